Source: an optimization exercise on an open RTL-to-GDS flow (aim: small area, a short achievable clock period and few clock cycles). Production flows keep margins and buffers that such runs may drop. At most, simulation tests tie the RTL to the original design; equivalence was not proved. Runs are listed by start time; runs that overlapped did not see each other's results, and the first one shown may already differ from the original design. Not every run is shown, and edits may drop behaviour that the tests do not exercise. Only the layout flow was run in runs 4, 9 and 10; the RTL was not checked for function there.

--- design.v ---
module psg_chan #(
    parameter KIND = 1                  
) (
    input  wire         clk,
    input  wire         rst,
    input  wire         do_init,
    input  wire         do_setvol,
    input  wire         do_setpitch,
    input  wire         do_release,
    input  wire         do_tick,
    input  wire         do_stop,
    input  wire         do_env,         
    input  wire         do_adv,         
    input  wire [7:0]   op_velocity,
    input  wire [31:0]  op_duration,
    input  wire [31:0]  op_adsr,        
    input  wire [7:0]   op_vol,
    input  wire [7:0]   op_pan,
    input  wire [47:0]  op_inc,
    input  wire [127:0] op_arg,         
    output reg          tick_res,       
    output wire         dead,
    output wire [5:0]   vel_o,
    output wire [1:0]   panpot_o,
    output reg  signed [10:0] smp       
);
    localparam [2:0] S_INIT = 3'd0, S_RISE = 3'd1, S_DEC = 3'd2, S_PLAY = 3'd3,
                     S_REL  = 3'd4, S_DYING = 3'd5, S_DEAD = 3'd6;
    localparam [1:0] P_LEFT = 2'd0, P_CENTER = 2'd1, P_RIGHT = 2'd2;
    reg [2:0]   state, nxt;
    reg [3:0]   step;
    reg [5:0]   vel, peak, sus;
    reg [1:0]   panpot;
    reg [2:0]   a_r, d_r, r_r;
    reg [3:0]   s_r;
    reg [7:0]   note_vel;
    reg [31:0]  dur;
    reg [47:0]  inc;
    reg [31:0]  frac;
    reg [14:0]  pos;
    reg [1:0]   duty;
    reg         npat;
    reg [127:0] wave;
    reg [8:0]   wsum;
    wire late = (state >= S_REL);
    assign dead     = (state == S_DEAD);
    assign vel_o    = vel;
    assign panpot_o = panpot;
    function [5:0] calc_peak(input [7:0] nv, input [7:0] v);
        reg [15:0] prod;
        begin
            prod = nv * v;
            calc_peak = prod[15:10];
        end
    endfunction
    function [5:0] calc_sus(input [5:0] pk, input [3:0] s);
        reg [9:0] t;
        begin
            t = pk * s + 10'd15;
            calc_sus = t[9:4];
        end
    endfunction
    function [1:0] calc_panpot(input [7:0] pan);
        begin
            if ($signed(pan) < -8'sd21)      calc_panpot = P_LEFT;
            else if ($signed(pan) > 8'sd20)  calc_panpot = P_RIGHT;
            else                             calc_panpot = P_CENTER;
        end
    endfunction
    wire [7:0] vol_nv   = do_init ? op_velocity : note_vel;
    wire [3:0] vol_s    = do_init ? op_adsr[19:16] : s_r;
    wire [5:0] new_peak = calc_peak(vol_nv, op_vol);
    wire [5:0] new_sus  = calc_sus(new_peak, vol_s);
    reg [8:0] arg_nsum;
    integer k;
    always @* begin
        arg_nsum = 9'd0;
        for (k = 0; k < 32; k = k + 1)
            arg_nsum = arg_nsum + op_arg[4*k +: 4];
    end
    reg [2:0] e_state, e_next;
    reg [3:0] e_step;
    reg [5:0] e_vel;
    always @* begin
        e_state = state;
        e_next  = nxt;
        e_step  = step;
        e_vel   = vel;
        case (state)
            S_INIT: begin
                e_next = S_RISE;
                e_step = 4'd0;
                if ((a_r | d_r) == 3'd0 || (sus == 6'd0 && peak == 6'd0)) begin
                    e_state = S_PLAY;  e_vel = sus;
                end else if (a_r == 3'd0 && s_r < 4'd15) begin
                    e_state = S_DEC;
                    e_vel   = (peak == 6'd0) ? sus : ((peak - 6'd1 > sus) ? peak - 6'd1 : sus);
                end else if (a_r == 3'd0) begin
                    e_state = S_PLAY;  e_vel = sus;
                end else begin
                    e_state = S_RISE;  e_vel = 6'd1;
                end
            end
            S_RISE: begin
                e_step = step + 4'd1;
                if (e_step >= {1'b0, a_r}) begin
                    if (nxt == S_DEC) begin
                        e_state = S_DEC;
                        dec_entry;
                    end else if (nxt == S_PLAY) begin
                        e_state = S_PLAY;
                        e_step  = 4'd0;
                    end else if (nxt == S_REL) begin
                        e_state = S_REL;
                        rel_entry;
                    end else begin
                        e_step = 4'd0;
                        e_vel  = vel + 6'd1;
                        if ({1'b0, vel} + 7'd1 >= {1'b0, peak}) begin
                            e_vel  = peak;
                            e_next = (d_r == 3'd0 || peak == sus) ? S_PLAY : S_DEC;
                        end
                    end
                end
            end
            S_DEC: begin
                e_step = step + 4'd1;
                if (e_step >= {1'b0, d_r}) begin
                    if (nxt == S_PLAY) begin
                        e_state = S_PLAY;
                        e_step  = 4'd0;
                    end else if (nxt == S_REL) begin
                        e_state = S_REL;
                        rel_entry;
                    end else begin
                        dec_entry;
                    end
                end
            end
            S_PLAY: begin
                if (nxt == S_REL) begin
                    e_state = S_REL;
                    e_step  = step + 4'd1;
                    rel_entry;
                end else begin
                    e_step = 4'd0;
                end
            end
            S_REL: begin
                e_step = step + 4'd1;
                if (e_step >= {1'b0, r_r}) begin
                    if (nxt == S_DYING) e_state = S_DEAD;
                    else                rel_entry;
                end
            end
            default: ;
        endcase
    end
    task dec_entry;
        begin
            e_step = 4'd0;
            if ({1'b0, vel} <= {1'b0, sus} + 7'd1) begin
                e_vel  = sus;
                e_next = S_PLAY;
            end else begin
                e_vel = vel - 6'd1;
            end
        end
    endtask
    task rel_entry;
        begin
            if (r_r == 3'd0) begin
                e_vel   = 6'd0;
                e_state = S_DEAD;
            end else begin
                e_step = 4'd0;
                if (vel <= 6'd1) begin
                    e_next = S_DYING;
                    e_vel  = 6'd0;
                end else begin
                    e_vel = vel - 6'd1;
                end
            end
        end
    endtask
    wire [48:0] acc_t = {17'd0, frac} + {1'b0, inc};
    wire [16:0] pos_delta = acc_t[48:32];
    wire [14:0] pos_sum = pos + pos_delta[14:0];
    reg [14:0] pos_mask;
    always @* begin
        if (KIND == 1)      pos_mask = 15'h0007;
        else if (KIND == 2) pos_mask = 15'h001f;
        else                pos_mask = npat ? 15'h007f : 15'h7fff;
    end
    wire [14:0] idx = pos & pos_mask;
    function signed [10:0] square_val(input [1:0] d, input [2:0] i);
        begin
            case (d)
                2'd0: square_val = (i == 3'd0) ? 11'sd448 : -11'sd64;
                2'd1: square_val = (i <= 3'd1) ? 11'sd384 : -11'sd128;
                2'd2: square_val = (i <= 3'd3) ? 11'sd256 : -11'sd256;
                default: square_val = (i <= 3'd5) ? 11'sd128 : -11'sd384;
            endcase
        end
    endfunction
    localparam [224:0] JUMP0 = 225'h8000800080008000800080008000800080008000800080008000e000;
    localparam [224:0] JUMP1 = 225'h40004000400040004000400040004000400040004000400070003000;
    localparam [224:0] JUMP2 = 225'h10001000100010001000100010001000100010001c000c000c000c00;
    localparam [224:0] JUMP3 = 225'h1000100010001000100010001c000c000c000c000c000c000c000c0;
    localparam [224:0] JUMP4 = 225'hc000c000c000c000c000c000c000c000c000c000c000c000f000d000;
    localparam [224:0] JUMP5 = 225'h50005000500050005000500050005000500050005c004c007c003c00;
    localparam [224:0] JUMP6 = 225'h11001100110011001100110011c010c010c010c01cc00cc00cc00cc0;
    localparam [224:0] JUMP7 = 225'hc100c100c100c100c100c100c1c0c0c0c0c0c0c0c0c0c0c0f0c0d0c0;
    localparam [224:0] JUMP8 = 225'h90009000900090009000900090009000900090009c008c008c00ec00;
    localparam [224:0] JUMP9 = 225'h41004100410041004100410041c040c040c040c040c040c070c030c0;
    localparam [224:0] JUMP10 = 225'hd000d000d000d000d000d000d000d000d000d000dc00cc00fc00dc00;
    localparam [224:0] JUMP11 = 225'h51005100510051005100510051c050c050c050c05cc04cc07cc03cc0;
    localparam [224:0] JUMP12 = 225'hd100d100d100d100d100d100d1c0d0c0d0c0d0c0dcc0ccc0fcc0dcc0;
    localparam [224:0] JUMP13 = 225'h91009100910091009100910091c090c090c090c09cc08cc08cc0ecc0;
    localparam [224:0] JUMP14 = 225'h81008100810081008100810081c080c080c080c080c080c080c0e0c0;
    function [14:0] jump(input [224:0] m, input [14:0] v);
        integer c;
        begin
            jump = 15'd0;
            for (c = 0; c < 15; c = c + 1)
                if (v[c]) jump = jump ^ m[15*c +: 15];
        end
    endfunction
    function fine_bit(input [14:0] p);
        reg [14:0] v;
        begin
            v = 15'h4000;
            if (p[0])  v = jump(JUMP0,  v);
            if (p[1])  v = jump(JUMP1,  v);
            if (p[2])  v = jump(JUMP2,  v);
            if (p[3])  v = jump(JUMP3,  v);
            if (p[4])  v = jump(JUMP4,  v);
            if (p[5])  v = jump(JUMP5,  v);
            if (p[6])  v = jump(JUMP6,  v);
            if (p[7])  v = jump(JUMP7,  v);
            if (p[8])  v = jump(JUMP8,  v);
            if (p[9])  v = jump(JUMP9,  v);
            if (p[10]) v = jump(JUMP10, v);
            if (p[11]) v = jump(JUMP11, v);
            if (p[12]) v = jump(JUMP12, v);
            if (p[13]) v = jump(JUMP13, v);
            if (p[14]) v = jump(JUMP14, v);
            fine_bit = v[0];
        end
    endfunction
    localparam [127:0] ROUGH = 128'h7f54cee9637b5b2470be57344f143040;
    reg [3:0] nib;
    reg       nbit;
    always @* begin
        nib  = 4'd0;
        nbit = 1'b0;
        smp  = 11'sd0;
        if (KIND == 1) begin
            smp = square_val(duty, idx[2:0]);
        end else if (KIND == 2) begin
            nib = wave[{idx[4:1], ~idx[0], 2'b00} +: 4];
            smp = $signed({2'b00, nib, 5'b00000}) - $signed({2'b00, wsum});
        end else begin
            nbit = npat ? ROUGH[idx[6:0]] : fine_bit(idx);
            smp  = nbit ? 11'sd256 : -11'sd256;
        end
    end
    always @(posedge clk) begin
        if (rst) begin
            state    <= S_DEAD;
            nxt      <= S_INIT;
            step     <= 4'd0;
            vel      <= 6'd0;
            peak     <= 6'd0;
            sus      <= 6'd0;
            panpot   <= P_CENTER;
            a_r      <= 3'd0;
            d_r      <= 3'd0;
            s_r      <= 4'd0;
            r_r      <= 3'd0;
            note_vel <= 8'd0;
            dur      <= 32'd0;
            inc      <= 48'd0;
            frac     <= 32'd0;
            pos      <= 15'd0;
            duty     <= 2'd0;
            npat     <= 1'b0;
            wave     <= 128'd0;
            wsum     <= 9'd0;
            tick_res <= 1'b0;
        end else begin
            if (do_init) begin
                state    <= S_INIT;
                note_vel <= op_velocity;
                dur      <= op_duration;
                a_r      <= op_adsr[2:0];
                d_r      <= op_adsr[10:8];
                s_r      <= op_adsr[19:16];
                r_r      <= op_adsr[26:24];
                if (KIND == 1) duty <= op_arg[1:0];
                if (KIND == 2) begin
                    wave <= op_arg;
                    wsum <= arg_nsum;
                end
                if (KIND == 3) npat <= op_arg[0];
                panpot   <= calc_panpot(op_pan);
                peak     <= new_peak;
                sus      <= new_sus;
                inc      <= op_inc;
            end
            if (do_setvol && !late) begin
                panpot <= calc_panpot(op_pan);
                peak   <= new_peak;
                sus    <= new_sus;
                if (state == S_PLAY) vel <= new_sus;
            end
            if (do_setpitch)
                inc <= op_inc;
            if (do_release && !late) begin
                if (r_r == 3'd0) begin
                    vel   <= 6'd0;
                    state <= S_DEAD;
                end else if (vel == 6'd0) begin
                    state <= S_DEAD;
                end else begin
                    nxt <= S_REL;
                end
            end
            if (do_tick) begin
                if (late) begin
                    tick_res <= 1'b0;
                end else if (dur == 32'd0) begin
                    tick_res <= 1'b1;
                end else begin
                    dur <= dur - 32'd1;
                    if (dur != 32'd1) begin
                        tick_res <= 1'b1;
                    end else begin
                        tick_res <= 1'b0;
                        if (vel == 6'd0 || r_r == 3'd0) begin
                            if (r_r == 3'd0) vel <= 6'd0;
                            state <= S_DEAD;
                        end else begin
                            state <= S_REL;
                        end
                    end
                end
            end
            if (do_stop)
                state <= S_DEAD;
            if (do_env) begin
                state <= e_state;
                nxt   <= e_next;
                step  <= e_step;
                vel   <= e_vel;
            end
            if (do_adv) begin
                frac <= acc_t[31:0];
                pos  <= pos_sum & pos_mask;
            end
        end
    end
endmodule
module psg_voice #(
    parameter NFRAMES = 16              
) (
    input  wire         clk,
    input  wire         rst,
    input  wire         cmd_valid,
    output wire         cmd_ready,
    input  wire [3:0]   cmd_op,
    input  wire [1:0]   cmd_ch,
    input  wire [7:0]   cmd_velocity,
    input  wire [31:0]  cmd_duration,
    input  wire [31:0]  cmd_adsr,       
    input  wire [7:0]   cmd_vol,
    input  wire [7:0]   cmd_pan,
    input  wire [47:0]  cmd_inc,
    input  wire [127:0] cmd_arg,
    output reg          rsp_valid,
    output reg  [1:0]   rsp_status,
    output wire         rsp_tick,
    output wire         smp_valid,
    input  wire         smp_ready,
    output wire         smp_last,
    output wire signed [17:0] smp_left,
    output wire signed [17:0] smp_right
);
    localparam [3:0] OP_INIT_PCM8 = 4'h1, OP_INIT_SQUARE = 4'h2, OP_INIT_WAVE = 4'h3,
                     OP_INIT_NOISE = 4'h4, OP_SET_VOLUME = 4'h5, OP_SET_PITCH = 4'h6,
                     OP_RELEASE = 4'h7, OP_TICK_NOTE = 4'h8, OP_PROCESS = 4'h9,
                     OP_STOP = 4'hA, OP_MIX_BLOCK = 4'hB;
    localparam [1:0] ST_OK = 2'd0, ST_REFUSED = 2'd1, ST_FAULT = 2'd2, ST_HALTED = 2'd3;
    localparam FW = $clog2(NFRAMES);
    reg          busy;                  
    reg [FW-1:0] frame;
    reg [3:0]    mask;                  
    reg          faulted;
    reg          tick_cmd;
    reg [1:0]    tick_ch;
    assign cmd_ready = !busy;
    wire accept = cmd_valid && cmd_ready;
    wire op_reserved = (cmd_op == 4'h0) || (cmd_op >= 4'hC);
    wire op_refused  = op_reserved || (cmd_op == OP_MIX_BLOCK && cmd_ch != 2'd0);
    reg  kind_bad;
    always @* begin
        case (cmd_op)
            OP_INIT_PCM8:   kind_bad = 1'b1;
            OP_INIT_SQUARE: kind_bad = (cmd_ch != 2'd0) && (cmd_ch != 2'd1);
            OP_INIT_WAVE:   kind_bad = (cmd_ch != 2'd2);
            OP_INIT_NOISE:  kind_bad = (cmd_ch != 2'd3);
            default:        kind_bad = 1'b0;
        endcase
    end
    wire run = accept && !faulted && !op_refused && !kind_bad;
    wire [3:0] ch_sel   = 4'b0001 << cmd_ch;
    wire       is_init  = (cmd_op == OP_INIT_SQUARE) || (cmd_op == OP_INIT_WAVE) ||
                          (cmd_op == OP_INIT_NOISE);
    wire       is_block = (cmd_op == OP_PROCESS) || (cmd_op == OP_MIX_BLOCK);
    wire [3:0] blk_mask = (cmd_op == OP_MIX_BLOCK) ? 4'b1111 : ch_sel;
    wire [3:0] do_init     = (run && is_init)                   ? ch_sel   : 4'b0;
    wire [3:0] do_setvol   = (run && cmd_op == OP_SET_VOLUME)   ? ch_sel   : 4'b0;
    wire [3:0] do_setpitch = (run && cmd_op == OP_SET_PITCH)    ? ch_sel   : 4'b0;
    wire [3:0] do_release  = (run && cmd_op == OP_RELEASE)      ? ch_sel   : 4'b0;
    wire [3:0] do_tick     = (run && cmd_op == OP_TICK_NOTE)    ? ch_sel   : 4'b0;
    wire [3:0] do_stop     = (run && cmd_op == OP_STOP)         ? ch_sel   : 4'b0;
    wire [3:0] do_env      = (run && is_block)                  ? blk_mask : 4'b0;
    wire frame_done = busy && smp_ready;
    wire last_frame = (frame == NFRAMES - 1);
    wire [3:0]         dead;
    wire [3:0]         tick_res;
    wire [5:0]         vel    [0:3];
    wire [1:0]         panpot [0:3];
    wire signed [10:0] smp    [0:3];
    genvar g;
    generate
        for (g = 0; g < 4; g = g + 1) begin : ch
            psg_chan #(.KIND(g < 2 ? 1 : (g == 2 ? 2 : 3))) u_chan (
                .clk         (clk),
                .rst         (rst),
                .do_init     (do_init[g]),
                .do_setvol   (do_setvol[g]),
                .do_setpitch (do_setpitch[g]),
                .do_release  (do_release[g]),
                .do_tick     (do_tick[g]),
                .do_stop     (do_stop[g]),
                .do_env      (do_env[g]),
                .do_adv      (frame_done && mask[g] && !dead[g]),
                .op_velocity (cmd_velocity),
                .op_duration (cmd_duration),
                .op_adsr     (cmd_adsr),
                .op_vol      (cmd_vol),
                .op_pan      (cmd_pan),
                .op_inc      (cmd_inc),
                .op_arg      (cmd_arg),
                .tick_res    (tick_res[g]),
                .dead        (dead[g]),
                .vel_o       (vel[g]),
                .panpot_o    (panpot[g]),
                .smp         (smp[g])
            );
        end
    endgenerate
    reg signed [17:0] sum_l, sum_r;
    reg signed [17:0] term;
    integer i;
    always @* begin
        sum_l = 18'sd0;
        sum_r = 18'sd0;
        for (i = 0; i < 4; i = i + 1) begin
            term = smp[i] * $signed({1'b0, vel[i]});
            if (mask[i] && !dead[i]) begin
                if (panpot[i] != 2'd2) sum_l = sum_l + term;
                if (panpot[i] != 2'd0) sum_r = sum_r + term;
            end
        end
    end
    assign smp_valid = busy;
    assign smp_last  = busy && last_frame;
    assign smp_left  = sum_l;
    assign smp_right = sum_r;
    assign rsp_tick  = rsp_valid && tick_cmd && tick_res[tick_ch];
    always @(posedge clk) begin
        if (rst) begin
            busy       <= 1'b0;
            frame      <= {FW{1'b0}};
            mask       <= 4'b0;
            faulted    <= 1'b0;
            rsp_valid  <= 1'b0;
            rsp_status <= ST_OK;
            tick_cmd   <= 1'b0;
            tick_ch    <= 2'd0;
        end else begin
            rsp_valid <= 1'b0;
            tick_cmd  <= 1'b0;
            if (accept) begin
                tick_ch <= cmd_ch;
                if (faulted) begin
                    rsp_valid  <= 1'b1;
                    rsp_status <= ST_HALTED;
                end else if (op_refused) begin
                    rsp_valid  <= 1'b1;
                    rsp_status <= ST_REFUSED;
                end else if (kind_bad) begin
                    rsp_valid  <= 1'b1;
                    rsp_status <= ST_FAULT;
                    faulted    <= 1'b1;
                end else if (is_block) begin
                    rsp_status <= ST_OK;
                    busy  <= 1'b1;
                    frame <= {FW{1'b0}};
                    mask  <= blk_mask;
                end else begin
                    rsp_valid  <= 1'b1;
                    rsp_status <= ST_OK;
                    tick_cmd   <= (cmd_op == OP_TICK_NOTE);
                end
            end
            if (frame_done) begin
                frame <= frame + 1'b1;
                if (last_frame) begin
                    busy       <= 1'b0;
                    rsp_valid  <= 1'b1;
                end
            end
        end
    end
endmodule
--- run.sh ---
#!/bin/bash
# synth_recipe.tcl (not shown) runs the flow's synth.tcl, then flattens the netlist and writes it again
# the make line also repeats each setting of config.mk as NAME=value (left out here)
make -C /OpenROAD-flow-scripts/flow DESIGN_CONFIG=/design/flow/config.mk WORK_HOME=/design/flow/orfs CLKGATE_MAP_FILE= SYNTH_SCRIPT=/design/flow/synth_recipe.tcl finish
--- config.mk ---
export PLATFORM = sky130hd
export DESIGN_NAME = psg_voice
export DESIGN_NICKNAME = psg_voice
export VERILOG_FILES = /design/flow/design.v
export SDC_FILE = /design/flow/constraint.sdc
export NUM_CORES = 4
export LEC_CHECK = 0
export CAP_MARGIN = 20
export CORE_MARGIN = 2
export CORE_UTILIZATION = 40
export SLEW_MARGIN = 20
--- constraint.sdc ---
create_clock -name core_clock -period 18.0 [get_ports {clk}]
set_input_delay 3.6000 -clock core_clock [delete_from_list [all_inputs] [get_ports {clk}]]
set_output_delay 3.6000 -clock core_clock [all_outputs]
set_load 0.01 [all_outputs]
==> impl_metrics.toml, run 1 <==
[finish]
fill_cells = 18312
area_delta_synth_final_pct = 11.9
layout-drive-gt1-share = 0.0532
register_area_um2 = 16000
multi_input_area_um2 = 54100
nNetsFinal = 11019

[sta]
clock.fmax_ghz = 0.0577
min_period_over_period = 0.963
slew_headroom = 0.223
finalHoldViolations = 0
tightest_slew_ns = 1.16
fin_skew_ns = 0.0535
setup_viol_count_final = 0
drv_slew = 0
fin_tns_setup_ns = 0
period_needed_ns = 17.34

[drt]
drtIter0Drc = 5025
drc_errors = 0
drt_wl_total_um = 222000
avgViaCountPerCell = 5.44
drt_first_pass_iters = 8
detail-route-antenna-nets = 0
avgRoutedWirePerCell_um = 18.2
dr_total_vias = 66320

[die]
start_util = 0.403
io_pins = 317
die_w_um = 436
fp.coreArea_um2 = 186000
rows = 158
die_area_um2 = 190000
die_h_um = 436

[logic_synthesis]
synth_area_leaders = "dfxtp_1 21%, ha_1 12%, fa_1 11%"
synth.avg_cell_area_um2 = 7.80
syn-cell-area_um2 = 74700
synth-xor-area-share = 0.0704
synth_top_area_cell = "dfxtp_1"
synth_flop_cell = "dfxtp_1"
synth_top_area_share = 0.215
synthMuxAreaShare = 0.0372
synth-edff-count = 0
synth_warnings = 4
yosys.area_share.simple = 0.205
synth_compound_area_frac = 0.178
async_reset_ff_frac = 0
syn_nets = 10967
ys_seq_area_frac = 0.215
ys_ff_latch = 801
yosysUniqueCellTypes = 120
synth_comb_area_leader = "adder cells"
synthCells = 9581
synth_adder_area_share = 0.228

[worst_setup_path]
slowest_stage = "clkdlybuf4s50_1"
ff2ff_path_depth = 44
crit_path_max_fanout = 21
end_kind = "output port"
worst_ep_required_time_ns = 14.40
worstPathArrival_ns = 13.74
critPathLaunchType = "flop"
crit_top_cell = "xnor2_1"
cp_slowest_stage_delay_ns = 0.55
crit_type = "reg2out"

[grt]
grt_util_all_layers = 0.229
grt_pass1_wl_um = 354000
grt_pass1_vias = 64548
antenna_found_initial = 41
grt.overflow.total = 0
grt_max_degree = 166

[clocking]
path_clk_slew_ns = 0.07
clockBufferDepth = 3
cts_buffers = 93
cts_hold_buf = 0
cts.sink_count = 801
cts_tree = "done"
clk_latency_ns = 0.76
cts-root-buf = "clkbuf_16"
htreeDepth = 3

[place]
place_congestion = 0.925
dp_hpwl_um = 168000
place.port_buffers = 296

[run]
maxCapViolCount = 0

[hold_path]
hold_depth = 2
hp-class = "reg2reg"

[status]
status = "timing/DRC/antenna clean"
layer usage:
metal	GRT usage	up-vias	share of wire
met1	0.311	31616	0.46
met5	0	-	0.0018
met3	0.0391	342	0.063
met4	0.0689	60	0.026
met2	0.369	1716	0.45
li1	-	32586	-
final cells by class:
type | instances | area share
clock inverter | 35 | 0.00672
antenna | 10 | 0.000299
tap | 2480 | 0.0371
timing repair buffer | 424 | 0.0474
inverter | 839 | 0.0377
clock buffer | 133 | 0.0320
multi-input combinational | 7474 | 0.647
sequential | 801 | 0.192
registers in the layout, indices dropped and copies added (netlist names), 8 cells and up:
name,cells
ch.u_chan.a_r,12
ch.u_chan.d_r,12
ch.u_chan.dur,128
ch.u_chan.frac,128
ch.u_chan.inc,154
ch.u_chan.note_vel,32
ch.u_chan.nxt,12
ch.u_chan.panpot,8
ch.u_chan.peak,24
ch.u_chan.pos,26
ch.u_chan.r_r,12
ch.u_chan.s_r,16
ch.u_chan.state,12
ch.u_chan.step,16
ch.u_chan.sus,24
ch.u_chan.vel,24
ch.u_chan.wave,128
ch.u_chan.wsum,9
what timing repair did:
item                       in CTS  in global routing
hold endpoints to repair        0                  0
setup buffers                   0                 22
pin swaps                       0                  8
gates resized for setup        11                 33
setup endpoints to repair       3                  6
logic make-up after synthesis:
kind of cell | count (synthesis)
flops | 801
buf+inv | 1306
simple gates | 3441
xor+xnor | 548
fa+ha+maj | 1115
mux | 210
compound gates | 2160
worst max-delay path: cells and delay by family, from the launching register on:
family	cells	cell delay, ns
multiplexers	4	1.43
AND/OR/NAND/NOR	4	0.82
adder cells (fa/ha/maj)	8	3.31
flip-flops	1	0.47
XOR/XNOR	16	3.59
AO/OA/AOI/OAI	9	2.24
buffers and inverters	7	1.11
path summary, 6_finish.rpt:
path                                       startpoint                     to  slack (ns)
worst max-delay path              ch[3].u_chan.pos[1]          smp_right[17]        0.66
worst min-delay path            ch[2].u_chan.wave[35]  ch[2].u_chan.wave[35]        0.45
worst max register to register                   busy    ch[3].u_chan.vel[5]        7.06
worst min register to register  ch[2].u_chan.wave[35]  ch[2].u_chan.wave[35]        0.45
cell usage in the layout (no fill, tap or decap), types with 98 or more instances in the layout:
master and count:
a21oi_1 986, and2_1 159, buf_4 124, clkdlybuf4s50_1 295
dfxtp_1 796, fa_1 410, ha_1 698, inv_1 836
mux2i_1 125, nand2_1 1584, nand2b_1 98, nand3_1 141
nor2_1 756, nor2b_1 159, nor3_1 237, o21ai_0 379
xnor2_1 363, xor2_1 139
metrics by stage:
step | instances | util | worst slack, ns | hold slack, ns | cell area [µm²]
2_1_floorplan | 9581 | - | 2.67 | 0.432 | 74700
4_1_cts | 12163 | 0.448 | 0.00237 | 0.452 | 83200
5_1_grt | 12192 | 0.451 | -0.0414 | 0.467 | 83600
3_5_place_dp | 11995 | 0.430 | 0.471 | 0.444 | 79900
6_report | 12196 | 0.451 | 0.663 | 0.452 | 83700
3_3_place_gp | 11995 | 0.430 | 0.570 | 0.439 | 79900
cells in the mapped netlist, types with 76 or more instances:
master    instances
and2_1          164
nand2_1        1589
inv_1           836
nor2b_1         162
xnor2_1         367
xor2_1          144
nand3_1         142
clkbuf_1        406
nor2_1          760
nor3_1          240
a21o_1           77
nand2b_1         98
fa_1            410
o21ai_0         381
a21oi_1         989
ha_1            702
mux2i_1         129
o21bai_1         76
dfxtp_1         801
Testbench counts, summed over its fixed seeds: cycles 57,080.
Power of run 1 is not shown: the default activity estimate is doubtful for this run.
==> run 2: changes to the inputs <==
==> design.v (replaced) <==
module psg_chan #(
    parameter KIND = 1                  
) (
    input  wire         clk,
    input  wire         rst,
    input  wire         do_init,
    input  wire         do_setvol,      
    input  wire         do_setpitch,
    input  wire         do_release,
    input  wire         do_tick,
    input  wire         do_stop,
    input  wire         do_env,         
    input  wire         do_adv,         
    input  wire         first,          
    input  wire         do_vol2,
    input  wire         vol2_setvel,    
    input  wire [5:0]   vol2_peak,
    input  wire [5:0]   vol2_sus,
    input  wire [7:0]   op_velocity,
    input  wire [31:0]  op_duration,
    input  wire [31:0]  op_adsr,        
    input  wire [1:0]   op_panpot,
    input  wire [47:0]  op_inc,
    input  wire [127:0] op_arg,
    output reg          tick_res,       
    output wire         late,
    output wire [7:0]   note_vel_o,
    output wire [3:0]   s_o,
    output wire         alive_f,        
    output wire [1:0]   panpot_o,
    output wire signed [15:0] term      
);
    localparam [2:0] S_INIT = 3'd0, S_RISE = 3'd1, S_DEC = 3'd2, S_PLAY = 3'd3,
                     S_REL  = 3'd4, S_DYING = 3'd5, S_DEAD = 3'd6;
    localparam [1:0] P_LEFT = 2'd0, P_CENTER = 2'd1, P_RIGHT = 2'd2;
    localparam PW = (KIND == 1) ? 3 : ((KIND == 2) ? 5 : 15);
    reg [2:0]    state, nxt;
    reg [3:0]    step;
    reg [5:0]    vel, peak, sus;
    reg [1:0]    panpot;
    reg [2:0]    a_r, d_r, r_r;
    reg [3:0]    s_r;
    reg [7:0]    note_vel;
    reg [31:0]   dur;
    reg [PW+31:0] inc;
    reg [31:0]   frac;
    reg [PW-1:0] pos;
    reg [1:0]    duty;
    reg          npat;
    reg [127:0]  wave;
    reg [8:0]    wsum;
    assign late       = (state >= S_REL);
    assign note_vel_o = note_vel;
    assign s_o        = s_r;
    assign panpot_o   = panpot;
    reg [2:0] e_state, e_next;
    reg [3:0] e_step;
    reg [5:0] e_vel;
    always @* begin
        e_state = state;
        e_next  = nxt;
        e_step  = step;
        e_vel   = vel;
        case (state)
            S_INIT: begin
                e_next = S_RISE;
                e_step = 4'd0;
                if ((a_r | d_r) == 3'd0 || (sus == 6'd0 && peak == 6'd0)) begin
                    e_state = S_PLAY;  e_vel = sus;
                end else if (a_r == 3'd0 && s_r < 4'd15) begin
                    e_state = S_DEC;
                    e_vel   = (peak == 6'd0) ? sus : ((peak - 6'd1 > sus) ? peak - 6'd1 : sus);
                end else if (a_r == 3'd0) begin
                    e_state = S_PLAY;  e_vel = sus;
                end else begin
                    e_state = S_RISE;  e_vel = 6'd1;
                end
            end
            S_RISE: begin
                e_step = step + 4'd1;
                if (e_step >= {1'b0, a_r}) begin
                    if (nxt == S_DEC) begin
                        e_state = S_DEC;
                        dec_entry;
                    end else if (nxt == S_PLAY) begin
                        e_state = S_PLAY;
                        e_step  = 4'd0;
                    end else if (nxt == S_REL) begin
                        e_state = S_REL;
                        rel_entry;
                    end else begin
                        e_step = 4'd0;
                        e_vel  = vel + 6'd1;
                        if ({1'b0, vel} + 7'd1 >= {1'b0, peak}) begin
                            e_vel  = peak;
                            e_next = (d_r == 3'd0 || peak == sus) ? S_PLAY : S_DEC;
                        end
                    end
                end
            end
            S_DEC: begin
                e_step = step + 4'd1;
                if (e_step >= {1'b0, d_r}) begin
                    if (nxt == S_PLAY) begin
                        e_state = S_PLAY;
                        e_step  = 4'd0;
                    end else if (nxt == S_REL) begin
                        e_state = S_REL;
                        rel_entry;
                    end else begin
                        dec_entry;
                    end
                end
            end
            S_PLAY: begin
                if (nxt == S_REL) begin
                    e_state = S_REL;
                    e_step  = step + 4'd1;
                    rel_entry;
                end else begin
                    e_step = 4'd0;
                end
            end
            S_REL: begin
                e_step = step + 4'd1;
                if (e_step >= {1'b0, r_r}) begin
                    if (nxt == S_DYING) e_state = S_DEAD;
                    else                rel_entry;
                end
            end
            default: ;
        endcase
    end
    task dec_entry;
        begin
            e_step = 4'd0;
            if ({1'b0, vel} <= {1'b0, sus} + 7'd1) begin
                e_vel  = sus;
                e_next = S_PLAY;
            end else begin
                e_vel = vel - 6'd1;
            end
        end
    endtask
    task rel_entry;
        begin
            if (r_r == 3'd0) begin
                e_vel   = 6'd0;
                e_state = S_DEAD;
            end else begin
                e_step = 4'd0;
                if (vel <= 6'd1) begin
                    e_next = S_DYING;
                    e_vel  = 6'd0;
                end else begin
                    e_vel = vel - 6'd1;
                end
            end
        end
    endtask
    wire [5:0] lvl = first ? e_vel : vel;
    assign alive_f = first ? (e_state != S_DEAD) : (state != S_DEAD);
    wire [32:0]   acc_f   = {1'b0, frac} + {1'b0, inc[31:0]};
    wire [PW-1:0] pos_sum = pos + inc[PW+31:32] + acc_f[32];
    wire [PW-1:0] idx     = (KIND == 3 && npat) ? (pos & 7'h7f) : pos;
    wire [PW-1:0] pos_nx  = (KIND == 3 && npat) ? (pos_sum & 7'h7f) : pos_sum;
    function [14:0] fine_r(input [6:0] b);
        case (b)
            7'd0: fine_r = 15'h0001;
            7'd1: fine_r = 15'h0002;
            7'd2: fine_r = 15'h0004;
            7'd3: fine_r = 15'h0008;
            7'd4: fine_r = 15'h0010;
            7'd5: fine_r = 15'h0020;
            7'd6: fine_r = 15'h0040;
            7'd7: fine_r = 15'h0080;
            7'd8: fine_r = 15'h0100;
            7'd9: fine_r = 15'h0200;
            7'd10: fine_r = 15'h0400;
            7'd11: fine_r = 15'h0800;
            7'd12: fine_r = 15'h1000;
            7'd13: fine_r = 15'h2000;
            7'd14: fine_r = 15'h4001;
            7'd15: fine_r = 15'h0003;
            7'd16: fine_r = 15'h0006;
            7'd17: fine_r = 15'h000c;
            7'd18: fine_r = 15'h0018;
            7'd19: fine_r = 15'h0030;
            7'd20: fine_r = 15'h0060;
            7'd21: fine_r = 15'h00c0;
            7'd22: fine_r = 15'h0180;
            7'd23: fine_r = 15'h0300;
            7'd24: fine_r = 15'h0600;
            7'd25: fine_r = 15'h0c00;
            7'd26: fine_r = 15'h1800;
            7'd27: fine_r = 15'h3000;
            7'd28: fine_r = 15'h6001;
            7'd29: fine_r = 15'h4002;
            7'd30: fine_r = 15'h0005;
            7'd31: fine_r = 15'h000a;
            7'd32: fine_r = 15'h0014;
            7'd33: fine_r = 15'h0028;
            7'd34: fine_r = 15'h0050;
            7'd35: fine_r = 15'h00a0;
            7'd36: fine_r = 15'h0140;
            7'd37: fine_r = 15'h0280;
            7'd38: fine_r = 15'h0500;
            7'd39: fine_r = 15'h0a00;
            7'd40: fine_r = 15'h1400;
            7'd41: fine_r = 15'h2800;
            7'd42: fine_r = 15'h5001;
            7'd43: fine_r = 15'h2003;
            7'd44: fine_r = 15'h4007;
            7'd45: fine_r = 15'h000f;
            7'd46: fine_r = 15'h001e;
            7'd47: fine_r = 15'h003c;
            7'd48: fine_r = 15'h0078;
            7'd49: fine_r = 15'h00f0;
            7'd50: fine_r = 15'h01e0;
            7'd51: fine_r = 15'h03c0;
            7'd52: fine_r = 15'h0780;
            7'd53: fine_r = 15'h0f00;
            7'd54: fine_r = 15'h1e00;
            7'd55: fine_r = 15'h3c00;
            7'd56: fine_r = 15'h7801;
            7'd57: fine_r = 15'h7002;
            7'd58: fine_r = 15'h6004;
            7'd59: fine_r = 15'h4008;
            7'd60: fine_r = 15'h0011;
            7'd61: fine_r = 15'h0022;
            7'd62: fine_r = 15'h0044;
            7'd63: fine_r = 15'h0088;
            7'd64: fine_r = 15'h0110;
            7'd65: fine_r = 15'h0220;
            7'd66: fine_r = 15'h0440;
            7'd67: fine_r = 15'h0880;
            7'd68: fine_r = 15'h1100;
            7'd69: fine_r = 15'h2200;
            7'd70: fine_r = 15'h4401;
            7'd71: fine_r = 15'h0803;
            7'd72: fine_r = 15'h1006;
            7'd73: fine_r = 15'h200c;
            7'd74: fine_r = 15'h4019;
            7'd75: fine_r = 15'h0033;
            7'd76: fine_r = 15'h0066;
            7'd77: fine_r = 15'h00cc;
            7'd78: fine_r = 15'h0198;
            7'd79: fine_r = 15'h0330;
            7'd80: fine_r = 15'h0660;
            7'd81: fine_r = 15'h0cc0;
            7'd82: fine_r = 15'h1980;
            7'd83: fine_r = 15'h3300;
            7'd84: fine_r = 15'h6601;
            7'd85: fine_r = 15'h4c02;
            7'd86: fine_r = 15'h1805;
            7'd87: fine_r = 15'h300a;
            7'd88: fine_r = 15'h6015;
            7'd89: fine_r = 15'h402a;
            7'd90: fine_r = 15'h0055;
            7'd91: fine_r = 15'h00aa;
            7'd92: fine_r = 15'h0154;
            7'd93: fine_r = 15'h02a8;
            7'd94: fine_r = 15'h0550;
            7'd95: fine_r = 15'h0aa0;
            7'd96: fine_r = 15'h1540;
            7'd97: fine_r = 15'h2a80;
            7'd98: fine_r = 15'h5501;
            7'd99: fine_r = 15'h2a03;
            7'd100: fine_r = 15'h5407;
            7'd101: fine_r = 15'h280f;
            7'd102: fine_r = 15'h501f;
            7'd103: fine_r = 15'h203f;
            7'd104: fine_r = 15'h407f;
            7'd105: fine_r = 15'h00ff;
            7'd106: fine_r = 15'h01fe;
            7'd107: fine_r = 15'h03fc;
            7'd108: fine_r = 15'h07f8;
            7'd109: fine_r = 15'h0ff0;
            7'd110: fine_r = 15'h1fe0;
            7'd111: fine_r = 15'h3fc0;
            7'd112: fine_r = 15'h7f81;
            7'd113: fine_r = 15'h7f02;
            7'd114: fine_r = 15'h7e04;
            7'd115: fine_r = 15'h7c08;
            7'd116: fine_r = 15'h7810;
            7'd117: fine_r = 15'h7020;
            7'd118: fine_r = 15'h6040;
            7'd119: fine_r = 15'h4080;
            7'd120: fine_r = 15'h0101;
            7'd121: fine_r = 15'h0202;
            7'd122: fine_r = 15'h0404;
            7'd123: fine_r = 15'h0808;
            7'd124: fine_r = 15'h1010;
            7'd125: fine_r = 15'h2020;
            7'd126: fine_r = 15'h4041;
            7'd127: fine_r = 15'h0083;
            default: fine_r = 15'h0000;
        endcase
    endfunction
    function [14:0] fine_w(input [7:0] a);
        case (a)
            8'd0: fine_w = 15'h4000;
            8'd1: fine_w = 15'h3040;
            8'd2: fine_w = 15'h2400;
            8'd3: fine_w = 15'h1b24;
            8'd4: fine_w = 15'h1040;
            8'd5: fine_w = 15'h3c20;
            8'd6: fine_w = 15'h0924;
            8'd7: fine_w = 15'h1dd2;
            8'd8: fine_w = 15'h3400;
            8'd9: fine_w = 15'h1734;
            8'd10: fine_w = 15'h1940;
            8'd11: fine_w = 15'h3ae9;
            8'd12: fine_w = 15'h0d34;
            8'd13: fine_w = 15'h12da;
            8'd14: fine_w = 15'h3649;
            8'd15: fine_w = 15'h7040;
            8'd16: fine_w = 15'h1440;
            8'd17: fine_w = 15'h3f24;
            8'd18: fine_w = 15'h0b64;
            8'd19: fine_w = 15'h2c60;
            8'd20: fine_w = 15'h3504;
            8'd21: fine_w = 15'h14f6;
            8'd22: fine_w = 15'h29d2;
            8'd23: fine_w = 15'h2334;
            8'd24: fine_w = 15'h0e74;
            8'd25: fine_w = 15'h23a9;
            8'd26: fine_w = 15'h37dd;
            8'd27: fine_w = 15'h1fee;
            8'd28: fine_w = 15'h2493;
            8'd29: fine_w = 15'h4609;
            8'd30: fine_w = 15'h6400;
            8'd31: fine_w = 15'h2b64;
            8'd32: fine_w = 15'h3440;
            8'd33: fine_w = 15'h2704;
            8'd34: fine_w = 15'h1964;
            8'd35: fine_w = 15'h21f2;
            8'd36: fine_w = 15'h3d24;
            8'd37: fine_w = 15'h0ae6;
            8'd38: fine_w = 15'h2d40;
            8'd39: fine_w = 15'h2ddd;
            8'd40: fine_w = 15'h1474;
            8'd41: fine_w = 15'h2833;
            8'd42: fine_w = 15'h3b7d;
            8'd43: fine_w = 15'h629a;
            8'd44: fine_w = 15'h2209;
            8'd45: fine_w = 15'h4f64;
            8'd46: fine_w = 15'h1f24;
            8'd47: fine_w = 15'h1344;
            8'd48: fine_w = 15'h3e60;
            8'd49: fine_w = 15'h3896;
            8'd50: fine_w = 15'h1cd6;
            8'd51: fine_w = 15'h37c2;
            8'd52: fine_w = 15'h27a6;
            8'd53: fine_w = 15'h009d;
            8'd54: fine_w = 15'h39a9;
            8'd55: fine_w = 15'h3c47;
            8'd56: fine_w = 15'h134e;
            8'd57: fine_w = 15'h59e7;
            8'd58: fine_w = 15'h4093;
            8'd59: fine_w = 15'h6d6d;
            8'd60: fine_w = 15'h5040;
            8'd61: fine_w = 15'h0c60;
            8'd62: fine_w = 15'h2d24;
            8'd63: fine_w = 15'h06f6;
            8'd64: fine_w = 15'h2440;
            8'd65: fine_w = 15'h2b14;
            8'd66: fine_w = 15'h1064;
            8'd67: fine_w = 15'h273b;
            8'd68: fine_w = 15'h3934;
            8'd69: fine_w = 15'h05ee;
            8'd70: fine_w = 15'h2f09;
            8'd71: fine_w = 15'h4aa9;
            8'd72: fine_w = 15'h1974;
            8'd73: fine_w = 15'h2dfe;
            8'd74: fine_w = 15'h3d2d;
            8'd75: fine_w = 15'h5c20;
            8'd76: fine_w = 15'h2144;
            8'd77: fine_w = 15'h2bd2;
            8'd78: fine_w = 15'h22b6;
            8'd79: fine_w = 15'h0f54;
            8'd80: fine_w = 15'h3b70;
            8'd81: fine_w = 15'h375f;
            8'd82: fine_w = 15'h1e0f;
            8'd83: fine_w = 15'h3cda;
            8'd84: fine_w = 15'h2ae7;
            8'd85: fine_w = 15'h65a0;
            8'd86: fine_w = 15'h53dd;
            8'd87: fine_w = 15'h348a;
            8'd88: fine_w = 15'h10d3;
            8'd89: fine_w = 15'h610d;
            8'd90: fine_w = 15'h7d64;
            8'd91: fine_w = 15'h0a96;
            8'd92: fine_w = 15'h0964;
            8'd93: fine_w = 15'h2de2;
            8'd94: fine_w = 15'h3424;
            8'd95: fine_w = 15'h0c2f;
            8'd96: fine_w = 15'h2950;
            8'd97: fine_w = 15'h22d5;
            8'd98: fine_w = 15'h163d;
            8'd99: fine_w = 15'h4f47;
            8'd100: fine_w = 15'h367d;
            8'd101: fine_w = 15'h6757;
            8'd102: fine_w = 15'h2459;
            8'd103: fine_w = 15'h71de;
            8'd104: fine_w = 15'h1c69;
            8'd105: fine_w = 15'h77f2;
            8'd106: fine_w = 15'h03f2;
            8'd107: fine_w = 15'h2486;
            8'd108: fine_w = 15'h19c6;
            8'd109: fine_w = 15'h380b;
            8'd110: fine_w = 15'h257f;
            8'd111: fine_w = 15'h0b85;
            8'd112: fine_w = 15'h34e8;
            8'd113: fine_w = 15'h597a;
            8'd114: fine_w = 15'h793a;
            8'd115: fine_w = 15'h512a;
            8'd116: fine_w = 15'h430e;
            8'd117: fine_w = 15'h5587;
            8'd118: fine_w = 15'h6db7;
            8'd119: fine_w = 15'h6b9b;
            8'd120: fine_w = 15'h7400;
            8'd121: fine_w = 15'h2774;
            8'd122: fine_w = 15'h3d40;
            8'd123: fine_w = 15'h21cd;
            8'd124: fine_w = 15'h1d74;
            8'd125: fine_w = 15'h2efa;
            8'd126: fine_w = 15'h3f6d;
            8'd127: fine_w = 15'h6d92;
            8'd128: fine_w = 15'h2040;
            8'd129: fine_w = 15'h2810;
            8'd130: fine_w = 15'h1224;
            8'd131: fine_w = 15'h1689;
            8'd132: fine_w = 15'h3830;
            8'd133: fine_w = 15'h062c;
            8'd134: fine_w = 15'h1f9b;
            8'd135: fine_w = 15'h5374;
            8'd136: fine_w = 15'h1a34;
            8'd137: fine_w = 15'h1c8d;
            8'd138: fine_w = 15'h3cb9;
            8'd139: fine_w = 15'h338e;
            8'd140: fine_w = 15'h1197;
            8'd141: fine_w = 15'h52ff;
            8'd142: fine_w = 15'h4dd2;
            8'd143: fine_w = 15'h0850;
            8'd144: fine_w = 15'h3a34;
            8'd145: fine_w = 15'h04ad;
            8'd146: fine_w = 15'h2eb9;
            8'd147: fine_w = 15'h3e1c;
            8'd148: fine_w = 15'h19b7;
            8'd149: fine_w = 15'h4cef;
            8'd150: fine_w = 15'h4940;
            8'd151: fine_w = 15'h06b9;
            8'd152: fine_w = 15'h2034;
            8'd153: fine_w = 15'h0f37;
            8'd154: fine_w = 15'h2219;
            8'd155: fine_w = 15'h4368;
            8'd156: fine_w = 15'h1f2d;
            8'd157: fine_w = 15'h4582;
            8'd158: fine_w = 15'h3264;
            8'd159: fine_w = 15'h3e99;
            8'd160: fine_w = 15'h2a14;
            8'd161: fine_w = 15'h10a5;
            8'd162: fine_w = 15'h27ab;
            8'd163: fine_w = 15'h5558;
            8'd164: fine_w = 15'h05af;
            8'd165: fine_w = 15'h4ff9;
            8'd166: fine_w = 15'h268d;
            8'd167: fine_w = 15'h2f03;
            8'd168: fine_w = 15'h2d2e;
            8'd169: fine_w = 15'h6171;
            8'd170: fine_w = 15'h5c45;
            8'd171: fine_w = 15'h5aaf;
            8'd172: fine_w = 15'h77e6;
            8'd173: fine_w = 15'h0cfd;
            8'd174: fine_w = 15'h148d;
            8'd175: fine_w = 15'h3ab1;
            8'd176: fine_w = 15'h370e;
            8'd177: fine_w = 15'h72f3;
            8'd178: fine_w = 15'h50f7;
            8'd179: fine_w = 15'h4a56;
            8'd180: fine_w = 15'h6974;
            8'd181: fine_w = 15'h098e;
            8'd182: fine_w = 15'h022d;
            8'd183: fine_w = 15'h4c5f;
            8'd184: fine_w = 15'h3d34;
            8'd185: fine_w = 15'h06ea;
            8'd186: fine_w = 15'h2d49;
            8'd187: fine_w = 15'h7b1b;
            8'd188: fine_w = 15'h1870;
            8'd189: fine_w = 15'h2e3c;
            8'd190: fine_w = 15'h0dbf;
            8'd191: fine_w = 15'h45fd;
            8'd192: fine_w = 15'h2204;
            8'd193: fine_w = 15'h1aa1;
            8'd194: fine_w = 15'h2322;
            8'd195: fine_w = 15'h60fa;
            8'd196: fine_w = 15'h0ba3;
            8'd197: fine_w = 15'h4e72;
            8'd198: fine_w = 15'h716b;
            8'd199: fine_w = 15'h3bde;
            8'd200: fine_w = 15'h2ba3;
            8'd201: fine_w = 15'h5652;
            8'd202: fine_w = 15'h636b;
            8'd203: fine_w = 15'h364c;
            8'd204: fine_w = 15'h2383;
            8'd205: fine_w = 15'h4842;
            8'd206: fine_w = 15'h67f9;
            8'd207: fine_w = 15'h38a5;
            8'd208: fine_w = 15'h3983;
            8'd209: fine_w = 15'h43d8;
            8'd210: fine_w = 15'h6b59;
            8'd211: fine_w = 15'h45d1;
            8'd212: fine_w = 15'h3f19;
            8'd213: fine_w = 15'h4ab5;
            8'd214: fine_w = 15'h107d;
            8'd215: fine_w = 15'h7df1;
            8'd216: fine_w = 15'h3539;
            8'd217: fine_w = 15'h5527;
            8'd218: fine_w = 15'h15cf;
            8'd219: fine_w = 15'h6bc1;
            8'd220: fine_w = 15'h2fbb;
            8'd221: fine_w = 15'h5f5c;
            8'd222: fine_w = 15'h0126;
            8'd223: fine_w = 15'h7a5b;
            8'd224: fine_w = 15'h2881;
            8'd225: fine_w = 15'h2e88;
            8'd226: fine_w = 15'h7ac8;
            8'd227: fine_w = 15'h75ac;
            8'd228: fine_w = 15'h5ac8;
            8'd229: fine_w = 15'h6d8c;
            8'd230: fine_w = 15'h48c8;
            8'd231: fine_w = 15'h601e;
            8'd232: fine_w = 15'h40e8;
            8'd233: fine_w = 15'h7e0e;
            8'd234: fine_w = 15'h447a;
            8'd235: fine_w = 15'h70e7;
            8'd236: fine_w = 15'h5e7a;
            8'd237: fine_w = 15'h7b7d;
            8'd238: fine_w = 15'h52da;
            8'd239: fine_w = 15'h0609;
            8'd240: fine_w = 15'h5440;
            8'd241: fine_w = 15'h0f64;
            8'd242: fine_w = 15'h2f64;
            8'd243: fine_w = 15'h3744;
            8'd244: fine_w = 15'h2544;
            8'd245: fine_w = 15'h28d6;
            8'd246: fine_w = 15'h20f6;
            8'd247: fine_w = 15'h3ee6;
            8'd248: fine_w = 15'h3a74;
            8'd249: fine_w = 15'h349d;
            8'd250: fine_w = 15'h2e9d;
            8'd251: fine_w = 15'h2507;
            8'd252: fine_w = 15'h29a7;
            8'd253: fine_w = 15'h54d3;
            8'd254: fine_w = 15'h5249;
            8'd255: fine_w = 15'h5b24;
            default: fine_w = 15'h0000;
        endcase
    endfunction
    localparam [127:0] ROUGH = 128'h7f54cee9637b5b2470be57344f143040;
    reg signed [15:0] t;
    reg signed [4:0]  sq_k;             
    reg [3:0]         nib;
    reg               nbit;
    reg [14:0]        fr, fw;
    always @* begin
        t    = 16'sd0;
        sq_k = 5'sd0;
        nib  = 4'd0;
        nbit = 1'b0;
        fr   = 15'd0;
        fw   = 15'd0;
        if (KIND == 1) begin
            case (duty)
                2'd0: sq_k = (idx[2:0] == 3'd0) ? 5'sd7 : -5'sd1;
                2'd1: sq_k = (idx[2:0] <= 3'd1) ? 5'sd6 : -5'sd2;
                2'd2: sq_k = (idx[2:0] <= 3'd3) ? 5'sd4 : -5'sd4;
                default: sq_k = (idx[2:0] <= 3'd5) ? 5'sd2 : -5'sd6;
            endcase
            t = (sq_k * $signed({1'b0, lvl})) <<< 6;
        end else if (KIND == 2) begin
            nib = wave[{idx[4:1], ~idx[0], 2'b00} +: 4];
            t = ($signed({2'b00, nib, 5'b00000}) - $signed({2'b00, wsum})) * $signed({1'b0, lvl});
        end else begin
            fr   = fine_r(idx[6:0]);
            fw   = fine_w(idx[14:7]);
            nbit = npat ? ROUGH[idx[6:0]] : ^(fr & fw);
            t    = nbit ? $signed({2'b00, lvl, 8'd0}) : -$signed({2'b00, lvl, 8'd0});
        end
    end
    assign term = t;
    reg [8:0] nsum;
    integer k;
    always @* begin
        nsum = 9'd0;
        for (k = 0; k < 32; k = k + 1)
            nsum = nsum + wave[4*k +: 4];
    end
    always @* begin
        if (late)               tick_res = 1'b0;
        else if (dur == 32'd0)  tick_res = 1'b1;
        else                    tick_res = (dur != 32'd1);
    end
    always @(posedge clk) begin
        if (rst) begin
            state <= S_DEAD;
            nxt   <= S_INIT;
            step  <= 4'd0;
            vel   <= 6'd0;
            frac  <= 32'd0;
            pos   <= {PW{1'b0}};
        end else begin
            if (do_init)
                state <= S_INIT;
            if (do_vol2 && vol2_setvel && state == S_PLAY)
                vel <= vol2_sus;
            if (do_release) begin
                if (r_r == 3'd0) begin
                    vel   <= 6'd0;
                    state <= S_DEAD;
                end else if (vel == 6'd0) begin
                    state <= S_DEAD;
                end else begin
                    nxt <= S_REL;
                end
            end
            if (do_tick && !late && dur == 32'd1) begin
                if (vel == 6'd0 || r_r == 3'd0) begin
                    if (r_r == 3'd0) vel <= 6'd0;
                    state <= S_DEAD;
                end else begin
                    state <= S_REL;
                end
            end
            if (do_stop)
                state <= S_DEAD;
            if (do_env) begin
                state <= e_state;
                nxt   <= e_next;
                step  <= e_step;
                vel   <= e_vel;
            end
            if (do_adv) begin
                frac <= acc_f[31:0];
                pos  <= pos_nx;
            end
        end
    end
    always @(posedge clk) begin
        if (do_init) begin
            note_vel <= op_velocity;
            dur      <= op_duration;
            a_r      <= op_adsr[2:0];
            d_r      <= op_adsr[10:8];
            s_r      <= op_adsr[19:16];
            r_r      <= op_adsr[26:24];
            if (KIND == 1) duty <= op_arg[1:0];
            if (KIND == 2) wave <= op_arg;
            if (KIND == 3) npat <= op_arg[0];
        end
        if (do_init || do_setvol)
            panpot <= op_panpot;
        if (do_init || do_setpitch)
            inc <= op_inc[PW+31:0];
        if (do_tick && !late && dur != 32'd0)
            dur <= dur - 32'd1;
        if (do_vol2) begin
            peak <= vol2_peak;
            sus  <= vol2_sus;
        end
        if (KIND == 2)
            wsum <= nsum;
    end
endmodule
module psg_voice #(
    parameter NFRAMES = 16              
) (
    input  wire         clk,
    input  wire         rst,
    input  wire         cmd_valid,
    output wire         cmd_ready,
    input  wire [3:0]   cmd_op,
    input  wire [1:0]   cmd_ch,
    input  wire [7:0]   cmd_velocity,
    input  wire [31:0]  cmd_duration,
    input  wire [31:0]  cmd_adsr,       
    input  wire [7:0]   cmd_vol,
    input  wire [7:0]   cmd_pan,
    input  wire [47:0]  cmd_inc,
    input  wire [127:0] cmd_arg,
    output reg          rsp_valid,
    output reg  [1:0]   rsp_status,
    output reg          rsp_tick,
    output reg          smp_valid,
    input  wire         smp_ready,
    output reg          smp_last,
    output reg  signed [17:0] smp_left,
    output reg  signed [17:0] smp_right
);
    localparam [3:0] OP_INIT_PCM8 = 4'h1, OP_INIT_SQUARE = 4'h2, OP_INIT_WAVE = 4'h3,
                     OP_INIT_NOISE = 4'h4, OP_SET_VOLUME = 4'h5, OP_SET_PITCH = 4'h6,
                     OP_RELEASE = 4'h7, OP_TICK_NOTE = 4'h8, OP_PROCESS = 4'h9,
                     OP_STOP = 4'hA, OP_MIX_BLOCK = 4'hB;
    localparam [1:0] ST_OK = 2'd0, ST_REFUSED = 2'd1, ST_FAULT = 2'd2, ST_HALTED = 2'd3;
    localparam [1:0] P_LEFT = 2'd0, P_CENTER = 2'd1, P_RIGHT = 2'd2;
    localparam FW = $clog2(NFRAMES);
    reg          ready;                 
    reg          faulted;
    reg [FW-1:0] nleft;                 
    reg          bmix;                  
    reg [1:0]    bch;                   
    reg          bpend;                 
    reg          bpend_mix;
    reg [1:0]    bpend_ch;
    reg          brsp;                  
    reg          q_valid;               
    reg [1:0]    q_status;
    reg          q_tick;
    reg          v2;                    
    reg [1:0]    v2_ch;
    reg          v2_setvel;
    reg [7:0]    v2_vol;
    assign cmd_ready = ready;
    wire accept = cmd_valid && ready;
    wire op_reserved = (cmd_op == 4'h0) || (cmd_op >= 4'hC);
    wire op_refused  = op_reserved || (cmd_op == OP_MIX_BLOCK && cmd_ch != 2'd0);
    reg  kind_bad;
    always @* begin
        case (cmd_op)
            OP_INIT_PCM8:   kind_bad = 1'b1;
            OP_INIT_SQUARE: kind_bad = (cmd_ch != 2'd0) && (cmd_ch != 2'd1);
            OP_INIT_WAVE:   kind_bad = (cmd_ch != 2'd2);
            OP_INIT_NOISE:  kind_bad = (cmd_ch != 2'd3);
            default:        kind_bad = 1'b0;
        endcase
    end
    wire run = accept && !faulted && !op_refused && !kind_bad;
    wire [3:0] ch_sel   = 4'b0001 << cmd_ch;
    wire       is_init  = (cmd_op == OP_INIT_SQUARE) || (cmd_op == OP_INIT_WAVE) ||
                          (cmd_op == OP_INIT_NOISE);
    wire       is_block = (cmd_op == OP_PROCESS) || (cmd_op == OP_MIX_BLOCK);
    wire       run_blk  = run && is_block;
    wire [3:0] late;
    wire [3:0] do_init     = (run && is_init)                   ? ch_sel : 4'b0;
    wire [3:0] do_setvol   = (run && cmd_op == OP_SET_VOLUME)   ? (ch_sel & ~late) : 4'b0;
    wire [3:0] do_setpitch = (run && cmd_op == OP_SET_PITCH)    ? ch_sel : 4'b0;
    wire [3:0] do_release  = (run && cmd_op == OP_RELEASE)      ? (ch_sel & ~late) : 4'b0;
    wire [3:0] do_tick     = (run && cmd_op == OP_TICK_NOTE)    ? ch_sel : 4'b0;
    wire [3:0] do_stop     = (run && cmd_op == OP_STOP)         ? ch_sel : 4'b0;
    wire       vol_go      = |(do_init | do_setvol);
    wire [1:0] op_panpot = ($signed(cmd_pan) < -8'sd21) ? P_LEFT :
                           ($signed(cmd_pan) >  8'sd20) ? P_RIGHT : P_CENTER;
    wire out_free = !smp_valid || smp_ready;
    wire idle     = (nleft == {FW{1'b0}});            
    wire start    = (run_blk || bpend) && out_free;   
    wire cont     = !idle && smp_valid && smp_ready;  
    wire load     = start || cont;
    wire       f_mix = !idle ? bmix : (bpend ? bpend_mix : (cmd_op == OP_MIX_BLOCK));
    wire [1:0] f_ch  = !idle ? bch  : (bpend ? bpend_ch  : cmd_ch);
    wire [3:0] f_sel = f_mix ? 4'b1111 : (4'b0001 << f_ch);
    wire [7:0]  nv_o [0:3];
    wire [3:0]  s_o  [0:3];
    wire [15:0] v2_prod = nv_o[v2_ch] * v2_vol;
    wire [5:0]  v2_peak = v2_prod[15:10];
    wire [9:0]  v2_t    = v2_peak * s_o[v2_ch] + 10'd15;
    wire [5:0]  v2_sus  = v2_t[9:4];
    wire [3:0]  do_vol2 = v2 ? (4'b0001 << v2_ch) : 4'b0;
    wire [3:0]         tick_res;
    wire [3:0]         alive;
    wire [1:0]         panpot [0:3];
    wire signed [15:0] term   [0:3];
    genvar g;
    generate
        for (g = 0; g < 4; g = g + 1) begin : ch
            psg_chan #(.KIND(g < 2 ? 1 : (g == 2 ? 2 : 3))) u_chan (
                .clk         (clk),
                .rst         (rst),
                .do_init     (do_init[g]),
                .do_setvol   (do_setvol[g]),
                .do_setpitch (do_setpitch[g]),
                .do_release  (do_release[g]),
                .do_tick     (do_tick[g]),
                .do_stop     (do_stop[g]),
                .do_env      (start && f_sel[g]),
                .do_adv      (load && f_sel[g] && alive[g]),
                .first       (idle),
                .do_vol2     (do_vol2[g]),
                .vol2_setvel (v2_setvel),
                .vol2_peak   (v2_peak),
                .vol2_sus    (v2_sus),
                .op_velocity (cmd_velocity),
                .op_duration (cmd_duration),
                .op_adsr     (cmd_adsr),
                .op_panpot   (op_panpot),
                .op_inc      (cmd_inc),
                .op_arg      (cmd_arg),
                .tick_res    (tick_res[g]),
                .late        (late[g]),
                .note_vel_o  (nv_o[g]),
                .s_o         (s_o[g]),
                .alive_f     (alive[g]),
                .panpot_o    (panpot[g]),
                .term        (term[g])
            );
        end
    endgenerate
    reg signed [17:0] all_l, all_r;
    reg signed [17:0] one_l [0:3];
    reg signed [17:0] one_r [0:3];
    integer i;
    always @* begin
        all_l = 18'sd0;
        all_r = 18'sd0;
        for (i = 0; i < 4; i = i + 1) begin
            one_l[i] = (alive[i] && panpot[i] != P_RIGHT) ? term[i] : 18'sd0;
            one_r[i] = (alive[i] && panpot[i] != P_LEFT)  ? term[i] : 18'sd0;
            all_l = all_l + one_l[i];
            all_r = all_r + one_r[i];
        end
    end
    wire signed [17:0] mix_l = f_mix ? all_l : one_l[f_ch];
    wire signed [17:0] mix_r = f_mix ? all_r : one_r[f_ch];
    wire last_out = smp_valid && smp_ready && idle && smp_last;   
    reg       n_q_valid, n_brsp, n_v2, n_bpend;
    reg [FW-1:0] n_nleft;
    always @* begin
        n_nleft = nleft;
        if (start)     n_nleft = NFRAMES - 1;
        else if (cont) n_nleft = nleft - 1'b1;
        n_bpend   = (bpend || run_blk) && !start;
        n_brsp    = (brsp && !last_out) || start;
        n_q_valid = (q_valid && (brsp || last_out)) || (accept && !run_blk);
        n_v2      = vol_go;
    end
    always @(posedge clk) begin
        if (rst) begin
            ready     <= 1'b1;
            faulted   <= 1'b0;
            nleft     <= {FW{1'b0}};
            bpend     <= 1'b0;
            brsp      <= 1'b0;
            q_valid   <= 1'b0;
            v2        <= 1'b0;
            smp_valid <= 1'b0;
            smp_last  <= 1'b0;
            rsp_valid <= 1'b0;
        end else begin
            nleft   <= n_nleft;
            bpend   <= n_bpend;
            brsp    <= n_brsp;
            q_valid <= n_q_valid;
            v2      <= n_v2;
            ready   <= (n_nleft == {FW{1'b0}}) && !n_bpend && !n_v2 && !(n_q_valid && n_brsp);
            if (accept && !faulted && !op_refused && kind_bad)
                faulted <= 1'b1;
            if (load) begin
                smp_valid <= 1'b1;
                smp_last  <= cont && (nleft == 1);
            end else if (smp_valid && smp_ready) begin
                smp_valid <= 1'b0;
            end
            if (last_out) begin
                rsp_valid <= 1'b1;
            end else begin
                rsp_valid <= q_valid && !brsp;
            end
        end
    end
    always @(posedge clk) begin
        if (last_out) begin
            rsp_status <= ST_OK;
            rsp_tick   <= 1'b0;
        end else begin
            rsp_status <= q_status;
            rsp_tick   <= q_tick;
        end
        if (accept && !run_blk) begin
            if (faulted)          q_status <= ST_HALTED;
            else if (op_refused)  q_status <= ST_REFUSED;
            else if (kind_bad)    q_status <= ST_FAULT;
            else                  q_status <= ST_OK;
            q_tick <= run && (cmd_op == OP_TICK_NOTE) && tick_res[cmd_ch];
        end
        if (run_blk && !start) begin
            bpend_mix <= (cmd_op == OP_MIX_BLOCK);
            bpend_ch  <= cmd_ch;
        end
        if (start) begin
            bmix <= f_mix;
            bch  <= f_ch;
        end
        if (load) begin
            smp_left  <= mix_l;
            smp_right <= mix_r;
        end
        if (vol_go) begin
            v2_ch     <= cmd_ch;
            v2_vol    <= cmd_vol;
            v2_setvel <= !is_init && (cmd_op == OP_SET_VOLUME);
        end
    end
endmodule
==> impl_metrics.toml, run 2 <==
[status]
status = "timing/DRC/antenna clean"

[clocking]
clockBufferDepth = 3
cts_hold_buf = 0
clk_latency_ns = 0.73
post_cts.repair.setup_buffers = 0
cts.sink_count = 854
cts-root-buf = "clkbuf_16"
cts_resized = 0
htreeDepth = 3
cts_buffers = 95
path_clk_slew_ns = 0.06
cts_tree = "done"

[grt]
grt.overflow.total = 0
antenna_found_initial = 23
grt_util_all_layers = 0.268
grt_max_degree = 90
grt_pass1_wl_um = 372000
grt_pass1_vias = 59979

[logic_synthesis]
async_reset_ff_frac = 0
synth-edff-count = 611
yosysMostFrequentCell = "nand2_1"
synth_top_area_share = 0.261
ys_ff_latch = 854
synth_common_cells = "811 x nand2_1, 744 x a21oi_1, 686 x nor2_1"
synth_warnings = 8
ys_seq_area_frac = 0.330
yosysUniqueCellTypes = 96
syn_nets = 8988
synth.avg_cell_area_um2 = 8.89
synth_area_leaders = "edfxtp_1 26%, ha_1 9.1%, fa_1 8.0%"
synthCells = 7918
synth_flop_cell = "edfxtp_1"
synth_top_area_cell = "edfxtp_1"
syn-cell-area_um2 = 70400

[finish]
area_delta_synth_final_pct = 12.5
regMostFlops = "ch.u_chan.inc"
layout_commonest_cell = "nand2_1"
layout_common_cells = "810 x nand2_1, 744 x a21oi_1, 680 x nor2_1, 638 x inv_1, 611 x edfxtp_1"
register_area_um2 = 23200
fill_cells = 16768
layout-drive-gt1-share = 0.0592
multi_input_area_um2 = 43300
nNetsFinal = 9115
largest_register_ffs = 154
fin_area_um2 = 79200

[die]
rows = 153
io_pins = 317
die_w_um = 424
die_h_um = 424
fp.coreArea_um2 = 174000
start_util = 0.404
die_area_um2 = 179000

[drt]
drtIter0Drc = 6268
detail-route-antenna-nets = 0
drt_wl_total_um = 247000
dr_total_vias = 61483
avgRoutedWirePerCell_um = 23.6
avgViaCountPerCell = 5.88
drt_first_pass_iters = 6
drc_errors = 0

[place]
place_congestion = 0.992
dp_hpwl_um = 184000
placed_area_um2 = 75800
place.port_buffers = 296

[sta]
drv_slew = 0
fin_skew_ns = 0.0363
finalHoldViolations = 0
slew_headroom = 0.224
fin_tns_setup_ns = 0
setup_viol_count_final = 0
clock.fmax_ghz = 0.0874
tightest_slew_ns = 1.15
min_period_over_period = 0.636
rsz0062_at_grt = "no"
period_needed_ns = 11.44

[worst_setup_path]
slowest_stage = "a21oi_1"
cp_slowest_stage_delay_ns = 0.58
end_kind = "flop"
worstPathArrival_ns = 11.88
crit_path_max_fanout = 13
crit_type = "reg2reg"
critPathLaunchType = "flop"
crit_top_cell = "a21oi_1"
worst_ep_required_time_ns = 18.44

[hold_path]
hp-class = "reg2reg"

[run]
maxCapViolCount = 0
[run 2: cell type report]
class                           instances  share of cell area
Clock buffer                          129              0.0351
Sequential cell                       854               0.293
Antenna cell                           14            0.000443
Clock inverter                         48             0.00605
Tap cell                             2325              0.0367
Multi-Input combinational cell       6015               0.547
Timing Repair Buffer                  435              0.0509
Inverter                              644              0.0306
[run 2: logic make-up after synthesis]
logic type	count (synthesis)	share of synthesized area
DFF	854	0.330
and+or+nand+nor	2549	0.169
muxes	121	0.0275
AOI/OAI and AO/OA	2136	0.192
adders and majority gates	796	0.172
xor gates and xnor gates	413	0.0520
buffers and inverters	1049	0.0577
[run 2: final timing paths]
kind                   startpoint                    to  slack [ns]  cells after the start
max           ch[2].u_chan.sus[1]         smp_right[17]        6.56                     44
min          ch[1].u_chan.frac[2]  ch[1].u_chan.frac[2]        0.46                      2
min reg2reg  ch[1].u_chan.frac[2]  ch[1].u_chan.frac[2]        0.46                      2
max reg2reg   ch[2].u_chan.sus[1]         smp_right[17]        6.56                     44
[run 2: per-stage QoR]
stage / cells / hold slack [ns] / setup slack (ns) / utilization
2_1_floorplan: 7918 / 0.420 / 8.04 / -
3_3_place_gp: 10271 / 0.439 / 6.69 / 0.435
3_5_place_dp: 10272 / 0.449 / 6.68 / 0.435
4_1_cts: 10449 / 0.458 / 6.62 / 0.454
5_1_grt: 10459 / 0.473 / 5.87 / 0.454
6_report: 10464 / 0.456 / 6.56 / 0.454
[run 2: per-layer routing]
layer	share of wire	up-vias	track usage
li1	-	28629	-
met5	0.000032	-	0
met4	0.052	2	0.129
met3	0.073	513	0.0401
met2	0.45	2491	0.424
met1	0.43	29848	0.360
[run 2: critical path: cells and delay by family (launching register included)]
kind            cells  cell delay [ns]
fa+ha+maj          10             4.31
compound gates     19             4.11
simple gates        7             1.51
flops               1             0.56
xor+xnor            3             0.40
buf+inv             5             0.24
Testbench counts for the RTL of run 2, summed over its fixed seeds: cycles 55,108.
Power of run 2 is not shown: the default activity estimate is doubtful for this run.
==> run 3: changes to the inputs <==
--- a/design.v
+++ b/design.v
@@ -6,16 +6,17 @@
     input  wire         do_init,
     input  wire         do_setvol,      
     input  wire         do_setpitch,
-    input  wire         do_release,
+    input  wire         do_release,     
     input  wire         do_tick,
     input  wire         do_stop,
     input  wire         do_env,         
     input  wire         do_adv,         
-    input  wire         first,          
-    input  wire         do_vol2,
-    input  wire         vol2_setvel,    
-    input  wire [5:0]   vol2_peak,
-    input  wire [5:0]   vol2_sus,
+    input  wire         spec_en,        
+    input  wire         do_peak,
+    input  wire [5:0]   peak_in,
+    input  wire         do_sus,
+    input  wire         sus_setvel,     
+    input  wire [5:0]   sus_in,
     input  wire [7:0]   op_velocity,
     input  wire [31:0]  op_duration,
     input  wire [31:0]  op_adsr,        
@@ -24,15 +25,18 @@
     input  wire [127:0] op_arg,
     output reg          tick_res,       
     output wire         late,
+    output wire         env_wr,         
     output wire [7:0]   note_vel_o,
     output wire [3:0]   s_o,
-    output wire         alive_f,        
+    output wire [5:0]   peak_o,
+    output wire         ea,             
     output wire [1:0]   panpot_o,
-    output wire signed [15:0] term      
+    output reg  signed [15:0] term,     
+    output wire [5:0]   ev_o,           
+    output wire signed [10:0] dw_o      
 );
     localparam [2:0] S_INIT = 3'd0, S_RISE = 3'd1, S_DEC = 3'd2, S_PLAY = 3'd3,
                      S_REL  = 3'd4, S_DYING = 3'd5, S_DEAD = 3'd6;
-    localparam [1:0] P_LEFT = 2'd0, P_CENTER = 2'd1, P_RIGHT = 2'd2;
     localparam PW = (KIND == 1) ? 3 : ((KIND == 2) ? 5 : 15);
     reg [2:0]    state, nxt;
     reg [3:0]    step;
@@ -48,10 +52,11 @@
     reg [1:0]    duty;
     reg          npat;
     reg [127:0]  wave;
-    reg [8:0]    wsum;
+    reg signed [9:0] nws;               
     assign late       = (state >= S_REL);
     assign note_vel_o = note_vel;
     assign s_o        = s_r;
+    assign peak_o     = peak;
     assign panpot_o   = panpot;
     reg [2:0] e_state, e_next;
     reg [3:0] e_step;
@@ -158,11 +163,58 @@
             end
         end
     endtask
-    wire [5:0] lvl = first ? e_vel : vel;
-    assign alive_f = first ? (e_state != S_DEAD) : (state != S_DEAD);
-    wire [32:0]   acc_f   = {1'b0, frac} + {1'b0, inc[31:0]};
-    wire [PW-1:0] pos_sum = pos + inc[PW+31:32] + acc_f[32];
-    wire [PW-1:0] idx     = (KIND == 3 && npat) ? (pos & 7'h7f) : pos;
+    reg [5:0]        ev;
+    reg              ea_r;
+    reg signed [9:0] qh, ql;            
+    reg signed [6:0] evn;               
+    assign ev_o = ev;
+    assign ea   = ea_r;
+    wire [8:0] v1 = {3'b0, e_vel};
+    wire [8:0] v2 = {2'b0, e_vel, 1'b0};
+    wire [8:0] v4 = {1'b0, e_vel, 2'b0};
+    wire [8:0] v8 = {e_vel, 3'b0};
+    reg  signed [9:0] qh_n, ql_n;
+    always @* begin
+        case (duty)
+            2'd0:    begin qh_n = $signed({1'b0, v8 - v1}); ql_n = -$signed({1'b0, v1}); end
+            2'd1:    begin qh_n = $signed({1'b0, v4 + v2}); ql_n = -$signed({1'b0, v2}); end
+            2'd2:    begin qh_n = $signed({1'b0, v4});      ql_n = -$signed({1'b0, v4}); end
+            default: begin qh_n = $signed({1'b0, v2});      ql_n = -$signed({1'b0, v4 + v2}); end
+        endcase
+    end
+    always @(posedge clk) begin
+        if (spec_en) begin
+            ev   <= e_vel;
+            ea_r <= (e_state != S_DEAD);
+            if (KIND == 1) begin
+                qh <= qh_n;
+                ql <= ql_n;
+            end
+            if (KIND == 3)
+                evn <= -$signed({1'b0, e_vel});
+        end
+    end
+    function carry32(input [31:0] a, input [31:0] b);
+        reg [31:0] g, p;
+        integer lv, j;
+        begin
+            g = a & b;
+            p = a | b;
+            for (lv = 1; lv < 32; lv = lv * 2)
+                for (j = 31; j >= lv; j = j - 1) begin
+                    g[j] = g[j] | (p[j] & g[j - lv]);
+                    p[j] = p[j] & p[j - lv];
+                end
+            carry32 = g[31];
+        end
+    endfunction
+    wire          c32     = carry32(frac, inc[31:0]);
+    wire [31:0]   frac_nx = frac + inc[31:0];
+    wire          hold    = (KIND == 2) && rc;
+    wire [PW-1:0] inc_i   = hold ? {PW{1'b0}} : inc[PW+31:32];
+    wire [PW-1:0] ps0     = pos + inc_i;
+    wire [PW-1:0] ps1     = pos + inc_i + 1'b1;
+    wire [PW-1:0] pos_sum = (c32 && !hold) ? ps1 : ps0;
     wire [PW-1:0] pos_nx  = (KIND == 3 && npat) ? (pos_sum & 7'h7f) : pos_sum;
     function [14:0] fine_r(input [6:0] b);
         case (b)
@@ -559,49 +611,44 @@
         endcase
     endfunction
     localparam [127:0] ROUGH = 128'h7f54cee9637b5b2470be57344f143040;
-    reg signed [15:0] t;
-    reg signed [4:0]  sq_k;             
-    reg [3:0]         nib;
-    reg               nbit;
-    reg [14:0]        fr, fw;
+    reg               nf, nr;           
+    reg signed [10:0] dw;               
+    reg               rc;               
+    assign dw_o = dw;
+    wire [14:0] npos = pos_nx;
+    wire        nf_n = ^(fine_r(npos[6:0]) & fine_w(npos[14:7]));
+    wire        nr_n = ROUGH[npos[6:0]];
+    wire [4:0]        waddr = pos_nx;   
+    wire [3:0]        nib_n = wave[{waddr[4:1], ~waddr[0], 2'b00} +: 4];
+    wire signed [10:0] dw_n = $signed({2'b00, nib_n, 5'b00000}) + nws;
+    reg               wbusy;
+    reg [1:0]         wq;
+    wire [31:0] wquar = wave[32*wq +: 32];
+    wire [6:0]  qsum  = ((wquar[3:0] + wquar[7:4]) + (wquar[11:8] + wquar[15:12])) +
+                        ((wquar[19:16] + wquar[23:20]) + (wquar[27:24] + wquar[31:28]));
+    reg sq_hi;
     always @* begin
-        t    = 16'sd0;
-        sq_k = 5'sd0;
-        nib  = 4'd0;
-        nbit = 1'b0;
-        fr   = 15'd0;
-        fw   = 15'd0;
-        if (KIND == 1) begin
-            case (duty)
-                2'd0: sq_k = (idx[2:0] == 3'd0) ? 5'sd7 : -5'sd1;
-                2'd1: sq_k = (idx[2:0] <= 3'd1) ? 5'sd6 : -5'sd2;
-                2'd2: sq_k = (idx[2:0] <= 3'd3) ? 5'sd4 : -5'sd4;
-                default: sq_k = (idx[2:0] <= 3'd5) ? 5'sd2 : -5'sd6;
-            endcase
-            t = (sq_k * $signed({1'b0, lvl})) <<< 6;
-        end else if (KIND == 2) begin
-            nib = wave[{idx[4:1], ~idx[0], 2'b00} +: 4];
-            t = ($signed({2'b00, nib, 5'b00000}) - $signed({2'b00, wsum})) * $signed({1'b0, lvl});
-        end else begin
-            fr   = fine_r(idx[6:0]);
-            fw   = fine_w(idx[14:7]);
-            nbit = npat ? ROUGH[idx[6:0]] : ^(fr & fw);
-            t    = nbit ? $signed({2'b00, lvl, 8'd0}) : -$signed({2'b00, lvl, 8'd0});
-        end
-    end
-    assign term = t;
-    reg [8:0] nsum;
-    integer k;
-    always @* begin
-        nsum = 9'd0;
-        for (k = 0; k < 32; k = k + 1)
-            nsum = nsum + wave[4*k +: 4];
+        case (duty)
+            2'd0:    sq_hi = (pos[2:0] == 3'd0);
+            2'd1:    sq_hi = (pos[2:0] <= 3'd1);
+            2'd2:    sq_hi = (pos[2:0] <= 3'd3);
+            default: sq_hi = (pos[2:0] <= 3'd5);
+        endcase
+        if (KIND == 1)
+            term = sq_hi ? $signed({qh, 6'd0}) : $signed({ql, 6'd0});
+        else if (KIND == 3)
+            term = (npat ? nr : nf) ? $signed({2'b00, ev, 8'd0}) : $signed({evn, 8'd0});
+        else
+            term = 16'sd0;
     end
+    wire tick_exp = do_tick && !late && (dur == 32'd1);
     always @* begin
         if (late)               tick_res = 1'b0;
         else if (dur == 32'd0)  tick_res = 1'b1;
         else                    tick_res = (dur != 32'd1);
     end
+    assign env_wr = do_init || do_peak || do_sus || do_release || tick_exp || do_stop ||
+                    do_env || (KIND == 2 && (wbusy || rc));
     always @(posedge clk) begin
         if (rst) begin
             state <= S_DEAD;
@@ -610,11 +657,15 @@
             vel   <= 6'd0;
             frac  <= 32'd0;
             pos   <= {PW{1'b0}};
+            nf    <= 1'b0;
+            nr    <= 1'b0;
+            wbusy <= 1'b0;
+            rc    <= 1'b0;
         end else begin
             if (do_init)
                 state <= S_INIT;
-            if (do_vol2 && vol2_setvel && state == S_PLAY)
-                vel <= vol2_sus;
+            if (do_sus && sus_setvel && state == S_PLAY)
+                vel <= sus_in;
             if (do_release) begin
                 if (r_r == 3'd0) begin
                     vel   <= 6'd0;
@@ -625,7 +676,7 @@
                     nxt <= S_REL;
                 end
             end
-            if (do_tick && !late && dur == 32'd1) begin
+            if (tick_exp) begin
                 if (vel == 6'd0 || r_r == 3'd0) begin
                     if (r_r == 3'd0) vel <= 6'd0;
                     state <= S_DEAD;
@@ -642,8 +693,22 @@
                 vel   <= e_vel;
             end
             if (do_adv) begin
-                frac <= acc_f[31:0];
+                frac <= frac_nx;
                 pos  <= pos_nx;
+                if (KIND == 3) begin
+                    nf <= nf_n;
+                    nr <= nr_n;
+                end
+            end
+            if (KIND == 2) begin
+                rc <= wbusy && (wq == 2'd3) && !do_init;
+                if (do_init) begin
+                    wbusy <= 1'b1;
+                    wq    <= 2'd0;
+                end else if (wbusy) begin
+                    wq <= wq + 1'b1;
+                    if (wq == 2'd3) wbusy <= 1'b0;
+                end
             end
         end
     end
@@ -665,12 +730,18 @@
             inc <= op_inc[PW+31:0];
         if (do_tick && !late && dur != 32'd0)
             dur <= dur - 32'd1;
-        if (do_vol2) begin
-            peak <= vol2_peak;
-            sus  <= vol2_sus;
+        if (do_peak)
+            peak <= peak_in;
+        if (do_sus)
+            sus <= sus_in;
+        if (KIND == 2) begin
+            if (do_adv || rc)
+                dw <= dw_n;
+            if (do_init)
+                nws <= 10'sd0;
+            else if (wbusy)
+                nws <= nws - $signed({3'b000, qsum});
         end
-        if (KIND == 2)
-            wsum <= nsum;
     end
 endmodule
 module psg_voice #(
@@ -721,6 +792,11 @@
     reg [1:0]    v2_ch;
     reg          v2_setvel;
     reg [7:0]    v2_vol;
+    reg          v3;                    
+    reg [1:0]    v3_ch;
+    reg          v3_setvel;
+    reg [5:0]    v3_pk;
+    reg [3:0]    fr1;                   
     assign cmd_ready = ready;
     wire accept = cmd_valid && ready;
     wire op_reserved = (cmd_op == 4'h0) || (cmd_op >= 4'hC);
@@ -751,25 +827,76 @@
     wire       vol_go      = |(do_init | do_setvol);
     wire [1:0] op_panpot = ($signed(cmd_pan) < -8'sd21) ? P_LEFT :
                            ($signed(cmd_pan) >  8'sd20) ? P_RIGHT : P_CENTER;
+    function [35:0] csa(input [17:0] a, input [17:0] b, input [17:0] c);
+        begin
+            csa[17:0]  = a ^ b ^ c;
+            csa[35:18] = {((a[16:0] & b[16:0]) | (a[16:0] & c[16:0]) | (b[16:0] & c[16:0])), 1'b0};
+        end
+    endfunction
+    function [17:0] add18(input [17:0] a, input [17:0] b);
+        reg [17:0] g, p, x;
+        integer lv, j;
+        begin
+            g = a & b;
+            p = a ^ b;
+            x = p;
+            for (lv = 1; lv < 18; lv = lv * 2)
+                for (j = 17; j >= lv; j = j - 1) begin
+                    g[j] = g[j] | (p[j] & g[j - lv]);
+                    p[j] = p[j] & p[j - lv];
+                end
+            add18 = x ^ {g[16:0], 1'b0};
+        end
+    endfunction
     wire out_free = !smp_valid || smp_ready;
     wire idle     = (nleft == {FW{1'b0}});            
-    wire start    = (run_blk || bpend) && out_free;   
-    wire cont     = !idle && smp_valid && smp_ready;  
-    wire load     = start || cont;
     wire       f_mix = !idle ? bmix : (bpend ? bpend_mix : (cmd_op == OP_MIX_BLOCK));
     wire [1:0] f_ch  = !idle ? bch  : (bpend ? bpend_ch  : cmd_ch);
     wire [3:0] f_sel = f_mix ? 4'b1111 : (4'b0001 << f_ch);
+    wire [3:0] fresh    = fr1;
+    wire       f_fresh  = f_mix ? (&fresh) : fresh[f_ch];
+    wire start     = (run_blk || bpend) && out_free && f_fresh;    
+    wire cont      = !idle && smp_valid && smp_ready;              
+    wire load      = start || cont;
+    wire last_load = cont && (nleft == 1);
+    wire spec_en   = (idle && !start) || last_load;
     wire [7:0]  nv_o [0:3];
     wire [3:0]  s_o  [0:3];
-    wire [15:0] v2_prod = nv_o[v2_ch] * v2_vol;
+    wire [5:0]  pk_o [0:3];
+    wire [7:0]  mv = nv_o[v2_ch];
+    wire [17:0] mr0 = v2_vol[0] ? {10'd0, mv}       : 18'd0;
+    wire [17:0] mr1 = v2_vol[1] ? {9'd0, mv, 1'b0}  : 18'd0;
+    wire [17:0] mr2 = v2_vol[2] ? {8'd0, mv, 2'b0}  : 18'd0;
+    wire [17:0] mr3 = v2_vol[3] ? {7'd0, mv, 3'b0}  : 18'd0;
+    wire [17:0] mr4 = v2_vol[4] ? {6'd0, mv, 4'b0}  : 18'd0;
+    wire [17:0] mr5 = v2_vol[5] ? {5'd0, mv, 5'b0}  : 18'd0;
+    wire [17:0] mr6 = v2_vol[6] ? {4'd0, mv, 6'b0}  : 18'd0;
+    wire [17:0] mr7 = v2_vol[7] ? {3'd0, mv, 7'b0}  : 18'd0;
+    wire [35:0] m1 = csa(mr0, mr1, mr2);
+    wire [35:0] m2 = csa(mr3, mr4, mr5);
+    wire [35:0] m3 = csa(m1[17:0], m1[35:18], m2[17:0]);
+    wire [35:0] m4 = csa(m2[35:18], mr6, mr7);
+    wire [35:0] m5 = csa(m3[17:0], m3[35:18], m4[17:0]);
+    wire [35:0] m6 = csa(m5[17:0], m5[35:18], m4[35:18]);
+    wire [17:0] v2_prod = add18(m6[17:0], m6[35:18]);
     wire [5:0]  v2_peak = v2_prod[15:10];
-    wire [9:0]  v2_t    = v2_peak * s_o[v2_ch] + 10'd15;
-    wire [5:0]  v2_sus  = v2_t[9:4];
-    wire [3:0]  do_vol2 = v2 ? (4'b0001 << v2_ch) : 4'b0;
+    wire [3:0]  sv = s_o[v3_ch];
+    wire [17:0] sr0 = sv[0] ? {12'd0, v3_pk}       : 18'd0;
+    wire [17:0] sr1 = sv[1] ? {11'd0, v3_pk, 1'b0} : 18'd0;
+    wire [17:0] sr2 = sv[2] ? {10'd0, v3_pk, 2'b0} : 18'd0;
+    wire [17:0] sr3 = sv[3] ? {9'd0, v3_pk, 3'b0}  : 18'd0;
+    wire [35:0] s1 = csa(sr0, sr1, sr2);
+    wire [35:0] s2 = csa(s1[17:0], s1[35:18], sr3);
+    wire [35:0] s3 = csa(s2[17:0], s2[35:18], 18'd15);
+    wire [17:0] v3_t   = add18(s3[17:0], s3[35:18]);
+    wire [5:0]  v3_sus = v3_t[9:4];
     wire [3:0]         tick_res;
-    wire [3:0]         alive;
+    wire [3:0]         env_wr;
+    wire [3:0]         ea;
     wire [1:0]         panpot [0:3];
     wire signed [15:0] term   [0:3];
+    wire [5:0]         ev     [0:3];
+    wire signed [10:0] dw     [0:3];
     genvar g;
     generate
         for (g = 0; g < 4; g = g + 1) begin : ch
@@ -783,12 +910,13 @@
                 .do_tick     (do_tick[g]),
                 .do_stop     (do_stop[g]),
                 .do_env      (start && f_sel[g]),
-                .do_adv      (load && f_sel[g] && alive[g]),
-                .first       (idle),
-                .do_vol2     (do_vol2[g]),
-                .vol2_setvel (v2_setvel),
-                .vol2_peak   (v2_peak),
-                .vol2_sus    (v2_sus),
+                .do_adv      (load && f_sel[g] && ea[g]),
+                .spec_en     (spec_en),
+                .do_peak     (v2 && v2_ch == g),
+                .peak_in     (v2_peak),
+                .do_sus      (v3 && v3_ch == g),
+                .sus_setvel  (v3_setvel),
+                .sus_in      (v3_sus),
                 .op_velocity (cmd_velocity),
                 .op_duration (cmd_duration),
                 .op_adsr     (cmd_adsr),
@@ -797,32 +925,82 @@
                 .op_arg      (cmd_arg),
                 .tick_res    (tick_res[g]),
                 .late        (late[g]),
+                .env_wr      (env_wr[g]),
                 .note_vel_o  (nv_o[g]),
                 .s_o         (s_o[g]),
-                .alive_f     (alive[g]),
+                .peak_o      (pk_o[g]),
+                .ea          (ea[g]),
                 .panpot_o    (panpot[g]),
-                .term        (term[g])
+                .term        (term[g]),
+                .ev_o        (ev[g]),
+                .dw_o        (dw[g])
             );
         end
     endgenerate
-    reg signed [17:0] all_l, all_r;
-    reg signed [17:0] one_l [0:3];
-    reg signed [17:0] one_r [0:3];
-    integer i;
-    always @* begin
-        all_l = 18'sd0;
-        all_r = 18'sd0;
-        for (i = 0; i < 4; i = i + 1) begin
-            one_l[i] = (alive[i] && panpot[i] != P_RIGHT) ? term[i] : 18'sd0;
-            one_r[i] = (alive[i] && panpot[i] != P_LEFT)  ? term[i] : 18'sd0;
-            all_l = all_l + one_l[i];
-            all_r = all_r + one_r[i];
+    wire [3:0] gl, gr;
+    genvar h;
+    generate
+        for (h = 0; h < 4; h = h + 1) begin : gate
+            assign gl[h] = ea[h] && (panpot[h] != P_RIGHT);
+            assign gr[h] = ea[h] && (panpot[h] != P_LEFT);
+        end
+    endgenerate
+    wire [17:0] t0 = {{2{term[0][15]}}, term[0]};
+    wire [17:0] t1 = {{2{term[1][15]}}, term[1]};
+    wire [17:0] t3 = {{2{term[3][15]}}, term[3]};
+    wire [17:0] dwx = {{7{dw[2][10]}}, dw[2]};
+    wire [5:0]  evw = ev[2];
+    wire [17:0] w0 = evw[0] ? dwx        : 18'd0;
+    wire [17:0] w1 = evw[1] ? (dwx << 1) : 18'd0;
+    wire [17:0] w2 = evw[2] ? (dwx << 2) : 18'd0;
+    wire [17:0] w3 = evw[3] ? (dwx << 3) : 18'd0;
+    wire [17:0] w4 = evw[4] ? (dwx << 4) : 18'd0;
+    wire [17:0] w5 = evw[5] ? (dwx << 5) : 18'd0;
+    wire [35:0] wa = csa(w0, w1, w2);
+    wire [35:0] wb = csa(w3, w4, w5);
+    wire [35:0] wc = csa(wa[17:0], wa[35:18], wb[17:0]);
+    wire [35:0] wd = csa(wc[17:0], wc[35:18], wb[35:18]);
+    wire [17:0] wt = add18(wd[17:0], wd[35:18]);
+    function [17:0] side(input [3:0] gg, input [17:0] a0, input [17:0] a1, input [17:0] a3,
+                         input [17:0] x0, input [17:0] x1, input [17:0] x2,
+                         input [17:0] x3, input [17:0] x4, input [17:0] x5);
+        reg [17:0] b0, b1, b3, y0, y1, y2, y3, y4, y5;
+        reg [35:0] c1, c2, c3, c4, c5, c6, c7;
+        begin
+            b0 = gg[0] ? a0 : 18'd0;
+            b1 = gg[1] ? a1 : 18'd0;
+            b3 = gg[3] ? a3 : 18'd0;
+            y0 = gg[2] ? x0 : 18'd0;
+            y1 = gg[2] ? x1 : 18'd0;
+            y2 = gg[2] ? x2 : 18'd0;
+            y3 = gg[2] ? x3 : 18'd0;
+            y4 = gg[2] ? x4 : 18'd0;
+            y5 = gg[2] ? x5 : 18'd0;
+            c1 = csa(b0, b1, b3);
+            c2 = csa(y0, y1, y2);
+            c3 = csa(y3, y4, y5);
+            c4 = csa(c1[17:0], c1[35:18], c2[17:0]);
+            c5 = csa(c2[35:18], c3[17:0], c3[35:18]);
+            c6 = csa(c4[17:0], c4[35:18], c5[17:0]);
+            c7 = csa(c6[17:0], c6[35:18], c5[35:18]);
+            side = add18(c7[17:0], c7[35:18]);
         end
+    endfunction
+    wire [17:0] all_l = side(gl, t0, t1, t3, w0, w1, w2, w3, w4, w5);
+    wire [17:0] all_r = side(gr, t0, t1, t3, w0, w1, w2, w3, w4, w5);
+    reg [17:0] one_l, one_r;
+    always @* begin
+        case (f_ch)
+            2'd0:    begin one_l = gl[0] ? t0 : 18'd0; one_r = gr[0] ? t0 : 18'd0; end
+            2'd1:    begin one_l = gl[1] ? t1 : 18'd0; one_r = gr[1] ? t1 : 18'd0; end
+            2'd2:    begin one_l = gl[2] ? wt : 18'd0; one_r = gr[2] ? wt : 18'd0; end
+            default: begin one_l = gl[3] ? t3 : 18'd0; one_r = gr[3] ? t3 : 18'd0; end
+        endcase
     end
-    wire signed [17:0] mix_l = f_mix ? all_l : one_l[f_ch];
-    wire signed [17:0] mix_r = f_mix ? all_r : one_r[f_ch];
+    wire [17:0] mix_l = f_mix ? all_l : one_l;
+    wire [17:0] mix_r = f_mix ? all_r : one_r;
     wire last_out = smp_valid && smp_ready && idle && smp_last;   
-    reg       n_q_valid, n_brsp, n_v2, n_bpend;
+    reg       n_q_valid, n_brsp, n_v2, n_v3, n_bpend;
     reg [FW-1:0] n_nleft;
     always @* begin
         n_nleft = nleft;
@@ -832,6 +1010,7 @@
         n_brsp    = (brsp && !last_out) || start;
         n_q_valid = (q_valid && (brsp || last_out)) || (accept && !run_blk);
         n_v2      = vol_go;
+        n_v3      = v2;
     end
     always @(posedge clk) begin
         if (rst) begin
@@ -842,6 +1021,8 @@
             brsp      <= 1'b0;
             q_valid   <= 1'b0;
             v2        <= 1'b0;
+            v3        <= 1'b0;
+            fr1       <= 4'b0;
             smp_valid <= 1'b0;
             smp_last  <= 1'b0;
             rsp_valid <= 1'b0;
@@ -851,7 +1032,10 @@
             brsp    <= n_brsp;
             q_valid <= n_q_valid;
             v2      <= n_v2;
-            ready   <= (n_nleft == {FW{1'b0}}) && !n_bpend && !n_v2 && !(n_q_valid && n_brsp);
+            v3      <= n_v3;
+            fr1     <= spec_en ? ~env_wr : 4'b0;
+            ready   <= (n_nleft == {FW{1'b0}}) && !n_bpend && !n_v2 && !(n_v3 && v2_setvel) &&
+                       !(n_q_valid && n_brsp);
             if (accept && !faulted && !op_refused && kind_bad)
                 faulted <= 1'b1;
             if (load) begin
@@ -899,5 +1083,10 @@
             v2_vol    <= cmd_vol;
             v2_setvel <= !is_init && (cmd_op == OP_SET_VOLUME);
         end
+        if (v2) begin
+            v3_ch     <= v2_ch;
+            v3_setvel <= v2_setvel;
+            v3_pk     <= v2_peak;
+        end
     end
 endmodule
==> impl_metrics.toml, run 3 <==
[logic_synthesis]
synth-edff-count = 687
ys_ff_latch = 940
syn_nets = 10292
ys_seq_area_frac = 0.322
synth_area_leaders = "edfxtp_1 26%, ha_1 10%, fa_1 6.8%"
synthCells = 9111
synth_compound_area_frac = 0.196
synth-xor-area-share = 0.0502
synth_adder_area_share = 0.168
synth_common_cells = "888 x inv_1, 879 x nand2_1, 780 x nor2_1"
synth_comb_area_leader = "compound AO/OA/AOI/OAI gates"
synth_top_area_share = 0.258
synth_flop_cell = "edfxtp_1"
yosysMostFrequentCell = "inv_1"
async_reset_ff_frac = 0
syn-cell-area_um2 = 79800
synthMuxAreaShare = 0.0316
synth.avg_cell_area_um2 = 8.76
synth_top_area_cell = "edfxtp_1"
yosys.area_share.simple = 0.166
yosysUniqueCellTypes = 124
synth_warnings = 4

[worst_setup_path]
end_kind = "flop"
slowest_stage = "nand3_2"
worstPathArrival_ns = 9.78
cp_slowest_stage_delay_ns = 0.95
crit_path_max_fanout = 44
worst_ep_required_time_ns = 18.37
critPathBufInv = 6
worstSetupStartpoint = "cmd_ch[0]"
reg2reg_from = "ch[3].u_chan.inc[0]"
critPathTopFamily = "simple AND/OR/NAND/NOR gates"
crit_type = "in2reg"
path_cells = "clkdlybuf4s50_1 -> buf_4 -> mux2i_1 -> a21o_1 -> inv_1 -> nor2_1 -> nand2_1 -> a21oi_1 -> o221a_2 -> nand2b_1 -> inv_1 -> nor2_1 -> inv_2 -> buf_4 -> nand3_2 -> nand2b_1"
critPathLaunchType = "input pin"

[clocking]
cts_buffers = 109
clockBufferDepth = 3
cts.sink_count = 940
path_clk_slew_ns = 0.06
htreeDepth = 3
post_cts.repair.setup_buffers = 0
cts_hold_buf = 0
cts_resized = 0
clk_latency_ns = 0.75
cts-root-buf = "clkbuf_16"
cts_tree = "done"

[die]
die_w_um = 451
io_pins = 317
rows = 163
die_h_um = 451
start_util = 0.404
die_area_um2 = 203000
fp.coreArea_um2 = 198000

[sta]
tightest_slew_ns = 1.22
fin_skew_ns = 0.0441
period_needed_ns = 9.40
clock.fmax_ghz = 0.106
rsz0062_at_grt = "no"
min_period_over_period = 0.522
fin_tns_setup_ns = 0
finalHoldViolations = 0
drv_slew = 0
setup_viol_count_final = 0
slew_headroom = 0.181

[finish]
multi_input_area_um2 = 49100
utilization = 0.452
register_area_um2 = 25700
nNetsFinal = 10345
regMostFlops = "ch.u_chan.inc"
largest_register_ffs = 154
fill_cells = 19098
layout_commonest_cell = "inv_1"
layout_common_cells = "887 x inv_1, 879 x nand2_1, 771 x nor2_1, 761 x a21oi_1, 687 x edfxtp_1"
area_delta_synth_final_pct = 11.9
layout-drive-gt1-share = 0.0591

[drt]
drt-met1-wl_um = 119000
detail-route-antenna-nets = 0
avgRoutedWirePerCell_um = 23.2
dr_total_vias = 70400
drtIter0Drc = 7010
drt_wl_total_um = 277000
drt_first_pass_iters = 8
met2WireLength_um = 124000
drc_errors = 0
topRoutingLayerUsed = "met5"
avgViaCountPerCell = 5.91
met3_wirelength_um = 20400

[grt]
grt_util_all_layers = 0.264
grt_pass1_vias = 68232
grt_max_degree = 136
antenna_found_initial = 25
grt_pass1_wl_um = 420000
grt.overflow.total = 0

[hold_path]
min_from = "ch[3].u_chan.nf"
hp-class = "reg2reg"

[place]
place_congestion = 1.03
place.port_buffers = 296
dp_hpwl_um = 204000

[run]
maxCapViolCount = 0

[status]
status = "timing/DRC/antenna clean"
==> run 3: changes by cell type after synthesis, sizes merged, moves of 49 or more <==
cell and delta:
ha +122, nand2 +70, nand3 +83, inv +250, nor2 +96, o21ai +62
mux2i +53, edfxtp +76, xnor2 +49, nor3 +60, o22ai +82
==> run 3: logic make-up (layout without fill, tap and decap cells) <==
family,Yosys count,after routing
buffers and inverters,1377,1524
xor gates and xnor gates,452,452
and+or+nand+nor,2840,2840
DFF,940,940
AOI/OAI and AO/OA,2419,2419
other,0,6
adders and majority gates,908,908
muxes,175,175
==> run 3: tightest hold or removal path: cells and delay by family, from the launching register on <==
family	cells	cell delay, ns
simple gates	1	0.05
compound gates	1	0.05
flops	1	0.31
==> run 3: routing by layer <==
layer,GRT usage,vias up
li1,-,32605
met1,0.360,34223
met2,0.416,2966
met3,0.0399,588
met4,0.115,18
met5,0,-
==> run 3: path summary, 6_finish.rpt <==
| check | endpoint | slack (ns) | cells after the start |
|---|---|---|---|
| max reg2reg | ch[3].u_chan.nf | 9.00 | 26 |
| min | ch[3].u_chan.nf | 0.45 | 2 |
| max | ch[2].u_chan.dw[1] | 8.60 | 16 |
| min reg2reg | ch[3].u_chan.nf | 0.45 | 2 |
==> run 3: layout make-up <==
| class | count | share of cell area |
|---|---|---|
| multi-input combinational | 6794 | 0.550 |
| sequential | 940 | 0.288 |
| timing repair buffer | 422 | 0.0445 |
| inverter | 897 | 0.0377 |
| tap | 2640 | 0.0370 |
| clock buffer | 126 | 0.0322 |
| clock inverter | 79 | 0.0111 |
| antenna | 6 | 0.000168 |
==> run 3: through the flow <==
step / setup WS (ns) / area (µm²) / hold WS (ns) / instances
2_1_floorplan: 7.77 / 79800 / 0.420 / 9111
3_3_place_gp: 8.04 / 85300 / 0.436 / 11688
3_5_place_dp: 7.91 / 85400 / 0.439 / 11689
4_1_cts: 8.68 / 89200 / 0.453 / 11894
5_1_grt: 8.24 / 89300 / 0.458 / 11901
6_report: 8.60 / 89300 / 0.451 / 11904
Testbench counts for the RTL of run 3, summed over its fixed seeds: cycles 56,884.
Power of run 3 is not shown: the default activity estimate is doubtful for this run.
==> run 4: changes to the inputs <==
--- a/design.v
+++ b/design.v
@@ -779,8 +779,7 @@
     reg          ready;                 
     reg          faulted;
     reg [FW-1:0] nleft;                 
-    reg          bmix;                  
-    reg [1:0]    bch;                   
+    reg [3:0]    bsel;                  
     reg          bpend;                 
     reg          bpend_mix;
     reg [1:0]    bpend_ch;
@@ -850,12 +849,12 @@
     endfunction
     wire out_free = !smp_valid || smp_ready;
     wire idle     = (nleft == {FW{1'b0}});            
-    wire       f_mix = !idle ? bmix : (bpend ? bpend_mix : (cmd_op == OP_MIX_BLOCK));
-    wire [1:0] f_ch  = !idle ? bch  : (bpend ? bpend_ch  : cmd_ch);
-    wire [3:0] f_sel = f_mix ? 4'b1111 : (4'b0001 << f_ch);
+    wire       acc_mix = run_blk && (cmd_op == OP_MIX_BLOCK);
+    wire [3:0] bmask   = bpend ? (bpend_mix ? 4'b1111 : (4'b0001 << bpend_ch)) : 4'b1111;
+    wire [3:0] f_sel   = !idle ? bsel : bmask;
     wire [3:0] fresh    = fr1;
-    wire       f_fresh  = f_mix ? (&fresh) : fresh[f_ch];
-    wire start     = (run_blk || bpend) && out_free && f_fresh;    
+    wire       f_fresh  = &(fresh | ~bmask);
+    wire start     = (acc_mix || bpend) && out_free && f_fresh;    
     wire cont      = !idle && smp_valid && smp_ready;              
     wire load      = start || cont;
     wire last_load = cont && (nleft == 1);
@@ -956,11 +955,6 @@
     wire [17:0] w3 = evw[3] ? (dwx << 3) : 18'd0;
     wire [17:0] w4 = evw[4] ? (dwx << 4) : 18'd0;
     wire [17:0] w5 = evw[5] ? (dwx << 5) : 18'd0;
-    wire [35:0] wa = csa(w0, w1, w2);
-    wire [35:0] wb = csa(w3, w4, w5);
-    wire [35:0] wc = csa(wa[17:0], wa[35:18], wb[17:0]);
-    wire [35:0] wd = csa(wc[17:0], wc[35:18], wb[35:18]);
-    wire [17:0] wt = add18(wd[17:0], wd[35:18]);
     function [17:0] side(input [3:0] gg, input [17:0] a0, input [17:0] a1, input [17:0] a3,
                          input [17:0] x0, input [17:0] x1, input [17:0] x2,
                          input [17:0] x3, input [17:0] x4, input [17:0] x5);
@@ -986,19 +980,8 @@
             side = add18(c7[17:0], c7[35:18]);
         end
     endfunction
-    wire [17:0] all_l = side(gl, t0, t1, t3, w0, w1, w2, w3, w4, w5);
-    wire [17:0] all_r = side(gr, t0, t1, t3, w0, w1, w2, w3, w4, w5);
-    reg [17:0] one_l, one_r;
-    always @* begin
-        case (f_ch)
-            2'd0:    begin one_l = gl[0] ? t0 : 18'd0; one_r = gr[0] ? t0 : 18'd0; end
-            2'd1:    begin one_l = gl[1] ? t1 : 18'd0; one_r = gr[1] ? t1 : 18'd0; end
-            2'd2:    begin one_l = gl[2] ? wt : 18'd0; one_r = gr[2] ? wt : 18'd0; end
-            default: begin one_l = gl[3] ? t3 : 18'd0; one_r = gr[3] ? t3 : 18'd0; end
-        endcase
-    end
-    wire [17:0] mix_l = f_mix ? all_l : one_l;
-    wire [17:0] mix_r = f_mix ? all_r : one_r;
+    wire [17:0] mix_l = side(gl & f_sel, t0, t1, t3, w0, w1, w2, w3, w4, w5);
+    wire [17:0] mix_r = side(gr & f_sel, t0, t1, t3, w0, w1, w2, w3, w4, w5);
     wire last_out = smp_valid && smp_ready && idle && smp_last;   
     reg       n_q_valid, n_brsp, n_v2, n_v3, n_bpend;
     reg [FW-1:0] n_nleft;
@@ -1070,10 +1053,8 @@
             bpend_mix <= (cmd_op == OP_MIX_BLOCK);
             bpend_ch  <= cmd_ch;
         end
-        if (start) begin
-            bmix <= f_mix;
-            bch  <= f_ch;
-        end
+        if (start)
+            bsel <= f_sel;
         if (load) begin
             smp_left  <= mix_l;
             smp_right <= mix_r;
--- a/config.mk
+++ b/config.mk
@@ -5,7 +5,9 @@
 export SDC_FILE = /design/flow/constraint.sdc
 export NUM_CORES = 4
 export LEC_CHECK = 0
-export CAP_MARGIN = 20
+export ABC_CLOCK_PERIOD_IN_PS = 4000
+export CAP_MARGIN = 40
 export CORE_MARGIN = 2
 export CORE_UTILIZATION = 40
-export SLEW_MARGIN = 20
+export SETUP_SLACK_MARGIN = 5
+export SLEW_MARGIN = 40
==> impl_metrics.toml, run 4 <==
[status]
status = "timing/DRC/antenna clean"

[sta]
slew_headroom = 0.356
min_period_over_period = 0.477
finalHoldViolations = 0
setup_viol_count_final = 0
period_needed_ns = 8.59
fin_tns_setup_ns = 0
drv_slew = 0
rsz0062_at_grt = "no"
fin_skew_ns = 0.0582
clock.fmax_ghz = 0.116
tightest_slew_ns = 0.964

[logic_synthesis]
synth_flop_cell = "edfxtp_1"
synth_common_cells = "838 x nand2_1, 789 x inv_1, 740 x a21oi_1"
synth_area_leaders = "edfxtp_1 27%, ha_1 10%, dfxtp_1 6.6%"
synth_top_area_cell = "edfxtp_1"
async_reset_ff_frac = 0
synthCells = 8630
syn-cell-area_um2 = 76900
syn_nets = 9749
ys_seq_area_frac = 0.335
synth_top_area_share = 0.269
yosysMostFrequentCell = "nand2_1"
synth-edff-count = 688
synth_warnings = 4
synth.avg_cell_area_um2 = 8.91
yosysUniqueCellTypes = 108
ys_ff_latch = 941

[drt]
drtIter0Drc = 6990
avgRoutedWirePerCell_um = 22.4
avgViaCountPerCell = 5.85
drt_first_pass_iters = 8
dr_total_vias = 66417
drc_errors = 0
detail-route-antenna-nets = 0
drt_wl_total_um = 255000

[clocking]
cts_buffers = 109
htreeDepth = 3
cts_resized = 0
cts_hold_buf = 0
cts_tree = "done"
clk_latency_ns = 0.77
path_clk_slew_ns = 0.06
cts.sink_count = 941
cts-root-buf = "clkbuf_16"
clockBufferDepth = 3
post_cts.repair.setup_buffers = 0

[place]
placed_area_um2 = 82700
dp_hpwl_um = 189000
place_congestion = 0.985
place.port_buffers = 296

[worst_setup_path]
worstPathArrival_ns = 9.26
path_cells = "inv_1 -> ha_1 -> nor3_1 -> nand4_1 -> nor4b_1 -> o211a_1 -> o31a_1 -> and4_1 -> nor2_1 -> buf_4 -> inv_1 -> ha_2 -> clkinv_1 -> a31oi_1 -> a21oi_1 -> nor2_1 -> a311oi_1 -> a211o_1 -> a311oi_1 -> o21ai_0 -> xnor2_1 -> xnor3_1 -> xnor3_1 -> a211oi_2"
cp_slowest_stage_delay_ns = 0.89
crit_type = "reg2reg"
end_kind = "flop"
slowest_stage = "a31oi_1"
worst_ep_required_time_ns = 18.67
crit_path_max_fanout = 24
critPathLaunchType = "flop"

[die]
die_h_um = 442
fp.coreArea_um2 = 191000
io_pins = 317
die_w_um = 442
die_area_um2 = 196000
rows = 160
start_util = 0.403

[grt]
grt_util_all_layers = 0.252
grt_pass1_wl_um = 387000
grt_pass1_vias = 63575
antenna_found_initial = 33
grt_max_degree = 83
grt.overflow.total = 0

[finish]
regMostFlops = "ch.u_chan.inc"
fin_area_um2 = 86700
layout-drive-gt1-share = 0.0650
nNetsFinal = 9851
largest_register_ffs = 154
layout_commonest_cell = "nand2_1"
layout_common_cells = "836 x nand2_1, 787 x inv_1, 737 x a21oi_1, 703 x nor2_1, 688 x edfxtp_1"
area_delta_synth_final_pct = 12.8
utilization = 0.455

[run]
maxCapViolCount = 0

[hold_path]
hp-class = "reg2reg"
==> run 4: cell count changes in the layout (fill, tap and decap cells not counted), moves of 30 or more <==
cell | before | now
inv_1 | 887 | 787
nand2_1 | 879 | 836
nor3_1 | 265 | 214
and3_1 | 59 | 89
fa_1 | 272 | 225
nor2_1 | 771 | 703
nand3_1 | 250 | 182
o22ai_1 | 129 | 55
==> run 4: final timing paths <==
| path | start | to | slack [ns] | cells after the start |
|---|---|---|---|---|
| setup / recovery | ch[3].u_chan.frac[28] | ch[3].u_chan.nf | 9.41 | 24 |
| hold / removal | v2_setvel | v3_setvel | 0.45 | 0 |
| setup reg to reg | ch[3].u_chan.frac[28] | ch[3].u_chan.nf | 9.41 | 24 |
| hold reg to reg | v2_setvel | v3_setvel | 0.45 | 0 |
==> run 4: layout make-up <==
class                   instances  area, µm²
fillers                     18414     104000
multi-input cells            6454      46800
flip-flops and latches        941      25700
repair buffers                432       4030
well taps                    2511       3140
inverters                     794       2990
clock buffers                 124       2840
clock inverters                84       1060
diodes                         15       37.5
==> run 4: critical path: cells and delay by family, from the launching register on <==
kind / cells / cell delay (ns)
AO/OA/AOI/OAI: 9 / 3.49
AND/OR/NAND/NOR: 6 / 1.57
buffers and inverters: 4 / 1.28
XOR/XNOR: 3 / 0.96
adder cells (fa/ha/maj): 2 / 0.83
flip-flops: 1 / 0.37
==> run 4: per-stage QoR <==
step	cells	setup WS [ns]	hold slack, ns
global placement	11128	8.64	0.438
floorplan	8630	7.70	0.420
finish	11355	9.41	0.453
detailed placement	11131	8.83	0.436
CTS	11339	9.67	0.451
global route	11350	9.01	0.470
==> run 4: logic make-up after synthesis <==
family	synth area share
buf+inv	0.0622
simple gates	0.166
mux	0.0428
flops	0.335
xor+xnor	0.0511
compound gates	0.183
fa+ha+maj	0.160
==> run 4: metal layers <==
layer  global-route usage  vias up  routed length [µm]
li1                     -    31076                   -
met3               0.0402      544               18500
met5                    0        -                 115
met2                0.394     2628              113000
met4                0.106       16               11500
met1                0.345    32153              111000
Power of run 4 is not shown: the default activity estimate is doubtful for this run.
==> run 5: changes to the inputs <==
--- a/design.v
+++ b/design.v
@@ -25,6 +25,7 @@
     input  wire [127:0] op_arg,
     output reg          tick_res,       
     output wire         late,
+    output wire         play,           
     output wire         env_wr,         
     output wire [7:0]   note_vel_o,
     output wire [3:0]   s_o,
@@ -54,6 +55,7 @@
     reg [127:0]  wave;
     reg signed [9:0] nws;               
     assign late       = (state >= S_REL);
+    assign play       = (state == S_PLAY);
     assign note_vel_o = note_vel;
     assign s_o        = s_r;
     assign peak_o     = peak;
@@ -183,9 +185,12 @@
         endcase
     end
     always @(posedge clk) begin
+        if (kill)
+            ea_r <= 1'b0;
+        else if (spec_en)
+            ea_r <= (e_state != S_DEAD);
         if (spec_en) begin
             ev   <= e_vel;
-            ea_r <= (e_state != S_DEAD);
             if (KIND == 1) begin
                 qh <= qh_n;
                 ql <= ql_n;
@@ -212,8 +217,25 @@
     wire [31:0]   frac_nx = frac + inc[31:0];
     wire          hold    = (KIND == 2) && rc;
     wire [PW-1:0] inc_i   = hold ? {PW{1'b0}} : inc[PW+31:32];
-    wire [PW-1:0] ps0     = pos + inc_i;
-    wire [PW-1:0] ps1     = pos + inc_i + 1'b1;
+    function [29:0] add2(input [14:0] a, input [14:0] b);
+        reg [14:0] g, p, x;
+        integer lv, j;
+        begin
+            g = a & b;
+            p = a ^ b;
+            x = p;
+            for (lv = 1; lv < 15; lv = lv * 2)
+                for (j = 14; j >= lv; j = j - 1) begin
+                    g[j] = g[j] | (p[j] & g[j - lv]);
+                    p[j] = p[j] & p[j - lv];
+                end
+            add2[14:0]  = x ^ {g[13:0], 1'b0};
+            add2[29:15] = x ^ {g[13:0] | p[13:0], 1'b1};
+        end
+    endfunction
+    wire [29:0]   ps      = add2(pos, inc_i);
+    wire [PW-1:0] ps0     = ps[PW-1:0];
+    wire [PW-1:0] ps1     = ps[PW+14:15];
     wire [PW-1:0] pos_sum = (c32 && !hold) ? ps1 : ps0;
     wire [PW-1:0] pos_nx  = (KIND == 3 && npat) ? (pos_sum & 7'h7f) : pos_sum;
     function [14:0] fine_r(input [6:0] b);
@@ -647,7 +669,9 @@
         else if (dur == 32'd0)  tick_res = 1'b1;
         else                    tick_res = (dur != 32'd1);
     end
-    assign env_wr = do_init || do_peak || do_sus || do_release || tick_exp || do_stop ||
+    wire kill   = do_stop || (do_release && (r_r == 3'd0 || vel == 6'd0)) ||
+                  (tick_exp && (vel == 6'd0 || r_r == 3'd0));
+    assign env_wr = do_init || do_setvol || do_peak || do_sus || (do_release && !kill) || (tick_exp && !kill) ||
                     do_env || (KIND == 2 && (wbusy || rc));
     always @(posedge clk) begin
         if (rst) begin
@@ -824,6 +848,8 @@
     wire [3:0] do_tick     = (run && cmd_op == OP_TICK_NOTE)    ? ch_sel : 4'b0;
     wire [3:0] do_stop     = (run && cmd_op == OP_STOP)         ? ch_sel : 4'b0;
     wire       vol_go      = |(do_init | do_setvol);
+    wire [3:0] play;
+    wire       setvel_now  = |(do_setvol & play);
     wire [1:0] op_panpot = ($signed(cmd_pan) < -8'sd21) ? P_LEFT :
                            ($signed(cmd_pan) >  8'sd20) ? P_RIGHT : P_CENTER;
     function [35:0] csa(input [17:0] a, input [17:0] b, input [17:0] c);
@@ -924,6 +950,7 @@
                 .op_arg      (cmd_arg),
                 .tick_res    (tick_res[g]),
                 .late        (late[g]),
+                .play        (play[g]),
                 .env_wr      (env_wr[g]),
                 .note_vel_o  (nv_o[g]),
                 .s_o         (s_o[g]),
@@ -1017,7 +1044,7 @@
             v2      <= n_v2;
             v3      <= n_v3;
             fr1     <= spec_en ? ~env_wr : 4'b0;
-            ready   <= (n_nleft == {FW{1'b0}}) && !n_bpend && !n_v2 && !(n_v3 && v2_setvel) &&
+            ready   <= (n_nleft == {FW{1'b0}}) && !n_bpend && !(n_v2 && setvel_now) && !(n_v3 && v2_setvel) &&
                        !(n_q_valid && n_brsp);
             if (accept && !faulted && !op_refused && kind_bad)
                 faulted <= 1'b1;
@@ -1062,7 +1089,7 @@
         if (vol_go) begin
             v2_ch     <= cmd_ch;
             v2_vol    <= cmd_vol;
-            v2_setvel <= !is_init && (cmd_op == OP_SET_VOLUME);
+            v2_setvel <= setvel_now;
         end
         if (v2) begin
             v3_ch     <= v2_ch;
==> flow/run.sh (new file) <==
#!/bin/bash
# Layout: the standard ORFS flow on the design's SDC, in three make calls so that
# the timing repair after clock-tree synthesis can be asked to leave more setup slack
# than the design's period needs (placement and routing repairs keep their defaults).
# Every tool's log stays under orfs/logs; each make call's output goes to its own log.
set -euo pipefail
bash standard.sh place > make_place.log 2>&1
bash standard.sh SETUP_SLACK_MARGIN=12 cts > make_cts.log 2>&1
bash standard.sh finish > make_finish.log 2>&1
==> standard.sh (new file) <==
#!/bin/bash
# synth_recipe.tcl (not shown) runs the flow's synth.tcl, then flattens the netlist and writes it again
# the make line also repeats each setting of config.mk as NAME=value (left out here)
make -C /OpenROAD-flow-scripts/flow DESIGN_CONFIG=/design/flow/config.mk WORK_HOME=/design/flow/orfs CLKGATE_MAP_FILE= SYNTH_SCRIPT=/design/flow/synth_recipe.tcl "${@:-finish}"
==> config.mk (replaced) <==
export PLATFORM = sky130hd
export DESIGN_NAME = psg_voice
export DESIGN_NICKNAME = psg_voice
export VERILOG_FILES = /design/flow/design.v
export SDC_FILE = /design/flow/constraint.sdc
export NUM_CORES = 4
export LEC_CHECK = 0
export CAP_MARGIN = 20
export CORE_MARGIN = 2
export CORE_UTILIZATION = 40
export SLEW_MARGIN = 20
removed: run.sh
==> impl_metrics.toml, run 5 <==
[worst_setup_path]
path_cells = "ha_2 -> fa_2 -> nand2b_4 -> a2111oi_4 -> o221ai_2 -> a41oi_4 -> o31a_4 -> a31oi_4 -> mux2_4 -> buf_12 -> ha_4 -> buf_12 -> a21oi_1 -> o21ai_0 -> a41oi_1 -> a31oi_1 -> a211oi_2 -> nor4_2 -> xnor3_1 -> xnor3_1 -> xor3_1 -> a211oi_2"
worst-path-stages = 22
critPathLaunchType = "flop"
end_kind = "flop"
crit_path_max_fanout = 14
worst_ep_required_time_ns = 18.65
crit_type = "reg2reg"
ff2ff_path_depth = 22
critPathBufInv = 2
critPathTopFamily = "compound AO/OA/AOI/OAI gates"
slowest_stage = "a21oi_1"
worstPathArrival_ns = 6.97
reg2reg_to = "ch[3].u_chan.nf"
reg2reg_from = "ch[3].u_chan.inc[0]"
reg2reg_slack_ns = 11.69
cp_slowest_stage_delay_ns = 0.75

[sta]
drv_slew = 0
rsz0062_at_grt = "no"
fin_skew_ns = 0.0458
setup_viol_count_final = 0
fin_tns_setup_ns = 0
slew_headroom = 0.179
finalHoldViolations = 0
min_period_over_period = 0.351
tightest_slew_ns = 1.22
period_needed_ns = 6.31
clock.fmax_ghz = 0.158

[die]
fp.coreArea_um2 = 190000
die_area_um2 = 195000
io_pins = 317
rows = 160
die_w_um = 442
start_util = 0.403
die_h_um = 442

[logic_synthesis]
synth_flop_cell = "edfxtp_1"
synth_warnings = 4
syn-cell-area_um2 = 76700
async_reset_ff_frac = 0
synth_common_cells = "884 x nand2_1, 813 x inv_1, 728 x a21oi_1"
synth_top_area_cell = "edfxtp_1"
synth_area_leaders = "edfxtp_1 27%, ha_1 10%, dfxtp_1 6.7%"
synth.avg_cell_area_um2 = 8.90
synth_top_area_share = 0.268
synth-edff-count = 684
yosysMostFrequentCell = "nand2_1"
syn_nets = 9727
ys_ff_latch = 941
synthCells = 8618
yosysUniqueCellTypes = 112
ys_seq_area_frac = 0.335

[grt]
grt.overflow.total = 0
grt_pass1_vias = 66917
busiest_layer = "met2"
grt_pass1_wl_um = 407000
grt_util_met3 = 0.0435
grt_util_all_layers = 0.266
antenna_found_initial = 29
grt_max_degree = 79
grt_use_met1 = 0.354
met2_usage = 0.420

[clocking]
cts-root-buf = "clkbuf_16"
cts_buffers = 107
htreeDepth = 3
clockBufferDepth = 3
cts_tree = "done"
clk_latency_ns = 0.76
path_clk_slew_ns = 0.06
cts.sink_count = 941

[hold_path]
hold_depth = 2
min_to = "ch[2].u_chan.pos[2]"
hp-class = "reg2reg"
min_from = "ch[2].u_chan.pos[2]"

[finish]
largest_register_ffs = 154
layout-drive-gt1-share = 0.0995
regMostFlops = "ch.u_chan.inc"
nNetsFinal = 10007
area_delta_synth_final_pct = 16.5
layout_commonest_cell = "nand2_1"
layout_common_cells = "863 x nand2_1, 799 x inv_1, 698 x a21oi_1, 684 x edfxtp_1, 683 x nor2_1"
fill_cells = 18037
register_area_um2 = 25700
multi_input_area_um2 = 47700

[drt]
drt_first_pass_iters = 7
drt_wl_total_um = 268000
drtIter0Drc = 7039
drc_errors = 0
dr_total_vias = 68273
avgRoutedWirePerCell_um = 23.3
avgViaCountPerCell = 5.93
detail-route-antenna-nets = 0

[place]
place_congestion = 1.01
place.port_buffers = 296
dp_hpwl_um = 189000

[run]
maxCapViolCount = 0

[status]
status = "timing/DRC/antenna clean"
## run 5: cell types whose count changed after synthesis, moves of 14 or more
| cell | previous run | this run |
|---|---|---|
| nand2_1 | 838 | 884 |
| a21boi_0 | 13 | 27 |
| buf_2 | 71 | 85 |
| a31oi_1 | 97 | 78 |
| o21bai_1 | 32 | 55 |
| a21o_1 | 106 | 123 |
| xor2_1 | 155 | 128 |
| mux2i_1 | 119 | 102 |
| clkbuf_1 | 328 | 286 |
| inv_1 | 789 | 813 |
## run 5: how the worst max path moves through the flow
stage               slack, ns           startpoint               endpoint
floorplan                7.58            cmd_op[0]    ch[2].u_chan.a_r[0]
global placement         9.02            cmd_op[0]  ch[3].u_chan.frac[30]
detailed placement       8.85            cmd_op[0]  ch[3].u_chan.frac[30]
CTS                     11.93             nleft[1]          smp_right[17]
global route            11.41             nleft[0]          smp_right[17]
finish                  11.69  ch[3].u_chan.inc[0]        ch[3].u_chan.nf
## run 5: routing by layer
layer | vias to the layer above | part of all wire
met2 | 3056 | 0.45
met5 | - | 0.00048
met3 | 703 | 0.078
met4 | 18 | 0.053
met1 | 33118 | 0.42
li1 | 31378 | -
## run 5: kinds of logic after synthesis
family	synth area share
buffers and inverters	0.0636
muxes	0.0423
AOI/OAI and AO/OA	0.186
xor gates and xnor gates	0.0484
DFF	0.335
and+or+nand+nor	0.168
adders and majority gates	0.158
## run 5: layout make-up
cell class / instances / share of cell area
diodes: 14 / 0.000392
clock buffers: 142 / 0.0327
clock inverters: 60 / 0.00795
inverters: 821 / 0.0356
multi-input cells: 6437 / 0.533
flip-flops and latches: 941 / 0.288
well taps: 2511 / 0.0352
repair buffers: 588 / 0.0671
repair inverters: 2 / 0.000154
## run 5: timing repair
action / 4_1_cts / 5_1_grt
resized for setup: 434 / 0
hold endpoints to repair: 0 / 0
hold buffers: 0 / 0
endpoints found under the setup margin: 947 / 0
setup buffers: 150 / 0
## run 5: worst min-delay path, stage by stage (launching register included)
cell and delay, ns:
dfxtp_1 0.31, nand2_1 0.05, a21oi_1 0.05
## run 5: metrics by stage
step	utilization	hold WS [ns]	worst slack, ns	area (µm²)	std cells
6_report	0.469	0.459	11.69	89400	11516
5_1_grt	0.469	0.476	11.41	89300	11511
4_1_cts	0.469	0.461	11.93	89300	11502
3_5_place_dp	0.432	0.452	8.85	82200	11127
3_3_place_gp	0.432	0.448	9.02	82200	11127
2_1_floorplan	-	0.420	7.58	76700	8618
Testbench counts for the RTL of run 5, summed over its fixed seeds: cycles 56,531.
Power of run 5 is not shown: the default activity estimate is doubtful for this run.
==> run 6: changes to the inputs <==
--- a/design.v
+++ b/design.v
@@ -39,7 +39,8 @@
     localparam [2:0] S_INIT = 3'd0, S_RISE = 3'd1, S_DEC = 3'd2, S_PLAY = 3'd3,
                      S_REL  = 3'd4, S_DYING = 3'd5, S_DEAD = 3'd6;
     localparam PW = (KIND == 1) ? 3 : ((KIND == 2) ? 5 : 15);
-    reg [2:0]    state, nxt;
+    reg [2:0]    st_x;                  
+    reg [2:0]    nxt;
     reg [3:0]    step;
     reg [5:0]    vel, peak, sus;
     reg [1:0]    panpot;
@@ -53,6 +54,7 @@
     reg [1:0]    duty;
     reg          npat;
     reg [127:0]  wave;
+    wire [2:0]   state = st_x ^ S_DEAD;
     reg signed [9:0] nws;               
     assign late       = (state >= S_REL);
     assign play       = (state == S_PLAY);
@@ -669,70 +671,69 @@
         else if (dur == 32'd0)  tick_res = 1'b1;
         else                    tick_res = (dur != 32'd1);
     end
-    wire kill   = do_stop || (do_release && (r_r == 3'd0 || vel == 6'd0)) ||
-                  (tick_exp && (vel == 6'd0 || r_r == 3'd0));
+    wire rel_dead = do_release && (r_r == 3'd0 || vel == 6'd0);
+    wire rel_stage = do_release && !rel_dead;
+    wire tick_dead = tick_exp && (vel == 6'd0 || r_r == 3'd0);
+    wire sus_vel = do_sus && sus_setvel && state == S_PLAY;
+    wire kill   = do_stop || rel_dead || tick_dead;
     assign env_wr = do_init || do_setvol || do_peak || do_sus || (do_release && !kill) || (tick_exp && !kill) ||
                     do_env || (KIND == 2 && (wbusy || rc));
+    reg [2:0] st_n;
+    always @* begin
+        st_n = state;
+        if (do_init)  st_n = S_INIT;
+        if (rel_dead) st_n = S_DEAD;
+        if (tick_exp) st_n = tick_dead ? S_DEAD : S_REL;
+        if (do_stop)  st_n = S_DEAD;
+        if (do_env)   st_n = e_state;
+    end
+    wire st_we = rst || do_init || rel_dead || tick_exp || do_stop || do_env;
+    reg [5:0] vel_n;
+    always @* begin
+        vel_n = vel;
+        if (sus_vel)                          vel_n = sus_in;
+        if (do_release && r_r == 3'd0)        vel_n = 6'd0;
+        if (tick_exp && r_r == 3'd0)          vel_n = 6'd0;
+        if (do_env)                           vel_n = e_vel;
+    end
+    wire vel_we = rst || sus_vel || ((do_release || tick_exp) && r_r == 3'd0) || do_env;
+    always @(posedge clk) begin
+        if (st_we)
+            st_x <= (st_n ^ S_DEAD) & {3{!rst}};
+        if (vel_we)
+            vel <= vel_n & {6{!rst}};
+        if (rst || rel_stage || do_env)
+            nxt <= (do_env ? e_next : S_REL) & {3{!rst}};
+        if (rst || do_env)
+            step <= e_step & {4{!rst}};
+    end
+    always @(posedge clk) begin
+        if (rst) begin
+            frac <= 32'd0;
+            pos  <= {PW{1'b0}};
+            nf   <= 1'b0;
+            nr   <= 1'b0;
+        end else if (do_adv) begin
+            frac <= frac_nx;
+            pos  <= pos_nx;
+            if (KIND == 3) begin
+                nf <= nf_n;
+                nr <= nr_n;
+            end
+        end
+    end
     always @(posedge clk) begin
         if (rst) begin
-            state <= S_DEAD;
-            nxt   <= S_INIT;
-            step  <= 4'd0;
-            vel   <= 6'd0;
-            frac  <= 32'd0;
-            pos   <= {PW{1'b0}};
-            nf    <= 1'b0;
-            nr    <= 1'b0;
             wbusy <= 1'b0;
             rc    <= 1'b0;
-        end else begin
-            if (do_init)
-                state <= S_INIT;
-            if (do_sus && sus_setvel && state == S_PLAY)
-                vel <= sus_in;
-            if (do_release) begin
-                if (r_r == 3'd0) begin
-                    vel   <= 6'd0;
-                    state <= S_DEAD;
-                end else if (vel == 6'd0) begin
-                    state <= S_DEAD;
-                end else begin
-                    nxt <= S_REL;
-                end
-            end
-            if (tick_exp) begin
-                if (vel == 6'd0 || r_r == 3'd0) begin
-                    if (r_r == 3'd0) vel <= 6'd0;
-                    state <= S_DEAD;
-                end else begin
-                    state <= S_REL;
-                end
-            end
-            if (do_stop)
-                state <= S_DEAD;
-            if (do_env) begin
-                state <= e_state;
-                nxt   <= e_next;
-                step  <= e_step;
-                vel   <= e_vel;
-            end
-            if (do_adv) begin
-                frac <= frac_nx;
-                pos  <= pos_nx;
-                if (KIND == 3) begin
-                    nf <= nf_n;
-                    nr <= nr_n;
-                end
-            end
-            if (KIND == 2) begin
-                rc <= wbusy && (wq == 2'd3) && !do_init;
-                if (do_init) begin
-                    wbusy <= 1'b1;
-                    wq    <= 2'd0;
-                end else if (wbusy) begin
-                    wq <= wq + 1'b1;
-                    if (wq == 2'd3) wbusy <= 1'b0;
-                end
+        end else if (KIND == 2) begin
+            rc <= wbusy && (wq == 2'd3) && !do_init;
+            if (do_init) begin
+                wbusy <= 1'b1;
+                wq    <= 2'd0;
+            end else if (wbusy) begin
+                wq <= wq + 1'b1;
+                if (wq == 2'd3) wbusy <= 1'b0;
             end
         end
     end
@@ -815,6 +816,8 @@
     reg [1:0]    v2_ch;
     reg          v2_setvel;
     reg [7:0]    v2_vol;
+    reg [7:0]    v2_nv;                 
+    reg [3:0]    v2_s, v3_s;            
     reg          v3;                    
     reg [1:0]    v3_ch;
     reg          v3_setvel;
@@ -888,7 +891,7 @@
     wire [7:0]  nv_o [0:3];
     wire [3:0]  s_o  [0:3];
     wire [5:0]  pk_o [0:3];
-    wire [7:0]  mv = nv_o[v2_ch];
+    wire [7:0]  mv = v2_nv;
     wire [17:0] mr0 = v2_vol[0] ? {10'd0, mv}       : 18'd0;
     wire [17:0] mr1 = v2_vol[1] ? {9'd0, mv, 1'b0}  : 18'd0;
     wire [17:0] mr2 = v2_vol[2] ? {8'd0, mv, 2'b0}  : 18'd0;
@@ -905,7 +908,7 @@
     wire [35:0] m6 = csa(m5[17:0], m5[35:18], m4[35:18]);
     wire [17:0] v2_prod = add18(m6[17:0], m6[35:18]);
     wire [5:0]  v2_peak = v2_prod[15:10];
-    wire [3:0]  sv = s_o[v3_ch];
+    wire [3:0]  sv = v3_s;
     wire [17:0] sr0 = sv[0] ? {12'd0, v3_pk}       : 18'd0;
     wire [17:0] sr1 = sv[1] ? {11'd0, v3_pk, 1'b0} : 18'd0;
     wire [17:0] sr2 = sv[2] ? {10'd0, v3_pk, 2'b0} : 18'd0;
@@ -1089,12 +1092,15 @@
         if (vol_go) begin
             v2_ch     <= cmd_ch;
             v2_vol    <= cmd_vol;
+            v2_nv     <= is_init ? cmd_velocity : nv_o[cmd_ch];
+            v2_s      <= is_init ? cmd_adsr[19:16] : s_o[cmd_ch];
             v2_setvel <= setvel_now;
         end
         if (v2) begin
             v3_ch     <= v2_ch;
             v3_setvel <= v2_setvel;
             v3_pk     <= v2_peak;
+            v3_s      <= v2_s;
         end
     end
 endmodule
==> flow/run.sh (replaced) <==
#!/bin/bash
# Layout: the standard ORFS flow on the design's SDC, in three make calls.
#  - Synthesis is the standard one (synth_recipe.tcl: -nofsm -noshare, flatten, rename)
#    except that adders are left to ABC instead of being mapped to full/half-adder
#    cells (ADDER_MAP_FILE empty); the registers are the same.
#  - The gate sizing before placement and the timing repair after clock-tree synthesis
#    are asked to leave more setup slack than the design's period needs; the repair
#    after global routing keeps its default.
# Every tool's log stays under orfs/logs; each make call's output goes to its own log.
set -euo pipefail
bash standard.sh ADDER_MAP_FILE= SETUP_SLACK_MARGIN=12 place > make_place.log 2>&1
bash standard.sh ADDER_MAP_FILE= SETUP_SLACK_MARGIN=12 cts > make_cts.log 2>&1
bash standard.sh ADDER_MAP_FILE= finish > make_finish.log 2>&1
==> impl_metrics.toml, run 6 <==
[sta]
fin_skew_ns = 0.0587
min_period_over_period = 0.369
slew_headroom = 0.204
fin_tns_setup_ns = 0
clock.fmax_ghz = 0.151
rsz0062_at_grt = "no"
finalHoldViolations = 0
drv_slew = 0
tightest_slew_ns = 1.19
period_needed_ns = 6.64
setup_viol_count_final = 0

[grt]
antenna_found_initial = 19
grt_pass1_wl_um = 400000
grt_max_degree = 159
grt.overflow.total = 0
grt_util_all_layers = 0.287
grt_pass1_vias = 63672

[logic_synthesis]
ys_ff_latch = 957
synth_warnings = 4
synth_common_cells = "986 x nand2_1, 946 x nor2_1, 764 x edfxtp_1"
synthCells = 8393
syn-cell-area_um2 = 71100
yosysMostFrequentCell = "nand2_1"
synth.avg_cell_area_um2 = 8.47
synth-edff-count = 764
synth_area_leaders = "edfxtp_1 32%, xnor2_1 6.1%, dfxtp_1 5.4%"
yosysUniqueCellTypes = 96
syn_nets = 8667
ys_seq_area_frac = 0.377
async_reset_ff_frac = 0
synth_flop_cell = "edfxtp_1"
synth_top_area_share = 0.323
synth_top_area_cell = "edfxtp_1"

[clocking]
cts_buffers = 106
path_clk_slew_ns = 0.06
clockBufferDepth = 3
clk_latency_ns = 0.76
cts_tree = "done"
cts.sink_count = 957
cts-root-buf = "clkbuf_16"
htreeDepth = 3

[finish]
layout-drive-gt1-share = 0.103
regMostFlops = "ch.u_chan.inc"
layout_commonest_cell = "nand2_1"
nNetsFinal = 8806
area_delta_synth_final_pct = 17.5
largest_register_ffs = 154
layout_common_cells = "928 x nand2_1, 902 x nor2_1, 764 x edfxtp_1, 631 x o21ai_0, 627 x a21oi_1"

[drt]
drt_wl_total_um = 269000
dr_total_vias = 67935
drtIter0Drc = 7889
avgRoutedWirePerCell_um = 24.5
drc_errors = 0
detail-route-antenna-nets = 0
drt_first_pass_iters = 9
avgViaCountPerCell = 6.19

[worst_setup_path]
critPathLaunchType = "flop"
critPathTopFamily = "compound AO/OA/AOI/OAI gates"
crit_top_cell = "maj3_2"
path_cells = "a22oi_2 -> o31ai_4 -> maj3_2 -> a21o_1 -> a221o_1 -> o31ai_4 -> a21oi_4 -> o31ai_4 -> a211oi_4 -> or3b_4 -> and4_1 -> o31a_1 -> nor3_2 -> xnor2_2 -> buf_6 -> mux4_2 -> mux2_4 -> nand2b_4 -> maj3_2 -> maj3_2 -> maj3_2 -> and2_4"
worstPathArrival_ns = 7.16
slowest_stage = "mux4_2"
end_kind = "flop"
critPathBufInv = 1
crit_type = "reg2reg"
worst_ep_required_time_ns = 18.52
crit_path_max_fanout = 5
cp_slowest_stage_delay_ns = 0.50

[die]
rows = 154
die_w_um = 425
die_h_um = 425
fp.coreArea_um2 = 176000
start_util = 0.403
die_area_um2 = 181000
io_pins = 317

[hold_path]
hp-class = "reg2reg"

[place]
dp_hpwl_um = 181000
place.port_buffers = 296
place_congestion = 1.00

[run]
maxCapViolCount = 0

[status]
status = "timing/DRC/antenna clean"
## run 6: metal layers
layer / track usage / share of wire / vias up
li1: - / - / 31203
met1: 0.374 / 0.41 / 32593
met2: 0.442 / 0.44 / 3359
met3: 0.0713 / 0.097 / 770
met4: 0.138 / 0.054 / 10
met5: 0.00556 / 0.00056 / -
## run 6: repair_timing
| action | 4_1_cts | 5_1_grt |
|---|---|---|
| gates resized for setup | 426 | 0 |
| hold buffers | 0 | 0 |
| setup buffers | 110 | 0 |
| setup endpoints to repair | 1064 | 0 |
## run 6: cells by family after synthesis
family | synth area share
XOR/XNOR | 0.107
buffers and inverters | 0.0387
adder cells (fa/ha/maj) | 0.0359
multiplexers | 0.0369
AO/OA/AOI/OAI | 0.218
flip-flops | 0.377
AND/OR/NAND/NOR | 0.185
## run 6: cell type report
type | count | area [µm²]
inverter | 194 | 759
clock inverter | 64 | 636
sequential | 957 | 26800
timing repair buffer | 547 | 5830
timing repair inverter | 3 | 23.8
antenna | 13 | 32.5
clock buffer | 137 | 2880
multi-input combinational | 6723 | 43600
tap | 2340 | 2930
fill | 16717 | 92800
## run 6: path summary, 6_finish.rpt
kind	startpoint	slack (ns)	cells past startpoint	end
worst max-delay path	ch[2].u_chan.inc[0]	11.36	22	ch[2].u_chan.dw[10]
worst max register to register	ch[2].u_chan.inc[0]	11.36	22	ch[2].u_chan.dw[10]
worst min-delay path	v2_s[1]	0.42	0	v3_s[1]
worst min register to register	v2_s[1]	0.42	0	v3_s[1]
## run 6: through the flow
step | instance area (µm²) | utilization | hold WS, ns | cells | setup slack (ns)
6_report | 83500 | 0.473 | 0.419 | 10978 | 11.36
5_1_grt | 83400 | 0.473 | 0.428 | 10967 | 11.11
3_5_place_dp | 76500 | 0.434 | 0.405 | 10625 | 8.66
3_3_place_gp | 76500 | 0.434 | 0.402 | 10624 | 8.73
4_1_cts | 83400 | 0.473 | 0.419 | 10965 | 11.45
2_1_floorplan | 71600 | - | 0.400 | 8393 | 11.31
Testbench counts for the RTL of run 6, summed over its fixed seeds: cycles 56,531.
Power of run 6 is not shown: the default activity estimate is doubtful for this run.
==> run 7: changes to the inputs <==
==> flow/run.sh (replaced) <==
#!/bin/bash
# Layout: the standard ORFS flow on the design's SDC, in three make calls.
#  - Synthesis is the standard one (synth_recipe.tcl: -nofsm -noshare, flatten, rename)
#    except that adders are left to ABC instead of being mapped to full/half-adder
#    cells (ADDER_MAP_FILE empty); the registers are the same.
#  - The timing repair after clock-tree synthesis is asked to leave more setup slack
#    than the design's period needs; placement and routing repairs keep their defaults.
# Every tool's log stays under orfs/logs; each make call's output goes to its own log.
set -euo pipefail
bash standard.sh ADDER_MAP_FILE= place > make_place.log 2>&1
bash standard.sh ADDER_MAP_FILE= SETUP_SLACK_MARGIN=12 cts > make_cts.log 2>&1
bash standard.sh ADDER_MAP_FILE= finish > make_finish.log 2>&1
==> impl_metrics.toml, run 7 <==
[place]
place_congestion = 0.992
place.port_buffers = 296
placedCellCount = 10632
dp_hpwl_um = 182000

[die]
io_pins = 317
die_w_um = 425
rows = 154
fp.coreArea_um2 = 176000
start_util = 0.403
die_h_um = 425
die_area_um2 = 181000

[logic_synthesis]
synth_area_leaders = "edfxtp_1 32%, xnor2_1 6.1%, dfxtp_1 5.4%"
synthCells = 8393
synth.avg_cell_area_um2 = 8.47
synth_adder_area_share = 0.0359
syn-cell-area_um2 = 71100
yosysMostFrequentCell = "nand2_1"
synthMuxAreaShare = 0.0369
synth-xor-area-share = 0.107
ys_seq_area_frac = 0.377
synth-edff-count = 764
synth_compound_area_frac = 0.218
yosys.area_share.simple = 0.185
synth_common_cells = "986 x nand2_1, 946 x nor2_1, 764 x edfxtp_1"
synth_top_area_share = 0.323
synth_comb_area_leader = "compound AO/OA/AOI/OAI gates"
ys_ff_latch = 957
synth_warnings = 4
synth_flop_cell = "edfxtp_1"
syn_nets = 8667
yosysUniqueCellTypes = 96
synth_top_area_cell = "edfxtp_1"
async_reset_ff_frac = 0

[finish]
area_delta_synth_final_pct = 16.9
nNetsFinal = 8779
largest_register_ffs = 154
layout-drive-gt1-share = 0.0955
layout.cells.non_filler = 10942
layout_common_cells = "948 x nand2_1, 907 x nor2_1, 764 x edfxtp_1, 642 x o21ai_0, 631 x a21oi_1"
layout_commonest_cell = "nand2_1"
regMostFlops = "ch.u_chan.inc"

[status]
status = "timing/DRC/antenna clean"

[clocking]
cts_buffers = 104
cts.sink_count = 957
clk_latency_ns = 0.75
cts-root-buf = "clkbuf_16"
cts_hold_buf = 0
cts_tree = "done"
htreeDepth = 3
path_clk_slew_ns = 0.07
clockBufferDepth = 3

[hold_path]
hp-class = "reg2reg"
min_from = "v2_s[2]"

[grt]
grt_max_degree = 92
grt_pass1_vias = 64276
antenna_found_initial = 19
grt_pass1_wl_um = 402000
grt.overflow.total = 0
grt_util_all_layers = 0.287

[sta]
clock.fmax_ghz = 0.158
tightest_slew_ns = 1.15
slew_headroom = 0.226
rsz0062_at_grt = "no"
min_period_over_period = 0.353
drv_slew = 0
setup_viol_count_final = 0
finalHoldViolations = 0
period_needed_ns = 6.35
finalHoldWorstSlack_ns = 0.421
fin_tns_setup_ns = 0
fin_skew_ns = 0.0382

[drt]
dr_total_vias = 68292
drtIter0Drc = 8293
avgRoutedWirePerCell_um = 24.5
drt_wl_total_um = 269000
detail-route-antenna-nets = 0
avgViaCountPerCell = 6.24
drt_first_pass_iters = 6
drc_errors = 0

[worst_setup_path]
worst_ep_required_time_ns = 18.60
reg2reg_from = "ch[3].u_chan.inc[1]"
crit_path_max_fanout = 36
worstSetupStartpoint = "ch[3].u_chan.inc[1]"
end_kind = "flop"
crit_type = "reg2reg"
worstPathArrival_ns = 6.95
critPathLaunchType = "flop"

[run]
maxCapViolCount = 0
run 7: area by class of cell:
class	instances	area, µm²
clock buffers	131	2840
repair inverters	2	17.5
diodes	5	12.5
fillers	16884	93200
inverters	194	764
repair buffers	528	5770
multi-input cells	6718	43200
well taps	2340	2930
clock inverters	67	757
flip-flops and latches	957	26800
run 7: cell families (layout without fill, tap and decap cells):
group,Yosys count,after routing
simple gates,2932,2934
compound gates,2475,2476
fa+ha+maj,254,254
xor+xnor,859,859
mux,194,195
buf+inv,722,922
flops,957,957
other cells,0,5
run 7: what timing repair did:
item	4_1_cts	5_1_grt
gates resized for setup	445	0
endpoints found under the setup margin	1089	0
setup buffers	81	0
run 7: per-stage QoR:
step / utilization / cell area (µm²) / setup slack [ns]
floorplan: - / 71100 / 7.90
global placement: 0.432 / 76200 / 7.84
detailed placement: 0.433 / 76300 / 7.79
CTS: 0.471 / 83100 / 11.82
global route: 0.471 / 83100 / 11.45
finish: 0.471 / 83100 / 11.65
run 7: path summary, 6_finish.rpt:
path	end	slack, ns	cells past startpoint
setup / recovery	ch[3].u_chan.nf	11.65	24
hold / removal	v3_s[2]	0.42	0
setup reg to reg	ch[3].u_chan.nf	11.65	24
hold reg to reg	v3_s[2]	0.42	0
run 7: critical path: stages, from the launching register on:
cell	delay, ns
edfxtp_1	0.46
o211ai_1	0.20
buf_4	0.16
a21oi_4	0.07
o31ai_4	0.27
o21ai_2	0.12
a21oi_2	0.19
o21ai_4	0.10
a2111o_2	0.60
a22oi_2	0.23
buf_6	0.15
buf_4	0.13
a211oi_2	0.09
a211oi_4	0.19
buf_6	0.26
buf_12	0.29
nor3_1	0.18
o21ai_0	0.40
a211oi_1	0.14
a211oi_1	0.89
o2111ai_1	0.24
xnor3_1	0.47
xnor3_1	0.21
nand2_1	0.07
a21oi_1	0.06
run 7: per-layer routing:
metal | vias up | share of wire | global-route usage
li1 | 31137 | - | -
met3 | 792 | 0.085 | 0.0519
met5 | - | 0.00051 | 0
met2 | 3335 | 0.45 | 0.454
met1 | 33010 | 0.41 | 0.374
met4 | 18 | 0.056 | 0.147
Power of run 7 is not shown: the default activity estimate is doubtful for this run.
==> run 8: changes to the inputs <==
==> flow/run.sh (replaced) <==
#!/bin/bash
# Layout: the standard ORFS flow on the design's SDC, in three make calls.
#  - Synthesis is the standard one (synth_recipe.tcl: -nofsm -noshare, flatten, rename)
#    except that adders are left to ABC instead of being mapped to full/half-adder
#    cells (ADDER_MAP_FILE empty); the registers are the same.
#  - Every input and output port still gets its own buffer, a plain buf_1 instead of
#    the delay buffer buffer_ports picks by default.
#  - The timing repair after clock-tree synthesis is asked to leave more setup slack
#    than the design's period needs; the other repairs keep their defaults.
# Every tool's log stays under orfs/logs; each make call's output goes to its own log.
set -euo pipefail
PORTS='BUFFER_PORTS_ARGS=-buffer_cell sky130_fd_sc_hd__buf_1'
bash standard.sh ADDER_MAP_FILE= "$PORTS" place > make_place.log 2>&1
bash standard.sh ADDER_MAP_FILE= "$PORTS" SETUP_SLACK_MARGIN=12 cts > make_cts.log 2>&1
bash standard.sh ADDER_MAP_FILE= "$PORTS" finish > make_finish.log 2>&1
==> impl_metrics.toml, run 8 <==
[status]
status = "timing/DRC/antenna clean"

[finish]
layout_commonest_cell = "nand2_1"
regMostFlops = "ch.u_chan.inc"
layout-drive-gt1-share = 0.105
layout_common_cells = "950 x nand2_1, 906 x nor2_1, 764 x edfxtp_1, 642 x o21ai_0, 629 x a21oi_1"
fin_area_um2 = 82000
nNetsFinal = 8841
area_delta_synth_final_pct = 15.4
largest_register_ffs = 154

[logic_synthesis]
synth_top_area_share = 0.323
ys_ff_latch = 957
synth-edff-count = 764
synth_flop_cell = "edfxtp_1"
synth_common_cells = "986 x nand2_1, 946 x nor2_1, 764 x edfxtp_1"
syn_nets = 8667
synth.avg_cell_area_um2 = 8.47
synth_area_leaders = "edfxtp_1 32%, xnor2_1 6.1%, dfxtp_1 5.4%"
yosysUniqueCellTypes = 96
async_reset_ff_frac = 0
syn-cell-area_um2 = 71100
synthCells = 8393
synth_warnings = 4
ys_seq_area_frac = 0.377
synth_top_area_cell = "edfxtp_1"
yosysMostFrequentCell = "nand2_1"

[grt]
grt_pass1_wl_um = 406000
grt_pass1_vias = 64137
grt_util_all_layers = 0.291
grt.overflow.total = 0
antenna_found_initial = 31
grt_max_degree = 85

[worst_setup_path]
crit_path_max_fanout = 10
cp_slowest_stage_delay_ns = 0.65
reg2reg_to = "ch[3].u_chan.nf"
crit_top_cell = "buf_4"
ff2ff_path_depth = 28
worstPathArrival_ns = 7.21
reg2reg_slack_ns = 11.36
slowest_stage = "o22ai_2"
crit_type = "reg2reg"
critPathLaunchType = "flop"
end_kind = "flop"
reg2reg_from = "ch[3].u_chan.inc[1]"
worst_ep_required_time_ns = 18.57

[drt]
drt_first_pass_iters = 10
avgRoutedWirePerCell_um = 24.8
drtIter0Drc = 8453
drc_errors = 0
drt_wl_total_um = 273000
dr_total_vias = 68908
detail-route-antenna-nets = 0
avgViaCountPerCell = 6.26

[place]
dp_hpwl_um = 181000
place.port_buffers = 296
placed_area_um2 = 74500
place_congestion = 1.01

[die]
die_area_um2 = 181000
rows = 154
fp.coreArea_um2 = 176000
start_util = 0.403
io_pins = 317
die_h_um = 425
die_w_um = 425

[sta]
tightest_slew_ns = 1.20
setup_viol_count_final = 0
finalHoldViolations = 0
rsz0062_at_grt = "no"
fin_tns_setup_ns = 0
fin_skew_ns = 0.0386
min_period_over_period = 0.369
clock.fmax_ghz = 0.151
period_needed_ns = 6.64
slew_headroom = 0.197
drv_slew = 0

[clocking]
cts-root-buf = "clkbuf_16"
clockBufferDepth = 3
path_clk_slew_ns = 0.06
cts_hold_buf = 0
htreeDepth = 3
cts_buffers = 99
cts_tree = "done"
clk_latency_ns = 0.74
cts.sink_count = 957

[hold_path]
hold_depth = 0
min_from = "v2_s[3]"
hp-class = "reg2reg"
min_to = "v3_s[3]"

[run]
maxCapViolCount = 0
run 8: cell counts after synthesis:
No cell type changed its count.
run 8: worst max path at each step:
stage                                   start                   end  slack, ns
after detailed placement            cmd_ch[0]  ch[3].u_chan.frac[3]       8.63
after CTS                 ch[2].u_chan.inc[1]   ch[2].u_chan.dw[10]      11.71
after global routing      ch[3].u_chan.inc[1]       ch[3].u_chan.nf      11.16
final                     ch[3].u_chan.inc[1]       ch[3].u_chan.nf      11.36
after floorplan                     cmd_ch[0]   ch[2].u_chan.a_r[0]       7.90
after global placement              cmd_ch[0]  ch[3].u_chan.frac[3]       8.71
run 8: logic make-up (layout without fill, tap and decap cells):
| group | after synthesis | after routing | share of synthesized area |
|---|---|---|---|
| AO/OA/AOI/OAI | 2475 | 2476 | 0.218 |
| flip-flops | 957 | 957 | 0.377 |
| buffers and inverters | 722 | 975 | 0.0387 |
| multiplexers | 194 | 196 | 0.0369 |
| adder cells (fa/ha/maj) | 254 | 254 | 0.0359 |
| AND/OR/NAND/NOR | 2932 | 2935 | 0.185 |
| other | 0 | 19 | 0 |
| XOR/XNOR | 859 | 859 | 0.107 |
run 8: area by class of cell:
cell class	count	area [µm²]
tap	2340	2930
clock buffer	121	2680
inverter	194	763
fill	16896	94300
multi-input combinational	6720	43600
timing repair inverter	3	26.3
antenna	19	47.5
sequential	957	26800
timing repair buffer	592	4530
clock inverter	65	628
run 8: layer usage:
layer	track usage	routed length [µm]	share of wire	up-vias
li1	-	-	-	31281
met1	0.371	109000	0.40	33099
met2	0.451	121000	0.44	3597
met3	0.0772	27000	0.099	905
met4	0.149	16100	0.059	26
met5	0.00450	322	0.0012	-
run 8: worst max-delay path, delay by kind of cell (launching register included):
family | cells | cell delay (ns)
XOR/XNOR | 5 | 1.18
AND/OR/NAND/NOR | 4 | 0.45
flip-flops | 1 | 0.42
AO/OA/AOI/OAI | 13 | 3.22
buffers and inverters | 6 | 1.17
run 8: what timing repair did:
item | CTS | global route
endpoints found under the setup margin | 1035 | 0
setup buffers | 134 | 0
resized for setup | 500 | 0
run 8: per-stage QoR:
step,instances,utilization,setup slack (ns),hold WS [ns]
6_report,11011,0.465,11.36,0.420
5_1_grt,10999,0.465,11.16,0.435
4_1_cts,10992,0.465,11.71,0.423
3_5_place_dp,10641,0.422,8.63,0.406
3_3_place_gp,10640,0.422,8.71,0.402
2_1_floorplan,8393,-,7.90,0.400
Power of run 8 is not shown: the default activity estimate is doubtful for this run.
==> run 9: changes to the inputs <==
--- a/design.v
+++ b/design.v
@@ -817,11 +817,7 @@
     reg          v2_setvel;
     reg [7:0]    v2_vol;
     reg [7:0]    v2_nv;                 
-    reg [3:0]    v2_s, v3_s;            
-    reg          v3;                    
-    reg [1:0]    v3_ch;
-    reg          v3_setvel;
-    reg [5:0]    v3_pk;
+    reg [3:0]    v2_s;                  
     reg [3:0]    fr1;                   
     assign cmd_ready = ready;
     wire accept = cmd_valid && ready;
@@ -908,16 +904,16 @@
     wire [35:0] m6 = csa(m5[17:0], m5[35:18], m4[35:18]);
     wire [17:0] v2_prod = add18(m6[17:0], m6[35:18]);
     wire [5:0]  v2_peak = v2_prod[15:10];
-    wire [3:0]  sv = v3_s;
-    wire [17:0] sr0 = sv[0] ? {12'd0, v3_pk}       : 18'd0;
-    wire [17:0] sr1 = sv[1] ? {11'd0, v3_pk, 1'b0} : 18'd0;
-    wire [17:0] sr2 = sv[2] ? {10'd0, v3_pk, 2'b0} : 18'd0;
-    wire [17:0] sr3 = sv[3] ? {9'd0, v3_pk, 3'b0}  : 18'd0;
+    wire [3:0]  sv = v2_s;
+    wire [17:0] sr0 = sv[0] ? {12'd0, v2_peak}       : 18'd0;
+    wire [17:0] sr1 = sv[1] ? {11'd0, v2_peak, 1'b0} : 18'd0;
+    wire [17:0] sr2 = sv[2] ? {10'd0, v2_peak, 2'b0} : 18'd0;
+    wire [17:0] sr3 = sv[3] ? {9'd0, v2_peak, 3'b0}  : 18'd0;
     wire [35:0] s1 = csa(sr0, sr1, sr2);
     wire [35:0] s2 = csa(s1[17:0], s1[35:18], sr3);
     wire [35:0] s3 = csa(s2[17:0], s2[35:18], 18'd15);
-    wire [17:0] v3_t   = add18(s3[17:0], s3[35:18]);
-    wire [5:0]  v3_sus = v3_t[9:4];
+    wire [17:0] v2_t   = add18(s3[17:0], s3[35:18]);
+    wire [5:0]  v2_sus = v2_t[9:4];
     wire [3:0]         tick_res;
     wire [3:0]         env_wr;
     wire [3:0]         ea;
@@ -942,9 +938,9 @@
                 .spec_en     (spec_en),
                 .do_peak     (v2 && v2_ch == g),
                 .peak_in     (v2_peak),
-                .do_sus      (v3 && v3_ch == g),
-                .sus_setvel  (v3_setvel),
-                .sus_in      (v3_sus),
+                .do_sus      (v2 && v2_ch == g),
+                .sus_setvel  (v2_setvel),
+                .sus_in      (v2_sus),
                 .op_velocity (cmd_velocity),
                 .op_duration (cmd_duration),
                 .op_adsr     (cmd_adsr),
@@ -1013,7 +1009,7 @@
     wire [17:0] mix_l = side(gl & f_sel, t0, t1, t3, w0, w1, w2, w3, w4, w5);
     wire [17:0] mix_r = side(gr & f_sel, t0, t1, t3, w0, w1, w2, w3, w4, w5);
     wire last_out = smp_valid && smp_ready && idle && smp_last;   
-    reg       n_q_valid, n_brsp, n_v2, n_v3, n_bpend;
+    reg       n_q_valid, n_brsp, n_v2, n_bpend;
     reg [FW-1:0] n_nleft;
     always @* begin
         n_nleft = nleft;
@@ -1023,7 +1019,6 @@
         n_brsp    = (brsp && !last_out) || start;
         n_q_valid = (q_valid && (brsp || last_out)) || (accept && !run_blk);
         n_v2      = vol_go;
-        n_v3      = v2;
     end
     always @(posedge clk) begin
         if (rst) begin
@@ -1034,7 +1029,6 @@
             brsp      <= 1'b0;
             q_valid   <= 1'b0;
             v2        <= 1'b0;
-            v3        <= 1'b0;
             fr1       <= 4'b0;
             smp_valid <= 1'b0;
             smp_last  <= 1'b0;
@@ -1045,9 +1039,8 @@
             brsp    <= n_brsp;
             q_valid <= n_q_valid;
             v2      <= n_v2;
-            v3      <= n_v3;
             fr1     <= spec_en ? ~env_wr : 4'b0;
-            ready   <= (n_nleft == {FW{1'b0}}) && !n_bpend && !(n_v2 && setvel_now) && !(n_v3 && v2_setvel) &&
+            ready   <= (n_nleft == {FW{1'b0}}) && !n_bpend && !(n_v2 && setvel_now) &&
                        !(n_q_valid && n_brsp);
             if (accept && !faulted && !op_refused && kind_bad)
                 faulted <= 1'b1;
@@ -1096,11 +1089,5 @@
             v2_s      <= is_init ? cmd_adsr[19:16] : s_o[cmd_ch];
             v2_setvel <= setvel_now;
         end
-        if (v2) begin
-            v3_ch     <= v2_ch;
-            v3_setvel <= v2_setvel;
-            v3_pk     <= v2_peak;
-            v3_s      <= v2_s;
-        end
     end
 endmodule
==> flow/run.sh (replaced) <==
#!/bin/bash
# Layout: the standard ORFS flow on the design's SDC, in three make calls.
#  - Synthesis is the standard one (synth_recipe.tcl: -nofsm -noshare, flatten, rename)
#    except that adders are left to ABC instead of being mapped to full/half-adder
#    cells (ADDER_MAP_FILE empty); the registers are the same.
#  - The timing repair after clock-tree synthesis is asked to leave more setup slack
#    than the design's period needs; placement and routing repairs keep their defaults.
# Every tool's log stays under orfs/logs; each make call's output goes to its own log.
set -euo pipefail
bash standard.sh ADDER_MAP_FILE= place > make_place.log 2>&1
bash standard.sh ADDER_MAP_FILE= SETUP_SLACK_MARGIN=12 cts > make_cts.log 2>&1
bash standard.sh ADDER_MAP_FILE= finish > make_finish.log 2>&1
--- a/config.mk
+++ b/config.mk
@@ -8,4 +8,5 @@
 export CAP_MARGIN = 20
 export CORE_MARGIN = 2
 export CORE_UTILIZATION = 40
+export CTS_BUF_LIST = sky130_fd_sc_hd__clkbuf_8
 export SLEW_MARGIN = 20
==> impl_metrics.toml, run 9 <==
[logic_synthesis]
synth_area_leaders = "edfxtp_1 32%, xnor2_1 6.7%, dfxtp_1 5.4%"
synthCells = 8274
synth_top_area_share = 0.320
ys_ff_latch = 945
synth-edff-count = 753
yosysMostFrequentCell = "nand2_1"
syn-cell-area_um2 = 70700
ys_seq_area_frac = 0.374
synth_flop_cell = "edfxtp_1"
synth_top_area_cell = "edfxtp_1"
yosysUniqueCellTypes = 114
synth.avg_cell_area_um2 = 8.54
async_reset_ff_frac = 0
syn_nets = 8548
synth_common_cells = "943 x nand2_1, 908 x nor2_1, 753 x edfxtp_1"
synth_warnings = 4

[die]
die_h_um = 424
die_w_um = 424
die_area_um2 = 180000
io_pins = 317
rows = 154
fp.coreArea_um2 = 176000
start_util = 0.402

[grt]
grt_util_all_layers = 0.284
grt_pass1_wl_um = 397000
grt_pass1_vias = 64308
busiest_layer = "met2"
grt.overflow.total = 0
grt_use_met1 = 0.379
met2_usage = 0.440
antenna_found_initial = 23
grt_max_degree = 85
grt_util_met3 = 0.0576

[clocking]
path_clk_slew_ns = 0.06
cts.sink_count = 945
cts_buffers = 164
htreeDepth = 4
clk_latency_ns = 0.92
cts_tree = "done"
clockBufferDepth = 3
cts-root-buf = "clkbuf_8"
cts_hold_buf = 0

[sta]
period_needed_ns = 6.50
tightest_slew_ns = 1.11
min_period_over_period = 0.361
drv_slew = 0
finalHoldViolations = 0
fin_tns_setup_ns = 0
setup_viol_count_final = 0
slew_headroom = 0.260
fin_skew_ns = 0.0527
rsz0062_at_grt = "no"
clock.fmax_ghz = 0.154

[worst_setup_path]
worstSetupStartpoint = "v2_vol[3]"
reg2reg_to = "ch[3].u_chan.sus[4]"
ff2ff_path_depth = 24
worst-path-stages = 24
critPathBufInv = 4
critPathTopFamily = "compound AO/OA/AOI/OAI gates"
crit_path_max_fanout = 6
worstPathArrival_ns = 7.09
worst_ep_required_time_ns = 18.59
crit_type = "reg2reg"
end_kind = "flop"
critPathLaunchType = "flop"
cp_slowest_stage_delay_ns = 0.48
path_cells = "buf_4 -> nand2_2 -> xor3_2 -> maj3_2 -> a21bo_1 -> mux2_4 -> or3_4 -> xor2_4 -> and2_0 -> o32a_1 -> o22a_1 -> a31o_1 -> buf_4 -> a21oi_4 -> nor2_4 -> nand2_1 -> xnor3_2 -> a31o_1 -> o211a_4 -> o31a_1 -> o311a_1 -> xor2_1 -> buf_6 -> clkinvlp_4"
slowest_stage = "edfxtp_1"
reg2reg_from = "v2_vol[3]"
reg2reg_slack_ns = 11.50
crit_end = "ch[3].u_chan.sus[4]"

[finish]
nNetsFinal = 8838
regMostFlops = "ch.u_chan.inc"
layout-drive-gt1-share = 0.126
fill_cells = 16738
layout_commonest_cell = "nand2_1"
area_delta_synth_final_pct = 18.0
layout_common_cells = "904 x nand2_1, 858 x nor2_1, 753 x edfxtp_1, 681 x o21ai_0, 621 x a21oi_1"
largest_register_ffs = 154

[drt]
drt_first_pass_iters = 9
drt_wl_total_um = 264000
avgViaCountPerCell = 6.13
avgRoutedWirePerCell_um = 23.8
drtIter0Drc = 6996
detail-route-antenna-nets = 0
drc_errors = 0
dr_total_vias = 67768

[status]
status = "timing/DRC/antenna clean"

[run]
maxCapViolCount = 0

[place]
dp_hpwl_um = 180000
place.port_buffers = 296
place_congestion = 1.01

[hold_path]
hp-class = "reg2reg"
==> run 9: cell count changes in the layout (fill, tap and decap cells not counted), moves of 48 or more <==
cell	before	now
buf_1	291	0
clkdlybuf4s50_1	0	289
clkbuf_8	8	178
xor2_1	349	239
clkbuf_16	101	0
inv_1	183	262
nor2_1	906	858
==> run 9: what timing repair did <==
action,4_1_cts,5_1_grt
resized for setup,507,0
setup buffers,182,0
endpoints found under the setup margin,894,0
==> run 9: per-stage QoR <==
step / instance area (µm²) / cells / utilization / hold WS [ns] / setup WS (ns)
after floorplan: 70700 / 8274 / - / 0.420 / 8.23
after global placement: 75800 / 10535 / 0.431 / 0.443 / 8.75
after detailed placement: 75800 / 10535 / 0.431 / 0.440 / 8.67
after CTS: 83300 / 11045 / 0.474 / 0.437 / 11.58
after global routing: 83400 / 11054 / 0.474 / 0.467 / 11.22
final: 83400 / 11060 / 0.474 / 0.448 / 11.50
==> run 9: area by class of cell <==
| type | count | area, µm² | area share |
|---|---|---|---|
| clock buffer | 177 | 2440 | 0.0292 |
| multi-input combinational | 6601 | 43400 | 0.521 |
| clock inverter | 131 | 863 | 0.0104 |
| tap | 2340 | 2930 | 0.0351 |
| antenna | 14 | 35.0 | 0.000420 |
| inverter | 226 | 917 | 0.0110 |
| timing repair inverter | 1 | 8.76 | 0.000105 |
| sequential | 945 | 26500 | 0.317 |
| timing repair buffer | 625 | 6320 | 0.0758 |
==> run 9: per-layer routing <==
layer	vias to the layer above	routed length, µm
met5	-	71
met3	733	22400
li1	31163	-
met2	3235	116000
met4	10	13900
met1	32627	111000
==> run 9: kinds of logic after synthesis <==
kind of cell / synth area share
xor gates and xnor gates: 0.108
buffers and inverters: 0.0402
AOI/OAI and AO/OA: 0.218
and+or+nand+nor: 0.186
DFF: 0.374
muxes: 0.0402
adders and majority gates: 0.0328
==> run 9: worst reg2reg max path: stages, from the launching register on <==
cell and delay (ns):
edfxtp_1 0.48, buf_4 0.18, nand2_2 0.06, xor3_2 0.44, maj3_2 0.31, a21bo_1 0.20
mux2_4 0.26, or3_4 0.39, xor2_4 0.17, and2_0 0.18, o32a_1 0.30, o22a_1 0.25
a31o_1 0.26, buf_4 0.15, a21oi_4 0.26, nor2_4 0.09, nand2_1 0.15, xnor3_2 0.41
a31o_1 0.25, o211a_4 0.17, o31a_1 0.30, o311a_1 0.32, xor2_1 0.17, buf_6 0.18
clkinvlp_4 0.23
==> run 9: how the worst min path moves through the flow <==
stage,from,endpoint,cells after the start
2_1_floorplan,q_status[0],rsp_status[0],1
3_3_place_gp,q_status[1],rsp_status[1],1
3_5_place_dp,q_status[1],rsp_status[1],1
4_1_cts,q_status[1],rsp_status[1],1
5_1_grt,q_status[1],rsp_status[1],1
6_report,q_status[1],rsp_status[1],1
Power of run 9 is not shown: the default activity estimate is doubtful for this run.
==> run 10: changes to the inputs <==
--- a/flow/run.sh
+++ b/flow/run.sh
@@ -8,5 +8,5 @@
 # Every tool's log stays under orfs/logs; each make call's output goes to its own log.
 set -euo pipefail
 bash standard.sh ADDER_MAP_FILE= place > make_place.log 2>&1
-bash standard.sh ADDER_MAP_FILE= SETUP_SLACK_MARGIN=12 cts > make_cts.log 2>&1
+bash standard.sh ADDER_MAP_FILE= SETUP_SLACK_MARGIN=11.6 cts > make_cts.log 2>&1
 bash standard.sh ADDER_MAP_FILE= finish > make_finish.log 2>&1
--- a/config.mk
+++ b/config.mk
@@ -8,5 +8,4 @@
 export CAP_MARGIN = 20
 export CORE_MARGIN = 2
 export CORE_UTILIZATION = 40
-export CTS_BUF_LIST = sky130_fd_sc_hd__clkbuf_8
 export SLEW_MARGIN = 20
==> impl_metrics.toml, run 10 <==
[sta]
finalHoldViolations = 0
min_period_over_period = 0.369
worst_slack_ns = 11.37
drv_slew = 0
tightest_slew_ns = 1.13
setup_viol_count_final = 0
fin_skew_ns = 0.0297
period_needed_ns = 6.63
rsz0062_at_grt = "no"
slew_headroom = 0.250
clock.fmax_ghz = 0.151
fin_tns_setup_ns = 0

[logic_synthesis]
syn-cell-area_um2 = 70700
syn_nets = 8548
synth_top_area_share = 0.320
synth_warnings = 4
synth_top_area_cell = "edfxtp_1"
synth_common_cells = "943 x nand2_1, 908 x nor2_1, 753 x edfxtp_1"
synth_area_leaders = "edfxtp_1 32%, xnor2_1 6.7%, dfxtp_1 5.4%"
synth_flop_cell = "edfxtp_1"
synth.avg_cell_area_um2 = 8.54
synthCells = 8274
ys_seq_area_frac = 0.374
async_reset_ff_frac = 0
yosysUniqueCellTypes = 114
ys_ff_latch = 945
yosysMostFrequentCell = "nand2_1"
synth-edff-count = 753

[clocking]
cts.sink_count = 945
clk_latency_ns = 0.73
cts_buffers = 104
path_clk_slew_ns = 0.06
cts_tree = "done"
cts-root-buf = "clkbuf_16"
clockBufferDepth = 3
htreeDepth = 3

[die]
fp.coreArea_um2 = 176000
rows = 154
start_util = 0.402
die_area_um2 = 180000
die_w_um = 424
die_h_um = 424
io_pins = 317

[place]
place.port_buffers = 296
dp_hpwl_um = 180000
place_congestion = 1.01
pre_cts_slack_ns = 8.67

[hold_path]
hp-class = "reg2reg"

[drt]
drtIter0Drc = 6931
drt_first_pass_iters = 8
drc_errors = 0
dr_total_vias = 66552
drt_wl_total_um = 256000
detail-route-antenna-nets = 0
avgRoutedWirePerCell_um = 23.6
avgViaCountPerCell = 6.13

[grt]
grt.overflow.total = 0
antenna_found_initial = 19
grt_max_degree = 85
grt_pass1_vias = 62660
grt_pass1_wl_um = 387000
grt_util_all_layers = 0.275

[finish]
layout_commonest_cell = "nand2_1"
layout-drive-gt1-share = 0.0953
layout_common_cells = "916 x nand2_1, 876 x nor2_1, 753 x edfxtp_1, 688 x o21ai_0, 631 x a21oi_1"
register_area_um2 = 26500
nNetsFinal = 8683
regMostFlops = "ch.u_chan.inc"
largest_register_ffs = 154
multi_input_area_um2 = 42500
area_delta_synth_final_pct = 15.5
fill_cells = 16846

[worst_setup_path]
worstPathArrival_ns = 7.01
end_kind = "flop"
critPathLaunchType = "input pin"
crit_type = "in2reg"
worst_ep_required_time_ns = 18.38
crit_path_max_fanout = 31

[status]
status = "timing/DRC/antenna clean"

[run]
maxCapViolCount = 0
==> run 10: logic make-up after synthesis <==
logic type                 after synthesis  synth area share
and+or+nand+nor                       2894             0.186
AOI/OAI and AO/OA                     2452             0.218
DFF                                    945             0.374
xor gates and xnor gates               826             0.108
buffers and inverters                  732            0.0402
adders and majority gates              231            0.0328
muxes                                  194            0.0402
==> run 10: stage by stage <==
step | hold slack (ns) | utilization | std cells | cell area [µm²]
global placement | 0.443 | 0.431 | 10535 | 75800
detailed placement | 0.440 | 0.431 | 10535 | 75800
CTS | 0.462 | 0.463 | 10838 | 81500
floorplan | 0.420 | - | 8274 | 70700
finish | 0.456 | 0.464 | 10850 | 81600
global route | 0.481 | 0.464 | 10844 | 81600
==> run 10: final cells by class <==
cell class              count  area share
inverters                 226      0.0112
well taps                2340      0.0359
flip-flops and latches    945       0.324
clock inverters            65     0.00794
diodes                     11    0.000337
repair buffers            532      0.0640
clock buffers             131      0.0354
multi-input cells        6599       0.521
repair inverters            1   0.0000767
==> run 10: worst paths after layout <==
kind | startpoint | to | slack [ns] | cells after the start
setup / recovery | cmd_ch[0] | v2_vol[0] | 11.37 | 13
hold / removal | q_status[1] | rsp_status[1] | 0.46 | 1
setup reg to reg | ch[3].u_chan.inc[13] | ch[3].u_chan.nf | 11.40 | 23
hold reg to reg | q_status[1] | rsp_status[1] | 0.46 | 1
==> run 10: layer usage <==
metal | global-route usage | vias up | routed length [µm] | part of all wire
li1 | - | 30801 | - | -
met1 | 0.373 | 32147 | 110000 | 0.43
met2 | 0.429 | 2948 | 114000 | 0.44
met3 | 0.0430 | 650 | 19800 | 0.077
met4 | 0.129 | 6 | 12900 | 0.050
met5 | 0 | - | 45 | 0.00018
==> run 10: what timing repair did <==
item,4_1_cts,5_1_grt
endpoints found under the hold margin,0,0
resized for setup,258,0
hold buffers,0,0
endpoints found under the setup margin,796,0
setup buffers,99,0
==> run 10: critical path, cell delays in order <==
cell and delay [ns]:
buf_2 0.12, buf_8 0.19, nor2_4 0.20, nor2_1 0.05
o21ai_0 0.15, nand2_1 0.13, nor4_1 0.42, nand2_1 0.20
nor3b_2 0.46, a21oi_1 0.17, nor3_1 0.66, or4_1 0.21
buf_4 0.37
Power of run 10 is not shown: the default activity estimate is doubtful for this run.
==> run 11: changes to the inputs <==
--- a/design.v
+++ b/design.v
@@ -215,8 +215,12 @@
             carry32 = g[31];
         end
     endfunction
-    wire          c32     = carry32(frac, inc[31:0]);
     wire [31:0]   frac_nx = frac + inc[31:0];
+    reg           c32r;
+    wire          c32     = (KIND == 1) ? carry32(frac, inc[31:0]) : c32r;
+    wire          c32_n   = do_adv ? carry32(frac_nx, inc[31:0]) : carry32(frac, inc[31:0]);
+    always @(posedge clk)
+        c32r <= c32_n && !rst;
     wire          hold    = (KIND == 2) && rc;
     wire [PW-1:0] inc_i   = hold ? {PW{1'b0}} : inc[PW+31:32];
     function [29:0] add2(input [14:0] a, input [14:0] b);
@@ -677,7 +681,8 @@
     wire sus_vel = do_sus && sus_setvel && state == S_PLAY;
     wire kill   = do_stop || rel_dead || tick_dead;
     assign env_wr = do_init || do_setvol || do_peak || do_sus || (do_release && !kill) || (tick_exp && !kill) ||
-                    do_env || (KIND == 2 && (wbusy || rc));
+                    do_env || (KIND == 2 && (wbusy || rc)) ||
+                    (KIND != 1 && (do_setpitch || do_init));
     reg [2:0] st_n;
     always @* begin
         st_n = state;
@@ -805,6 +810,7 @@
     reg          faulted;
     reg [FW-1:0] nleft;                 
     reg [3:0]    bsel;                  
+    reg [3:0]    fsel_r;                
     reg          bpend;                 
     reg          bpend_mix;
     reg [1:0]    bpend_ch;
@@ -817,7 +823,11 @@
     reg          v2_setvel;
     reg [7:0]    v2_vol;
     reg [7:0]    v2_nv;                 
-    reg [3:0]    v2_s;                  
+    reg [3:0]    v2_s, v3_s;            
+    reg          v3;                    
+    reg [1:0]    v3_ch;
+    reg          v3_setvel;
+    reg [5:0]    v3_pk;
     reg [3:0]    fr1;                   
     assign cmd_ready = ready;
     wire accept = cmd_valid && ready;
@@ -904,16 +914,16 @@
     wire [35:0] m6 = csa(m5[17:0], m5[35:18], m4[35:18]);
     wire [17:0] v2_prod = add18(m6[17:0], m6[35:18]);
     wire [5:0]  v2_peak = v2_prod[15:10];
-    wire [3:0]  sv = v2_s;
-    wire [17:0] sr0 = sv[0] ? {12'd0, v2_peak}       : 18'd0;
-    wire [17:0] sr1 = sv[1] ? {11'd0, v2_peak, 1'b0} : 18'd0;
-    wire [17:0] sr2 = sv[2] ? {10'd0, v2_peak, 2'b0} : 18'd0;
-    wire [17:0] sr3 = sv[3] ? {9'd0, v2_peak, 3'b0}  : 18'd0;
+    wire [3:0]  sv = v3_s;
+    wire [17:0] sr0 = sv[0] ? {12'd0, v3_pk}       : 18'd0;
+    wire [17:0] sr1 = sv[1] ? {11'd0, v3_pk, 1'b0} : 18'd0;
+    wire [17:0] sr2 = sv[2] ? {10'd0, v3_pk, 2'b0} : 18'd0;
+    wire [17:0] sr3 = sv[3] ? {9'd0, v3_pk, 3'b0}  : 18'd0;
     wire [35:0] s1 = csa(sr0, sr1, sr2);
     wire [35:0] s2 = csa(s1[17:0], s1[35:18], sr3);
     wire [35:0] s3 = csa(s2[17:0], s2[35:18], 18'd15);
-    wire [17:0] v2_t   = add18(s3[17:0], s3[35:18]);
-    wire [5:0]  v2_sus = v2_t[9:4];
+    wire [17:0] v3_t   = add18(s3[17:0], s3[35:18]);
+    wire [5:0]  v3_sus = v3_t[9:4];
     wire [3:0]         tick_res;
     wire [3:0]         env_wr;
     wire [3:0]         ea;
@@ -938,9 +948,9 @@
                 .spec_en     (spec_en),
                 .do_peak     (v2 && v2_ch == g),
                 .peak_in     (v2_peak),
-                .do_sus      (v2 && v2_ch == g),
-                .sus_setvel  (v2_setvel),
-                .sus_in      (v2_sus),
+                .do_sus      (v3 && v3_ch == g),
+                .sus_setvel  (v3_setvel),
+                .sus_in      (v3_sus),
                 .op_velocity (cmd_velocity),
                 .op_duration (cmd_duration),
                 .op_adsr     (cmd_adsr),
@@ -1006,10 +1016,12 @@
             side = add18(c7[17:0], c7[35:18]);
         end
     endfunction
-    wire [17:0] mix_l = side(gl & f_sel, t0, t1, t3, w0, w1, w2, w3, w4, w5);
-    wire [17:0] mix_r = side(gr & f_sel, t0, t1, t3, w0, w1, w2, w3, w4, w5);
+    wire [17:0] mix_l = side(gl & fsel_r, t0, t1, t3, w0, w1, w2, w3, w4, w5);
+    wire [17:0] mix_r = side(gr & fsel_r, t0, t1, t3, w0, w1, w2, w3, w4, w5);
     wire last_out = smp_valid && smp_ready && idle && smp_last;   
-    reg       n_q_valid, n_brsp, n_v2, n_bpend;
+    reg       n_q_valid, n_brsp, n_v2, n_v3, n_bpend, n_bmix;
+    reg [1:0] n_bch;
+    reg [3:0] n_bsel, n_bmask, n_fsel;
     reg [FW-1:0] n_nleft;
     always @* begin
         n_nleft = nleft;
@@ -1018,7 +1030,13 @@
         n_bpend   = (bpend || run_blk) && !start;
         n_brsp    = (brsp && !last_out) || start;
         n_q_valid = (q_valid && (brsp || last_out)) || (accept && !run_blk);
+        n_bsel    = start ? f_sel : bsel;
+        n_bmix    = (run_blk && !start) ? (cmd_op == OP_MIX_BLOCK) : bpend_mix;
+        n_bch     = (run_blk && !start) ? cmd_ch : bpend_ch;
+        n_bmask   = n_bpend ? (n_bmix ? 4'b1111 : (4'b0001 << n_bch)) : 4'b1111;
+        n_fsel    = (n_nleft != {FW{1'b0}}) ? n_bsel : n_bmask;
         n_v2      = vol_go;
+        n_v3      = v2;
     end
     always @(posedge clk) begin
         if (rst) begin
@@ -1029,6 +1047,8 @@
             brsp      <= 1'b0;
             q_valid   <= 1'b0;
             v2        <= 1'b0;
+            v3        <= 1'b0;
+            fsel_r    <= 4'b1111;
             fr1       <= 4'b0;
             smp_valid <= 1'b0;
             smp_last  <= 1'b0;
@@ -1039,8 +1059,10 @@
             brsp    <= n_brsp;
             q_valid <= n_q_valid;
             v2      <= n_v2;
+            v3      <= n_v3;
+            fsel_r  <= n_fsel;
             fr1     <= spec_en ? ~env_wr : 4'b0;
-            ready   <= (n_nleft == {FW{1'b0}}) && !n_bpend && !(n_v2 && setvel_now) &&
+            ready   <= (n_nleft == {FW{1'b0}}) && !n_bpend && !(n_v2 && setvel_now) && !(n_v3 && v2_setvel) &&
                        !(n_q_valid && n_brsp);
             if (accept && !faulted && !op_refused && kind_bad)
                 faulted <= 1'b1;
@@ -1089,5 +1111,11 @@
             v2_s      <= is_init ? cmd_adsr[19:16] : s_o[cmd_ch];
             v2_setvel <= setvel_now;
         end
+        if (v2) begin
+            v3_ch     <= v2_ch;
+            v3_setvel <= v2_setvel;
+            v3_pk     <= v2_peak;
+            v3_s      <= v2_s;
+        end
     end
 endmodule
--- a/flow/run.sh
+++ b/flow/run.sh
@@ -8,5 +8,5 @@
 # Every tool's log stays under orfs/logs; each make call's output goes to its own log.
 set -euo pipefail
 bash standard.sh ADDER_MAP_FILE= place > make_place.log 2>&1
-bash standard.sh ADDER_MAP_FILE= SETUP_SLACK_MARGIN=11.6 cts > make_cts.log 2>&1
+bash standard.sh ADDER_MAP_FILE= SETUP_SLACK_MARGIN=12 cts > make_cts.log 2>&1
 bash standard.sh ADDER_MAP_FILE= finish > make_finish.log 2>&1
==> impl_metrics.toml, run 11 <==
[status]
status = "timing/DRC/antenna clean"

[logic_synthesis]
syn_nets = 9016
synthCells = 8742
synth_flop_cell = "edfxtp_1"
yosysUniqueCellTypes = 121
synth_area_leaders = "edfxtp_1 30%, xnor2_1 6.1%, dfxtp_1 5.5%"
synth.avg_cell_area_um2 = 8.55
synth-edff-count = 757
syn-cell-area_um2 = 74700
yosysMostFrequentCell = "nor2_1"
synth_top_area_cell = "edfxtp_1"
synth_warnings = 4
ys_seq_area_frac = 0.359
async_reset_ff_frac = 0
ys_ff_latch = 963
synth_top_area_share = 0.304
synth_common_cells = "893 x nor2_1, 871 x nand2_1, 757 x edfxtp_1"

[sta]
tightest_slew_ns = 1.19
min_period_over_period = 0.349
finalHoldViolations = 0
period_needed_ns = 6.28
drv_slew = 0
setup_viol_count_final = 0
clock.fmax_ghz = 0.159
fin_tns_setup_ns = 0
fin_skew_ns = 0.0499
slew_headroom = 0.197
rsz0062_at_grt = "no"

[die]
rows = 158
die_h_um = 436
fp.coreArea_um2 = 185000
die_w_um = 436
io_pins = 317
die_area_um2 = 190000
start_util = 0.403

[drt]
drtIter0Drc = 7681
dr_total_vias = 69686
avgViaCountPerCell = 6.18
drt_first_pass_iters = 7
drt_wl_total_um = 259000
drc_errors = 0
detail-route-antenna-nets = 0
avgRoutedWirePerCell_um = 23.0

[clocking]
path_clk_slew_ns = 0.06
cts_buffers = 104
cts-root-buf = "clkbuf_16"
cts_tree = "done"
clk_latency_ns = 0.77
clockBufferDepth = 3
cts_hold_buf = 0
htreeDepth = 3
cts.sink_count = 963

[finish]
fill_cells = 17984
area_delta_synth_final_pct = 12.5
largest_register_ffs = 154
layout_commonest_cell = "nor2_1"
layout_common_cells = "878 x nor2_1, 859 x nand2_1, 757 x edfxtp_1, 733 x a21oi_1, 701 x o21ai_0"
layout-drive-gt1-share = 0.0848
nNetsFinal = 8980
regMostFlops = "ch.u_chan.inc"

[place]
place.port_buffers = 296
dp_hpwl_um = 183000
place_congestion = 1.02

[worst_setup_path]
slowest_stage = "nor2_1"
critPathLaunchType = "flop"
worstPathArrival_ns = 6.87
crit_path_max_fanout = 39
path_cells = "maj3_2 -> a221oi_2 -> o21ai_0 -> a211o_1 -> o21ba_2 -> xnor2_2 -> buf_4 -> buf_8 -> nor2_1 -> nor2_1 -> nand3_1 -> a31oi_1 -> a311oi_1 -> o32ai_2 -> o211ai_1 -> xnor3_1 -> xnor2_1 -> xnor3_1 -> nand2_1 -> a21oi_1"
worst_ep_required_time_ns = 18.60
end_kind = "flop"
critPathBufInv = 2
crit_type = "reg2reg"
cp_slowest_stage_delay_ns = 0.64
critPathTopFamily = "compound AO/OA/AOI/OAI gates"

[grt]
grt_util_all_layers = 0.262
grt_pass1_vias = 65515
grt.overflow.total = 0
grt_pass1_wl_um = 396000
antenna_found_initial = 17
grt_max_degree = 92

[hold_path]
hp-class = "reg2reg"

[run]
maxCapViolCount = 0
## run 11: cell count changes in the layout (fill, tap and decap cells not counted), sizes merged, moves of 20 or more
cell    previous run  this run
o32ai             15        35
a311oi            22        42
buf              233       165
maj3             231       257
and3              30        57
mux2i             91        69
nand2            945       877
a21oi            636       747
a31oi            114       176
## run 11: layout make-up
type	count	area, µm²	area share
antenna	8	20.0	0.000238
clock buffer	123	2700	0.0322
clock inverter	73	910	0.0108
inverter	232	871	0.0104
multi-input combinational	6945	45200	0.537
sequential	963	26900	0.319
tap	2480	3100	0.0369
timing repair buffer	460	4450	0.0529
## run 11: layer usage
| metal | vias up | GRT usage | routed length (µm) |
|---|---|---|---|
| met3 | 624 | 0.0467 | 21600 |
| met1 | 33512 | 0.350 | 109000 |
| met4 | 6 | 0.115 | 12200 |
| met2 | 3107 | 0.416 | 116000 |
| met5 | - | 0 | 35 |
| li1 | 32437 | - | - |
## run 11: metrics by stage
stage | std cells | utilization | area [µm²] | hold slack, ns | worst slack (ns)
after floorplan | 8742 | - | 74700 | 0.400 | 8.19
after global placement | 11050 | 0.429 | 79600 | 0.401 | 9.33
after CTS | 11274 | 0.453 | 84000 | 0.428 | 12.00
final | 11284 | 0.453 | 84100 | 0.424 | 11.72
after detailed placement | 11050 | 0.429 | 79600 | 0.412 | 9.24
after global routing | 11277 | 0.453 | 84100 | 0.435 | 11.48
## run 11: final timing paths
path	startpoint	to	slack, ns	cells past startpoint
setup / recovery	ch[3].u_chan.inc[32]	ch[3].u_chan.nf	11.72	20
hold / removal	v2_s[1]	v3_s[1]	0.42	0
setup reg to reg	ch[3].u_chan.inc[32]	ch[3].u_chan.nf	11.72	20
hold reg to reg	v2_s[1]	v3_s[1]	0.42	0
## run 11: kinds of logic after synthesis
| kind of cell | synth area share |
|---|---|
| simple gates | 0.181 |
| compound gates | 0.237 |
| flops | 0.359 |
| buf+inv | 0.0464 |
| xor+xnor | 0.104 |
| fa+ha+maj | 0.0349 |
| mux | 0.0375 |
## run 11: what timing repair did
item	CTS	global route
setup buffers	18	0
gates resized for setup	145	0
endpoints found under the setup margin	1007	0
Testbench counts for the RTL of run 11, summed over its fixed seeds: cycles 56,605.
Power of run 11 is not shown: the default activity estimate is doubtful for this run.
==> run 12: changes to the inputs <==
==> flow/run.sh (replaced) <==
#!/bin/bash
# Layout: the standard ORFS flow on the design's SDC, in three make calls.
#  - Synthesis is the standard one (synth_recipe.tcl: -nofsm -noshare, flatten, rename)
#    except that adders are left to ABC instead of being mapped to full/half-adder
#    cells (ADDER_MAP_FILE empty); the registers are the same.
#  - The timing repairs after clock-tree synthesis and after global routing are asked
#    to leave more setup slack than the design's period needs (more after CTS, where
#    the parasitics are still estimated from placement).
# Every tool's log stays under orfs/logs; each make call's output goes to its own log.
set -euo pipefail
bash standard.sh ADDER_MAP_FILE= place > make_place.log 2>&1
bash standard.sh ADDER_MAP_FILE= SETUP_SLACK_MARGIN=12.6 cts > make_cts.log 2>&1
bash standard.sh ADDER_MAP_FILE= SETUP_SLACK_MARGIN=12 finish > make_finish.log 2>&1
--- a/config.mk
+++ b/config.mk
@@ -7,5 +7,5 @@
 export LEC_CHECK = 0
 export CAP_MARGIN = 20
 export CORE_MARGIN = 2
-export CORE_UTILIZATION = 40
+export CORE_UTILIZATION = 55
 export SLEW_MARGIN = 20
==> impl_metrics.toml, run 12 <==
[status]
status = "timing/DRC/antenna clean"

[logic_synthesis]
synth_flop_cell = "edfxtp_1"
synth.avg_cell_area_um2 = 8.55
synth_warnings = 4
synth-edff-count = 757
synth_top_area_share = 0.304
synth_area_leaders = "edfxtp_1 30%, xnor2_1 6.1%, dfxtp_1 5.5%"
async_reset_ff_frac = 0
synth_top_area_cell = "edfxtp_1"
synth_common_cells = "893 x nor2_1, 871 x nand2_1, 757 x edfxtp_1"
ys_seq_area_frac = 0.359
syn_nets = 9016
yosysUniqueCellTypes = 121
synthCells = 8742
yosysMostFrequentCell = "nor2_1"
syn-cell-area_um2 = 74700
ys_ff_latch = 963

[worst_setup_path]
critPathLaunchType = "input pin"
end_kind = "flop"
crit_path_max_fanout = 5
critPathTopFamily = "simple AND/OR/NAND/NOR gates"
slowest_stage = "bufbuf_16"
worstPathArrival_ns = 6.59
worst_ep_required_time_ns = 18.64
crit_top_cell = "buf_12"
cp_slowest_stage_delay_ns = 0.36
critPathBufInv = 6
crit_type = "in2reg"
path_cells = "buf_12 -> buf_12 -> nor2_4 -> nor2_2 -> o21ai_2 -> nand2_2 -> nor3_4 -> and3b_2 -> a31o_4 -> o2111ai_4 -> o21ai_4 -> buf_6 -> buf_12 -> nand3_4 -> bufbuf_16 -> buf_12 -> or3_1 -> a21oi_1"

[die]
die_h_um = 373
io_pins = 317
fp.coreArea_um2 = 135000
start_util = 0.553
die_area_um2 = 139000
die_w_um = 373
rows = 135

[grt]
grt_pass1_wl_um = 411000
antenna_found_initial = 25
grt_pass1_vias = 67285
grt_util_all_layers = 0.384
grt.overflow.total = 0
grt_max_degree = 166

[finish]
layout-drive-gt1-share = 0.124
multi_input_area_um2 = 46400
nNetsFinal = 9163
fill_cells = 11132
layout_commonest_cell = "nor2_1"
regMostFlops = "ch.u_chan.inc"
largest_register_ffs = 154
area_delta_synth_final_pct = 16.9
layout_common_cells = "856 x nor2_1, 801 x nand2_1, 757 x edfxtp_1, 717 x a21oi_1, 685 x o21ai_0"
register_area_um2 = 26900

[clocking]
cts_tree = "done"
clk_latency_ns = 0.76
cts-root-buf = "clkbuf_16"
path_clk_slew_ns = 0.06
clockBufferDepth = 3
cts_buffers = 105
htreeDepth = 3
cts.sink_count = 963
cts_hold_buf = 0

[sta]
clock.fmax_ghz = 0.168
drv_slew = 0
fin_tns_setup_ns = 0
slew_headroom = 0.222
rsz0062_at_grt = "no"
finalHoldViolations = 0
tightest_slew_ns = 1.17
min_period_over_period = 0.331
setup_viol_count_final = 0
period_needed_ns = 5.95
fin_skew_ns = 0.0520

[hold_path]
hp-class = "reg2reg"

[place]
dp_hpwl_um = 181000
place_congestion = 1.03
place.port_buffers = 296

[drt]
avgRoutedWirePerCell_um = 25.6
drc_errors = 0
avgViaCountPerCell = 6.76
drtIter0Drc = 10244
dr_total_vias = 72742
drt_first_pass_iters = 13
drt_wl_total_um = 275000
detail-route-antenna-nets = 0

[run]
maxCapViolCount = 0
## run 12: cell count changes in the layout (fill, tap and decap cells not counted), moves of 12 or more
cell / previous run / this run
nand2_1: 859 / 801
a21oi_1: 733 / 717
buf_6: 18 / 30
nand2_4: 2 / 36
nor2_1: 878 / 856
buf_4: 132 / 205
nand2_2: 16 / 38
o21ai_0: 701 / 685
buf_16: 1 / 36
a21oi_2: 10 / 25
nor2_2: 12 / 25
buf_12: 7 / 50
## run 12: cells by family after synthesis
group,after synthesis,share of synthesized area
compound gates,2778,0.237
xor+xnor,828,0.104
flops,963,0.359
mux,178,0.0375
fa+ha+maj,257,0.0349
simple gates,2899,0.181
buf+inv,839,0.0464
## run 12: area by class of cell
class                   instances  area share
clock inverters                64     0.00821
diodes                          6    0.000172
clock buffers                 135      0.0328
well taps                    1781      0.0255
multi-input cells            6951       0.531
repair buffers                636      0.0840
inverters                     232      0.0105
flip-flops and latches        963       0.308
## run 12: final timing paths
path,from,cells past startpoint,slack (ns),to
max,cmd_ch[1],18,12.05,ch[2].u_chan.frac[26]
min,v2_s[2],0,0.42,v3_s[2]
max reg2reg,ch[3].u_chan.inc[32],16,12.24,ch[3].u_chan.nf
min reg2reg,v2_s[2],0,0.42,v3_s[2]
## run 12: metal layers
metal	up-vias	wire length, µm	track usage
met5	-	197	0.00245
met4	26	15100	0.184
met3	854	32600	0.101
met2	4237	117000	0.571
met1	34777	110000	0.520
li1	32848	-	-
## run 12: worst reg2reg max path: cells and delay by family (launching register included)
kind	cells	cell delay, ns
fa+ha+maj	2	0.86
simple gates	1	0.07
compound gates	8	2.44
flops	1	0.41
buf+inv	1	0.22
xor+xnor	4	1.63
## run 12: repair_timing
item                                    4_1_cts  5_1_grt
setup buffers                               156        5
gates cloned                                 57        0
gates resized for setup                     596       10
pin swaps                                   159        5
endpoints found under the setup margin     1111       80
## run 12: through the flow
step | hold slack (ns) | utilization | area, µm² | setup WS [ns] | std cells
3_5_place_dp | 0.405 | 0.582 | 78700 | 9.18 | 10342
4_1_cts | 0.418 | 0.645 | 87200 | 12.21 | 10754
6_report | 0.421 | 0.646 | 87300 | 12.05 | 10768
5_1_grt | 0.435 | 0.646 | 87300 | 12.00 | 10763
3_3_place_gp | 0.401 | 0.582 | 78700 | 9.24 | 10342
2_1_floorplan | 0.400 | - | 74700 | 8.19 | 8742
Power of run 12 is not shown: the default activity estimate is doubtful for this run.
==> run 13: changes to the inputs <==
--- a/config.mk
+++ b/config.mk
@@ -7,5 +7,5 @@
 export LEC_CHECK = 0
 export CAP_MARGIN = 20
 export CORE_MARGIN = 2
-export CORE_UTILIZATION = 55
+export CORE_UTILIZATION = 40
 export SLEW_MARGIN = 20
==> impl_metrics.toml, run 13 <==
[logic_synthesis]
synth_comb_area_leader = "compound AO/OA/AOI/OAI gates"
async_reset_ff_frac = 0
synthCells = 8742
synth_compound_area_frac = 0.237
synth_top_area_share = 0.304
synth-xor-area-share = 0.104
synth.avg_cell_area_um2 = 8.55
ys_ff_latch = 963
synth_area_leaders = "edfxtp_1 30%, xnor2_1 6.1%, dfxtp_1 5.5%"
synthMuxAreaShare = 0.0375
synth_warnings = 4
synth_adder_area_share = 0.0349
syn-cell-area_um2 = 74700
synth_common_cells = "893 x nor2_1, 871 x nand2_1, 757 x edfxtp_1"
syn_nets = 9016
yosys.area_share.simple = 0.181
ys_seq_area_frac = 0.359
yosysMostFrequentCell = "nor2_1"
yosysUniqueCellTypes = 121
synth_flop_cell = "edfxtp_1"
synth_top_area_cell = "edfxtp_1"
synth-edff-count = 757

[grt]
grt_max_degree = 92
grt.overflow.total = 0
busiest_layer = "met2"
grt_pass1_wl_um = 414000
grt_use_met1 = 0.361
grt_util_met3 = 0.0528
antenna_found_initial = 18
grt_util_all_layers = 0.276
met2_usage = 0.443
grt_pass1_vias = 67649

[clocking]
path_clk_slew_ns = 0.06
clk_latency_ns = 0.78
cts.sink_count = 963
cts-root-buf = "clkbuf_16"
cts_tree = "done"
cts_hold_buf = 0
clockBufferDepth = 3
htreeDepth = 3
cts_buffers = 104

[drt]
dr_total_vias = 71342
avgRoutedWirePerCell_um = 23.8
drt_wl_total_um = 273000
drt_first_pass_iters = 7
detail-route-antenna-nets = 0
drtIter0Drc = 7834
avgViaCountPerCell = 6.22
drc_errors = 0

[die]
die_w_um = 436
rows = 158
die_area_um2 = 190000
die_h_um = 436
start_util = 0.403
fp.coreArea_um2 = 185000
io_pins = 317

[sta]
min_period_over_period = 0.330
finalHoldWorstSlack_ns = 0.424
tightest_slew_ns = 1.25
rsz0062_at_grt = "yes"
clock.fmax_ghz = 0.168
fin_skew_ns = 0.0518
slew_headroom = 0.156
fin_tns_setup_ns = 0
setup_viol_count_final = 0
drv_slew = 0
finalHoldViolations = 0
period_needed_ns = 5.94

[worst_setup_path]
critPathLaunchType = "input pin"
path_cells = "buf_8 -> buf_12 -> buf_12 -> nor2_4 -> nor2_1 -> o21ai_1 -> nand2_1 -> nor3_4 -> and3b_2 -> a31o_4 -> o2111ai_4 -> buf_6 -> o21ai_4 -> buf_12 -> buf_6 -> nand3_4 -> buf_12 -> buf_12 -> buf_12 -> buf_16 -> o21ai_1 -> a21oi_1"
crit_top_cell = "buf_12"
worstPathArrival_ns = 6.53
crit_path_max_fanout = 7
cp_slowest_stage_delay_ns = 0.22
end_kind = "flop"
crit_type = "in2reg"
worst_ep_required_time_ns = 18.59
slowest_stage = "and3b_2"

[finish]
area_delta_synth_final_pct = 18.0
largest_register_ffs = 154
layout_common_cells = "860 x nor2_1, 808 x nand2_1, 757 x edfxtp_1, 716 x a21oi_1, 668 x o21ai_0"
fill_cells = 17557
multi_input_area_um2 = 46500
layout-drive-gt1-share = 0.126
layout_commonest_cell = "nor2_1"
layout.cells.non_filler = 11467
nNetsFinal = 9166
register_area_um2 = 26900
regMostFlops = "ch.u_chan.inc"

[place]
placedCellCount = 11050
place_congestion = 1.02
place.port_buffers = 296
dp_hpwl_um = 183000

[hold_path]
hp-class = "reg2reg"

[status]
status = "timing/DRC/antenna clean"

[run]
maxCapViolCount = 0
-- run 13: path summary, 6_finish.rpt --
path / start / to / slack, ns / cells past startpoint
max: cmd_ch[0] / ch[3].u_chan.pos[0] / 12.06 / 22
min: v2_s[1] / v3_s[1] / 0.42 / 0
max reg2reg: ch[3].u_chan.inc[32] / ch[3].u_chan.nf / 12.17 / 20
min reg2reg: v2_s[1] / v3_s[1] / 0.42 / 0
-- run 13: cell families (layout without fill, tap and decap cells) --
logic type                 Yosys count  in the layout
DFF                                963            963
AOI/OAI and AO/OA                 2778           2780
other                                0              5
adders and majority gates          257            257
and+or+nand+nor                   2899           2911
buffers and inverters              839           1064
muxes                              178            179
xor gates and xnor gates           828            828
-- run 13: area by class of cell --
cell class | count | share of cell area
tap | 2480 | 0.0352
timing repair buffer | 636 | 0.0822
inverter | 232 | 0.0100
multi-input combinational | 6955 | 0.527
antenna | 5 | 0.000142
clock inverter | 73 | 0.0103
sequential | 963 | 0.305
clock buffer | 123 | 0.0307
-- run 13: timing repair --
| item | in CTS | in global routing |
|---|---|---|
| setup buffers | 155 | 2 |
| hold endpoints to repair | 0 | 0 |
| gates cloned | 59 | 0 |
| setup endpoints to repair | 1130 | 64 |
| pin swaps | 153 | 5 |
| gates resized for setup | 615 | 21 |
-- run 13: critical path, delay by kind of cell --
kind | cells | cell delay (ns)
and+or+nand+nor | 6 | 0.79
buffers and inverters | 10 | 1.41
AOI/OAI and AO/OA | 6 | 0.70
-- run 13: routing by layer --
metal	vias to the layer above	wire (µm)
li1	32838	-
met3	727	23400
met1	34449	113000
met4	8	13700
met2	3320	123000
met5	-	55
-- run 13: through the flow --
| step | worst slack (ns) | utilization | area [µm²] |
|---|---|---|---|
| 6_report | 12.06 | 0.476 | 88200 |
| 5_1_grt | 11.98 | 0.476 | 88200 |
| 4_1_cts | 12.19 | 0.475 | 88100 |
| 3_5_place_dp | 9.24 | 0.429 | 79600 |
| 3_3_place_gp | 9.33 | 0.429 | 79600 |
| 2_1_floorplan | 8.19 | - | 74700 |
Power of run 13 is not shown: the default activity estimate is doubtful for this run.
==> run 14: changes to the inputs <==
==> flow/run.sh (replaced) <==
#!/bin/bash
# Layout: the standard ORFS flow on the design's SDC, in three make calls.
#  - Synthesis is the standard one (synth_recipe.tcl: -nofsm -noshare, flatten, rename)
#    except that adders are left to ABC instead of being mapped to full/half-adder
#    cells (ADDER_MAP_FILE empty); the registers are the same.
#  - Every input and output port still gets its own buffer, a plain buf_2 instead of
#    the delay buffer buffer_ports picks by default.
#  - The timing repairs after clock-tree synthesis and after global routing are asked
#    to leave more setup slack than the design's period needs (more after CTS, where
#    the parasitics are still estimated from placement).
# Every tool's log stays under orfs/logs; each make call's output goes to its own log.
set -euo pipefail
PORTS='BUFFER_PORTS_ARGS=-buffer_cell sky130_fd_sc_hd__buf_2'
bash standard.sh ADDER_MAP_FILE= "$PORTS" place > make_place.log 2>&1
bash standard.sh ADDER_MAP_FILE= "$PORTS" SETUP_SLACK_MARGIN=12.6 cts > make_cts.log 2>&1
bash standard.sh ADDER_MAP_FILE= "$PORTS" SETUP_SLACK_MARGIN=12 finish > make_finish.log 2>&1
--- a/config.mk
+++ b/config.mk
@@ -8,4 +8,5 @@
 export CAP_MARGIN = 20
 export CORE_MARGIN = 2
 export CORE_UTILIZATION = 40
+export CTS_BUF_LIST = sky130_fd_sc_hd__clkbuf_8
 export SLEW_MARGIN = 20
==> impl_metrics.toml, run 14 <==
[worst_setup_path]
ff2ff_path_depth = 18
reg2reg_from = "ch[3].u_chan.inc[32]"
critPathLaunchType = "input pin"
reg2reg_slack_ns = 12.30
worstPathArrival_ns = 6.34
crit_type = "in2reg"
end_kind = "flop"
reg2reg_to = "ch[3].u_chan.nf"
crit_path_max_fanout = 7
worst_ep_required_time_ns = 18.64

[logic_synthesis]
synth_flop_cell = "edfxtp_1"
synth_area_leaders = "edfxtp_1 30%, xnor2_1 6.1%, dfxtp_1 5.5%"
synth_common_cells = "893 x nor2_1, 871 x nand2_1, 757 x edfxtp_1"
synth_top_area_cell = "edfxtp_1"
synthCells = 8742
synth_warnings = 4
synth.avg_cell_area_um2 = 8.55
synth-edff-count = 757
ys_seq_area_frac = 0.359
syn_nets = 9016
synth_top_area_share = 0.304
yosysUniqueCellTypes = 121
ys_ff_latch = 963
async_reset_ff_frac = 0
syn-cell-area_um2 = 74700
yosysMostFrequentCell = "nor2_1"

[grt]
antenna_found_initial = 37
grt_pass1_wl_um = 403000
busiest_layer = "met2"
grt_use_met1 = 0.352
grt_max_degree = 163
grt_pass1_vias = 66675
grt.overflow.total = 0
grt_util_all_layers = 0.268
met2_usage = 0.419
grt_util_met3 = 0.0538

[clocking]
htreeDepth = 4
cts_tree = "done"
cts_buffers = 163
clk_latency_ns = 0.95
cts.sink_count = 963
clockBufferDepth = 3
path_clk_slew_ns = 0.06
cts_hold_buf = 0
cts-root-buf = "clkbuf_8"

[finish]
layout-drive-gt1-share = 0.141
area_delta_synth_final_pct = 13.0
nNetsFinal = 9135
fin_area_um2 = 84500
layout_common_cells = "866 x nor2_1, 852 x nand2_1, 757 x edfxtp_1, 731 x a21oi_1, 693 x o21ai_0"
layout_commonest_cell = "nor2_1"
regMostFlops = "ch.u_chan.inc"
utilization = 0.455
largest_register_ffs = 154

[sta]
finalHoldViolations = 0
period_needed_ns = 5.70
fin_tns_setup_ns = 0
slew_headroom = 0.152
drv_slew = 0
setup_viol_count_final = 0
clock.fmax_ghz = 0.175
rsz0062_at_grt = "no"
worst_slack_ns = 12.30
fin_skew_ns = 0.0540
min_period_over_period = 0.317
tightest_slew_ns = 1.27

[die]
io_pins = 317
die_area_um2 = 190000
fp.coreArea_um2 = 185000
rows = 158
start_util = 0.403
die_w_um = 436
die_h_um = 436

[place]
place_congestion = 1.00
place.port_buffers = 296
dp_hpwl_um = 181000
placed_area_um2 = 78100
pre_cts_slack_ns = 9.56

[hold_path]
hold_depth = 0
min_from = "v2_s[1]"
min_to = "v3_s[1]"
hp-class = "reg2reg"

[drt]
dr_total_vias = 70948
drc_errors = 0
drtIter0Drc = 7464
drt_wl_total_um = 265000
avgViaCountPerCell = 6.17
avgRoutedWirePerCell_um = 23.1
drt_first_pass_iters = 10
detail-route-antenna-nets = 0

[run]
maxCapViolCount = 0

[status]
status = "timing/DRC/antenna clean"
-- run 14: cells by family after synthesis --
group	Yosys count	share of synthesized area
xor+xnor	828	0.104
mux	178	0.0375
buf+inv	839	0.0464
compound gates	2778	0.237
simple gates	2899	0.181
flops	963	0.359
fa+ha+maj	257	0.0349
-- run 14: layout make-up --
type,count,area [µm²]
Tap cell,2480,3100
Fill cell,17964,101000
Inverter,232,872
Sequential cell,963,26900
Clock inverter,124,1190
Timing Repair Buffer,553,4190
Multi-Input combinational cell,6948,45800
Clock buffer,177,2440
Antenna cell,19,47.5
-- run 14: timing repair --
action,4_1_cts,5_1_grt
setup buffers,115,0
gates resized for setup,320,0
setup endpoints to repair,1054,0
endpoints found under the hold margin,0,0
-- run 14: worst max-delay path, cell delays in order --
cell       delay [ns]
buf_12           0.11
nor2_4           0.16
nor2b_4          0.06
a2111oi_4        0.39
nor3_4           0.06
and3b_2          0.26
a31o_4           0.24
o2111ai_4        0.09
buf_6            0.17
buf_4            0.15
nor2_4           0.07
nor2_1           0.33
nand2_1          0.22
or2_2            0.40
-- run 14: layer usage --
metal	wire, µm	vias up
met1	110000	34114
met5	46	-
met3	22900	677
li1	-	32844
met2	118000	3305
met4	14300	8
-- run 14: how the worst max path moves through the flow --
stage                                  to            startpoint  cells after the start
global route              ch[3].u_chan.nf  ch[3].u_chan.inc[32]                     18
detailed placement  ch[0].u_chan.frac[15]             cmd_ch[0]                     15
CTS                             fsel_r[0]             cmd_op[1]                     15
finish                ch[1].u_chan.vel[2]             cmd_op[1]                     14
floorplan             ch[2].u_chan.a_r[0]             cmd_op[0]                      9
global placement    ch[0].u_chan.frac[19]             cmd_ch[0]                     17
-- run 14: through the flow --
stage,hold WS (ns),instances
CTS,0.420,11476
global route,0.442,11491
floorplan,0.400,8742
finish,0.419,11496
global placement,0.401,11041
detailed placement,0.405,11041
Power of run 14 is not shown: the default activity estimate is doubtful for this run.
==> run 15: changes to the inputs <==
==> flow/run.sh (replaced) <==
#!/bin/bash
# Layout: the standard ORFS flow on the design's SDC, in three make calls.
#  - Synthesis is the standard one (synth_recipe.tcl: -nofsm -noshare, flatten, rename)
#    except that adders are left to ABC instead of being mapped to full/half-adder
#    cells (ADDER_MAP_FILE empty); the registers are the same.
#  - Every input and output port still gets its own buffer, a plain buf_1 instead of
#    the delay buffer buffer_ports picks by default.
#  - The timing repairs after clock-tree synthesis and after global routing are asked
#    to leave more setup slack than the design's period needs (more after CTS, where
#    the parasitics are still estimated from placement).
# Every tool's log stays under orfs/logs; each make call's output goes to its own log.
set -euo pipefail
PORTS='BUFFER_PORTS_ARGS=-buffer_cell sky130_fd_sc_hd__buf_1'
bash standard.sh ADDER_MAP_FILE= "$PORTS" place > make_place.log 2>&1
bash standard.sh ADDER_MAP_FILE= "$PORTS" SETUP_SLACK_MARGIN=12.6 cts > make_cts.log 2>&1
bash standard.sh ADDER_MAP_FILE= "$PORTS" SETUP_SLACK_MARGIN=12 finish > make_finish.log 2>&1
--- a/config.mk
+++ b/config.mk
@@ -8,5 +8,5 @@
 export CAP_MARGIN = 20
 export CORE_MARGIN = 2
 export CORE_UTILIZATION = 40
-export CTS_BUF_LIST = sky130_fd_sc_hd__clkbuf_8
+export CTS_BUF_LIST = sky130_fd_sc_hd__clkbuf_4 sky130_fd_sc_hd__clkbuf_8
 export SLEW_MARGIN = 20
==> impl_metrics.toml, run 15 <==
[drt]
dr_total_vias = 71099
drc_errors = 0
drt_wl_total_um = 268000
drt_first_pass_iters = 7
avgViaCountPerCell = 6.18
detail-route-antenna-nets = 0
drtIter0Drc = 7543
avgRoutedWirePerCell_um = 23.3

[finish]
layout-drive-gt1-share = 0.117
fin_area_um2 = 84200
layout_commonest_cell = "nor2_1"
largest_register_ffs = 154
utilization = 0.454
fill_cells = 18114
layout_common_cells = "861 x nor2_1, 840 x nand2_1, 757 x edfxtp_1, 724 x a21oi_1, 695 x o21ai_0"
area_delta_synth_final_pct = 12.7
regMostFlops = "ch.u_chan.inc"
nNetsFinal = 9136

[clocking]
cts.sink_count = 963
htreeDepth = 4
cts_buffers = 158
cts_tree = "done"
path_clk_slew_ns = 0.07
cts-root-buf = "clkbuf_8"
clk_latency_ns = 0.95
cts_hold_buf = 0
clockBufferDepth = 3

[sta]
clock.fmax_ghz = 0.174
period_needed_ns = 5.74
min_period_over_period = 0.319
fin_tns_setup_ns = 0
fin_skew_ns = 0.0655
rsz0062_at_grt = "no"
finalHoldWorstSlack_ns = 0.412
drv_slew = 0
slew_headroom = 0.231
tightest_slew_ns = 1.14
finalHoldViolations = 0
setup_viol_count_final = 0

[logic_synthesis]
ys_ff_latch = 963
syn-cell-area_um2 = 74700
synthMuxAreaShare = 0.0375
synth_compound_area_frac = 0.237
yosysUniqueCellTypes = 121
synth_top_area_cell = "edfxtp_1"
synth_top_area_share = 0.304
synth_warnings = 4
yosysMostFrequentCell = "nor2_1"
synth-xor-area-share = 0.104
synth-edff-count = 757
syn_nets = 9016
synth_common_cells = "893 x nor2_1, 871 x nand2_1, 757 x edfxtp_1"
synthCells = 8742
synth.avg_cell_area_um2 = 8.55
ys_seq_area_frac = 0.359
synth_adder_area_share = 0.0349
synth_flop_cell = "edfxtp_1"
synth_comb_area_leader = "compound AO/OA/AOI/OAI gates"
async_reset_ff_frac = 0
yosys.area_share.simple = 0.181
synth_area_leaders = "edfxtp_1 30%, xnor2_1 6.1%, dfxtp_1 5.5%"

[die]
die_h_um = 436
start_util = 0.403
io_pins = 317
rows = 158
die_w_um = 436
die_area_um2 = 190000
fp.coreArea_um2 = 185000

[grt]
grt_pass1_wl_um = 405000
grt_util_all_layers = 0.271
grt_pass1_vias = 66961
grt_max_degree = 89
antenna_found_initial = 30
grt.overflow.total = 0

[place]
dp_hpwl_um = 181000
place_congestion = 0.975
place.port_buffers = 296
placed_area_um2 = 77700

[worst_setup_path]
path_cells = "buf_1 -> nor2_1 -> a21oi_1 -> nand2_2 -> nor3_4 -> and3b_2 -> a31o_4 -> o2111ai_4 -> buf_6 -> and2_4 -> buf_4 -> a21oi_1 -> inv_1 -> a21oi_4 -> a31oi_4 -> or2_4"
cp_slowest_stage_delay_ns = 0.36
crit_type = "in2reg"
worst_ep_required_time_ns = 18.80
slowest_stage = "a21oi_1"
crit_path_max_fanout = 6
end_kind = "flop"
worstPathArrival_ns = 6.54
crit_top_cell = "a21oi_1"
critPathLaunchType = "input pin"

[status]
status = "timing/DRC/antenna clean"

[hold_path]
hp-class = "reg2reg"

[run]
maxCapViolCount = 0
[run 15: cell counts after synthesis]
No cell type changed its count.
[run 15: worst max-delay path, delay by kind of cell]
family,cells,cell delay (ns)
AO/OA/AOI/OAI,6,1.12
AND/OR/NAND/NOR,6,1.03
buffers and inverters,4,0.78
[run 15: area by class of cell]
| cell class | count | area (µm²) | share of cell area |
|---|---|---|---|
| Timing Repair Buffer | 560 | 4040 | 0.0480 |
| Clock buffer | 235 | 2870 | 0.0340 |
| Sequential cell | 963 | 26900 | 0.319 |
| Antenna cell | 25 | 62.6 | 0.000743 |
| Multi-Input combinational cell | 6947 | 45800 | 0.544 |
| Tap cell | 2480 | 3100 | 0.0368 |
| Inverter | 232 | 871 | 0.0103 |
| Clock inverter | 61 | 607 | 0.00720 |
[run 15: timing repair]
item / 4_1_cts / 5_1_grt
setup endpoints to repair: 1058 / 0
setup buffers: 119 / 0
hold endpoints to repair: 0 / 0
gates resized for setup: 346 / 0
[run 15: worst paths after layout]
| check | start | to | slack [ns] | cells after the start |
|---|---|---|---|---|
| setup / recovery | cmd_op[3] | fsel_r[2] | 12.26 | 16 |
| hold reg to reg | ch[2].u_chan.nws[2] | ch[2].u_chan.dw[2] | 0.41 | 0 |
| hold / removal | ch[2].u_chan.nws[2] | ch[2].u_chan.dw[2] | 0.41 | 0 |
| setup reg to reg | ch[3].u_chan.inc[32] | ch[3].u_chan.nf | 12.31 | 19 |
[run 15: through the flow]
stage          setup slack, ns  cells
6_report                 12.26  11503
5_1_grt                  12.03  11497
4_1_cts                  12.46  11477
3_5_place_dp              9.55  11038
3_3_place_gp              9.69  11038
2_1_floorplan             8.19   8742
[run 15: cells by family after synthesis]
family	Yosys count
flip-flops	963
AO/OA/AOI/OAI	2778
buffers and inverters	839
AND/OR/NAND/NOR	2899
XOR/XNOR	828
multiplexers	178
adder cells (fa/ha/maj)	257
[run 15: routing by layer]
| metal | wire, µm | track usage |
|---|---|---|
| met1 | 111000 | 0.356 |
| met5 | 45 | 0 |
| met2 | 119000 | 0.418 |
| met3 | 23700 | 0.0569 |
| met4 | 14400 | 0.143 |
Power of run 15 is not shown: the default activity estimate is doubtful for this run.
==> run 16: changes to the inputs <==
==> flow/run.sh (replaced) <==
#!/bin/bash
# Layout: the standard ORFS flow on the design's SDC, in three make calls.
#  - Synthesis is the standard one (synth_recipe.tcl: -nofsm -noshare, flatten, rename)
#    except that adders are left to ABC instead of being mapped to full/half-adder
#    cells (ADDER_MAP_FILE empty); the registers are the same.
#  - Every input and output port still gets its own buffer, a plain buf_2 instead of
#    the delay buffer buffer_ports picks by default.
#  - The timing repairs after clock-tree synthesis and after global routing are asked
#    to leave more setup slack than the design's period needs (more after CTS, where
#    the parasitics are still estimated from placement).
# Every tool's log stays under orfs/logs; each make call's output goes to its own log.
set -euo pipefail
PORTS='BUFFER_PORTS_ARGS=-buffer_cell sky130_fd_sc_hd__buf_2'
bash standard.sh ADDER_MAP_FILE= "$PORTS" place > make_place.log 2>&1
bash standard.sh ADDER_MAP_FILE= "$PORTS" SETUP_SLACK_MARGIN=13 cts > make_cts.log 2>&1
bash standard.sh ADDER_MAP_FILE= "$PORTS" SETUP_SLACK_MARGIN=12.4 finish > make_finish.log 2>&1
--- a/config.mk
+++ b/config.mk
@@ -8,5 +8,5 @@
 export CAP_MARGIN = 20
 export CORE_MARGIN = 2
 export CORE_UTILIZATION = 40
-export CTS_BUF_LIST = sky130_fd_sc_hd__clkbuf_4 sky130_fd_sc_hd__clkbuf_8
+export CTS_BUF_LIST = sky130_fd_sc_hd__clkbuf_8
 export SLEW_MARGIN = 20
==> impl_metrics.toml, run 16 <==
[finish]
nNetsFinal = 9442
regMostFlops = "ch.u_chan.inc"
area_delta_synth_final_pct = 22.3
layout_commonest_cell = "nor2_1"
layout-drive-gt1-share = 0.210
layout_common_cells = "836 x nor2_1, 784 x nand2_1, 757 x edfxtp_1, 640 x a21oi_1, 629 x o21ai_0"
largest_register_ffs = 154

[drt]
detail-route-antenna-nets = 0
drt_wl_total_um = 289000
avgRoutedWirePerCell_um = 24.5
avgViaCountPerCell = 6.24
drtIter0Drc = 7658
drc_errors = 0
dr_total_vias = 73720
drt_first_pass_iters = 8

[worst_setup_path]
end_kind = "flop"
worstPathArrival_ns = 6.59
critPathLaunchType = "input pin"
crit_path_max_fanout = 6
worstSetupStartpoint = "cmd_op[0]"
crit_type = "in2reg"
worst_ep_required_time_ns = 18.78
reg2reg_from = "ch[3].u_chan.inc[32]"

[clocking]
cts-root-buf = "clkbuf_8"
path_clk_slew_ns = 0.07
clk_latency_ns = 0.93
clockBufferDepth = 3
cts_hold_buf = 0
htreeDepth = 4
cts_tree = "done"
cts_buffers = 163
cts.sink_count = 963

[logic_synthesis]
synthCells = 8742
synth-xor-area-share = 0.104
synth_top_area_share = 0.304
synth_adder_area_share = 0.0349
yosysUniqueCellTypes = 121
syn_nets = 9016
syn-cell-area_um2 = 74700
synth_warnings = 4
synth_comb_area_leader = "compound AO/OA/AOI/OAI gates"
synth.avg_cell_area_um2 = 8.55
yosysMostFrequentCell = "nor2_1"
synth-edff-count = 757
async_reset_ff_frac = 0
ys_ff_latch = 963
synthMuxAreaShare = 0.0375
yosys.area_share.simple = 0.181
synth_area_leaders = "edfxtp_1 30%, xnor2_1 6.1%, dfxtp_1 5.5%"
synth_common_cells = "893 x nor2_1, 871 x nand2_1, 757 x edfxtp_1"
synth_compound_area_frac = 0.237
synth_top_area_cell = "edfxtp_1"
ys_seq_area_frac = 0.359
synth_flop_cell = "edfxtp_1"

[sta]
fin_tns_setup_ns = 0
fin_skew_ns = 0.0564
finalHoldWorstSlack_ns = 0.419
clock.fmax_ghz = 0.172
period_needed_ns = 5.81
rsz0062_at_grt = "yes"
tightest_slew_ns = 1.44
finalHoldViolations = 0
min_period_over_period = 0.323
drv_slew = 0
setup_viol_count_final = 0
slew_headroom = 0.0395

[hold_path]
hp-class = "reg2reg"
min_from = "v2_s[1]"

[status]
status = "timing/DRC/antenna clean"

[die]
die_area_um2 = 190000
die_h_um = 436
start_util = 0.403
fp.coreArea_um2 = 185000
rows = 158
io_pins = 317
die_w_um = 436

[grt]
grt.overflow.total = 0
grt_util_all_layers = 0.287
grt_max_degree = 163
antenna_found_initial = 41
grt_pass1_vias = 69759
grt_pass1_wl_um = 427000

[place]
place.port_buffers = 296
place_congestion = 1.00
dp_hpwl_um = 181000

[run]
maxCapViolCount = 0
-- run 16: worst max-delay path, cell delays in order --
cell and delay (ns):
buf_12 0.11, nor2_4 0.19, nor2b_4 0.06, a2111oi_4 0.42, nor3_4 0.08, and3b_2 0.25, a31o_4 0.24, o2111ai_4 0.08
buf_6 0.17, and2_4 0.16, mux2_4 0.31, or3_4 0.44, a21oi_4 0.16, a31oi_4 0.06, or2_4 0.24
-- run 16: final cells by class --
cell class                      instances  area [µm²]
Clock inverter                        124        1190
Tap cell                             2480        3100
Multi-Input combinational cell       6955       48000
Fill cell                           17168       94100
Inverter                              232         891
Clock buffer                          177        2440
Sequential cell                       963       26900
Antenna cell                           22        55.1
Timing Repair Buffer                  853        8800
-- run 16: logic make-up (layout without fill, tap and decap cells) --
| group | count (synthesis) | in the layout |
|---|---|---|
| xor+xnor | 828 | 828 |
| fa+ha+maj | 257 | 257 |
| flops | 963 | 963 |
| buf+inv | 839 | 1386 |
| compound gates | 2778 | 2779 |
| mux | 178 | 179 |
| other cells | 0 | 22 |
| simple gates | 2899 | 2912 |
-- run 16: routing by layer --
metal | up-vias | GRT usage | part of all wire
li1 | 33489 | - | -
met1 | 35550 | 0.368 | 0.40
met2 | 3778 | 0.447 | 0.45
met3 | 895 | 0.0619 | 0.091
met4 | 8 | 0.162 | 0.064
met5 | - | 0 | 0.00016
-- run 16: final timing paths --
path	endpoint	slack, ns	cells past startpoint
max reg2reg	ch[3].u_chan.nf	12.31	19
max	fsel_r[2]	12.19	15
min reg2reg	v3_s[1]	0.42	0
min	v3_s[1]	0.42	0
-- run 16: what timing repair did --
| action | in CTS | in global routing |
|---|---|---|
| gates resized for setup | 941 | 200 |
| setup endpoints to repair | 1181 | 220 |
| pin swaps | 244 | 96 |
| setup buffers | 319 | 29 |
| cloned | 76 | 17 |
-- run 16: through the flow --
step / instances / worst slack [ns] / area, µm² / util
2_1_floorplan: 8742 / 8.19 / 74700 / -
3_3_place_gp: 11041 / 9.65 / 78100 / 0.421
3_5_place_dp: 11041 / 9.56 / 78100 / 0.421
4_1_cts: 11737 / 12.44 / 90000 / 0.485
5_1_grt: 11803 / 12.17 / 91400 / 0.493
6_report: 11806 / 12.19 / 91400 / 0.493
Power of run 16 is not shown: the default activity estimate is doubtful for this run.

re-timing with driven ports:
No port has a modelled driver above. Below, the same layouts with a new extraction and two added sets of constraints.
Step 1: set_driving_cell puts a clkbuf_16 on clk and a buf_2 on each other input, an assumption about the parent block.
Step 2 also shifts input and output timing later by t, the mid clock arrival at the registers, as if the neighbouring blocks saw the same clock.
a / b / c = ideal ports / drivers / drivers and shift; a / b = the first two.
| run | t, ns | slack for setup (ns) | worst setup path at the end | worst slew at a driven data input, ns |
|---|---|---|---|---|
| run 1 | 0.804 | 0.663 / 0.586 / 1.391 | register to output | 0.15 |
| run 2 | 0.790 | 6.558 / 6.558 / 6.558 | register to register | 0.13 |
| run 3 | 0.827 | 8.598 / 8.670 / 7.843 | input to register | 0.12 |
| run 4 | 0.832 | 9.410 / 9.410 / 8.656 | input to register | 0.18 |
| run 5 | 0.820 | 11.686 / 11.686 / 10.945 | input to register | 0.17 |
| run 6 | 0.819 | 11.361 / 11.361 / 10.897 | input to register | 0.15 |
| run 7 | 0.808 | 11.652 / 11.652 / 11.089 | input to register | 0.13 |
| run 8 | 0.799 | 11.363 / 11.363 / 11.047 | input to register | 0.11 |
| run 9 | 0.981 | 11.496 / 11.496 / 10.791 | input to register | 0.18 |
| run 10 | 0.802 | 11.366 / 11.399 / 10.597 | input to register | 0.17 |
| run 11 | 0.830 | 11.724 / 11.724 / 11.019 | input to register | 0.15 |
| run 12 | 0.815 | 12.049 / 12.084 / 11.269 | input to register | 0.16 |
| run 13 | 0.831 | 12.060 / 12.097 / 11.267 | input to register | 0.16 |
| run 14 | 0.986 | 12.301 / 12.303 / 11.323 | input to register | 0.16 |
| run 15 | 0.990 | 12.259 / 12.274 / 11.283 | input to register | 0.15 |
| run 16 | 0.990 | 12.191 / 12.187 / 11.197 | input to register | 0.16 |
After both steps every run listed still meets setup and hold. For run 16, which loses most, drivers alone change the setup slack by -0.004 ns; drivers and shift together by -0.994 ns.
